From an optimization exercise on the open Yosys and OpenROAD flow, aimed at a short achievable clock period; shortcuts taken in it are not production practice. Where RTL was checked, it was by simulation tests only, not by an equivalence proof against the original. The runs stand in the order in which they began. Some may have run side by side, so a run need not build on the results above it, and the first need not be the original design. The series may have gaps, and a smaller design here may also do less where the tests do not look. For runs 2 to 5, 8 and 9, only the layout was checked, not whether the RTL still works. Power and IR drop assume default switching activity.

**flow/config.mk**
```make
export PLATFORM = sky130hd
export DESIGN_NAME = mwf1_rx
export DESIGN_NICKNAME = mwf1_rx
export VERILOG_FILES = /design/flow/design.v
export SDC_FILE = /design/flow/constraint.sdc
export NUM_CORES = 4
export LEC_CHECK = 0
export CAP_MARGIN = 20
export CORE_MARGIN = 2
export CORE_UTILIZATION = 40
export PLACE_DENSITY = 0.6
export SLEW_MARGIN = 20
```
**flow/constraint.sdc**
```tcl
create_clock -name core_clock -period 4.0 [get_ports {clk}]
set_input_delay 0.8000 -clock core_clock [delete_from_list [all_inputs] [get_ports {clk}]]
set_output_delay 0.8000 -clock core_clock [all_outputs]
set_load 0.01 [all_outputs]
```
**flow/design.v**
```verilog
module mwf1_crc32 (
    input  wire [31:0] s,
    input  wire [7:0]  b,
    output reg  [31:0] o
);
    integer i;
    reg [31:0] t;
    always @* begin
        t = s ^ {24'd0, b};
        for (i = 0; i < 8; i = i + 1) begin
            if (t[0])
                t = (t >> 1) ^ 32'hEDB88320;
            else
                t = t >> 1;
        end
        o = t;
    end
endmodule
module mwf1_rx (
    input  wire        clk,
    input  wire        rst,
    input  wire        rx_valid,
    input  wire [7:0]  rx_data,
    output wire        rx_ready,
    output wire        tx_valid,
    output wire [7:0]  tx_data,
    input  wire        tx_ready,
    output wire        pay_we,
    output wire [14:0] pay_addr,
    output wire [7:0]  pay_wdata,
    output wire        frm_valid,
    output wire [14:0] frm_len,
    input  wire        frm_ready,
    output wire [1:0]  st_phase,
    output wire [1:0]  st_rx_state
);
    localparam [31:0] FB     = 32'd26928;
    localparam [31:0] MAXLEN = FB + 32'd9;
    localparam [15:0] T_MAGIC = 16'd48;
    localparam [15:0] T_LEN   = 16'd32;
    localparam [15:0] T_PAY   = 16'd40000;
    localparam [15:0] T_CRC   = 16'd32;
    localparam [1:0] PH_RECEIVE  = 2'd1;
    localparam [1:0] PH_DISPATCH = 2'd2;
    localparam [1:0] PH_ACK      = 2'd3;
    localparam [1:0] S_SEEK = 2'd0;
    localparam [1:0] S_LEN  = 2'd1;
    localparam [1:0] S_PAY  = 2'd2;
    localparam [1:0] S_CRC  = 2'd3;
    reg [1:0]  phase;
    reg [1:0]  rx_state;
    reg [7:0]  win [0:3];
    reg [2:0]  win_cnt;
    reg [31:0] fld_acc;
    reg [1:0]  fld_cnt;
    reg [31:0] frm_len_r;
    reg [14:0] pay_cnt;
    reg [31:0] crc;
    reg [15:0] tmr;
    reg [7:0]  ack_q [0:2];
    reg [1:0]  ack_cnt;
    wire rx_fire  = rx_valid && (phase == PH_RECEIVE);
    wire tx_fire  = tx_ready && (ack_cnt != 2'd0);
    wire frm_fire = frm_ready && (phase == PH_DISPATCH);
    wire [31:0] crc_next;
    mwf1_crc32 u_crc (.s(crc), .b(rx_data), .o(crc_next));
    wire [31:0] field = fld_acc | ({24'd0, rx_data} << {fld_cnt, 3'b000});
    wire        len_ok = (field >= 32'd9) && (field <= MAXLEN);
    wire        crc_ok = (field == ~crc);
    wire        pay_last = ({17'd0, pay_cnt} + 32'd1) == frm_len_r;
    reg [7:0] w0, w1, w2, w3;
    always @* begin
        w0 = win[0];
        w1 = win[1];
        w2 = win[2];
        w3 = win[3];
        case (win_cnt)
            3'd0: w0 = rx_data;
            3'd1: w1 = rx_data;
            3'd2: w2 = rx_data;
            default: w3 = rx_data;
        endcase
    end
    wire magic_hit = (win_cnt == 3'd3) &&
                     (w0 == 8'h4D) && (w1 == 8'h57) && (w2 == 8'h46) && (w3 == 8'h31);
    reg [15:0] t_bound;
    always @* begin
        case (rx_state)
            S_SEEK:  t_bound = T_MAGIC;
            S_LEN:   t_bound = T_LEN;
            S_PAY:   t_bound = T_PAY;
            default: t_bound = T_CRC;
        endcase
    end
    wire expire = (phase == PH_RECEIVE) && !rx_valid && (tmr >= t_bound) &&
                  ((rx_state != S_SEEK) || (win_cnt != 3'd0));
    wire [15:0] tmr_inc = (tmr == 16'hFFFF) ? tmr : tmr + 16'd1;
    always @(posedge clk) begin
        if (rst) begin
            phase     <= PH_RECEIVE;
            rx_state  <= S_SEEK;
            win_cnt   <= 3'd0;
            fld_acc   <= 32'd0;
            fld_cnt   <= 2'd0;
            frm_len_r <= 32'd0;
            pay_cnt   <= 15'd0;
            crc       <= 32'hFFFFFFFF;
            tmr       <= 16'd0;
            ack_cnt   <= 2'd0;
        end else begin
            case (phase)
                PH_RECEIVE: begin
                    if (rx_fire) begin
                        tmr <= tmr_inc;
                        case (rx_state)
                            S_SEEK: begin
                                tmr <= 16'd0;
                                if (win_cnt == 3'd3) begin
                                    if (magic_hit) begin
                                        win_cnt  <= 3'd0;
                                        fld_acc  <= 32'd0;
                                        fld_cnt  <= 2'd0;
                                        rx_state <= S_LEN;
                                    end else begin
                                        win[0] <= w1;
                                        win[1] <= w2;
                                        win[2] <= w3;
                                    end
                                end else begin
                                    win[0]  <= w0;
                                    win[1]  <= w1;
                                    win[2]  <= w2;
                                    win[3]  <= w3;
                                    win_cnt <= win_cnt + 3'd1;
                                end
                            end
                            S_LEN: begin
                                if (fld_cnt == 2'd3) begin
                                    fld_cnt <= 2'd0;
                                    if (len_ok) begin
                                        frm_len_r <= field;
                                        pay_cnt   <= 15'd0;
                                        crc       <= 32'hFFFFFFFF;
                                        rx_state  <= S_PAY;
                                        tmr       <= 16'd0;
                                    end else begin
                                        ack_q[0] <= 8'h45;
                                        ack_q[1] <= 8'h52;
                                        ack_q[2] <= 8'h4C;
                                        ack_cnt  <= 2'd3;
                                        phase    <= PH_ACK;
                                        rx_state <= S_SEEK;
                                        win_cnt  <= 3'd0;
                                        tmr      <= 16'd0;
                                    end
                                end else begin
                                    fld_acc <= field;
                                    fld_cnt <= fld_cnt + 2'd1;
                                end
                            end
                            S_PAY: begin
                                crc     <= crc_next;
                                pay_cnt <= pay_cnt + 15'd1;
                                if (pay_last) begin
                                    fld_acc  <= 32'd0;
                                    fld_cnt  <= 2'd0;
                                    rx_state <= S_CRC;
                                    tmr      <= 16'd0;
                                end
                            end
                            default: begin  
                                if (fld_cnt == 2'd3) begin
                                    fld_cnt  <= 2'd0;
                                    rx_state <= S_SEEK;
                                    win_cnt  <= 3'd0;
                                    tmr      <= 16'd0;
                                    if (crc_ok) begin
                                        phase <= PH_DISPATCH;
                                    end else begin
                                        ack_q[0] <= 8'h45;
                                        ack_q[1] <= 8'h52;
                                        ack_q[2] <= 8'h43;
                                        ack_cnt  <= 2'd3;
                                        phase    <= PH_ACK;
                                    end
                                end else begin
                                    fld_acc <= field;
                                    fld_cnt <= fld_cnt + 2'd1;
                                end
                            end
                        endcase
                    end else if (expire) begin
                        rx_state <= S_SEEK;
                        win_cnt  <= 3'd0;
                        fld_cnt  <= 2'd0;
                        tmr      <= 16'd0;
                    end else begin
                        tmr <= tmr_inc;
                    end
                end
                PH_DISPATCH: begin
                    if (frm_fire) begin
                        ack_q[0] <= 8'h4F;
                        ack_q[1] <= 8'h4B;
                        ack_cnt  <= 2'd2;
                        phase    <= PH_ACK;
                    end
                end
                default: begin  
                    if (tx_fire) begin
                        ack_q[0] <= ack_q[1];
                        ack_q[1] <= ack_q[2];
                        ack_cnt  <= ack_cnt - 2'd1;
                        if (ack_cnt == 2'd1)
                            phase <= PH_RECEIVE;
                    end
                end
            endcase
        end
    end
    assign rx_ready    = (phase == PH_RECEIVE);
    assign tx_valid    = (ack_cnt != 2'd0);
    assign tx_data     = ack_q[0];
    assign pay_we      = rx_fire && (rx_state == S_PAY);
    assign pay_addr    = pay_cnt;
    assign pay_wdata   = rx_data;
    assign frm_valid   = (phase == PH_DISPATCH);
    assign frm_len     = frm_len_r[14:0];
    assign st_phase    = phase;
    assign st_rx_state = rx_state;
endmodule
```
**flow/run.sh**
```bash
#!/bin/bash
# synth_recipe.tcl (not shown) runs the flow's synth.tcl, then flattens the netlist and writes it again
# the make line also repeats each setting of config.mk as NAME=value (left out here)
make -C /OpenROAD-flow-scripts/flow DESIGN_CONFIG=/design/flow/config.mk WORK_HOME=/design/flow/orfs CLKGATE_MAP_FILE= SYNTH_SCRIPT=/design/flow/synth_recipe.tcl finish
```
==> run notes, run 1 <==
Yosys mapped the design onto 76 distinct sky130hd cell types. The largest stage delay on the critical path is 640 ps. The share of final-layout standard cells stronger than drive strength 1 came out at 9.44%. The post-place setup slack is 24.7 ps. The remaining global-route overflow came out at 0. Along the worst path, the maximum fanout reaches 10. The post-DP HPWL is 21800 um. Post-CTS repair changed the size of 0 cells. The number of pins exceeding their max-slew limit in the final report came out at 0. The met3 demand-to-capacity share in global routing came out at between 2 and 3%. The count of synthesis-stage warnings from yosys is 4. In this run the core area contains 59 standard-cell rows. The required time at the worst-slack endpoint is 4190 ps. The total power draw is between 4 and 5 mW. The final setup slack of the worst path is about 430 ps. Counting flops with a built-in enable in the synthesized netlist gives 44. Across all hold checks on the routed design, the worst slack comes to 452 ps. The number of port buffers came out at between 60 and 70.

The critical path is of the input pin to register type. The root buffer cell chosen for the clock tree is sky130_fd_sc_hd__clkbuf_16. The antenna diode count came out at 0. The share of synthesized flip-flops with an asynchronous set or reset is 0%.

The global-route wire length before repair came out at 48100 um. In this run the post-CTS setup repair buffer count came out at 0. TritonCTS created 17 clock buffers. The count of clock tree sinks came out at about 180.

The area added between synthesis and finish is 15.8%. Summed over all layers, the routed wires come to about 30000 um. In the final timing run, aggregate negative setup slack is 0 ps. The via count came out at 9073. STA classifies the critical path endpoint as a register. After technology mapping, the gate count stands at 1196. The count of max-cap constraint violations is 0. The count of state elements after synthesis came out at 182.

The clock transition at the registers of the reported paths came out at 70 ps. Headroom to the max-slew limit came out at 33.7%. The flow ran to the end and the layout has no timing, DRC or antenna violations. In the global route stage, met1 resource usage came out at 31.6%. The number of buffers on the longest clock path is 2. After clock tree synthesis, the flow added hold-fix buffers numbering 0. After synthesis the cells add up to between 10000 and 15000 sq um. The post-route minimum period is roughly 3600 ps. The global-route usage over all layers came out at 22.6%. The number of DRC markers in iteration 0 came out at 929. In this run the number of H-tree levels came out at 4.

The die extent in y is roughly 170 um. The share of the Yosys chip area taken by registers is 39.1%. Clock skew on the completed layout was measured at 12.4 ps. Setup repair after global routing left no endpoint under its margin. The final cycle utilization of the critical path came out at 89.1%. The number of antenna violations at the first check in global routing came out at 0.

In this run the power density over the cells is 374 nW/um^2. The via count of the first global-routing pass was 8543. The final net count came out at 1269.

Dividing the detail-routed wire length by the instance count gives around 19 um. In this run the worst hold path is classified as register to register. The leakage power summed over all cells came out at 4.40 nW. The worst-case vdd ir drop is 0.243 mV. Measured along the x axis, the die boundary spans 166 um. The count of boundary I/O pins came out at 67. In the routed design, unresolved DRC markers number 0. Among all stages on the critical path, the largest delay is contributed by sky130_fd_sc_hd__or4b_2. The data arrival time of the critical path came out at 3760 ps. The routability congestion estimate is 0.954. At the pin with the least slew margin, the transition time is between 900 and 1000 ps. The final number of setup-violating endpoints is 0. The floorplan die area is 27400 sq um. The top cell family by delay on the critical path is simple AND/OR/NAND/NOR gates.

The worst setup path is launched from an input pin. The signal on the critical path passes through clkdlybuf4s50_1 > buf_4 > a21o_1 > o22ai_1 > a2111oi_0 > or4b_2 > nor4b_2 > a21o_1 > nor2_1 > buf_4. The per-cell via count in the routed design is 5.72. The hold violation total from the final report was 0. Derived from the worst setup path, the maximum achievable clock frequency is 280 MHz. The pin count of the biggest net entering global routing came out at 50.

The buffer and inverter count on the worst path came out at 3. The area of the core came out at 25800 sq um. The total iterations of the first detailed-routing run is 5. The most congested layer reported by global routing is met2.

TritonCTS built the clock tree. The average size of a mapped cell is 8.73 sq um. The most used flip-flop cell after synthesis is sky130_fd_sc_hd__dfxtp_1. The source-to-sink clock delay at the later pin of the worst-skew pair came out at approximately 440 ps. The global-route met2 utilization came out at between 30 and 40%. The antenna violation net count after detailed routing is 0. The effective utilization at floorplan came out at about two fifths.
[path summary, 6_finish.rpt]
| check | cells past startpoint | slack [ps] | to | from |
|---|---|---|---|---|
| setup / recovery | 10 | 430 | ack_q[0][1] | rx_data[2] |
| hold / removal | 1 | 450 | frm_len_r[22] | frm_len_r[22] |
| setup reg to reg | 8 | 520 | ack_q[0][1] | fld_cnt[1] |
| hold reg to reg | 1 | 450 | frm_len_r[22] | frm_len_r[22] |
[cells in the mapped netlist, types with 3 or more instances]
| cell type | instances | area [sq um] |
|---|---|---|
| sky130_fd_sc_hd__a2111oi_0 | 4 | 35.0 |
| sky130_fd_sc_hd__a211oi_1 | 18 | 135 |
| sky130_fd_sc_hd__a21o_1 | 14 | 105 |
| sky130_fd_sc_hd__a21oi_1 | 56 | 280 |
| sky130_fd_sc_hd__a221oi_1 | 6 | 52.6 |
| sky130_fd_sc_hd__a222oi_1 | 8 | 80.1 |
| sky130_fd_sc_hd__a22o_1 | 12 | 105 |
| sky130_fd_sc_hd__a311oi_1 | 5 | 43.8 |
| sky130_fd_sc_hd__a31oi_1 | 50 | 313 |
| sky130_fd_sc_hd__a41oi_1 | 3 | 26.3 |
| sky130_fd_sc_hd__and2_1 | 24 | 150 |
| sky130_fd_sc_hd__and3_1 | 11 | 68.8 |
| sky130_fd_sc_hd__and4_1 | 5 | 43.8 |
| sky130_fd_sc_hd__buf_1 | 9 | 33.8 |
| sky130_fd_sc_hd__buf_2 | 14 | 70.1 |
| sky130_fd_sc_hd__buf_4 | 28 | 210 |
| sky130_fd_sc_hd__clkbuf_1 | 45 | 169 |
| sky130_fd_sc_hd__dfxtp_1 | 138 | 2760 |
| sky130_fd_sc_hd__edfxtp_1 | 44 | 1320 |
| sky130_fd_sc_hd__ha_1 | 19 | 238 |
| sky130_fd_sc_hd__inv_1 | 49 | 184 |
| sky130_fd_sc_hd__mux2_2 | 8 | 90.1 |
| sky130_fd_sc_hd__mux2i_1 | 31 | 310 |
| sky130_fd_sc_hd__nand2_1 | 87 | 327 |
| sky130_fd_sc_hd__nand2b_1 | 22 | 138 |
| sky130_fd_sc_hd__nand3_1 | 20 | 100 |
| sky130_fd_sc_hd__nand3b_1 | 3 | 22.5 |
| sky130_fd_sc_hd__nand4_1 | 21 | 131 |
| sky130_fd_sc_hd__nor2_1 | 104 | 390 |
| sky130_fd_sc_hd__nor2b_1 | 10 | 62.6 |
| sky130_fd_sc_hd__nor3_1 | 44 | 220 |
| sky130_fd_sc_hd__nor3b_1 | 3 | 22.5 |
| sky130_fd_sc_hd__nor4_1 | 25 | 156 |
| sky130_fd_sc_hd__nor4bb_1 | 6 | 60.1 |
| sky130_fd_sc_hd__o211ai_1 | 3 | 22.5 |
| sky130_fd_sc_hd__o21a_1 | 6 | 45.0 |
| sky130_fd_sc_hd__o21ai_0 | 34 | 170 |
| sky130_fd_sc_hd__o22ai_1 | 36 | 225 |
| sky130_fd_sc_hd__o31a_1 | 7 | 61.3 |
| sky130_fd_sc_hd__o41ai_1 | 3 | 26.3 |
| sky130_fd_sc_hd__or3_1 | 6 | 37.5 |
| sky130_fd_sc_hd__or4_1 | 7 | 52.6 |
| sky130_fd_sc_hd__xnor2_1 | 79 | 692 |
| sky130_fd_sc_hd__xor2_1 | 27 | 236 |
[kinds of logic (layout without fill, tap and decap cells)]
kind of cell             after synthesis  count (layout)  synth area share (%)
buffers and inverters                148             201                  6.65
XOR/XNOR                             107             107                  9.12
AO/OA/AOI/OAI                        284             284                  18.2
AND/OR/NAND/NOR                      414             414                  20.6
adder cells (fa/ha/maj)               19              19                  2.28
other                                  2               3                0.0719
multiplexers                          40              40                  3.98
flip-flops                           182             182                  39.1
[report_power, final]
part | total (mW) | leakage (nW) | switching (mW) | internal [mW]
clock | 1.68 | 0.279 | 0.821 | 0.861
combinational | 0.823 | 2.61 | 0.475 | 0.348
sequential | 2.02 | 1.51 | 0.0493 | 1.97
[registers in the layout, summed over array words and instances (netlist names), 3 cells and up]
name,count
ack_q,12
crc,32
fld_acc,32
pay_cnt,15
frm_len_r,32
tmr,16
win,32
win_cnt,3
[routing by layer]
layer | part of all wire, % | vias up | wire, um
li1 | - | 4413 | -
met1 | 47 | 4334 | 14200
met2 | 46 | 289 | 13800
met3 | 5.4 | 37 | 1620
met4 | 1.7 | 0 | 526
met5 | 0 | - | 0
[per-stage QoR]
stage          cells  cell area [sq um]  util, %
2_1_floorplan   1197              10400        -
3_3_place_gp    1553              11500     44.6
3_5_place_dp    1553              11500     44.6
4_1_cts         1585              12100     46.8
5_1_grt         1585              12100     46.8
6_report        1585              12100     46.8
[cell usage in the layout (no fill, tap or decap), types with 27 or more instances in the layout]
cell,Yosys,final
sky130_fd_sc_hd__o21ai_0,34,34
sky130_fd_sc_hd__o22ai_1,36,36
sky130_fd_sc_hd__edfxtp_1,44,44
sky130_fd_sc_hd__buf_4,28,50
sky130_fd_sc_hd__inv_1,49,49
sky130_fd_sc_hd__a31oi_1,50,50
sky130_fd_sc_hd__clkdlybuf4s50_1,0,62
sky130_fd_sc_hd__nand2_1,87,87
sky130_fd_sc_hd__nor3_1,44,43
sky130_fd_sc_hd__nor2_1,104,103
sky130_fd_sc_hd__xor2_1,27,27
sky130_fd_sc_hd__a21oi_1,56,55
sky130_fd_sc_hd__mux2i_1,31,31
sky130_fd_sc_hd__xnor2_1,79,79
sky130_fd_sc_hd__dfxtp_1,138,138
[final cells by class]
| cell class | count | area (sq um) |
|---|---|---|
| sequential | 182 | 4080 |
| multi-input combinational | 867 | 5690 |
| timing repair buffer | 120 | 1140 |
| clock buffer | 18 | 450 |
| tap | 335 | 419 |
| inverter | 49 | 184 |
| fill | 2520 | 13700 |
| clock inverter | 14 | 130 |
==> run 2: changes to the inputs <==
==> flow/design.v (replaced) <==
module mwf1_crc32 (
    input  wire [31:0] s,
    input  wire [7:0]  b,
    output reg  [31:0] o
);
    integer i;
    reg [31:0] t;
    always @* begin
        t = s ^ {24'd0, b};
        for (i = 0; i < 8; i = i + 1) begin
            if (t[0])
                t = (t >> 1) ^ 32'hEDB88320;
            else
                t = t >> 1;
        end
        o = t;
    end
endmodule
module mwf1_rx (
    input  wire        clk,
    input  wire        rst,
    input  wire        rx_valid,
    input  wire [7:0]  rx_data,
    output wire        rx_ready,
    output wire        tx_valid,
    output wire [7:0]  tx_data,
    input  wire        tx_ready,
    output wire        pay_we,
    output wire [14:0] pay_addr,
    output wire [7:0]  pay_wdata,
    output wire        frm_valid,
    output wire [14:0] frm_len,
    input  wire        frm_ready,
    output wire [1:0]  st_phase,
    output wire [1:0]  st_rx_state
);
    localparam [15:0] MAXLEN = 16'd26937;    
    reg        ph_rx, ph_dis, ph_ack;
    reg [1:0]  ph_enc;
    reg        s_seek, s_len, s_pay, s_crc;
    reg [1:0]  s_enc;
    reg        pw_en;           
    reg [1:0]  mpre;
    reg        wne;
    reg [1:0]  fc;
    reg [7:0]  len_lo, len_hi;
    reg        len_pre;         
    reg [14:0] frm_len_r;
    reg [14:0] lm1;             
    reg [14:0] pay_cnt;
    reg [7:0]  d_r;
    reg        p_v;
    reg [31:0] crc;
    reg [7:0]  c0;
    reg        cm;
    reg [15:0] tmr;
    reg [7:0]  q0, q1, q2;
    reg [1:0]  ac;
    wire fire = rx_valid;       
    wire [31:0] crc_fold;
    mwf1_crc32 u_crc (.s(crc), .b(d_r), .o(crc_fold));
    wire b_4d = (rx_data == 8'h4D);
    wire b_57 = (rx_data == 8'h57);
    wire b_46 = (rx_data == 8'h46);
    wire b_31 = (rx_data == 8'h31);
    wire b_00 = (rx_data == 8'h00);
    reg [7:0] exp_b;
    always @* begin
        case (fc)
            2'd1:    exp_b = ~crc[15:8];
            2'd2:    exp_b = ~crc[23:16];
            default: exp_b = ~crc[31:24];
        endcase
    end
    wire b_exp = (rx_data == exp_b);
    wire c0_ok = (c0 == ~crc[7:0]);
    wire magic_hit = (mpre == 2'd3) && b_31;
    reg  [1:0] mpre_n;
    always @* begin
        case (mpre)
            2'd0: mpre_n = b_4d ? 2'd1 : 2'd0;
            2'd1: mpre_n = b_57 ? 2'd2 : (b_4d ? 2'd1 : 2'd0);
            2'd2: mpre_n = b_46 ? 2'd3 : (b_4d ? 2'd1 : 2'd0);
            default: mpre_n = b_4d ? 2'd1 : 2'd0;   
        endcase
    end
    wire [15:0] len16   = {len_hi, len_lo};
    wire        len_rng = (len16 >= 16'd9) && (len16 <= MAXLEN);
    wire        len_ok  = len_pre && b_00;
    wire        crc_ok  = cm && b_exp;
    wire        pay_last = (pay_cnt == lm1);
    wire ge32    = |tmr[15:5];
    wire ge48    = (|tmr[15:6]) || (tmr[5] && tmr[4]);
    wire ge40000 = (tmr >= 16'd40000);
    wire t_ge    = (s_seek & ge48) | ((s_len | s_crc) & ge32) | (s_pay & ge40000);
    wire expire  = t_ge && (!s_seek || wne);
    wire [15:0] tmr_inc = (&tmr) ? tmr : tmr + 16'd1;
    wire f_last = (fc == 2'd3);
    always @(posedge clk) begin
        d_r <= rx_data;
        p_v <= !rst && ph_rx && s_pay && fire;
        if (p_v)
            crc <= crc_fold;
        if (rst) begin
            ph_rx   <= 1'b1;
            ph_dis  <= 1'b0;
            ph_ack  <= 1'b0;
            ph_enc  <= 2'd1;
            s_seek  <= 1'b1;
            s_len   <= 1'b0;
            s_pay   <= 1'b0;
            s_crc   <= 1'b0;
            s_enc   <= 2'd0;
            pw_en   <= 1'b0;
            mpre    <= 2'd0;
            wne     <= 1'b0;
            fc      <= 2'd0;
            pay_cnt <= 15'd0;
            crc     <= 32'hFFFFFFFF;
            tmr     <= 16'd0;
            ac      <= 2'd0;
        end else if (ph_rx) begin
            if (fire) begin
                tmr <= tmr_inc;
                if (s_seek) begin
                    tmr <= 16'd0;
                    if (magic_hit) begin
                        mpre   <= 2'd0;
                        wne    <= 1'b0;
                        fc     <= 2'd0;
                        s_seek <= 1'b0;
                        s_len  <= 1'b1;
                        s_enc  <= 2'd1;
                    end else begin
                        mpre <= mpre_n;
                        wne  <= 1'b1;
                    end
                end
                if (s_len) begin
                    fc <= fc + 2'd1;
                    case (fc)
                        2'd0: len_lo  <= rx_data;
                        2'd1: len_hi  <= rx_data;
                        2'd2: len_pre <= b_00 && len_rng;
                        default: ;
                    endcase
                    if (f_last) begin
                        tmr   <= 16'd0;
                        s_len <= 1'b0;
                        if (len_ok) begin
                            frm_len_r <= len16[14:0];
                            lm1       <= len16[14:0] - 15'd1;
                            pay_cnt   <= 15'd0;
                            crc       <= 32'hFFFFFFFF;
                            s_pay     <= 1'b1;
                            s_enc     <= 2'd2;
                            pw_en     <= 1'b1;
                        end else begin
                            q0     <= 8'h45;
                            q1     <= 8'h52;
                            q2     <= 8'h4C;
                            ac     <= 2'd3;
                            ph_rx  <= 1'b0;
                            ph_ack <= 1'b1;
                            ph_enc <= 2'd3;
                            s_seek <= 1'b1;
                            s_enc  <= 2'd0;
                        end
                    end
                end
                if (s_pay) begin
                    pay_cnt <= pay_cnt + 15'd1;
                    if (pay_last) begin
                        fc    <= 2'd0;
                        tmr   <= 16'd0;
                        s_pay <= 1'b0;
                        s_crc <= 1'b1;
                        s_enc <= 2'd3;
                        pw_en <= 1'b0;
                    end
                end
                if (s_crc) begin
                    fc <= fc + 2'd1;
                    case (fc)
                        2'd0: c0 <= rx_data;
                        2'd1: cm <= c0_ok && b_exp;
                        2'd2: cm <= cm && b_exp;
                        default: ;
                    endcase
                    if (f_last) begin
                        tmr    <= 16'd0;
                        s_crc  <= 1'b0;
                        s_seek <= 1'b1;
                        s_enc  <= 2'd0;
                        ph_rx  <= 1'b0;
                        if (crc_ok) begin
                            ph_dis <= 1'b1;
                            ph_enc <= 2'd2;
                        end else begin
                            q0     <= 8'h45;
                            q1     <= 8'h52;
                            q2     <= 8'h43;
                            ac     <= 2'd3;
                            ph_ack <= 1'b1;
                            ph_enc <= 2'd3;
                        end
                    end
                end
            end else if (expire) begin
                tmr    <= 16'd0;
                mpre   <= 2'd0;
                wne    <= 1'b0;
                fc     <= 2'd0;
                s_seek <= 1'b1;
                s_len  <= 1'b0;
                s_pay  <= 1'b0;
                s_crc  <= 1'b0;
                s_enc  <= 2'd0;
                pw_en  <= 1'b0;
            end else begin
                tmr <= tmr_inc;
            end
        end else if (ph_dis) begin
            if (frm_ready) begin
                q0     <= 8'h4F;
                q1     <= 8'h4B;
                ac     <= 2'd2;
                ph_dis <= 1'b0;
                ph_ack <= 1'b1;
                ph_enc <= 2'd3;
            end
        end else begin  
            if (tx_ready) begin
                q0 <= q1;
                q1 <= q2;
                ac <= ac - 2'd1;
                if (ac == 2'd1) begin
                    ph_ack <= 1'b0;
                    ph_rx  <= 1'b1;
                    ph_enc <= 2'd1;
                    pw_en  <= s_pay;
                end
            end
        end
    end
    assign rx_ready    = ph_rx;
    assign tx_valid    = ph_ack;
    assign tx_data     = q0;
    assign pay_we      = rx_valid && pw_en;
    assign pay_addr    = pay_cnt;
    assign pay_wdata   = rx_data;
    assign frm_valid   = ph_dis;
    assign frm_len     = frm_len_r;
    assign st_phase    = ph_enc;
    assign st_rx_state = s_enc;
endmodule
==> run notes, run 2 <==
The minimum setup slack among reg-to-reg paths is 920 ps. The effective utilization at floorplan came out at 40.5%. The largest stage delay on the critical path came out at 590 ps.

The number of pins exceeding their max-slew limit in the final report was 0. The tightest min-delay check is of the register to register type. The tree is rooted in a sky130_fd_sc_hd__clkbuf_16. The worst path in the final design needs a cycle of 3090 ps, including I/O delays and setup. The element type at the critical path start is an input pin. The cell count after placement came out at roughly 1200.

The synthesized cell area is a little under 9000 sq um. The final number of setup-violating endpoints is 0. After synthesis, the share of flip-flops with an asynchronous set or reset is 0%.

For this run, design rule violations remaining after detail routing come to 0. The antenna diode count is 0. The routability congestion estimate came out at 0.829.

The global-route usage over all layers came out at between 10% and 20%. The register bank with the most flops is crc. The sequential cell area fraction in the yosys report is 47.9%.

The distinct cell type count of the synthesized netlist is 75. Synthesis handed over a netlist of 895 instances. The area of the core is ~22000 sq um.

In the post-synthesis netlist, the biggest area contributors are sky130_fd_sc_hd__edfxtp_1 (27%), sky130_fd_sc_hd__dfxtp_1 (21%), sky130_fd_sc_hd__xnor2_1 (7.8%), sky130_fd_sc_hd__xor2_1 (4.6%), sky130_fd_sc_hd__nand2_1 (4.4%). The floorplan die area came out at 23300 sq um. The total negative setup slack is 0 ps.

The count of max-cap constraint violations is 0. The worst setup path is captured at a register. The setup clock skew after layout is 14.9 ps.

The area share of the largest cell type after synthesis is approximately 27%. In this run the remaining antenna-violating nets after routing total 0. The library cell with the highest instance count after synthesis is sky130_fd_sc_hd__nand2_1. The hold violation total from the final report is 0.

The via count of the first global-routing pass is 6482. The count of boundary I/O pins is 67. TritonCTS built the clock tree.

The startpoint identified for the worst register-to-register timing path is fc[0]. The type of the setup path with the least slack is input pin to register. Clock latency on the worst-skew pair, taken at its later pin, is approximately 430 ps. The average size of a mapped cell is 9.86 sq um. The pin count of the biggest net entering global routing came out at 34. The worst register-to-register path ends at q0[0]. Along the worst path, the maximum fanout reaches 14. The total power per unit cell area is 368 nW/um^2. The logic depth of the worst register-to-register path is 9. Summed over all layers, the global routing overflow is 0. The global-route wire length before repair is 34900 um. The number of buffers on the longest clock path is 2. The path with the worst hold slack has its endpoint at ac[1]. Sorting the synthesized cells by how often they occur yields sky130_fd_sc_hd__nand2_1 (104), sky130_fd_sc_hd__dfxtp_1 (91), sky130_fd_sc_hd__edfxtp_1 (80). In the finished design, the share of the clock period the worst path needs comes to 77.2%. Setup repair after global routing left no endpoint under its margin. In the synthesized netlist the dominant register cell turns out to be sky130_fd_sc_hd__dfxtp_1. The Yosys step of the flow raised 2 warnings. The origin of the worst min-delay path is ac[1]. The required time at the worst-slack endpoint is 4190 ps. The library cells used most frequently in the layout, excluding fill and tap cells, are sky130_fd_sc_hd__nand2_1 (104), sky130_fd_sc_hd__dfxtp_1 (91), sky130_fd_sc_hd__edfxtp_1 (80). The buffer and inverter count on the worst path is 2.

The post-DP HPWL came out at 15000 um. The flow ran to the end and the layout has no timing, DRC or antenna violations. The final net count came out at 977. The actual transition at the worst max-transition pin is 874 ps.

The count of clock tree sinks is 171. After the first detailed-routing iteration, the DRC count stood at 416. Among all stages on the critical path, the largest delay is contributed by sky130_fd_sc_hd__clkdlybuf4s50_1.

Measured along the y axis, the die boundary spans 153 um. The CTS buffer count came out at 17. The top cell family by delay on the critical path is compound AO/OA/AOI/OAI gates.

The flip-flop count of the largest register after layout came out at 32. The number of instances resized during post-cts repair is 0. The worst pin sits at a relative slew slack of 41.6%. The first TritonRoute pass finished after 5 iterations.

The H-tree generated during clock tree synthesis spans 4 levels. The biggest area consumer among synthesized cells is sky130_fd_sc_hd__edfxtp_1. The fmax came out at 324 MHz. Dividing the detail-routed via count by the number of cells gives 5.36. In the final layout, the registers with the most flip-flops are crc (32), tmr (16). The count of state elements after synthesis is 171. The wire length after detailed routing came out at 21100 um.

The number of antenna violations at the first check in global routing came out at 0. Measured along the x axis, the die boundary spans 153 um. The number of port buffers is 66. Final hold analysis gives a worst-case slack of 474 ps. The library cell used most frequently in the layout, excluding fill and tap cells, is sky130_fd_sc_hd__nand2_1.

The leakage power summed over all cells is 3.51 nW. The via count is 6668. The average wire length per cell after detail routing is 17.0 um. The area added between synthesis and finish is 17.4%. The clock transition at the registers of the reported paths is 70 ps.

The number of rows created at floorplan is 54. The data arrival time of the critical path came out at 3280 ps. The worst-case vdd ir drop is 0.263 mV. Buffers inserted to repair hold after CTS numbered 0. For this run, the share of the core covered by cells in the final layout is 47.6%. The final non-filler cell total is 1244. The critical path goes through clkdlybuf4s50_1 > or3_1 > a31o_1 > a2111oi_2 > buf_4 > nand4_4 > o31a_1.

Yosys mapped a number of flops with a built-in enable equal to 80. The share of final-layout standard cells stronger than drive strength 1 is 7.68%. The number of cells on the worst hold path came out at 2. The number of post-CTS setup repair buffers is 0.
[run 2: cells by family (layout without fill, tap and decap cells)]
family          count (synthesis)  after routing  synth area share [%]
compound gates                152            152                  11.7
flops                         171            171                  47.9
xor+xnor                      135            135                  14.6
simple gates                  337            337                  18.9
mux                            11             11                  1.25
buf+inv                        76            145                  3.80
fa+ha+maj                      13             13                  1.84
[run 2: worst register-to-register path, delay by kind of cell, from the launching register on]
kind | cells | cell delay, ps
AO/OA/AOI/OAI | 3 | 940
AND/OR/NAND/NOR | 3 | 810
flip-flops | 1 | 420
adder cells (fa/ha/maj) | 1 | 360
buffers and inverters | 2 | 340
[run 2: power by group]
group / internal [mW] / switching [mW] / total (mW) / leakage (nW)
Clock: 0.961 / 0.718 / 1.68 / 0.276
Combinational: 0.130 / 0.156 / 0.285 / 1.78
Sequential: 1.84 / 0.0103 / 1.85 / 1.45
[run 2: worst max-delay path by stage]
stage                         to       start  cells past startpoint
global placement           q0[0]  rx_data[6]                      7
floorplan           frm_len_r[0]  rx_data[0]                      4
global route               q0[2]  rx_data[6]                      7
CTS                        q0[0]  rx_data[6]                      7
finish                     q0[0]  rx_data[6]                      7
detailed placement         q0[0]  rx_data[6]                      7
[run 2: cell type report]
type,count,area (sq um)
fill,2025,11400
multi-input combinational,648,4270
sequential,171,4220
timing repair buffer,86,811
clock buffer,19,454
tap,280,350
clock inverter,13,140
inverter,27,101
[run 2: through the flow]
stage	total power, mW	instance area, sq um	setup WS (ps)
3_5_place_dp	2.17	9760	423
6_report	3.81	10400	910
3_3_place_gp	2.17	9760	466
5_1_grt	3.94	10400	728
4_1_cts	3.85	10400	888
2_1_floorplan	2.09	8820	1010
[run 2: layer usage]
metal | global-route usage, % | vias to the layer above | part of all wire [%]
li1 | - | 3295 | -
met1 | 25.5 | 3214 | 47
met2 | 30.7 | 139 | 48
met3 | 3.38 | 20 | 3.6
met4 | 4.72 | 0 | 0.92
met5 | 0 | - | 0
==> run 3: changes to the inputs <==
--- a/flow/config.mk
+++ b/flow/config.mk
@@ -10,3 +10,5 @@
 export CORE_UTILIZATION = 40
 export PLACE_DENSITY = 0.6
+export SETUP_SLACK_MARGIN = 2.4
 export SLEW_MARGIN = 20
+export TNS_END_PERCENT = 100
==> run notes, run 3 <==
The signal on the critical path passes through buf_6 > ha_4 > buf_4 > inv_2 > o22ai_1 > xor2_1 > a2111oi_4 > buf_6 > buf_6 > and4_4 > o21ai_1. The data arrival time of the critical path came out at between 2000 and 3000 ps. The post-route minimum period came out at 2460 ps. Setup violations remaining at the end of the flow were counted as 0. For this design the top-level I/O count stands at 67. The count of synthesis-stage warnings from yosys is 2. The total power per unit cell area is about 300 nW/um^2. The area of the core came out at 21800 sq um. The commonest cells after synthesis are sky130_fd_sc_hd__nand2_1 (104), sky130_fd_sc_hd__dfxtp_1 (91), sky130_fd_sc_hd__edfxtp_1 (80). In the layout the commonest cells are sky130_fd_sc_hd__buf_4 (108), sky130_fd_sc_hd__edfxtp_1 (80), sky130_fd_sc_hd__xnor2_1 (74).

The first global-routing pass estimated 40400 um of wire. The worst register-to-register path has a depth of 11. The number of buffers on the longest clock path came out at 2. The CTS buffer count is 17. The share of final-layout standard cells stronger than drive strength 1 came out at between 40 and 50%. The cell sitting at the root of the clock tree is a sky130_fd_sc_hd__clkbuf_16. The flow ran to the end and the layout has no timing, DRC or antenna violations. Adding up every negative setup slack in the final design gives 0 ps.

For this design, the slowest cell found on the critical path is sky130_fd_sc_hd__dfxtp_4. The final net count is 1127. After legalization and detailed placement, the total HPWL measured 15100 um. The count of state elements after synthesis came out at 171. The die covers roughly 23000 sq um.

The total iterations of the first detailed-routing run is 5. Clock skew on the completed layout was measured at about 11 ps. The per-cell via count in the routed design came out at between 5 and 6. The number of filler cells placed in the layout is 1783.

The effective utilization at floorplan came out at 40.5%. The global-route usage over all layers came out at 21.8%. The via count of the first global-routing pass is 7368. The die extent in y is 153 um. The predominant post-synthesis flop cell is sky130_fd_sc_hd__dfxtp_1. The largest registers in the layout are crc (32), tmr (16). CTS built an H-tree with a depth of 4.

The actual transition at the worst max-transition pin came out at 830 ps. The element type at the critical path start is a register. The flip-flop count of the largest register after layout came out at 32. The clock transition at the registers of the reported paths is 70 ps. The synthesized cell area came out at 8820 sq um. In this run the top signal layer used is met4. The number of rows created at floorplan came out at 54. The source-to-sink clock delay at the later pin of the worst-skew pair came out at 430 ps.

The number of pins exceeding their max-slew limit in the final report is 0. The largest stage delay on the critical path is 370 ps. The distinct cell type count of the synthesized netlist came out at 75. The remaining global-route overflow came out at 0. TritonCTS built the clock tree.

Yosys attributes the largest share of cell area to sky130_fd_sc_hd__edfxtp_1 (27%), sky130_fd_sc_hd__dfxtp_1 (21%), sky130_fd_sc_hd__xnor2_1 (7.8%), sky130_fd_sc_hd__xor2_1 (4.6%), sky130_fd_sc_hd__nand2_1 (4.4%). Setup repair after global routing could not meet its margin everywhere. The wire length after detailed routing came out at 26000 um.

A synthesized cell averages 9.86 sq um. The critical path is of the register to register type. The antenna violation net count after detailed routing came out at 0.

The share of synthesized flip-flops with an asynchronous set or reset came out at 0%. The post-place setup slack is 534 ps. The area added between synthesis and finish is 48.4%. Summed over all cells, the static leakage comes to 4.85 nW.

The biggest area contributor in the post-synthesis netlist is sky130_fd_sc_hd__edfxtp_1. After detailed routing, the average wire length per cell comes to 18.7 um. STA classifies the critical path endpoint as a register.

The sequential cell area fraction in the yosys report is 47.9%. The area share of the largest cell type after synthesis came out at between 20% and 30%. The number of antenna violations at the first check in global routing is 0.

The routed design uses ~13000 um of met2 wire. After clock tree synthesis, the flow added hold-fix buffers numbering 0. The number of standard cells after synthesis is 895. The number of port buffers is 66. The final setup slack of the worst path came out at roughly 1500 ps. The most numerous cell type found on the critical path is sky130_fd_sc_hd__buf_6. Leaving out fill and tap cells, the most frequent cell in the layout is sky130_fd_sc_hd__buf_4.

The routed length on met1 is 11200 um. The fmax came out at 406 MHz. The via count came out at 7503. The worst hold slack is around 480 ps. The maximum fanout encountered on the critical timing path is 6. The count of flip-flops with a built-in enable after synthesis is 80. The final cycle utilization of the critical path came out at between 60% and 70%. The register with the most flip-flops in the final layout is crc. 0 antenna diodes ended up in the layout. Entering global routing, the biggest net connects 31 pins. Among all cell types in the netlist, the one instantiated most often is sky130_fd_sc_hd__nand2_1. The number of cells on the worst hold path came out at 1. Across the run, the number of max-cap violations was 0. The die boundary width came out at 153 um. IR analysis of the VDD net gives a maximum drop of between 0.2 and 0.3 mV. The hold violation total from the final report came to 0.

Routability-driven placement finished with a final weighted congestion of between 0.7 and 0.8. In this run the worst hold path is classified as register to register. The met3 layer wire length in the routed design came out at 1050 um. Data on the critical path is required at its endpoint by roughly 4200 ps. The final routed DRC violation total is 0. The clock drives 171 sinks. The number of DRC markers in iteration 0 came out at 409.

The relative slew slack is 44.6%.
[run 3: cell counts after synthesis]
Identical to the previous run, type by type.
[run 3: logic make-up (layout without fill, tap and decap cells)]
group	after synthesis	in the layout	share of synthesized area, %
flip-flops	171	171	47.9
buffers and inverters	76	288	3.80
multiplexers	11	11	1.25
adder cells (fa/ha/maj)	13	13	1.84
AO/OA/AOI/OAI	152	153	11.7
XOR/XNOR	135	135	14.6
AND/OR/NAND/NOR	337	343	18.9
[run 3: repair_timing]
item                                   CTS  global route
setup endpoints to repair              250           241
gates cloned                            10             2
gates resized for setup                534            81
setup buffers                          103            37
pin swaps                               84            45
endpoints found under the hold margin    0             0
[run 3: metrics by stage]
stage	util [%]	cell area, sq um	power (mW)	instances
3_3_place_gp	46.3	10100	2.18	1210
2_1_floorplan	-	9340	2.11	895
5_1_grt	60.2	13100	4.04	1394
6_report	60.2	13100	3.92	1394
4_1_cts	57.1	12400	3.91	1355
3_5_place_dp	46.3	10100	2.18	1210
[run 3: final timing paths]
| check | slack, ps | endpoint | start |
|---|---|---|---|
| min reg2reg | 480 | ph_enc[1] | ph_enc[1] |
| min | 480 | ph_enc[1] | ph_enc[1] |
| max | 1540 | q2[6] | fc[0] |
| max reg2reg | 1540 | q2[6] | fc[0] |
[run 3: layer usage]
layer	global-route usage, %	vias to the layer above
met1	28.3	3681
met4	6.35	0
met3	3.70	37
met2	37.5	177
li1	-	3608
met5	0	-
[run 3: cell type report]
type                    instances  area, sq um  share of cell area [%]
repair buffers                229         2210                    16.9
flip-flops and latches        171         4330                    33.1
clock buffers                  17          425                    3.25
multi-input cells             655         5490                    41.9
clock inverters                15          164                    1.25
well taps                     280          350                    2.68
inverters                      27          118                   0.898
[run 3: report_power, final]
part	switching [mW]	internal [mW]
clock	0.742	0.934
combinational	0.204	0.206
sequential	0.0138	1.82
[run 3: worst max-delay path: cells and delay by family (launching register included)]
family / cells / cell delay [ps]
and+or+nand+nor: 1 / 290
xor gates and xnor gates: 1 / 180
DFF: 1 / 370
buffers and inverters: 5 / 640
adders and majority gates: 1 / 180
AOI/OAI and AO/OA: 3 / 540
==> run 4: changes to the inputs <==
==> flow/design.v (replaced) <==
module mwf1_crc32 (
    input  wire [31:0] s,
    input  wire [7:0]  b,
    output reg  [31:0] o
);
    integer i;
    reg [31:0] t;
    always @* begin
        t = s ^ {24'd0, b};
        for (i = 0; i < 8; i = i + 1) begin
            if (t[0])
                t = (t >> 1) ^ 32'hEDB88320;
            else
                t = t >> 1;
        end
        o = t;
    end
endmodule
module mwf1_rx (
    input  wire        clk,
    input  wire        rst,
    input  wire        rx_valid,
    input  wire [7:0]  rx_data,
    output wire        rx_ready,
    output wire        tx_valid,
    output wire [7:0]  tx_data,
    input  wire        tx_ready,
    output wire        pay_we,
    output wire [14:0] pay_addr,
    output wire [7:0]  pay_wdata,
    output wire        frm_valid,
    output wire [14:0] frm_len,
    input  wire        frm_ready,
    output wire [1:0]  st_phase,
    output wire [1:0]  st_rx_state
);
    reg        ph_rx, ph_dis, ph_ack;
    reg [1:0]  ph_enc;
    reg        s_seek, s_len, s_pay, s_crc;
    reg [1:0]  s_enc;
    reg        pw_en;           
    reg [1:0]  mpre;
    reg        wne;
    reg [3:0]  fc;
    reg [7:0]  len_lo, len_hi;
    reg        lo_ge9, lo_le39;   
    reg        len_rng;           
    reg        len_pre;           
    reg [14:0] frm_len_r;
    reg [14:0] lm2;               
    reg [14:0] pay_cnt;
    reg        plast;             
    reg [7:0]  d_r;
    reg        p_v;
    reg [31:0] crc;
    reg [7:0]  c0;                
    reg [23:0] cexp;              
    reg        cm;                
    reg [15:0] tmr;
    reg        tge;               
    reg [7:0]  q0, q1, q2;
    reg [1:0]  ac;
    wire fire = rx_valid;       
    wire [31:0] crc_fold;
    mwf1_crc32 u_crc (.s(crc), .b(d_r), .o(crc_fold));
    wire [31:0] crc_cur = p_v ? crc_fold : crc;
    wire b_4d = (rx_data == 8'h4D);
    wire b_57 = (rx_data == 8'h57);
    wire b_46 = (rx_data == 8'h46);
    wire b_31 = (rx_data == 8'h31);
    wire b_00 = (rx_data == 8'h00);
    wire b_exp = (rx_data == cexp[7:0]);
    wire c0_ok = (c0 == ~crc[7:0]);
    wire magic_hit = (mpre == 2'd3) && b_31;
    reg  [1:0] mpre_n;
    always @* begin
        case (mpre)
            2'd0: mpre_n = b_4d ? 2'd1 : 2'd0;
            2'd1: mpre_n = b_57 ? 2'd2 : (b_4d ? 2'd1 : 2'd0);
            2'd2: mpre_n = b_46 ? 2'd3 : (b_4d ? 2'd1 : 2'd0);
            default: mpre_n = b_4d ? 2'd1 : 2'd0;   
        endcase
    end
    wire rng_n = ((rx_data != 8'h00) || lo_ge9) &&
                 ((rx_data < 8'h69) || ((rx_data == 8'h69) && lo_le39));
    wire [15:0] len16  = {len_hi, len_lo};
    wire        len_ok = len_pre && b_00;
    wire        crc_ok = cm && b_exp;
    wire at_bound_m1 = (s_seek && (tmr == 16'd47)) ||
                       ((s_len || s_crc) && (tmr == 16'd31)) ||
                       (s_pay && (tmr == 16'd39999));
    wire expire  = tge && (!s_seek || wne);
    wire [15:0] tmr_inc = tmr + 16'd1;
    wire        tge_inc = tge || at_bound_m1;
    always @(posedge clk) begin
        d_r <= rx_data;
        p_v <= pw_en && fire;
        if (p_v)
            crc <= crc_fold;
        if (ph_rx) begin
            q0 <= 8'h45;
            q1 <= 8'h52;
            q2 <= s_len ? 8'h4C : 8'h43;
            ac <= 2'd3;
        end else if (ph_dis) begin
            q0 <= 8'h4F;
            q1 <= 8'h4B;
            ac <= 2'd2;
        end else if (tx_ready) begin
            q0 <= q1;
            q1 <= q2;
            ac <= ac - 2'd1;
        end
        if (rst) begin
            ph_rx   <= 1'b1;
            ph_dis  <= 1'b0;
            ph_ack  <= 1'b0;
            ph_enc  <= 2'd1;
            s_seek  <= 1'b1;
            s_len   <= 1'b0;
            s_pay   <= 1'b0;
            s_crc   <= 1'b0;
            s_enc   <= 2'd0;
            pw_en   <= 1'b0;
            mpre    <= 2'd0;
            wne     <= 1'b0;
        end else if (ph_rx) begin
            if (fire) begin
                tmr <= tmr_inc;
                tge <= tge_inc;
                if (s_seek) begin
                    tmr <= 16'd0;
                    tge <= 1'b0;
                    if (magic_hit) begin
                        mpre   <= 2'd0;
                        wne    <= 1'b0;
                        fc     <= 4'b0001;
                        s_seek <= 1'b0;
                        s_len  <= 1'b1;
                        s_enc  <= 2'd1;
                    end else begin
                        mpre <= mpre_n;
                        wne  <= 1'b1;
                    end
                end
                if (s_len) begin
                    fc <= {fc[2:0], fc[3]};
                    if (fc[0]) begin
                        len_lo  <= rx_data;
                        lo_ge9  <= (rx_data >= 8'd9);
                        lo_le39 <= (rx_data <= 8'h39);
                    end
                    if (fc[1]) begin
                        len_hi  <= rx_data;
                        len_rng <= rng_n;
                    end
                    if (fc[2])
                        len_pre <= len_rng && b_00;
                    if (fc[3]) begin
                        tmr   <= 16'd0;
                        tge   <= 1'b0;
                        s_len <= 1'b0;
                        if (len_ok) begin
                            frm_len_r <= len16[14:0];
                            lm2       <= len16[14:0] - 15'd2;
                            pay_cnt   <= 15'd0;
                            plast     <= 1'b0;
                            crc       <= 32'hFFFFFFFF;
                            s_pay     <= 1'b1;
                            s_enc     <= 2'd2;
                            pw_en     <= 1'b1;
                        end else begin
                            ph_rx  <= 1'b0;
                            ph_ack <= 1'b1;
                            ph_enc <= 2'd3;
                            s_seek <= 1'b1;
                            s_enc  <= 2'd0;
                        end
                    end
                end
                if (s_pay) begin
                    pay_cnt <= pay_cnt + 15'd1;
                    plast   <= (pay_cnt == lm2);
                    if (plast) begin
                        fc    <= 4'b0001;
                        tmr   <= 16'd0;
                        tge   <= 1'b0;
                        s_pay <= 1'b0;
                        s_crc <= 1'b1;
                        s_enc <= 2'd3;
                        pw_en <= 1'b0;
                    end
                end
                if (s_crc) begin
                    fc <= {fc[2:0], fc[3]};
                    if (fc[0]) begin
                        c0   <= rx_data;
                        cexp <= ~crc_cur[31:8];
                    end else begin
                        cexp <= {8'd0, cexp[23:8]};
                    end
                    if (fc[1])
                        cm <= c0_ok && b_exp;
                    if (fc[2])
                        cm <= cm && b_exp;
                    if (fc[3]) begin
                        tmr    <= 16'd0;
                        tge    <= 1'b0;
                        s_crc  <= 1'b0;
                        s_seek <= 1'b1;
                        s_enc  <= 2'd0;
                        ph_rx  <= 1'b0;
                        if (crc_ok) begin
                            ph_dis <= 1'b1;
                            ph_enc <= 2'd2;
                        end else begin
                            ph_ack <= 1'b1;
                            ph_enc <= 2'd3;
                        end
                    end
                end
            end else if (expire) begin
                tmr    <= 16'd0;
                tge    <= 1'b0;
                mpre   <= 2'd0;
                wne    <= 1'b0;
                s_seek <= 1'b1;
                s_len  <= 1'b0;
                s_pay  <= 1'b0;
                s_crc  <= 1'b0;
                s_enc  <= 2'd0;
                pw_en  <= 1'b0;
            end else begin
                tmr <= tmr_inc;
                tge <= tge_inc;
            end
        end else if (ph_dis) begin
            if (frm_ready) begin
                ph_dis <= 1'b0;
                ph_ack <= 1'b1;
                ph_enc <= 2'd3;
            end
        end else begin  
            if (tx_ready && (ac == 2'd1)) begin
                ph_ack <= 1'b0;
                ph_rx  <= 1'b1;
                ph_enc <= 2'd1;
            end
        end
    end
    assign rx_ready    = ph_rx;
    assign tx_valid    = ph_ack;
    assign tx_data     = q0;
    assign pay_we      = rx_valid && pw_en;
    assign pay_addr    = pay_cnt;
    assign pay_wdata   = rx_data;
    assign frm_valid   = ph_dis;
    assign frm_len     = frm_len_r;
    assign st_phase    = ph_enc;
    assign st_rx_state = s_enc;
endmodule
--- a/flow/config.mk
+++ b/flow/config.mk
@@ -6,9 +6,10 @@
 export NUM_CORES = 4
 export LEC_CHECK = 0
+export ABC_CLOCK_PERIOD_IN_PS = 1800
 export CAP_MARGIN = 20
 export CORE_MARGIN = 2
-export CORE_UTILIZATION = 40
-export PLACE_DENSITY = 0.6
-export SETUP_SLACK_MARGIN = 2.4
+export CORE_UTILIZATION = 50
+export PLACE_DENSITY = 0.7
+export SETUP_SLACK_MARGIN = 2.2
 export SLEW_MARGIN = 20
 export TNS_END_PERCENT = 100
==> run notes, run 4 <==
The run finished with no timing, DRC or antenna violations. The switching share of power is 22.7%. The average wire length per cell after detail routing is 19.9 um. The share of total power dissipated in the clock network is roughly two fifths. The cell count after placement came out at between 1000 and 1500.

The count of state elements after synthesis is about 190. The total iterations of the first detailed-routing run is 5. The number of rows created at floorplan is 49. The root buffer cell is sky130_fd_sc_hd__clkbuf_16. For the finished layout, the period the worst path requires is ~2100 ps. The minimum setup slack among reg-to-reg paths is 1940 ps.

The library cell used most frequently in the layout, excluding fill and tap cells, is sky130_fd_sc_hd__edfxtp_1. The die boundary width is 139 um. The startpoint of the lowest-slack register-to-register path is d_r[5].

Setup repair after global routing could not meet its margin everywhere. Ranked by flip-flop count, first place goes to crc. The number of antenna violations at the first check in global routing was 0. The setup clock skew after layout came out at between 10 and 15 ps.

The actual transition at the worst max-transition pin came out at roughly 700 ps. The via count is 6658. At the worst endpoint, the required time is about 4200 ps. The H-tree level count came out at 4. The area occupied by multi-input gates came out at ~4400 sq um. The via count of the first global-routing pass is 6550. In this design, the stage delay of the slowest critical-path cell is around 480 ps. The die extent in y is around 140 um.

The fmax came out at 485 MHz. Power spread over the standard cell area amounts to ~340 nW/um^2. Together, buffers and inverters on the worst path number 0. The sequential cell area fraction in the yosys report is 54.5%.

The most critical setup path has its startpoint at d_r[5]. The synthesized cell area is 9110 sq um. The kind of capture point of the worst setup path is a register. The count of buffers added on input and output ports is 63. TritonCTS built the clock tree. The relative slew slack is 53.7%. The routability congestion estimate is ~0.83. The share of the core filled with cells is 69.1%. The synthesized design spends more area on one cell type than any other, namely sky130_fd_sc_hd__edfxtp_1. The number of hold-repair buffers added at the cts stage came out at 0. The average size of a mapped cell is roughly 12 sq um. The final cycle utilization of the critical path is 51.6%. The top cell family by delay on the critical path is XOR/XNOR gates. The per-cell via count in the routed design is between 5 and 6. Relative to the synthesized area, the layout overhead comes to 35.8%. The number of standard cells after synthesis came out at ~770. The area share of the largest cell type after synthesis is 39.6%. The end of the worst register-to-register path is cexp[11]. The switching power is 952 uW.

The source-to-sink clock delay at the later pin of the worst-skew pair is about 430 ps. The CTS buffer count came out at 17. The count of clock tree sinks is 188. For this run, the leading register cell type out of synthesis is sky130_fd_sc_hd__edfxtp_1.

After synthesis, the cell types taking the most area are sky130_fd_sc_hd__edfxtp_1 (40%), sky130_fd_sc_hd__dfxtp_1 (15%), sky130_fd_sc_hd__xnor2_1 (6.2%), sky130_fd_sc_hd__xor2_1 (3.6%), sky130_fd_sc_hd__xnor3_1 (3.2%). The global-route wire length before repair is 34900 um. The path class of the lowest-slack min-delay path is register to register. The register with the most flip-flops in the layout has 32 of them. The proportion of power drawn by flip-flops and latches is 49.7%. 0 antenna diodes ended up in the layout. In this run, the combinational gates consume a little over a tenth of the power. In the synthesized netlist, the cells that appear most often are sky130_fd_sc_hd__edfxtp_1 (120), sky130_fd_sc_hd__nand2_1 (74), sky130_fd_sc_hd__dfxtp_1 (68). The final standard cell area without fillers is roughly 12000 sq um. Setup violations remaining at the end of the flow were counted as 0. The wire length after detailed routing is 23700 um. The count of max-cap constraint violations came out at 0. The count of flip-flops with a built-in enable after synthesis came out at 120. The area taken by flip-flops and latches came out at 5030 sq um. No sink is reached through more buffers than the 2 on the longest clock path. Detailed placement finished with a half-perimeter wire length of 12900 um. In this run the static leakage power is 4.77 nW.

The library cells used most frequently in the layout, excluding fill and tap cells, are sky130_fd_sc_hd__edfxtp_1 (120), sky130_fd_sc_hd__buf_4 (86), sky130_fd_sc_hd__nand2_1 (68). Entering global routing, the biggest net connects 32 pins. The synthesized netlist contains 62 unique library cells. Traced cell by cell, the critical path runs through xnor2_4 > xnor3_2 > xnor3_1 > mux2i_1 > mux2_2. For this design, the slowest cell found on the critical path is sky130_fd_sc_hd__xnor3_2. The hold violation total from the final report is 0. The share of final-layout standard cells stronger than drive strength 1 came out at 36.9%. The die covers about 19000 sq um. The Yosys step of the flow raised 2 warnings.

The number of filler cells placed in the layout came out at 1226. Following the worst setup path forward leads to its endpoint at cexp[11]. The worst register-to-register path has a depth of 5.

The remaining global-route overflow is 0. The placed instance area came out at 10100 sq um. The type of the setup path with the least slack is register to register.

Counting flops with an async set or reset pin after synthesis yields a share of 0%. The final routed DRC violation total is 0. For this configuration, the core starts out at a cell density of approximately half. The area of the core came out at around 18000 sq um. The internal power component is 3.23 mW. The number of DRC markers in iteration 0 is ~500. The count of boundary I/O pins came out at 67. The element type at the critical path start is a register.

The number of pins exceeding their max-slew limit in the final report came out at 0. Once layout is complete, the cells apart from fillers number roughly 1200. Adding up every negative setup slack in the final design gives 0 ps. The global-route usage over all layers came out at 22.8%. In the post-synthesis netlist, the cell with the most instances is sky130_fd_sc_hd__edfxtp_1. The maximum fanout encountered on the critical timing path came out at 3. The final net count is 971. In the final layout, the registers with the most flip-flops are crc (32), cexp (24), tmr (16). The data arrival time of the critical path is 2250 ps. The cell count along the critical path is 5. Once detail routing completed, the nets flagged for antenna violations numbered 0. The worst-case vdd ir drop is roughly 0.31 mV. The clock transition at the registers of the reported paths is 70 ps.
==> run 4: through the flow <==
stage                     power [mW]  hold WS [ps]  setup WS [ps]
after CTS                       4.14           442           1970
after global placement          2.41           403            911
after detailed placement        2.42           427            827
after floorplan                 2.36           400           1500
after global routing            4.29           455           1910
final                           4.18           441           1940
==> run 4: power by group through the flow <==
stage          Combinational, mW  Sequential [mW]  Clock (mW)
2_1_floorplan              0.231             2.12           0
3_3_place_gp               0.283             2.13           0
3_5_place_dp               0.289             2.13           0
4_1_cts                    0.392             2.08        1.66
5_1_grt                    0.457             2.08        1.76
6_report                   0.437             2.08        1.67
==> run 4: worst min path at each step <==
| stage | from | to | slack (ps) | cells after the start |
|---|---|---|---|---|
| after CTS | len_lo[0] | frm_len_r[0] | 440 | 0 |
| after floorplan | len_lo[0] | frm_len_r[0] | 400 | 0 |
| after detailed placement | len_lo[0] | frm_len_r[0] | 430 | 0 |
| final | len_lo[0] | frm_len_r[0] | 440 | 0 |
| after global placement | len_lo[0] | frm_len_r[0] | 400 | 0 |
| after global routing | len_lo[0] | frm_len_r[0] | 450 | 0 |
==> run 4: cell type report <==
type / count / share of cell area [%]
clock buffers: 19 / 3.50
well taps: 229 / 2.32
multi-input cells: 523 / 35.8
clock inverters: 13 / 1.15
flip-flops and latches: 188 / 40.6
repair buffers: 200 / 15.9
inverters: 20 / 0.637
repair inverters: 1 / 0.0607
==> run 4: worst reg2reg max path: cells and delay by family (launching register included) <==
family | cells | cell delay [ps]
flip-flops | 1 | 360
multiplexers | 2 | 370
XOR/XNOR | 3 | 1090
==> run 4: cell families (layout without fill, tap and decap cells) <==
kind of cell               count (synthesis)  after routing  share of synthesized area (%)
DFF                                      188            188                           54.5
xor gates and xnor gates                 132            132                           17.3
buffers and inverters                     63            253                           3.12
other                                      2              3                         0.0824
adders and majority gates                  7              7                          0.961
AOI/OAI and AO/OA                         98             99                           6.87
muxes                                     29             29                           3.30
and+or+nand+nor                          253            253                           13.9
==> run 4: per-layer routing <==
metal / GRT usage (%) / vias up / wire [um]
met5: 0 / - / 0
met4: 9.41 / 0 / 768
met3: 3.83 / 65 / 1250
met2: 40.5 / 266 / 12700
met1: 27.4 / 3236 / 8990
li1: - / 3091 / -
==> run 4: timing repair <==
action	4_1_cts	5_1_grt
setup endpoints to repair	251	157
cloned	5	3
pin swaps	35	36
gates resized for setup	357	79
setup buffers	100	19
==> run 5: changes to the inputs <==
==> flow/config.mk (replaced) <==
export PLATFORM = sky130hd
export DESIGN_NAME = mwf1_rx
export DESIGN_NICKNAME = mwf1_rx
export VERILOG_FILES = /design/flow/design.v
export SDC_FILE = /design/flow/constraint.sdc
export NUM_CORES = 4
export LEC_CHECK = 0
export CAP_MARGIN = 20
export CORE_MARGIN = 2
export CORE_UTILIZATION = 40
export PLACE_DENSITY = 0.6
export SETUP_SLACK_MARGIN = 2.4
export SLEW_MARGIN = 20
export TNS_END_PERCENT = 100
==> run notes, run 5 <==
In this run the number of H-tree levels came out at 4. The flip-flop count of the largest register after layout is 32. For the final routed database, the setup TNS stands at 0 ps. The flow ran to the end and the layout has no timing, DRC or antenna violations. Synthesis handed over a netlist of 772 instances. The count of state elements after synthesis came out at 188. The die covers ~24000 sq um. The share of final-layout standard cells stronger than drive strength 1 came out at between 40% and 50%. Between clock sinks in the finished design, the worst skew comes to about 14 ps. The multiplexer area fraction after synthesis came out at roughly 3.3%.

The count of boundary I/O pins came out at 67. Row generation in the floorplan step produced 55 rows. The total power per unit cell area is approximately 320 nW/um^2. The buffer and inverter count on the worst path is 0.

The average size of a mapped cell came out at about 12 sq um. The pin count of the biggest net entering global routing is 32. The number of DRC markers in iteration 0 is around 400. The routed length on met2 is 12000 um. Fill cells in the final layout number roughly 1700. Of the total power, the clock network draws between 30% and 40%.

After layout, the minimum clock period comes to 2080 ps. In the synthesized netlist the dominant register cell turns out to be sky130_fd_sc_hd__edfxtp_1. The Yosys step of the flow raised 2 warnings. The via count is between 6000 and 7000. The parity-gate share of the synthesized area counting xor and xnor cells is roughly 17%. The biggest area consumer among synthesized cells is sky130_fd_sc_hd__edfxtp_1. The per-cell via count in the routed design came out at 5.10. The worst-case vdd ir drop came out at 0.258 mV.

The path class of the lowest-slack min-delay path is register to register. The final number of setup-violating endpoints is 0. Summing the areas of all and, or, nand and nor instances in the mapped netlist gives 13.9% of the synthesized area. The element type at the critical path start is a register. The floorplan step set the die height to between 150 and 200 um. During placement, the flow inserted port buffers numbering 63.

The source-to-sink clock delay at the later pin of the worst-skew pair came out at 440 ps. The part of the power in combinational logic came out at a little over a tenth. For the pin with the worst max-slew slack, the measured transition is 625 ps.

Sorting the synthesized cells by area gives the leading types as sky130_fd_sc_hd__edfxtp_1 (40%), sky130_fd_sc_hd__dfxtp_1 (15%), sky130_fd_sc_hd__xnor2_1 (6.2%), sky130_fd_sc_hd__xor2_1 (3.6%), sky130_fd_sc_hd__xnor3_1 (3.2%). The final cycle utilization of the critical path is around half. The data arrival time of the critical path is 2270 ps.

Routability-driven placement finished with a final weighted congestion of 0.810. The multi-input combinational cells in the finished layout cover a total of 4710 sq um. In this design, the largest share of critical-path delay is due to XOR/XNOR gates.

In this run the worst path has a maximum fanout of 2. The distinct cell type count of the synthesized netlist came out at between 60 and 70. The switching share of power is approximately a quarter. The adder and majority cell fraction of the synthesized area is 0.961%. The effective utilization at floorplan is slightly above 40%. The commonest non-fill, non-tap cell in the layout is sky130_fd_sc_hd__edfxtp_1. By startpoint and endpoint, the worst setup path is classified as register to register. Clock tree synthesis found a total of 188 sinks. The clock transition at the registers of the reported paths came out at about 70 ps.

The leakage power summed over all cells is 5.19 nW. The die boundary width came out at 155 um. Global routing finished with a remaining overflow of 0. In the final layout, the registers with the most flip-flops are crc (32), cexp (24), tmr (16).

The synthesized cell area is 9110 sq um. The routed length on met1 came out at 9820 um. Sorting the synthesized cells by how often they occur yields sky130_fd_sc_hd__edfxtp_1 (120), sky130_fd_sc_hd__nand2_1 (74), sky130_fd_sc_hd__dfxtp_1 (68). The register bank with the most flops is crc. The first global-routing pass estimated between 30000 and 40000 um of wire. The share of synthesized flip-flops with an asynchronous set or reset came out at 0%. In the final design database the tool counted 1026 nets. The proportion of power drawn by flip-flops and latches is 49.3%. Setup repair after global routing could not meet its margin everywhere.

The count of flip-flops with a built-in enable after synthesis came out at 120. The antenna violation net count after detailed routing is 0. The critical path goes through xnor2_4 > xnor3_2 > xnor3_1 > mux2i_1 > mux2_4. Dividing the detail-routed wire length by the instance count gives 17.7 um. Summing the sequential cell areas from Yosys gives 54.5% of the chip area. The slowest stage of the critical path is the sky130_fd_sc_hd__xnor3_2 cell. The synthesized netlist devotes 6.87% of its cell area to compound gates. From synthesis to final layout, the design area changed by 45.9%. In the layout the commonest cells are sky130_fd_sc_hd__edfxtp_1 (120), sky130_fd_sc_hd__buf_4 (118), sky130_fd_sc_hd__buf_6 (69). In the routed design, unresolved DRC markers number 0. The internal power component came out at 3.21 mW. The fmax is around 480 MHz. In this run the clock root is driven by a sky130_fd_sc_hd__clkbuf_16.

The area taken by flip-flops and latches is 5020 sq um. By area, the combinational part of the netlist is dominated by XOR/XNOR gates. The wire length after detailed routing came out at 23100 um. The count of max-cap constraint violations came out at 0. The global-route usage over all layers is between 10% and 20%. The antenna diode count came out at 0. Clock tree synthesis inserted a total of 17 buffers. The number of antenna violations at the first check in global routing is 0. For this design the total switching power over the nets is slightly above 1 mW. The detailed router used layers up to and including met4.

Detailed routing placed a total of 738 um of wire on met3. The area of the core is 22500 sq um. For this run, the slowest stage of the critical path takes 470 ps. The area share of the largest cell type after synthesis is 39.6%. Measured on the finished design, the core utilization comes to 59.1%.

The number of pins exceeding their max-slew limit in the final report is 0. The worst setup path is captured at a register. The number of hold-repair buffers added at the cts stage is 0. The hold violation total from the final report is 0. In the post-synthesis netlist, the cell with the most instances is sky130_fd_sc_hd__edfxtp_1. The relative slew slack came out at 57.9%. TritonCTS built the clock tree. The total iterations of the first detailed-routing run is 4. The number of buffers on the longest clock path came out at 2. Detailed placement ended at an HPWL of 13100 um. The required time at the worst-slack endpoint is 4190 ps. The via count of the first global-routing pass is around 6500.
==> run 5: cell type report <==
class                           count  share of cell area, %
Timing Repair Buffer              255                   19.0
Timing Repair inverter              1                 0.0565
Clock inverter                     15                   1.16
Inverter                           20                  0.687
Sequential cell                   188                   37.8
Tap cell                          285                   2.68
Multi-Input combinational cell    523                   35.4
Clock buffer                       17                   3.20
==> run 5: what timing repair did <==
item / CTS / global route
endpoints found under the hold margin: 0 / 0
cloned: 8 / 0
gates resized for setup: 454 / 82
setup buffers: 131 / 41
pin swaps: 61 / 42
endpoints found under the setup margin: 272 / 235
==> run 5: power groups by stage <==
stage / sequential (mW) / combinational (mW) / clock [mW]
2_1_floorplan: 2.12 / 0.242 / 0
3_3_place_gp: 2.13 / 0.298 / 0
3_5_place_dp: 2.13 / 0.299 / 0
4_1_cts: 2.08 / 0.416 / 1.71
5_1_grt: 2.08 / 0.493 / 1.80
6_report: 2.08 / 0.466 / 1.67
==> run 5: kinds of logic (layout without fill, tap and decap cells) <==
logic type      Yosys count  count (layout)
flops                   188             188
buf+inv                  63             308
other cells               2               3
simple gates            253             253
xor+xnor                132             132
mux                      29              29
compound gates           98              99
fa+ha+maj                 7               7
==> run 5: path summary, 6_finish.rpt <==
kind	cells after the start	startpoint	endpoint	slack (ps)
worst max-delay path	5	d_r[6]	cexp[11]	1920
worst min register to register	0	len_lo[0]	frm_len_r[0]	440
worst min-delay path	0	len_lo[0]	frm_len_r[0]	440
worst max register to register	5	d_r[6]	cexp[11]	1920
==> run 5: metal layers <==
metal / GRT usage [%] / vias to the layer above
met4: 7.58 / 0
met1: 24.0 / 3290
li1: - / 3191
met2: 34.1 / 132
met5: 0 / -
met3: 3.82 / 40
==> run 5: per-stage QoR <==
step / total power [mW] / instance area (sq um) / setup WS [ps] / hold WS (ps) / cells
2_1_floorplan: 2.37 / 9540 / 1500 / 400 / 773
3_3_place_gp: 2.43 / 10300 / 815 / 405 / 1092
5_1_grt: 4.37 / 13300 / 1870 / 442 / 1304
3_5_place_dp: 2.43 / 10300 / 730 / 418 / 1092
6_report: 4.22 / 13300 / 1920 / 436 / 1304
4_1_cts: 4.20 / 12600 / 1950 / 441 / 1263
==> run 6: changes to the inputs <==
--- a/flow/design.v
+++ b/flow/design.v
@@ -53,7 +53,8 @@
     reg [7:0]  d_r;
     reg        p_v;
+    reg [31:0] u_r;
+    reg        u_v;
     reg [31:0] crc;
-    reg [7:0]  c0;                
-    reg [23:0] cexp;              
+    reg [7:0]  c0, c1;            
     reg        cm;                
     reg [15:0] tmr;
@@ -62,7 +63,8 @@
     reg [1:0]  ac;
     wire fire = rx_valid;       
-    wire [31:0] crc_fold;
-    mwf1_crc32 u_crc (.s(crc), .b(d_r), .o(crc_fold));
-    wire [31:0] crc_cur = p_v ? crc_fold : crc;
+    wire [31:0] crc_shift;
+    wire [31:0] d_term;
+    mwf1_crc32 u_crc_s (.s(crc), .b(8'd0), .o(crc_shift));
+    mwf1_crc32 u_crc_d (.s(32'd0), .b(d_r), .o(d_term));
     wire b_4d = (rx_data == 8'h4D);
     wire b_57 = (rx_data == 8'h57);
@@ -70,6 +72,7 @@
     wire b_31 = (rx_data == 8'h31);
     wire b_00 = (rx_data == 8'h00);
-    wire b_exp = (rx_data == cexp[7:0]);
-    wire c0_ok = (c0 == ~crc[7:0]);
+    wire b_c2  = (rx_data == ~crc[23:16]);
+    wire b_c3  = (rx_data == ~crc[31:24]);
+    wire c01_ok = (c0 == ~crc[7:0]) && (c1 == ~crc[15:8]);
     wire magic_hit = (mpre == 2'd3) && b_31;
     reg  [1:0] mpre_n;
@@ -86,5 +89,5 @@
     wire [15:0] len16  = {len_hi, len_lo};
     wire        len_ok = len_pre && b_00;
-    wire        crc_ok = cm && b_exp;
+    wire        crc_ok = cm && b_c3;
     wire at_bound_m1 = (s_seek && (tmr == 16'd47)) ||
                        ((s_len || s_crc) && (tmr == 16'd31)) ||
@@ -96,6 +99,16 @@
         d_r <= rx_data;
         p_v <= pw_en && fire;
-        if (p_v)
-            crc <= crc_fold;
+        u_r <= d_term;
+        u_v <= p_v;
+        if (s_len)
+            crc <= 32'hFFFFFFFF;
+        else if (u_v)
+            crc <= crc_shift ^ u_r;
+        if (s_len) begin
+            frm_len_r <= len16[14:0];
+            lm2       <= len16[14:0] - 15'd2;
+            pay_cnt   <= 15'd0;
+            plast     <= 1'b0;
+        end
         if (ph_rx) begin
             q0 <= 8'h45;
@@ -162,9 +175,4 @@
                         s_len <= 1'b0;
                         if (len_ok) begin
-                            frm_len_r <= len16[14:0];
-                            lm2       <= len16[14:0] - 15'd2;
-                            pay_cnt   <= 15'd0;
-                            plast     <= 1'b0;
-                            crc       <= 32'hFFFFFFFF;
                             s_pay     <= 1'b1;
                             s_enc     <= 2'd2;
@@ -194,14 +202,10 @@
                 if (s_crc) begin
                     fc <= {fc[2:0], fc[3]};
-                    if (fc[0]) begin
-                        c0   <= rx_data;
-                        cexp <= ~crc_cur[31:8];
-                    end else begin
-                        cexp <= {8'd0, cexp[23:8]};
-                    end
+                    if (fc[0])
+                        c0 <= rx_data;
                     if (fc[1])
-                        cm <= c0_ok && b_exp;
+                        c1 <= rx_data;
                     if (fc[2])
-                        cm <= cm && b_exp;
+                        cm <= c01_ok && b_c2;
                     if (fc[3]) begin
                         tmr    <= 16'd0;
--- a/flow/config.mk
+++ b/flow/config.mk
@@ -6,9 +6,10 @@
 export NUM_CORES = 4
 export LEC_CHECK = 0
+export ABC_CLOCK_PERIOD_IN_PS = 1800
 export CAP_MARGIN = 20
 export CORE_MARGIN = 2
-export CORE_UTILIZATION = 40
-export PLACE_DENSITY = 0.6
-export SETUP_SLACK_MARGIN = 2.4
+export CORE_UTILIZATION = 50
+export PLACE_DENSITY = 0.7
+export SETUP_SLACK_MARGIN = 2.2
 export SLEW_MARGIN = 20
 export TNS_END_PERCENT = 100
==> run notes, run 6 <==
The flow ran to the end and the layout has no timing, DRC or antenna violations. The biggest area consumer among synthesized cells is sky130_fd_sc_hd__edfxtp_1. The final routed DRC violation total is 0. The wire length after detailed routing came out at 22300 um. TritonCTS built the clock tree. The final non-filler cell total is 1225. Setup repair after global routing could not meet its margin everywhere. For this run, the leading register cell type out of synthesis is sky130_fd_sc_hd__dfxtp_1. The sequential cell area fraction in the yosys report is 52.4%. The actual transition at the worst max-transition pin came out at 778 ps.

The total power draw is 4.57 mW. The library cell with the highest instance count after synthesis is sky130_fd_sc_hd__xnor2_1. The type of the setup path with the least slack is input pin to primary output. On the final layout, the worst hold slack is approximately 330 ps.

After detailed placement, the total cell area comes to 10200 sq um. The synthesized cell area came out at about 9400 sq um. The minimum setup slack among reg-to-reg paths is 2240 ps. The via count is about 6600.

The CTS buffer count came out at 22. Entering global routing, the biggest net connects 49 pins. The global-route wire length before repair is around 35000 um. The final standard cell area without fillers came out at 11700 sq um. The per-cell via count in the routed design came out at 5.39. The number of antenna violations at the first check in global routing came to 0. The area added between synthesis and finish is 23.9%. The via count of the first global-routing pass is 6488. The leakage power summed over all cells is 4.38 nW.

The H-tree level count came out at 1. The number of buffers on the longest clock path came out at 3. The worst-case vdd ir drop is 0.422 mV. In this run the worst path has a maximum fanout of 2.

The root buffer cell is sky130_fd_sc_hd__clkbuf_16. Before antenna repair, the detailed router went through 5 iterations. The floorplan die area came out at 20000 sq um.

Setup slack on the critical path of the routed design comes to around 2000 ps. The number of DRC markers in iteration 0 is roughly 430. The die extent in y is 141 um. For this design, the sink count on the clock tree is 203. The total power per unit cell area came out at a little under 400 nW/um^2. The library cell used most frequently in the layout, excluding fill and tap cells, is sky130_fd_sc_hd__xnor2_1.

The count of max-cap constraint violations is 0. For this run, the number of Yosys warnings is 2. The register with the most flip-flops in the layout has 32 of them. The number of rows created at floorplan is 50. STA puts the critical path data required time at 3200 ps. The setup clock skew after layout is 14.9 ps. The final number of setup-violating endpoints is 0. Including well taps, the total number of placed cells is 1123. Counting flops with an async set or reset pin after synthesis yields a share of 0%.

The commonest cells after synthesis are sky130_fd_sc_hd__xnor2_1 (138), sky130_fd_sc_hd__dfxtp_1 (115), sky130_fd_sc_hd__edfxtp_1 (88). The effective utilization at floorplan came out at around half. The post-route minimum period is 1960 ps. The post-DP HPWL is 14500 um.

Global routing finished with a remaining overflow of 0. The data arrival time of the critical path is between 1000 and 1500 ps. crc holds more flip-flops than any other register.

The tightest min-delay check is of the register to register type. The average wire length per cell after detail routing is 18.2 um. Yosys attributes the largest share of cell area to sky130_fd_sc_hd__edfxtp_1 (28%), sky130_fd_sc_hd__dfxtp_1 (24%), sky130_fd_sc_hd__xnor2_1 (13%), sky130_fd_sc_hd__xor2_1 (6.3%), sky130_fd_sc_hd__nand2_1 (2.7%). The area of the core came out at 18600 sq um. The share of final-layout standard cells stronger than drive strength 1 came out at 25.0%. The worst setup path is launched from an input pin. The post-place setup slack is 711 ps. The global-route usage over all layers came out at 22.6%. The antenna violation net count after detailed routing is 0.

In this run the count of I/O pins placed on the die edge is between 60 and 70. The number of standard cells after synthesis is 876. The hold violation total from the final report is 0. The final cycle utilization of the critical path came out at 48.9%.

The total negative setup slack came out at 0 ps. The largest registers in the layout are crc (32), u_r (30), tmr (16). The source-to-sink clock delay at the later pin of the worst-skew pair came out at approximately 500 ps.

The fmax came out at approximately 510 MHz. The number of pins exceeding their max-slew limit in the final report came out at 0. The distinct cell type count of the synthesized netlist came out at 60. The number of antenna diodes in the final layout is 0.

The clock transition at the registers of the reported paths came out at around 60 ps. The top cell type by area accounts for 28.0% of the synthesized area. The final net count is 995. The worst setup path is captured at a primary output.

Leaving out fill and tap cells, the most frequent cells in the layout are sky130_fd_sc_hd__xnor2_1 (133), sky130_fd_sc_hd__edfxtp_1 (88), sky130_fd_sc_hd__dfxtp_1 (81). The relative slew slack is around half. The share of the core filled with cells came out at approximately 63%.

Counting flops with a built-in enable in the synthesized netlist gives 88. The number of port buffers is 63. The routability congestion estimate came out at 0.816. The average size of a mapped cell is 10.8 sq um. The die is 141 um wide.

In this run, synthesis produced a sequential element count of 203.
==> run 6: changes by cell type after synthesis, sizes merged, moves of 9 or more <==
cell    delta
xor2      +31
dfxtp     +47
xnor3     -14
o21ai     +17
buf       +15
xnor2     +63
and2      -22
a31oi      +9
edfxtp    -32
==> run 6: repair_timing <==
| item | 4_1_cts | 5_1_grt |
|---|---|---|
| resized for setup | 363 | 31 |
| hold buffers | 0 | 0 |
| cloned | 3 | 0 |
| pin swaps | 9 | 6 |
| endpoints found under the hold margin | 0 | 0 |
| endpoints found under the setup margin | 194 | 81 |
| setup buffers | 37 | 22 |
==> run 6: layer usage <==
layer | up-vias | global-route usage [%] | part of all wire, %
met4 | 0 | 6.63 | 2.6
met1 | 3176 | 29.2 | 43
li1 | 3220 | - | -
met2 | 166 | 39.5 | 50
met3 | 43 | 3.27 | 4.2
met5 | - | 0 | 0
==> run 6: logic make-up after synthesis <==
kind of cell,after synthesis,share of synthesized area (%)
simple gates,240,12.8
mux,22,2.34
other cells,2,0.0796
compound gates,116,7.76
flops,203,52.4
fa+ha+maj,7,0.929
xor+xnor,208,19.7
buf+inv,78,3.94
==> run 6: worst max-delay path, stage by stage <==
cell                     delay, ps
sky130_fd_sc_hd__buf_12        100
sky130_fd_sc_hd__and2_4        150
sky130_fd_sc_hd__buf_6         110
==> run 6: final timing paths <==
| check | start | endpoint | cells after the start |
|---|---|---|---|
| hold / removal | p_v | u_v | 0 |
| setup reg to reg | len_hi[1] | lm2[14] | 4 |
| setup / recovery | rx_valid | pay_we | 3 |
| hold reg to reg | p_v | u_v | 0 |
==> run 6: where the power goes <==
| part | internal, mW | switching, mW |
|---|---|---|
| sequential | 2.22 | 0.0562 |
| clock | 1.10 | 0.801 |
| combinational | 0.207 | 0.184 |
==> run 6: final cells by class <==
cell class | instances | area [sq um]
multi-input cells | 599 | 4470
fillers | 1449 | 6900
inverters | 17 | 63.8
flip-flops and latches | 203 | 5040
clock inverters | 10 | 85.1
repair buffers | 132 | 1150
clock buffers | 30 | 591
well taps | 234 | 293
==> run 7: changes to the inputs <==
==> flow/config.mk (replaced) <==
export PLATFORM = sky130hd
export DESIGN_NAME = mwf1_rx
export DESIGN_NICKNAME = mwf1_rx
export VERILOG_FILES = /design/flow/design.v
export SDC_FILE = /design/flow/constraint.sdc
export NUM_CORES = 4
export LEC_CHECK = 0
export ABC_CLOCK_PERIOD_IN_PS = 1500
export CAP_MARGIN = 20
export CORE_MARGIN = 2
export CORE_UTILIZATION = 60
export PLACE_DENSITY = 0.75
export SETUP_SLACK_MARGIN = 2.3
export SLEW_MARGIN = 20
export TNS_END_PERCENT = 100
==> run notes, run 7 <==
The flow ran to the end and the layout has no timing, DRC or antenna violations. The worst setup path is captured at a primary output. The share of final-layout standard cells stronger than drive strength 1 is 31.0%.

The number of rows created at floorplan came out at 45. The routability congestion estimate came out at 0.914. The final number of setup-violating endpoints came out at 0.

The basic-gate share of the synthesized area counting and, or, nand and nor cells is 12.8%. Data arrives at the worst endpoint at 1140 ps. In this run the clock root is driven by a sky130_fd_sc_hd__clkbuf_16. From left edge to right edge, the die measures 129 um. In the post-synthesis netlist, the cell with the most instances is sky130_fd_sc_hd__xnor2_1.

Across the VDD grid, the largest voltage drop is 0.398 mV. The post-DP HPWL came out at between 10000 and 15000 um. For this configuration, the core starts out at a cell density of 61.8%. The cell count after synthesis came out at 876. The largest registers in the layout are crc (32), u_r (30), tmr (16). The adder and majority cell fraction of the synthesized area is 0.929%. In the post-synthesis netlist, the biggest area contributors are sky130_fd_sc_hd__edfxtp_1 (28%), sky130_fd_sc_hd__dfxtp_1 (24%), sky130_fd_sc_hd__xnor2_1 (13%), sky130_fd_sc_hd__xor2_1 (6.3%), sky130_fd_sc_hd__nand2_1 (2.7%). Based on the critical path, the design can be clocked at up to roughly 520 MHz. crc holds more flip-flops than any other register. The count of state elements after synthesis is 203. The synthesized cell area came out at 9430 sq um. Summed over all instances, the cell type with the most area after synthesis is sky130_fd_sc_hd__edfxtp_1. The count of boundary I/O pins came out at 67. The area share of the largest cell type after synthesis came out at 28.0%. TritonCTS built the clock tree. The maximum fanout encountered on the critical timing path is 2.

The compound-gate portion of the synthesized area came out at 7.76%. The global-route usage over all layers came out at between 20 and 30%. The setup clock skew after layout is 8.31 ps.

The die extent in y came out at around 130 um. During synthesis, Yosys emitted a total of 2 warnings. Dividing the detail-routed via count by the number of cells gives 5.74.

In the routed design, unresolved DRC markers number 0. The number of antenna violations at the first check in global routing is 0. The parity-gate share of the synthesized area counting xor and xnor cells is between 15 and 20%. Setup repair after global routing could not meet its margin everywhere. The average wire length per cell after detail routing came out at 19.4 um. The total iterations of the first detailed-routing run came out at 5. The commonest non-fill, non-tap cell in the layout is sky130_fd_sc_hd__xnor2_1.

The distinct cell type count of the synthesized netlist came out at 60. The final cycle utilization of the critical path is around 48%. The number of hold-repair buffers added at the cts stage came out at 0. The count of flip-flops with a built-in enable after synthesis is between 80 and 90. The die covers between 15000 and 20000 sq um. On the critical path the largest part of the delay comes from buffers and inverters. The final net count came out at between 1000 and 1500. The total negative setup slack came out at 0 ps.

Once detail routing completed, the nets flagged for antenna violations numbered 0. The multiplexer area fraction after synthesis came out at under 10%. The largest stage delay on the critical path came out at 130 ps. The via count of the first global-routing pass came out at ~7000.

The relative slew slack came out at about 29%. The source-to-sink clock delay at the later pin of the worst-skew pair came out at 500 ps. The share of synthesized flip-flops with an asynchronous set or reset came out at 0%. The post-route minimum period came out at 1940 ps. The tightest min-delay check is of the register to register type. The H-tree level count came out at 1. The wire length after detailed routing came out at 24000 um. The required time at the worst-slack endpoint came out at 3200 ps. The flip-flop count of the largest register after layout is 32. The area added between synthesis and finish came out at 30.8%. For this run the aggregate overflow at the end of global routing stands at 0.

For this design the static power due to leakage is 4.66 nW. The predominant post-synthesis flop cell is sky130_fd_sc_hd__dfxtp_1. The antenna diode count came out at 0. The global-route wire length before repair came out at 36300 um. The minimum setup slack among reg-to-reg paths came out at between 2000 and 2500 ps. Counting every sink on the clock net gives 203.

The sequential cell area fraction in the yosys report is 52.4%. The pin count of the biggest net entering global routing is 49. After synthesis, the largest family of logic cells by area is XOR/XNOR gates. The number of port buffers is 63. The critical path goes through buf_8 > and2_4 > buf_6. The commonest cells after synthesis are sky130_fd_sc_hd__xnor2_1 (138), sky130_fd_sc_hd__dfxtp_1 (115), sky130_fd_sc_hd__edfxtp_1 (88). In this run the mean area of a mapped cell was 10.8 sq um. The placed instance area came out at 10200 sq um. The number of buffers on the longest clock path came out at 3. Leaving out fill and tap cells, the most frequent cells in the layout are sky130_fd_sc_hd__xnor2_1 (132), sky130_fd_sc_hd__edfxtp_1 (88), sky130_fd_sc_hd__buf_4 (82). The buffer and inverter count on the worst path came out at 2. Detailed routing inserted a total of 7075 vias. For this design, the slowest cell found on the critical path is sky130_fd_sc_hd__and2_4. The area of the core came out at approximately 15000 sq um. The count of max-cap constraint violations came out at 0.

The total power per unit cell area is 378 nW/um^2. The first routing iteration left around 420 violations. The worst setup path is of the input pin to primary output kind. The number of pins exceeding their max-slew limit in the final report came out at 0. The CTS buffer count came out at 22.

The worst setup path is launched from an input pin. For the pin with the worst max-slew slack, the measured transition is 1070 ps. The clock transition at the registers of the reported paths came out at 60 ps. The hold violation total from the final report is 0. The finished cells cover 12300 sq um.
## run 7: cell types whose count changed in the layout (fill, tap and decap cells not counted), moves of 4 or more
cell / before / now
sky130_fd_sc_hd__nand2_1: 66 / 62
sky130_fd_sc_hd__a21oi_1: 25 / 20
sky130_fd_sc_hd__buf_4: 58 / 82
sky130_fd_sc_hd__buf_2: 39 / 15
sky130_fd_sc_hd__a21oi_2: 5 / 11
sky130_fd_sc_hd__buf_6: 14 / 43
sky130_fd_sc_hd__dfxtp_1: 81 / 76
## run 7: final cells by class
type                            count  area (sq um)
Fill cell                         850          2930
Clock inverter                      8          80.1
Sequential cell                   203          5050
Tap cell                          211           264
Inverter                           17          63.8
Timing Repair Buffer              163          1610
Clock buffer                       32           628
Multi-Input combinational cell    598          4640
## run 7: path summary, 6_finish.rpt
path | from | endpoint | depth (start not counted)
worst max-delay path | rx_valid | pay_we | 3
worst min-delay path | p_v | u_v | 0
worst max register to register | crc[26] | ph_enc[0] | 5
worst min register to register | p_v | u_v | 0
## run 7: timing repair
item / 4_1_cts / 5_1_grt
setup endpoints to repair: 194 / 110
pin swaps: 14 / 25
setup buffers: 49 / 39
cloned: 3 / 1
gates resized for setup: 407 / 51
## run 7: kinds of logic (layout without fill, tap and decap cells)
family | Yosys count | after routing
buffers and inverters | 78 | 220
XOR/XNOR | 208 | 208
multiplexers | 22 | 22
flip-flops | 203 | 203
adder cells (fa/ha/maj) | 7 | 7
AO/OA/AOI/OAI | 116 | 117
other | 2 | 3
AND/OR/NAND/NOR | 240 | 241
## run 7: metrics by stage
step	util, %	instances	worst slack, ps	power (mW)	hold WS (ps)
after global placement	67.1	1100	728	2.67	358
after global routing	80.8	1232	2030	4.82	383
after detailed placement	67.1	1100	706	2.68	350
after CTS	76.8	1192	2060	4.65	371
final	80.8	1232	2060	4.66	385
after floorplan	-	877	1620	2.61	310
## run 7: where the power goes
group	internal, mW	switching, mW
Clock	1.16	0.803
Combinational	0.226	0.200
Sequential	2.22	0.0542
Total	3.61	1.06
## run 7: metal layers
layer / share of wire (%) / vias up / track usage, %
met1: 39 / 3447 / 32.9
met4: 3.5 / 0 / 10.9
li1: - / 3271 / -
met3: 5.3 / 80 / 3.63
met2: 52 / 277 / 51.2
met5: 0 / - / 0
==> run 8: changes to the inputs <==
--- a/flow/design.v
+++ b/flow/design.v
@@ -98,5 +98,5 @@
     always @(posedge clk) begin
         d_r <= rx_data;
-        p_v <= pw_en && fire;
+        p_v <= s_pay && fire;    
         u_r <= d_term;
         u_v <= p_v;
==> run notes, run 8 <==
The run finished with no timing, DRC or antenna violations. The final non-filler cell total is 1215. For flop-to-flop paths, the worst setup slack is 2120 ps.

The path class of the lowest-slack min-delay path is register to register. The register bank with the most flops is crc. For this run, the total global-route usage over all layers was measured as 28.0%. The average wire length per cell after detail routing is 19.1 um. The share of the core filled with cells came out at 78.7%.

The number of filler cells placed in the layout is 945. The largest registers in the layout are crc (32), u_r (30), tmr (16). By instance count, the leading cell after synthesis is sky130_fd_sc_hd__xnor2_1. The via count is around 7000. TritonCTS built the clock tree. After floorplanning, the core was divided into 45 placement rows. Along the worst path, the maximum fanout reaches 3.

The global-route wire length before repair came out at 36500 um. STA classifies the critical path endpoint as a register. IR analysis of the VDD net gives a maximum drop of between 0.4 and 0.5 mV.

The actual transition at the worst max-transition pin came out at about 1100 ps. The count of clock tree sinks came out at 203. The area of the core is 15300 sq um. The data arrival time of the critical path is 2550 ps. The part of the power in the clock network came out at 41.4%.

The routability congestion estimate is 0.952. In the final design database the tool counted 1009 nets. The number of pins exceeding their max-slew limit in the final report came out at 0. 67 I/O pins were placed. The total iterations of the first detailed-routing run is 5.

The post-DP HPWL came out at 14900 um. The number of hold-repair buffers added at the cts stage is 0. The antenna violation net count after detailed routing is 0. The switching power is 1.05 mW.

The final routed DRC violation total came out at 0. The worst hold slack came out at 338 ps. The distinct cell type count of the synthesized netlist is 61. Max-cap violations in this run came to 0. The fmax is 468 MHz. The library cell used most frequently in the layout, excluding fill and tap cells, is sky130_fd_sc_hd__xnor2_1.

The synthesized cell area came out at about 9400 sq um. The final cycle utilization of the critical path is 53.4%. For this configuration, the core starts out at a cell density of roughly three fifths.

The largest stage delay on the critical path came out at 530 ps. The die boundary width came out at 129 um. Synthesis inferred just over 200 register bits.

The sequential cell area fraction in the yosys report is 52.7%. The post-place setup slack is roughly 800 ps. The top cell types in the final layout, fill and taps aside, are sky130_fd_sc_hd__xnor2_1 (129), sky130_fd_sc_hd__edfxtp_1 (88), sky130_fd_sc_hd__dfxtp_1 (76). Of the post-synthesis cell area, the dominant cell type holds 28.2%. The count of flip-flops with a built-in enable after synthesis is a little under 90. Among all stages on the critical path, the largest delay is contributed by sky130_fd_sc_hd__or4_4. The part of the power in combinational logic is 8.6%. Counting instances in the post-synthesis netlist gives the leading cell types as sky130_fd_sc_hd__xnor2_1 (136), sky130_fd_sc_hd__dfxtp_1 (115), sky130_fd_sc_hd__edfxtp_1 (88). The switching share of power is between 20% and 30%. The number of port buffers came out at 63. The wire length after detailed routing is 23200 um. The Yosys step of the flow raised 2 warnings. The final number of setup-violating endpoints came out at 0. In this run the tightest slew margin relative to its limit is between 20% and 30%. After routing, the total negative slack on setup checks comes to 0 ps. The remaining global-route overflow came out at 0. The leakage power summed over all cells came out at between 4 and 5 nW. The die extent in y came out at between 100 and 150 um.

0 antenna diodes ended up in the layout. Each instance of the synthesized netlist takes up on average 10.7 sq um. The number of DRC markers in iteration 0 is 514.

Counting every instance in the synthesized netlist gives 873. The via count of the first global-routing pass came to approximately 6800. After synthesis, the share of flip-flops with an asynchronous set or reset is 0%. The cell that appears most often on the critical path is sky130_fd_sc_hd__buf_6.

The signal on the critical path passes through buf_6 > buf_6 > or4_4 > buf_6 > nor3b_4 > nand3_2 > or3_1 > a21oi_1. After detailed routing, the number of vias per cell comes to 5.69. The floorplan die area is 16600 sq um.

The hold violation total from the final report came to 0. Cells with a size suffix above 1 make up 28.9% of the layout. The source-to-sink clock delay at the later pin of the worst-skew pair is ~500 ps. Entering global routing, the biggest net connects 47 pins. The required time at the worst-slack endpoint is 4420 ps. The flip-flop count of the largest register after layout came out at 32. The worst setup path is launched from an input pin.

The clock arrives with ~11 ps of skew. The worst setup path is of the input pin to register kind. The area added between synthesis and finish is 28.2%. Cell internal power was estimated by the tool at about 3.5 mW. The clock passes through at most 3 buffers. The root buffer cell is sky130_fd_sc_hd__clkbuf_16. The number of antenna violations at the first check in global routing came to 0. The number of clock buffers added by TritonCTS is 21. The proportion of power drawn by flip-flops and latches is approximately 50%. In the post-synthesis netlist, the biggest area contributors are sky130_fd_sc_hd__edfxtp_1 (28%), sky130_fd_sc_hd__dfxtp_1 (25%), sky130_fd_sc_hd__xnor2_1 (13%), sky130_fd_sc_hd__xor2_1 (6.5%), sky130_fd_sc_hd__nand2_1 (2.7%). The biggest area consumer among synthesized cells is sky130_fd_sc_hd__edfxtp_1.

For this run, the leading register cell type out of synthesis is sky130_fd_sc_hd__dfxtp_1. The post-route minimum period is 2140 ps. The total power per unit cell area came out at 378 nW/um^2. Setup repair after global routing could not meet its margin everywhere. The H-tree level count came out at 1. The cell count after placement is between 1000 and 1500.

The clock transition at the registers of the reported paths is 70 ps. The final setup slack of the worst path came out at 1860 ps.
[run 8: cell count changes after synthesis, sizes merged, moves of 3 or more]
cell,previous run,this run
and2,6,10
buf,32,25
clkbuf,29,32
mux2i,22,25
nand3,26,20
nor2b,8,4
nor3,13,8
nor4,15,18
o21ai,36,47
o41ai,4,1
[run 8: path summary, 6_finish.rpt]
check	startpoint	end	cells past startpoint
worst max-delay path	rx_data[6]	s_pay	8
worst min-delay path	p_v	u_v	0
worst max register to register	len_pre	s_seek	5
worst min register to register	p_v	u_v	0
[run 8: metrics by stage]
stage,total power [mW],cell area [sq um]
2_1_floorplan,2.60,9660
3_3_place_gp,2.66,10200
3_5_place_dp,2.67,10200
4_1_cts,4.54,11700
5_1_grt,4.68,12000
6_report,4.55,12000
[run 8: what timing repair did]
item	CTS	global route
resized for setup	388	50
cloned	1	0
setup buffers	58	17
setup endpoints to repair	192	124
pin swaps	18	16
[run 8: layout make-up]
class	count	area (sq um)	share of cell area, %
sequential	203	5040	42.0
clock inverter	9	50.0	0.417
inverter	17	63.8	0.531
multi-input combinational	598	4590	38.2
tap	211	264	2.20
timing repair buffer	148	1390	11.6
clock buffer	29	616	5.12
[run 8: worst max-delay path, delay by kind of cell]
family	cells	cell delay (ps)
AO/OA/AOI/OAI	1	170
AND/OR/NAND/NOR	4	1230
buffers and inverters	3	340
[run 8: cell families after synthesis]
group	after synthesis	synth area share (%)
AOI/OAI and AO/OA	120	7.72
xor gates and xnor gates	208	19.7
adders and majority gates	7	0.934
buffers and inverters	74	3.66
DFF	203	52.7
muxes	25	2.67
other	2	0.0801
and+or+nand+nor	234	12.5
[run 8: power groups by stage]
stage	Sequential [mW]	Clock, mW	Combinational, mW
3_3_place_gp	2.33	0	0.334
4_1_cts	2.27	1.89	0.377
2_1_floorplan	2.31	0	0.287
3_5_place_dp	2.33	0	0.344
5_1_grt	2.28	1.98	0.423
6_report	2.27	1.88	0.392
[run 8: layer usage]
metal | routed length, um | global-route usage, % | up-vias
met3 | 1280 | 3.41 | 47
met2 | 12100 | 51.7 | 266
met1 | 9190 | 34.6 | 3370
li1 | - | - | 3234
met4 | 598 | 7.48 | 0
met5 | 0 | 0 | -
==> run 9: changes to the inputs <==
--- a/flow/config.mk
+++ b/flow/config.mk
@@ -6,5 +6,5 @@
 export NUM_CORES = 4
 export LEC_CHECK = 0
-export ABC_CLOCK_PERIOD_IN_PS = 1500
+export ABC_CLOCK_PERIOD_IN_PS = 300
 export CAP_MARGIN = 20
 export CORE_MARGIN = 2
==> run notes, run 9 <==
The run finished with no timing, DRC or antenna violations. The die is 129 um wide. The placed instance area is 10200 sq um. The critical path crosses 8 cells after its start point. The commonest non-fill, non-tap cell in the layout is sky130_fd_sc_hd__xnor2_1. The data arrival time of the critical path came out at around 2600 ps. After synthesis the netlist holds a flip-flop and latch count of ~200. In the post-synthesis netlist, the cell with the most instances is sky130_fd_sc_hd__xnor2_1.

The effective utilization at floorplan is 61.4%. The flip-flop count of the largest register after layout came out at 32. In this design, the stage delay of the slowest critical-path cell is 530 ps. The global-route wire length before repair came out at 36500 um. For the pin with the worst max-slew slack, the measured transition is 1140 ps. The largest registers in the layout are crc (32), u_r (30), tmr (16).

The count of max-cap constraint violations came out at 0. The area added between synthesis and finish came out at 28.2%. The tightest min-delay check is of the register to register type. The clock transition at the registers of the reported paths came out at 70 ps. The cell that appears most often on the critical path is sky130_fd_sc_hd__buf_6.

Net switching is 23.0% of the power. The total power per unit cell area came out at 378 nW/um^2. The number of standard cells after synthesis is ~870. After floorplanning, the core was divided into 45 placement rows. The fmax is roughly 470 MHz. The logic depth of the worst register-to-register path came out at 5. The final net count is approximately 1000. The final number of setup-violating endpoints came out at 0.

The total iterations of the first detailed-routing run came out at 5. The number of antenna violations at the first check in global routing came out at 0. The count of clock tree sinks came out at around 200.

In the synthesized netlist the dominant register cell turns out to be sky130_fd_sc_hd__dfxtp_1. The distinct cell type count of the synthesized netlist came out at roughly 60. The antenna diode count came out at 0. After routing, the total negative slack on setup checks comes to 0 ps. The CTS buffer count came out at 21. Entering global routing, the biggest net connects 47 pins. The wire length after detailed routing came out at 23200 um.

The count of synthesis-stage warnings from yosys came out at 2. The leakage power summed over all cells is ~4.5 nW. The via count of the first global-routing pass came out at 6793.

The worst-case vdd ir drop is 0.412 mV. The final non-filler cell total is 1215. The synthesized cell area is 9370 sq um.

The remaining global-route overflow came out at 0. The share of synthesized flip-flops with an asynchronous set or reset came out at 0%. The source-to-sink clock delay at the later pin of the worst-skew pair came out at around 500 ps.

The global-route usage over all layers is between 20% and 30%. The number of filler cells placed in the layout is 945. No sink is reached through more buffers than the 3 on the longest clock path. The cell count after placement is 1101. The post-route minimum period is 2140 ps. crc holds more flip-flops than any other register. Ranked by total cell area, the synthesized netlist is headed by sky130_fd_sc_hd__edfxtp_1 (28%), sky130_fd_sc_hd__dfxtp_1 (25%), sky130_fd_sc_hd__xnor2_1 (13%), sky130_fd_sc_hd__xor2_1 (6.5%), sky130_fd_sc_hd__nand2_1 (2.7%). The H-tree level count came out at 1. STA classifies the critical path startpoint as an input pin.

The per-cell via count in the routed design is 5.69. The routability congestion estimate is ~0.95. In the final layout, the share of cells above drive strength 1 is 28.9%. The average size of a mapped cell is ~11 sq um. The count of flip-flops with a built-in enable after synthesis is 88. The final cycle utilization of the critical path is 53.4%. The internal power component is roughly 3.5 mW.

The number of port buffers came out at 63. After detailed routing, the number of remaining DRC violations is 0. The number of DRC markers in iteration 0 is 514. The biggest area consumer among synthesized cells is sky130_fd_sc_hd__edfxtp_1. The kind of capture point of the worst setup path is a register. The antenna violation net count after detailed routing came out at 0. The number of hold-repair buffers added at the cts stage is 0. Summing all non-filler instances in the final layout gives an area of 12000 sq um. The library cells used most frequently in the layout, excluding fill and tap cells, are sky130_fd_sc_hd__xnor2_1 (129), sky130_fd_sc_hd__edfxtp_1 (88), sky130_fd_sc_hd__dfxtp_1 (76). The post-place setup slack is approximately 800 ps. After detailed routing, the average wire length per cell comes to 19.1 um.

In this run the clock root is driven by a sky130_fd_sc_hd__clkbuf_16. The area share of the largest cell type after synthesis came out at between 20% and 30%. After synthesis, the most frequently instantiated cells are sky130_fd_sc_hd__xnor2_1 (136), sky130_fd_sc_hd__dfxtp_1 (115), sky130_fd_sc_hd__edfxtp_1 (88). Of the total power, registers draw 50.0%. The buffer and inverter count on the worst path is 3. The minimum setup slack among reg-to-reg paths is 2120 ps.

The maximum fanout encountered on the critical timing path is 3. TritonCTS built the clock tree. The post-DP HPWL is 14900 um. Power comes to 4.55 mW. The count of boundary I/O pins came out at between 60 and 70. The clock arrives with 11.2 ps of skew. The sequential cell area fraction in the yosys report came out at 52.7%. The part of the power in the clock network came out at between 40% and 50%. The die extent in y is between 100 and 150 um.

The area of the core is 15300 sq um. The startpoint of the lowest-slack register-to-register path is len_pre. The critical path ends at s_pay. The floorplan die area came out at 16600 sq um. The hold violation total from the final report is 0.

The signal on the critical path passes through buf_6 > buf_6 > or4_4 > buf_6 > nor3b_4 > nand3_2 > or3_1 > a21oi_1. The worst setup path is of the input pin to register kind. The part of the power in combinational logic is ~8.6%. The via count is 6917.

Setup repair after global routing could not meet its margin everywhere. The relative slew slack came out at 23.9%. Among cell families on the critical path, the largest total delay comes from simple AND/OR/NAND/NOR gates. The startpoint of the worst setup timing path is rx_data[6]. The required time at the worst-slack endpoint is 4420 ps. After layout, the worst setup slack is 1860 ps. The endpoint identified for the worst register-to-register timing path is s_seek.

The number of pins exceeding their max-slew limit in the final report came out at 0. The largest individual stage delay along the critical path comes from the cell sky130_fd_sc_hd__or4_4. The switching power came out at 1.05 mW.
==> run 9: cell families (layout without fill, tap and decap cells) <==
family / Yosys count / in the layout / share of synthesized area (%)
AO/OA/AOI/OAI: 120 / 120 / 7.72
XOR/XNOR: 208 / 208 / 19.7
adder cells (fa/ha/maj): 7 / 7 / 0.934
buffers and inverters: 74 / 203 / 3.66
flip-flops: 203 / 203 / 52.7
multiplexers: 25 / 25 / 2.67
other: 2 / 3 / 0.0801
AND/OR/NAND/NOR: 234 / 235 / 12.5
==> run 9: through the flow <==
stage | util [%] | hold WS [ps]
CTS | 76.6 | 332
global route | 78.7 | 346
finish | 78.7 | 338
floorplan | - | 310
global placement | 67.1 | 315
detailed placement | 67.1 | 316
==> run 9: area by class of cell <==
class                           count  area, sq um  area share, %
Clock buffer                       29          616           5.12
Clock inverter                      9         50.0          0.417
Inverter                           17         63.8          0.531
Multi-Input combinational cell    598         4590           38.2
Sequential cell                   203         5040           42.0
Tap cell                          211          264           2.20
Timing Repair Buffer              148         1390           11.6
==> run 9: power groups by stage <==
stage,Sequential (mW),Clock [mW],Combinational [mW]
floorplan,2.31,0,0.287
global placement,2.33,0,0.334
detailed placement,2.33,0,0.344
CTS,2.27,1.89,0.377
global route,2.28,1.98,0.423
finish,2.27,1.88,0.392
==> run 9: worst min path at each step <==
stage	start	to	slack [ps]	depth (start not counted)
after CTS	p_v	u_v	330	0
after global routing	p_v	u_v	350	0
final	p_v	u_v	340	0
after global placement	p_v	u_v	320	0
after detailed placement	p_v	u_v	320	0
after floorplan	p_v	u_v	310	0
==> run 9: per-layer routing <==
layer,GRT usage (%),part of all wire (%),up-vias
li1,-,-,3234
met1,34.6,40,3370
met2,51.7,52,266
met3,3.41,5.5,47
met4,7.48,2.6,0
met5,0,0,-
==> run 9: what timing repair did <==
action / CTS / global route
setup buffers: 58 / 17
gates cloned: 1 / 0
pin swaps: 18 / 16
gates resized for setup: 388 / 50
setup endpoints to repair: 192 / 124
==> run 9: worst register-to-register path, delay by kind of cell (launching register included) <==
kind	cells	cell delay (ps)
and+or+nand+nor	2	700
AOI/OAI and AO/OA	3	630
DFF	1	440
==> run 10: changes to the inputs <==
==> flow/design.v (replaced) <==
module mwf1_crc32 (
    input  wire [7:0]  b,
    output reg  [31:0] o
);
    integer i;
    reg [31:0] t;
    always @* begin
        t = {24'd0, b};
        for (i = 0; i < 8; i = i + 1) begin
            if (t[0])
                t = (t >> 1) ^ 32'hEDB88320;
            else
                t = t >> 1;
        end
        o = t;
    end
endmodule
module mwf1_rx (
    input  wire        clk,
    input  wire        rst,
    input  wire        rx_valid,
    input  wire [7:0]  rx_data,
    output wire        rx_ready,
    output wire        tx_valid,
    output wire [7:0]  tx_data,
    input  wire        tx_ready,
    output wire        pay_we,
    output wire [14:0] pay_addr,
    output wire [7:0]  pay_wdata,
    output wire        frm_valid,
    output wire [14:0] frm_len,
    input  wire        frm_ready,
    output wire [1:0]  st_phase,
    output wire [1:0]  st_rx_state
);
    reg        ph_rx, ph_dis, ph_ack;
    reg [1:0]  ph_enc;
    reg        s_seek, s_len, s_pay, s_crc;
    reg [1:0]  s_enc;
    reg        pw_en;           
    reg [1:0]  mpre;
    reg        wne;
    reg [3:0]  fc;
    reg [7:0]  len_lo, len_hi;
    reg        lo_ge9, lo_le39;   
    reg        len_rng;           
    reg        len_pre;           
    reg [14:0] frm_len_r;
    reg [14:0] lm2;               
    reg [14:0] pay_cnt;
    reg        plast;             
    reg [7:0]  d_r;
    reg        p_v;
    reg [31:0] u_r;
    reg        u_v;
    reg [31:0] crc;
    reg [7:0]  c0, c1;            
    reg        cm;                
    reg [15:0] tmr;
    reg        tge;               
    reg [7:0]  q0, q1, q2;
    reg [1:0]  ac;
    wire [31:0] d_term, c_term;
    mwf1_crc32 u_crc_d (.b(d_r), .o(d_term));
    mwf1_crc32 u_crc_c (.b(crc[7:0]), .o(c_term));
    wire [31:0] crc_next = {8'd0, crc[31:8]} ^ c_term ^ u_r;
    wire c01_ok = (c0 == ~crc[7:0]) && (c1 == ~crc[15:8]);
    wire at_bound_m1 = (s_seek && (tmr == 16'd47)) ||
                       ((s_len || s_crc) && (tmr == 16'd31)) ||
                       (s_pay && (tmr == 16'd39999));
    wire expire  = tge && (!s_seek || wne);
    wire [15:0] tmr_inc = tmr + 16'd1;
    wire        tge_inc = tge || at_bound_m1;
    wire [14:0] pay_inc   = pay_cnt + 15'd1;
    wire        plast_inc = (pay_cnt == lm2);
    wire [15:0] len16     = {len_hi, len_lo};
    wire        ph_rx_n, ph_dis_n, ph_ack_n;
    wire [1:0]  ph_enc_n;
    wire        s_seek_n, s_len_n, s_pay_n, s_crc_n;
    wire [1:0]  s_enc_n;
    wire        pw_en_n;
    wire [1:0]  mpre_n;
    wire        wne_n;
    wire [3:0]  fc_n;
    wire        lo_en, hi_en, pre_en, c0_en, c1_en, cm_en, pay_en;
    wire        lo_ge9_n, lo_le39_n, len_rng_n, len_pre_n, cm_n;
    wire        tmr_zero, tmr_en;
    wire        p_v_n;
    wire        q_shift;
    mwf1_rx_ctl u_ctl (
        .rst(rst), .rx_valid(rx_valid), .rx_data(rx_data),
        .tx_ready(tx_ready), .frm_ready(frm_ready),
        .ph_rx(ph_rx), .ph_dis(ph_dis), .ph_ack(ph_ack), .ph_enc(ph_enc),
        .s_seek(s_seek), .s_len(s_len), .s_pay(s_pay), .s_crc(s_crc),
        .s_enc(s_enc), .pw_en(pw_en), .mpre(mpre), .wne(wne), .fc(fc),
        .lo_ge9(lo_ge9), .lo_le39(lo_le39), .len_rng(len_rng),
        .len_pre(len_pre), .plast(plast), .cm(cm), .c01_ok(c01_ok),
        .crc_hi(crc[31:16]), .expire(expire), .ac_last(ac == 2'd1),
        .ph_rx_n(ph_rx_n), .ph_dis_n(ph_dis_n), .ph_ack_n(ph_ack_n),
        .ph_enc_n(ph_enc_n), .s_seek_n(s_seek_n), .s_len_n(s_len_n),
        .s_pay_n(s_pay_n), .s_crc_n(s_crc_n), .s_enc_n(s_enc_n),
        .pw_en_n(pw_en_n), .mpre_n(mpre_n), .wne_n(wne_n), .fc_n(fc_n),
        .lo_en(lo_en), .hi_en(hi_en), .pre_en(pre_en), .c0_en(c0_en),
        .c1_en(c1_en), .cm_en(cm_en), .pay_en(pay_en),
        .lo_ge9_n(lo_ge9_n), .lo_le39_n(lo_le39_n), .len_rng_n(len_rng_n),
        .len_pre_n(len_pre_n), .cm_n(cm_n),
        .tmr_zero(tmr_zero), .tmr_en(tmr_en), .p_v_n(p_v_n),
        .q_shift(q_shift)
    );
    always @(posedge clk) begin
        ph_rx  <= ph_rx_n;
        ph_dis <= ph_dis_n;
        ph_ack <= ph_ack_n;
        ph_enc <= ph_enc_n;
        s_seek <= s_seek_n;
        s_len  <= s_len_n;
        s_pay  <= s_pay_n;
        s_crc  <= s_crc_n;
        s_enc  <= s_enc_n;
        pw_en  <= pw_en_n;
        mpre   <= mpre_n;
        wne    <= wne_n;
        fc     <= fc_n;
        if (lo_en) begin
            len_lo  <= rx_data;
            lo_ge9  <= lo_ge9_n;
            lo_le39 <= lo_le39_n;
        end
        if (hi_en) begin
            len_hi  <= rx_data;
            len_rng <= len_rng_n;
        end
        if (pre_en)
            len_pre <= len_pre_n;
        if (c0_en)
            c0 <= rx_data;
        if (c1_en)
            c1 <= rx_data;
        if (cm_en)
            cm <= cm_n;
        d_r <= rx_data;
        p_v <= p_v_n;
        u_r <= d_term;
        u_v <= p_v;
        if (s_len)
            crc <= 32'hFFFFFFFF;
        else if (u_v)
            crc <= crc_next;
        if (s_len) begin
            frm_len_r <= len16[14:0];
            lm2       <= len16[14:0] - 15'd2;
            pay_cnt   <= 15'd0;
            plast     <= 1'b0;
        end else if (pay_en) begin
            pay_cnt <= pay_inc;
            plast   <= plast_inc;
        end
        if (tmr_zero) begin
            tmr <= 16'd0;
            tge <= 1'b0;
        end else if (tmr_en) begin
            tmr <= tmr_inc;
            tge <= tge_inc;
        end
        if (ph_rx) begin
            q0 <= 8'h45;
            q1 <= 8'h52;
            q2 <= s_len ? 8'h4C : 8'h43;
            ac <= 2'd3;
        end else if (ph_dis) begin
            q0 <= 8'h4F;
            q1 <= 8'h4B;
            ac <= 2'd2;
        end else if (q_shift) begin
            q0 <= q1;
            q1 <= q2;
            ac <= ac - 2'd1;
        end
    end
    assign rx_ready    = ph_rx;
    assign tx_valid    = ph_ack;
    assign tx_data     = q0;
    assign pay_we      = rx_valid && pw_en;
    assign pay_addr    = pay_cnt;
    assign pay_wdata   = rx_data;
    assign frm_valid   = ph_dis;
    assign frm_len     = frm_len_r;
    assign st_phase    = ph_enc;
    assign st_rx_state = s_enc;
endmodule
module mwf1_rx_ctl (
    input  wire        rst,
    input  wire        rx_valid,
    input  wire [7:0]  rx_data,
    input  wire        tx_ready,
    input  wire        frm_ready,
    input  wire        ph_rx, ph_dis, ph_ack,
    input  wire [1:0]  ph_enc,
    input  wire        s_seek, s_len, s_pay, s_crc,
    input  wire [1:0]  s_enc,
    input  wire        pw_en,
    input  wire [1:0]  mpre,
    input  wire        wne,
    input  wire [3:0]  fc,
    input  wire        lo_ge9, lo_le39, len_rng, len_pre,
    input  wire        plast,
    input  wire        cm,
    input  wire        c01_ok,
    input  wire [15:0] crc_hi,
    input  wire        expire,
    input  wire        ac_last,
    output reg         ph_rx_n, ph_dis_n, ph_ack_n,
    output reg  [1:0]  ph_enc_n,
    output reg         s_seek_n, s_len_n, s_pay_n, s_crc_n,
    output reg  [1:0]  s_enc_n,
    output reg         pw_en_n,
    output reg  [1:0]  mpre_n,
    output reg         wne_n,
    output reg  [3:0]  fc_n,
    output reg         lo_en, hi_en, pre_en, c0_en, c1_en, cm_en, pay_en,
    output wire        lo_ge9_n, lo_le39_n, len_rng_n, len_pre_n,
    output reg         cm_n,
    output reg         tmr_zero, tmr_en,
    output wire        p_v_n,
    output wire        q_shift
);
    wire fire = rx_valid;       
    wire b_4d = (rx_data == 8'h4D);
    wire b_57 = (rx_data == 8'h57);
    wire b_46 = (rx_data == 8'h46);
    wire b_31 = (rx_data == 8'h31);
    wire b_00 = (rx_data == 8'h00);
    wire b_c2 = (rx_data == ~crc_hi[7:0]);
    wire b_c3 = (rx_data == ~crc_hi[15:8]);
    wire magic_hit = (mpre == 2'd3) && b_31;
    reg  [1:0] mpre_adv;
    always @* begin
        case (mpre)
            2'd0: mpre_adv = b_4d ? 2'd1 : 2'd0;
            2'd1: mpre_adv = b_57 ? 2'd2 : (b_4d ? 2'd1 : 2'd0);
            2'd2: mpre_adv = b_46 ? 2'd3 : (b_4d ? 2'd1 : 2'd0);
            default: mpre_adv = b_4d ? 2'd1 : 2'd0;   
        endcase
    end
    assign lo_ge9_n  = (rx_data >= 8'd9);
    assign lo_le39_n = (rx_data <= 8'h39);
    assign len_rng_n = ((rx_data != 8'h00) || lo_ge9) &&
                       ((rx_data < 8'h69) || ((rx_data == 8'h69) && lo_le39));
    assign len_pre_n = len_rng && b_00;
    wire   len_ok    = len_pre && b_00;
    wire   crc_ok    = cm && b_c3;
    assign p_v_n   = s_pay && fire;    
    assign q_shift = tx_ready;
    always @* begin
        ph_rx_n  = ph_rx;
        ph_dis_n = ph_dis;
        ph_ack_n = ph_ack;
        ph_enc_n = ph_enc;
        s_seek_n = s_seek;
        s_len_n  = s_len;
        s_pay_n  = s_pay;
        s_crc_n  = s_crc;
        s_enc_n  = s_enc;
        pw_en_n  = pw_en;
        mpre_n   = mpre;
        wne_n    = wne;
        fc_n     = fc;
        lo_en    = 1'b0;
        hi_en    = 1'b0;
        pre_en   = 1'b0;
        c0_en    = 1'b0;
        c1_en    = 1'b0;
        cm_en    = 1'b0;
        cm_n     = c01_ok && b_c2;
        pay_en   = 1'b0;
        tmr_zero = 1'b0;
        tmr_en   = 1'b0;
        if (rst) begin
            ph_rx_n  = 1'b1;
            ph_dis_n = 1'b0;
            ph_ack_n = 1'b0;
            ph_enc_n = 2'd1;
            s_seek_n = 1'b1;
            s_len_n  = 1'b0;
            s_pay_n  = 1'b0;
            s_crc_n  = 1'b0;
            s_enc_n  = 2'd0;
            pw_en_n  = 1'b0;
            mpre_n   = 2'd0;
            wne_n    = 1'b0;
        end else if (ph_rx) begin
            if (fire) begin
                tmr_en = 1'b1;
                if (s_seek) begin
                    tmr_zero = 1'b1;
                    if (magic_hit) begin
                        mpre_n   = 2'd0;
                        wne_n    = 1'b0;
                        fc_n     = 4'b0001;
                        s_seek_n = 1'b0;
                        s_len_n  = 1'b1;
                        s_enc_n  = 2'd1;
                    end else begin
                        mpre_n = mpre_adv;
                        wne_n  = 1'b1;
                    end
                end
                if (s_len) begin
                    fc_n   = {fc[2:0], fc[3]};
                    lo_en  = fc[0];
                    hi_en  = fc[1];
                    pre_en = fc[2];
                    if (fc[3]) begin
                        tmr_zero = 1'b1;
                        s_len_n  = 1'b0;
                        if (len_ok) begin
                            s_pay_n = 1'b1;
                            s_enc_n = 2'd2;
                            pw_en_n = 1'b1;
                        end else begin
                            ph_rx_n  = 1'b0;
                            ph_ack_n = 1'b1;
                            ph_enc_n = 2'd3;
                            s_seek_n = 1'b1;
                            s_enc_n  = 2'd0;
                        end
                    end
                end
                if (s_pay) begin
                    pay_en = 1'b1;
                    if (plast) begin
                        fc_n     = 4'b0001;
                        tmr_zero = 1'b1;
                        s_pay_n  = 1'b0;
                        s_crc_n  = 1'b1;
                        s_enc_n  = 2'd3;
                        pw_en_n  = 1'b0;
                    end
                end
                if (s_crc) begin
                    fc_n  = {fc[2:0], fc[3]};
                    c0_en = fc[0];
                    c1_en = fc[1];
                    cm_en = fc[2];
                    if (fc[3]) begin
                        tmr_zero = 1'b1;
                        s_crc_n  = 1'b0;
                        s_seek_n = 1'b1;
                        s_enc_n  = 2'd0;
                        ph_rx_n  = 1'b0;
                        if (crc_ok) begin
                            ph_dis_n = 1'b1;
                            ph_enc_n = 2'd2;
                        end else begin
                            ph_ack_n = 1'b1;
                            ph_enc_n = 2'd3;
                        end
                    end
                end
            end else if (expire) begin
                tmr_zero = 1'b1;
                mpre_n   = 2'd0;
                wne_n    = 1'b0;
                s_seek_n = 1'b1;
                s_len_n  = 1'b0;
                s_pay_n  = 1'b0;
                s_crc_n  = 1'b0;
                s_enc_n  = 2'd0;
                pw_en_n  = 1'b0;
            end else begin
                tmr_en = 1'b1;
            end
        end else if (ph_dis) begin
            if (frm_ready) begin
                ph_dis_n = 1'b0;
                ph_ack_n = 1'b1;
                ph_enc_n = 2'd3;
            end
        end else begin  
            if (tx_ready && ac_last) begin
                ph_ack_n = 1'b0;
                ph_rx_n  = 1'b1;
                ph_enc_n = 2'd1;
            end
        end
    end
endmodule
--- a/flow/config.mk
+++ b/flow/config.mk
@@ -6,5 +6,4 @@
 export NUM_CORES = 4
 export LEC_CHECK = 0
-export ABC_CLOCK_PERIOD_IN_PS = 300
 export CAP_MARGIN = 20
 export CORE_MARGIN = 2
@@ -13,3 +12,4 @@
 export SETUP_SLACK_MARGIN = 2.3
 export SLEW_MARGIN = 20
+export SYNTH_HIERARCHICAL = 1
 export TNS_END_PERCENT = 100
==> run notes, run 10 <==
For hold timing, the worst endpoint is u_v. By area the synthesized netlist is led by sky130_fd_sc_hd__dfxtp_1 (29%), sky130_fd_sc_hd__edfxtp_1 (21%), sky130_fd_sc_hd__xnor2_1 (10%), sky130_fd_sc_hd__xor2_1 (8.1%), sky130_fd_sc_hd__nand2_1 (3.8%). The largest individual stage delay along the critical path comes from the cell sky130_fd_sc_hd__and2_4. The area share of the largest cell type after synthesis came out at between 20% and 30%.

The number of pins exceeding their max-slew limit in the final report is 0. The maximum fanout encountered on the critical timing path is 2. The number of rows created at floorplan is between 40 and 50. The biggest area consumer among synthesized cells is sky130_fd_sc_hd__dfxtp_1. The count of max-cap constraint violations came out at 0.

The effective utilization at floorplan is 60.9%. Measured along the y axis, the die boundary spans ~130 um. The startpoint of the lowest-slack register-to-register path is crc[5].

The clock transition at the registers of the reported paths is 60 ps. The share of final-layout standard cells stronger than drive strength 1 is about 34%. The largest single stage delay on the critical path is between 100 and 150 ps. The distinct cell type count of the synthesized netlist came out at 65. The number of standard cells after synthesis came out at about 900.

The switching power came out at 1.09 mW. Hold repair after CTS inserted 0 buffers. The clock network is responsible for 43.7% of the overall power.

The data arrival time of the critical path is 1150 ps. The pin count of the biggest net entering global routing came out at 65. The die boundary width came out at approximately 130 um. Across every metal layer, demand over resource in global routing totals 29.8%.

The library cell with the highest instance count after synthesis is sky130_fd_sc_hd__dfxtp_1. The synthesized cell area came out at ~9600 sq um. No sink is reached through more buffers than the 3 on the longest clock path. For the pin with the worst max-slew slack, the measured transition is a little under 800 ps. The sequential cell area fraction in the yosys report came out at 49.9%. The placed instance area came out at 10300 sq um. Counting flops with a built-in enable in the synthesized netlist gives 67. The total power per unit cell area came out at 366 nW/um^2. The number of antenna violations at the first check in global routing is 0. The routability congestion estimate came out at 0.880. The number of DRC markers in iteration 0 came out at 835. The average wire length per cell after detail routing is 21.0 um.

For the finished layout, the period the worst path requires is 1950 ps. The critical path is of the input pin to primary output type. In this run the worst setup path begins at rx_valid. The worst-case vdd ir drop is 0.404 mV. The switching share of power came out at approximately 23%. After the last flow step, the layout net total stands at ~1100. The final layout contains routed wiring with a total length of 26900 um. For this run, the leading register cell type out of synthesis is sky130_fd_sc_hd__dfxtp_1. The cell count after placement came out at 1123.

The signal on the critical path passes through buf_12 > and2_4 > buf_6. The via count of the first global-routing pass is 7090. The worst pin sits at a relative slew slack of 47.1%.

The library cell used most frequently in the layout, excluding fill and tap cells, is sky130_fd_sc_hd__buf_4. Setup violations remaining at the end of the flow were counted as 0. Using the TritonRoute via totals, the vias-per-cell ratio works out to 5.80. The tree built by TritonCTS fans out to 205 sinks.

The floorplan die area came out at approximately 17000 sq um. The tightest min-delay check is of the register to register type. The via count is 7454. The part of the power in combinational logic came out at roughly 8%. The logic depth of the worst register-to-register path came out at 8. The number of port buffers is 63.

The total negative setup slack is 0 ps. The area of the core is 15700 sq um. The total power draw is 4.73 mW. TritonCTS built the clock tree. By count the netlist is led by sky130_fd_sc_hd__dfxtp_1 (138), sky130_fd_sc_hd__xnor2_1 (110), sky130_fd_sc_hd__nand2_1 (97). The worst setup path is launched from an input pin. Leaving out fill and tap cells, the most frequent cells in the layout are sky130_fd_sc_hd__buf_4 (102), sky130_fd_sc_hd__dfxtp_1 (99), sky130_fd_sc_hd__nand2_1 (93). The hold violation total from the final report came out at 0. The final non-filler cell total is around 1300. The end of the worst register-to-register path is crc[17].

The global-route wire length before repair came out at between 30000 and 40000 um. The minimum setup slack among reg-to-reg paths came out at 2140 ps. The largest registers in the layout are crc (32), u_r (32), tmr (16). On the final layout, the worst clock skew is 11.7 ps.

Once detailed placement completed, the half-perimeter wirelength came to 14800 um. Setup repair after global routing could not meet its margin everywhere. The count of synthesis-stage warnings from yosys is 9. From synthesis to final layout, the design area changed by 35.1%.

The average size of a mapped cell is 10.6 sq um. The remaining global-route overflow is 0. The worst hold slack is 347 ps.

The fmax is roughly 510 MHz. The antenna diode count is 0. After synthesis, the share of flip-flops with an asynchronous set or reset is 0%. The internal power component is 3.63 mW.

The total iterations of the first detailed-routing run is 7. The antenna violation net count after detailed routing is 0. The startpoint identified for the worst hold timing path is p_v.

The root buffer cell is sky130_fd_sc_hd__clkbuf_16. Counting flops and latches in the post-synthesis netlist gives 205. The final cycle utilization of the critical path came out at around half. For this run, design rule violations remaining after detail routing come to 0. CTS built an H-tree with a depth of 1. The final standard cell area without fillers is about 13000 sq um. The worst setup path is captured at a primary output.

The count of boundary I/O pins came out at 67. Registers are responsible for 48.2% of the overall power. The required time at the worst-slack endpoint came out at 3200 ps. The number of filler cells placed in the layout came out at 850. For this design the static power due to leakage is approximately 5 nW.

The flow ran to the end and the layout has no timing, DRC or antenna violations. The source-to-sink clock delay at the later pin of the worst-skew pair came out at 510 ps. The CTS buffer count is 23. The number of cells on the worst hold path is 0.
run 10: cell types whose count changed in the layout (fill, tap and decap cells not counted), moves of 6 or more:
cell                       delta
sky130_fd_sc_hd__buf_12      +10
sky130_fd_sc_hd__xor3_1       +8
sky130_fd_sc_hd__dfxtp_1     +23
sky130_fd_sc_hd__nand2_1     +29
sky130_fd_sc_hd__xor2_1      +13
sky130_fd_sc_hd__xnor2_2      +9
sky130_fd_sc_hd__o21ai_1      -6
sky130_fd_sc_hd__inv_1        +8
sky130_fd_sc_hd__buf_4       +33
sky130_fd_sc_hd__edfxtp_1    -21
sky130_fd_sc_hd__a21oi_1      -8
sky130_fd_sc_hd__mux2i_1     -19
sky130_fd_sc_hd__xnor2_1     -41
run 10: logic make-up (layout without fill, tap and decap cells):
kind of cell               Yosys count  after routing  share of synthesized area, %
AOI/OAI and AO/OA                  103            103                          6.61
xor gates and xnor gates           216            216                          22.6
adders and majority gates            7              7                         0.916
buffers and inverters               96            260                          5.18
DFF                                205            205                          49.9
muxes                                7              7                         0.746
other                                2              3                        0.0785
and+or+nand+nor                    268            269                          13.9
run 10: worst max-delay path: cells and delay by family:
family                 cells  cell delay, ps
buffers and inverters      2             210
and+or+nand+nor            1             140
run 10: layout make-up:
| type | count | area [sq um] | area share, % |
|---|---|---|---|
| repair inverters | 1 | 7.51 | 0.0581 |
| well taps | 216 | 270 | 2.09 |
| clock inverters | 5 | 25.0 | 0.194 |
| multi-input cells | 605 | 5040 | 39.0 |
| repair buffers | 193 | 1870 | 14.5 |
| clock buffers | 35 | 713 | 5.52 |
| flip-flops and latches | 205 | 4890 | 37.8 |
| inverters | 26 | 104 | 0.804 |
run 10: power groups by stage:
stage	combinational, mW	sequential [mW]	clock, mW
after floorplan	0.265	2.30	0
after global placement	0.297	2.32	0
after detailed placement	0.304	2.33	0
after CTS	0.346	2.27	2.06
after global routing	0.404	2.28	2.17
final	0.382	2.28	2.07
run 10: Yosys stat by module, one instance, submodules excluded:
| module | times used | cell area, sq um |
|---|---|---|
| mwf1_rx | 1 | 7360 |
| mwf1_crc32 | 2 | 539 |
| mwf1_rx_ctl | 1 | 1120 |
run 10: worst max path at each step:
stage / slack, ps / cells past startpoint / end
after floorplan: 1820 / 5 / ph_enc[0]
after global placement: 820 / 7 / pay_cnt[12]
after detailed placement: 740 / 7 / pay_cnt[12]
after CTS: 2050 / 3 / pay_we
after global routing: 2040 / 3 / pay_we
final: 2050 / 3 / pay_we
run 10: per-layer routing:
metal | GRT usage, % | wire, um
met5 | 0 | 0
met4 | 12.5 | 1260
met3 | 4.43 | 1930
met2 | 52.8 | 13800
met1 | 36.6 | 9960
run 10: per-stage QoR:
stage	utilization (%)	setup slack (ps)
after floorplan	-	1820
after global placement	65.8	819
after detailed placement	65.8	737
after CTS	77.7	2050
after global routing	82.2	2040
final	82.2	2050
run 10: timing repair:
item,4_1_cts,5_1_grt
endpoints found under the setup margin,185,117
gates resized for setup,432,72
pin swaps,43,55
gates cloned,1,1
setup buffers,87,34
==> run 11: changes to the inputs <==
--- a/flow/config.mk
+++ b/flow/config.mk
@@ -12,4 +12,3 @@
 export SETUP_SLACK_MARGIN = 2.3
 export SLEW_MARGIN = 20
-export SYNTH_HIERARCHICAL = 1
 export TNS_END_PERCENT = 100
==> run notes, run 11 <==
Sorting the synthesized cells by how often they occur yields sky130_fd_sc_hd__dfxtp_1 (132), sky130_fd_sc_hd__xnor2_1 (121), sky130_fd_sc_hd__xor2_1 (87). After clock tree synthesis, the flow added hold-fix buffers numbering 0. The wire-length estimate of the detail-placed layout is 14300 um.

Hold timing on the final database bottoms out at a slack of approximately 330 ps. The maximum fanout encountered on the critical timing path is 2. The number of antenna violations at the first check in global routing came to 0. The worst hold path begins at p_v. The final routed DRC violation total came out at 0.

The area added between synthesis and finish is 28.0%. The internal power component is 3.61 mW. Setup repair after global routing could not meet its margin everywhere.

The top cell types in the final layout, fill and taps aside, are sky130_fd_sc_hd__xnor2_1 (117), sky130_fd_sc_hd__dfxtp_1 (90), sky130_fd_sc_hd__xor2_1 (82). The number of antenna diodes in the final layout is 0. The largest registers in the layout are crc (32), u_r (30), tmr (16). During placement, the flow inserted port buffers numbering between 60 and 70. The parity-gate share of the synthesized area counting xor and xnor cells is around a fifth.

Setup violations remaining at the end of the flow were counted as 0. The adder and majority cell fraction of the synthesized area came out at 0.946%. Synthesis produced roughly 850 cells. The biggest area consumer among synthesized cells is sky130_fd_sc_hd__dfxtp_1. The count of state elements after synthesis is 203.

The area share of the largest cell type after synthesis is between 20% and 30%. The predominant post-synthesis flop cell is sky130_fd_sc_hd__dfxtp_1. In the post-synthesis netlist, the cell with the most instances is sky130_fd_sc_hd__dfxtp_1. The multiplexer area fraction after synthesis is 3.03%.

Ranked by total cell area, the synthesized netlist is headed by sky130_fd_sc_hd__dfxtp_1 (29%), sky130_fd_sc_hd__edfxtp_1 (23%), sky130_fd_sc_hd__xnor2_1 (11%), sky130_fd_sc_hd__xor2_1 (8.2%), sky130_fd_sc_hd__nand2_1 (3.3%). The average size of a mapped cell came out at 10.9 sq um. The actual transition at the worst max-transition pin is between 1000 and 1500 ps. The routability congestion estimate came out at 0.839. The path class of the lowest-slack min-delay path is register to register. Timing analysis after detailed placement gives a worst setup slack of 821 ps.

Of the synthesized area, sequential elements account for 51.6%. The final cycle utilization of the critical path is 48.3%. The synthesized cell area is 9260 sq um. The pin count of the biggest net entering global routing is 42. The worst setup path is launched from an input pin. The final layout contains routed wiring with a total length of 23500 um. Combinational logic burns 9.2% of the power. The total negative setup slack came out at 0 ps.

The flip-flop count of the largest register after layout came out at 32. The effective utilization at floorplan came out at 61.1%. Summed over all nets, the switching power comes to ~1.1 mW. The tree is rooted in a sky130_fd_sc_hd__clkbuf_16. The count of clock tree sinks came out at 203. The worst hold path terminates at u_v. Before antenna repair, the detailed router went through 5 iterations. The remaining global-route overflow came out at 0. The switching share of power came out at 23.0%.

The distinct cell type count of the synthesized netlist is 62. The via count came out at 6789. The final non-filler cell total is 1180. The first global-routing pass estimated 35300 um of wire. The final net count is 995. The via count of the first global-routing pass came out at 6592.

The worst path meets setup with 2070 ps of slack. The total power per unit cell area came out at 396 nW/um^2. The CTS buffer count came out at 23. The average wire length per cell after detail routing came out at 19.9 um. The proportion of power drawn by flip-flops and latches came out at 47.9%. The number of rows created at floorplan came out at 45. The setup clock skew after layout is 20.4 ps.

Cells with a size suffix above 1 make up between 20 and 30% of the layout. The share of synthesized flip-flops with an asynchronous set or reset is 0%. Setup slack on the worst reg-to-reg path comes out at 2210 ps.

The number of cells on the worst hold path came out at 0. The final standard cell area without fillers is 11800 sq um. STA classifies the critical path endpoint as a primary output.

The number of pins exceeding their max-slew limit in the final report was 0. The cell count after placement came out at 1057. The hold violation total from the final report came to 0.

Leaving out fill and tap cells, the most frequent cell in the layout is sky130_fd_sc_hd__xnor2_1. The end of the worst register-to-register path is ph_enc[0]. The basic-gate share of the synthesized area counting and, or, nand and nor cells is between 10 and 15%. STA puts the critical path data required time at 3200 ps. The compound-gate portion of the synthesized area came out at 5.52%. The global-route usage over all layers came out at 27.5%. The leakage power summed over all cells is approximately 4.5 nW.

The antenna violation net count after detailed routing came out at 0. The count of max-cap constraint violations is 0. Counting flops per register, the top entry is crc. The clock transition at the registers of the reported paths is 60 ps. After the first detailed-routing iteration, the DRC count stood at 573. The placed instance area is around 10000 sq um. The post-route minimum period is 1930 ps. The count of synthesis-stage warnings from yosys came out at 3.

After synthesis, the largest family of logic cells by area is XOR/XNOR gates. The fmax is 517 MHz. The source-to-sink clock delay at the later pin of the worst-skew pair came out at 510 ps.

The count of boundary I/O pins is 67. Counting along the longest clock path gives a buffer depth of 3. The data arrival time of the critical path came out at 1130 ps. In this run the vertical extent of the chip is between 100 and 150 um.

The logic depth of the worst register-to-register path came out at 5. The critical path is of the input pin to primary output type. The worst register-to-register path begins at crc[27]. The die boundary width is 128 um.

The clock tree from TritonCTS is done. Headroom to the max-slew limit came out at approximately 28%. The count of flip-flops with a built-in enable after synthesis came out at 71. The area of the core came out at 15100 sq um.

The floorplan die area came out at ~16000 sq um. The part of the power in the clock network came out at 43.0%. The worst-case IR drop observed on VDD is 0.371 mV. The flow ran to the end and the layout has no timing, DRC or antenna violations. The per-cell via count in the routed design came out at ~5.8.

CTS built an H-tree with a depth of 1.
## run 11: cell count changes in the layout (fill, tap and decap cells not counted), sizes merged, moves of 8 or more
cell / previous run / this run
nand2: 98 / 82
inv: 25 / 17
nand4: 21 / 13
o21ai: 42 / 23
buf: 191 / 148
xor3: 8 / 0
mux2i: 6 / 28
xnor2: 110 / 123
## run 11: power groups by stage
stage          Sequential [mW]  Clock (mW)  Combinational (mW)
6_report                  2.24        2.01               0.430
4_1_cts                   2.25        2.02               0.407
5_1_grt                   2.25        2.11               0.462
2_1_floorplan             2.29           0               0.308
3_5_place_dp              2.30           0               0.362
3_3_place_gp              2.30           0               0.350
## run 11: final cells by class
type                    instances  area (sq um)
well taps                     188           235
inverters                      18          71.3
clock inverters                14           128
multi-input cells             577          4450
clock buffers                  28           594
repair buffers                152          1480
flip-flops and latches        203          4880
fillers                       869          3300
## run 11: worst max-delay path by stage
stage | startpoint | to | slack, ps
5_1_grt | rx_valid | pay_we | 2060
3_3_place_gp | rx_data[4] | ph_enc[0] | 860
2_1_floorplan | rx_data[1] | fc[1] | 1960
4_1_cts | rx_valid | pay_we | 2070
6_report | rx_valid | pay_we | 2070
3_5_place_dp | rx_valid | pay_we | 820
## run 11: logic make-up (layout without fill, tap and decap cells)
logic type | after synthesis | after routing
AND/OR/NAND/NOR | 242 | 242
multiplexers | 28 | 28
buffers and inverters | 72 | 212
flip-flops | 203 | 203
AO/OA/AOI/OAI | 84 | 84
adder cells (fa/ha/maj) | 7 | 7
XOR/XNOR | 213 | 213
other | 2 | 3
## run 11: routing by layer
layer  track usage [%]  share of wire [%]  vias to the layer above
li1                  -                  -                     3119
met1              36.2                 41                     3320
met2              47.2                 49                      286
met3              4.05                6.5                       64
met4              8.02                3.0                        0
met5                 0                  0                        -
## run 11: worst max-delay path, cell delays in order
cell                     delay (ps)
sky130_fd_sc_hd__buf_12         100
sky130_fd_sc_hd__and2_4         130
sky130_fd_sc_hd__buf_6          110
## run 11: repair_timing
action,in CTS,in global routing
gates resized for setup,403,37
cloned,2,0
setup buffers,47,32
pin swaps,9,14
setup endpoints to repair,171,90
## run 11: stage by stage
stage                     power [mW]  util, %
after global routing            4.82     78.2
final                           4.69     78.2
after global placement          2.65     66.1
after detailed placement        2.67     66.1
after CTS                       4.67     75.4
after floorplan                 2.59        -
==> run 12: changes to the inputs <==
--- a/flow/config.mk
+++ b/flow/config.mk
@@ -10,5 +10,5 @@
 export CORE_UTILIZATION = 60
 export PLACE_DENSITY = 0.75
-export SETUP_SLACK_MARGIN = 2.3
+export SETUP_SLACK_MARGIN = 3.0
 export SLEW_MARGIN = 20
 export TNS_END_PERCENT = 100
==> run notes, run 12 <==
The biggest area consumer among synthesized cells is sky130_fd_sc_hd__dfxtp_1. Synthesis inferred 203 register bits. The flow stopped in global routing. The count of synthesis-stage warnings from yosys came out at 3. Yosys mapped a number of flops with a built-in enable equal to 71. In this run the horizontal extent of the chip is 128 um. The post-place setup slack came out at a little under 800 ps.

The area share of the largest cell type after synthesis is 28.5%. The post-DP HPWL is 14100 um. The pin count of the biggest net entering global routing is 36. After the last repair the worst path ends at a primary output. The placed instance area came out at 10600 sq um.

The share of synthesized flip-flops with an asynchronous set or reset is 0%. The tree is rooted in a sky130_fd_sc_hd__clkbuf_16. The count of boundary I/O pins came out at 67. By instance count, the leading cell after synthesis is sky130_fd_sc_hd__dfxtp_1. The count of clock tree sinks came out at 203. The global-route usage over all layers is between 80% and 90%. The number of hold-repair buffers added at the cts stage came out at 0. Among all flip-flop cells after synthesis, the most frequent one is sky130_fd_sc_hd__dfxtp_1.

The number of standard cells after synthesis came out at 851. The average size of a mapped cell came out at 10.9 sq um. The number of buffers on the longest clock path came out at 3. The remaining global-route overflow came out at 401. The mapped netlist covers 9260 sq um. The flow did not finish.

The CTS buffer count came out at 22. The sequential cell area fraction in the yosys report is approximately 52%. The cell count after placement came out at 1058. The H-tree level count came out at 1. The number of rows created at floorplan is 45.

By area the synthesized netlist is led by sky130_fd_sc_hd__dfxtp_1 (29%), sky130_fd_sc_hd__edfxtp_1 (23%), sky130_fd_sc_hd__xnor2_1 (11%), sky130_fd_sc_hd__xor2_1 (8.2%), sky130_fd_sc_hd__nand2_1 (3.3%). For this configuration, the core starts out at a cell density of 61.1%. The distinct cell type count of the synthesized netlist came out at 62. The count of buffers added on input and output ports is 63.

The endpoint pin with the least setup slack after global-route repair is pay_we. The die extent in y came out at 128 um. The first error in the log reads "[ERROR GRT-0232] Routing congestion too high. Check the congestion heatmap in the GUI". At the end of routability-driven placement, the weighted congestion stood at 0.862. The commonest cells after synthesis are sky130_fd_sc_hd__dfxtp_1 (132), sky130_fd_sc_hd__xnor2_1 (121), sky130_fd_sc_hd__xor2_1 (87).
## run 12: cell counts after synthesis
Identical to the previous run, type by type.
## run 12: cell families after synthesis
| logic type | count (synthesis) | synth area share (%) |
|---|---|---|
| xor+xnor | 213 | 20.9 |
| other cells | 2 | 0.0811 |
| compound gates | 84 | 5.52 |
| simple gates | 242 | 13.6 |
| fa+ha+maj | 7 | 0.946 |
| mux | 28 | 3.03 |
| flops | 203 | 51.6 |
| buf+inv | 72 | 4.38 |
## run 12: stage by stage
stage	util (%)	hold WS, ps
after floorplan	-	310
after global placement	69.7	320
after detailed placement	69.7	321
after CTS	89.8	335
## run 12: worst min path at each step
stage	start	to	slack (ps)	cells past startpoint
floorplan	p_v	u_v	310	0
detailed placement	p_v	u_v	320	0
CTS	p_v	u_v	330	0
global placement	p_v	u_v	320	0
## run 12: metal layers
metal	global-route usage, %	overflow
met1	85.6	2
met2	103	251
met3	72.4	7
met4	95.8	141
met5	24.1	0
## run 12: power groups by stage
stage / registers (mW) / logic, mW / clock network (mW)
floorplan: 2.28 / 0.333 / 0
global placement: 2.30 / 0.376 / 0
detailed placement: 2.30 / 0.387 / 0
CTS: 2.24 / 0.543 / 2.27
## run 12: repair_timing
item                       in CTS
setup buffers                 152
pin swaps                     123
resized for setup             516
gates cloned                    3
setup endpoints to repair     300
==> run 13: changes to the inputs <==
--- a/flow/config.mk
+++ b/flow/config.mk
@@ -8,7 +8,7 @@
 export CAP_MARGIN = 20
 export CORE_MARGIN = 2
-export CORE_UTILIZATION = 60
-export PLACE_DENSITY = 0.75
-export SETUP_SLACK_MARGIN = 3.0
+export CORE_UTILIZATION = 40
+export PLACE_DENSITY = 0.6
+export SETUP_SLACK_MARGIN = 2.3
 export SLEW_MARGIN = 20
 export TNS_END_PERCENT = 100
==> run notes, run 13 <==
The final routed DRC violation total is 0. The routed length on met1 came out at between 9000 and 10000 um. The critical path is of the input pin to primary output type. The register bank with the most flops is crc.

The count of max-cap constraint violations is 0. Once detail routing completed, the nets flagged for antenna violations numbered 0. The distinct cell type count of the synthesized netlist came out at 62. By area the synthesized netlist is led by sky130_fd_sc_hd__dfxtp_1 (29%), sky130_fd_sc_hd__edfxtp_1 (23%), sky130_fd_sc_hd__xnor2_1 (11%), sky130_fd_sc_hd__xor2_1 (8.2%), sky130_fd_sc_hd__nand2_1 (3.3%). The worst register-to-register path begins at ph_rx. The final cycle utilization of the critical path came out at 50.6%. The setup clock skew after layout came out at 11.3 ps. The slowest stage of the critical path belongs to the cell sky130_fd_sc_hd__and2_4. The antenna diode count came out at 0. In this run the critical register-to-register path is captured at tmr[10]. The total iterations of the first detailed-routing run is 6. After synthesis the netlist holds a flip-flop and latch count of 203. Leaving out fill and tap cells, the most frequent cell in the layout is sky130_fd_sc_hd__xnor2_1. The element type at the critical path start is an input pin.

For hold timing, the worst endpoint is u_v. The clock transition at the registers of the reported paths came out at ~60 ps. The total negative setup slack came out at 0 ps. The via count is approximately 6200. The number of antenna violations at the first check in global routing is 0.

In this run the standard cell core region covers 22700 sq um. The basic-gate share of the synthesized area counting and, or, nand and nor cells came out at between 10 and 15%. The met3 layer wire length in the routed design came out at 931 um. The register with the most flip-flops in the layout has 32 of them. In this run, CTS created clock tree buffers numbering 23. The number of pins exceeding their max-slew limit in the final report came out at 0. The final number of setup-violating endpoints came out at 0.

The parity-gate share of the synthesized area counting xor and xnor cells came out at between 20% and 30%. The clock reaches the later pin of the worst-skew pair after 510 ps. By instance count, the leading cell after synthesis is sky130_fd_sc_hd__dfxtp_1. From synthesis to final layout, the design area changed by 28.2%. Wire segments on met2 add up to 10200 um in the final route.

The fmax is 494 MHz. The number of standard cells after synthesis came out at ~850. The highest layer touched by signal routing is met4. The biggest area contributor in the post-synthesis netlist is sky130_fd_sc_hd__dfxtp_1. The share of final-layout standard cells stronger than drive strength 1 is 28.1%.

The number of rows created at floorplan came out at 55. The actual transition at the worst max-transition pin is between 1000 and 1500 ps. The sequential cell area fraction in the yosys report is 51.6%. The per-cell via count in the routed design is around 4.9. The number of buffers on the longest clock path came out at 3. The main combinational cell family by area after synthesis is XOR/XNOR gates. The number of port buffers is 63. The flow ran to the end and the layout has no timing, DRC or antenna violations. The average wire length per cell after detail routing came out at 17.0 um. The path class of the lowest-slack min-delay path is register to register. The routability congestion estimate is 0.769. The floorplan die area is 24400 sq um. Setup repair after global routing could not meet its margin everywhere. STA classifies the critical path endpoint as a primary output. The maximum fanout encountered on the critical timing path is 2. STA puts the critical path data arrival time at 1230 ps. The count of boundary I/O pins is 67. The share of synthesized flip-flops with an asynchronous set or reset is 0%. The leakage power summed over all cells is 4.40 nW. The compound-gate portion of the synthesized area is 5.52%. The final standard cell area without fillers came out at 11900 sq um. In the synthesized netlist the dominant register cell turns out to be sky130_fd_sc_hd__dfxtp_1. The number of cells on the worst hold path came out at 0. The detailed router finished its first iteration with 401 violations.

The final non-filler cell total came out at 1261. The cell count after placement came out at 1156. The largest registers in the layout are crc (32), u_r (30), tmr (16). The hold violation total from the final report is 0. The die is between 150 and 200 um tall. The via count of the first global-routing pass came out at 6023. The mapped netlist covers 9260 sq um. The relative slew slack is 30.8%. The die boundary width came out at 156 um. The H-tree level count is 1.

In this run the power density over the cells is 404 nW/um^2. The global-route wire length before repair is 34100 um. The placed instance area came out at 10100 sq um. The clock tree from TritonCTS is done. The area share of the largest cell type after synthesis is 28.5%. The worst hold slack is 334 ps.

The number of hold-repair buffers added at the cts stage is 0. In the layout the commonest cells are sky130_fd_sc_hd__xnor2_1 (117), sky130_fd_sc_hd__dfxtp_1 (91), sky130_fd_sc_hd__xor2_1 (83). The pin count of the biggest net entering global routing came out at 42.

The global-route usage over all layers is 17.7%. In this design, the stage delay of the slowest critical-path cell is roughly 120 ps. For this run, the post-layout net count is 980. The worst-case vdd ir drop came out at 0.338 mV. By count the netlist is led by sky130_fd_sc_hd__dfxtp_1 (132), sky130_fd_sc_hd__xnor2_1 (121), sky130_fd_sc_hd__xor2_1 (87). The effective utilization at floorplan is ~40%.

The remaining global-route overflow came out at 0. For the worst flop-to-flop path, the logic depth is 6. The smallest clock period supported by the final layout is computed as 2030 ps.

The share of the core filled with cells came out at 52.2%. The count of synthesis-stage warnings from yosys is 3. The wire length after detailed routing came out at 21500 um. The average size of a mapped cell came out at 10.9 sq um. The root buffer cell is sky130_fd_sc_hd__clkbuf_16. The cell that appears most often on the critical path is sky130_fd_sc_hd__buf_6. The synthesized netlist devotes less than 1% of its cell area to adder and majority cells. The minimum setup slack among reg-to-reg paths is 2290 ps.

The multiplexer area fraction after synthesis came out at between 3 and 4%. The worst hold path begins at p_v. The count of clock tree sinks came out at 203.

The required time at the worst-slack endpoint came out at 3200 ps. The post-DP HPWL is 14100 um. The count of flip-flops with a built-in enable after synthesis is between 70 and 80. Walking the worst path, the cells encountered are buf_6 > buf_6 > and2_4 > buf_6.
[run 13: cell counts after synthesis]
No cell type changed its count.
[run 13: worst max-delay path by stage]
| stage | slack (ps) | endpoint | cells past startpoint | startpoint |
|---|---|---|---|---|
| detailed placement | 790 | pay_wdata[7] | 2 | rx_data[7] |
| global placement | 810 | pay_wdata[7] | 2 | rx_data[7] |
| floorplan | 1960 | fc[1] | 5 | rx_data[1] |
| CTS | 1970 | pay_we | 4 | rx_valid |
| global route | 1970 | pay_we | 4 | rx_valid |
| finish | 1970 | pay_we | 4 | rx_valid |
[run 13: worst max-delay path, delay by kind of cell]
kind / cells / cell delay [ps]
buffers and inverters: 3 / 300
and+or+nand+nor: 1 / 120
[run 13: layer usage]
| metal | up-vias | GRT usage (%) |
|---|---|---|
| met2 | 136 | 29.9 |
| met1 | 2935 | 23.8 |
| met4 | 0 | 4.94 |
| met5 | - | 0 |
| li1 | 3099 | - |
| met3 | 43 | 2.58 |
[run 13: cells by family after synthesis]
kind of cell / count (synthesis)
AND/OR/NAND/NOR: 242
XOR/XNOR: 213
flip-flops: 203
AO/OA/AOI/OAI: 84
buffers and inverters: 72
multiplexers: 28
adder cells (fa/ha/maj): 7
other: 2
[run 13: stage by stage]
stage / power (mW) / worst slack (ps)
CTS: 4.83 / 1970
global placement: 2.67 / 815
global route: 4.97 / 1970
floorplan: 2.59 / 1960
detailed placement: 2.67 / 786
finish: 4.79 / 1970
[run 13: final cells by class]
cell class | instances | area [sq um]
Clock inverter | 10 | 128
Clock buffer | 31 | 636
Fill cell | 2016 | 10800
Multi-Input combinational cell | 577 | 4450
Tap cell | 285 | 357
Sequential cell | 203 | 4880
Timing Repair Buffer | 137 | 1340
Inverter | 18 | 71.3
[run 13: timing repair]
item                       CTS  global route
resized for setup          390            44
setup buffers               48            16
pin swaps                   12            14
hold endpoints to repair     0             0
setup endpoints to repair  165           105
[run 13: power breakdown]
part | internal (mW) | leakage, nW | switching [mW]
Sequential | 2.19 | 1.73 | 0.0530
Clock | 1.30 | 0.377 | 0.833
Combinational | 0.216 | 2.29 | 0.189
==> run 14: changes to the inputs <==
--- a/flow/config.mk
+++ b/flow/config.mk
@@ -6,9 +6,10 @@
 export NUM_CORES = 4
 export LEC_CHECK = 0
-export CAP_MARGIN = 20
+export CAP_MARGIN = 0
 export CORE_MARGIN = 2
-export CORE_UTILIZATION = 40
-export PLACE_DENSITY = 0.6
+export CORE_UTILIZATION = 60
+export GPL_TIMING_DRIVEN = 1
+export PLACE_DENSITY = 0.75
 export SETUP_SLACK_MARGIN = 2.3
-export SLEW_MARGIN = 20
+export SLEW_MARGIN = 0
 export TNS_END_PERCENT = 100
==> run notes, run 14 <==
The flow ran to the end and the layout has no timing, DRC or antenna violations. The layer flagged by global routing as most heavily used is met2. Of the total synthesized cell area, the portion taken by full adders, half adders and majority gates is 0.946%.

The average size of a mapped cell is about 11 sq um. The number of standard cells after synthesis is about 850. After the last flow step, the layout net total stands at 995. The effective utilization at floorplan is between 60% and 70%. The H-tree level count came out at 1. The number of pins exceeding their max-slew limit in the final report came out at 0. In this run the critical register-to-register path is launched from crc[27]. Detailed routing inserted a total of 6789 vias.

The source-to-sink clock delay at the later pin of the worst-skew pair came out at 510 ps. STA classifies the critical path startpoint as an input pin. In this run the tightest slew margin relative to its limit is roughly 28%. The count of state elements after synthesis is 203.

The actual transition at the worst max-transition pin is 1080 ps. The synthesized netlist contains 62 unique library cells. The root buffer cell is sky130_fd_sc_hd__clkbuf_16.

Grouping stages by cell kind, the critical path spends the most delay in buffers and inverters. STA puts the critical path data required time at 3200 ps. The hold violation total from the final report is 0.

Setup repair after global routing could not meet its margin everywhere. The remaining global-route overflow came out at 0. The number of buffers on the longest clock path is 3. Ranked by total cell area, the synthesized netlist is headed by sky130_fd_sc_hd__dfxtp_1 (29%), sky130_fd_sc_hd__edfxtp_1 (23%), sky130_fd_sc_hd__xnor2_1 (11%), sky130_fd_sc_hd__xor2_1 (8.2%), sky130_fd_sc_hd__nand2_1 (3.3%).

The post-DP HPWL is 14300 um. The library cell with the highest instance count after synthesis is sky130_fd_sc_hd__dfxtp_1. The routability congestion estimate is about 0.84. The worst setup path is captured at a primary output.

The minimum setup slack among reg-to-reg paths came out at 2210 ps. The leakage power summed over all cells is 4.47 nW. For the final database, setup skew stands at between 20 and 25 ps. The total power per unit cell area is roughly 400 nW/um^2.

Measured in cells, the most critical reg-to-reg path has a length of 5. After Yosys synthesis, XOR and XNOR cells account for 20.9% of the synthesized area. The worst hold path belongs to the class register to register.

The fmax came out at 517 MHz. Compared with the post-synthesis result, the final layout area differs by 28.0%. The register with the most flip-flops in the layout has 32 of them. Of all cell types, the one taking the most synthesized area is sky130_fd_sc_hd__dfxtp_1. The repair_antennas step left the layout with diodes totalling 0. The global-route usage over all layers is 27.5%. For this run, the register share of the synthesized area comes to a little over 50%.

The floorplan die area is 16400 sq um. The final cycle utilization of the critical path came out at 48.3%. The worst setup path is of the input pin to primary output kind.

The number of port buffers came out at 63. For this block, the routed nets add up to 23500 um of wire. The number of rows created at floorplan is 45. The die boundary width came out at 128 um. Entering global routing, the biggest net connects 42 pins. The number of antenna violations at the first check in global routing came out at 0.

The most used flip-flop cell after synthesis is sky130_fd_sc_hd__dfxtp_1. The compound-gate portion of the synthesized area came out at about 5.5%. Walking the worst path, the cells encountered are buf_12 > and2_4 > buf_6. The area taken by flip-flops and latches is 4880 sq um. The commonest cells after synthesis are sky130_fd_sc_hd__dfxtp_1 (132), sky130_fd_sc_hd__xnor2_1 (121), sky130_fd_sc_hd__xor2_1 (87). The final routed DRC violation total came out at 0. The via count of the first global-routing pass was 6592.

The slowest cell on the critical path is sky130_fd_sc_hd__and2_4. The startpoint identified for the worst hold timing path is p_v. More flip-flops sit in one register than any other, and that register is crc. The share of final-layout standard cells stronger than drive strength 1 is about 30%. The area share of the largest cell type after synthesis is 28.5%. VDD sags by at most 0.371 mV. The buffer and inverter count on the worst path came out at 2.

The end of the worst register-to-register path is ph_enc[0]. The main combinational cell family by area after synthesis is XOR/XNOR gates. TritonCTS built the clock tree. The total area inside the core boundary comes to 15100 sq um. The global-route wire length before repair came out at 35300 um. The multiplexer area fraction after synthesis came out at 3.03%. The maximum fanout encountered on the critical timing path is 2. The average wire length per cell after detail routing came out at 19.9 um.

Across the run, the number of max-cap violations was 0. The count of flip-flops with a built-in enable after synthesis is between 70 and 80. The total negative setup slack is 0 ps. In this run the cell area of the synthesized design comes to between 9000 and 10000 sq um. The number of filler cells placed in the layout is 869.

The pre-antenna-repair detailed-routing pass consisted of 5 iterations. The antenna violation net count after detailed routing came out at 0. On the worst path, the slowest cell contributes a delay of 130 ps.

The final number of setup-violating endpoints is 0. Yosys printed 3 warnings. The count of clock tree sinks came out at 203. The die extent in y came out at ~130 um.

In this run the count of I/O pins placed on the die edge is 67. The first routing iteration left 573 violations. The library cell used most frequently in the layout, excluding fill and tap cells, is sky130_fd_sc_hd__xnor2_1. The total power draw came out at 4.69 mW. The largest registers in the layout are crc (32), u_r (30), tmr (16). The worst-case hold path end point is u_v.

After detailed routing, the number of vias per cell comes to between 5 and 6. In the layout the commonest cells are sky130_fd_sc_hd__xnor2_1 (117), sky130_fd_sc_hd__dfxtp_1 (90), sky130_fd_sc_hd__xor2_1 (82). The post-route minimum period came out at 1930 ps. The met1 usage in global routing came out at 36.2%. The global-route met2 utilization came out at 47.2%. Summing all multi-input logic gate instances after layout gives around 4400 sq um.

The share of synthesized flip-flops with an asynchronous set or reset came out at 0%. The number of cells on the worst hold path came out at 0. For met3 alone, demand over resource in global routing was 4.05%.

The data arrival time of the critical path came out at 1130 ps. The basic-gate share of the synthesized area counting and, or, nand and nor cells is 13.6%. The clock transition at the registers of the reported paths came out at 60 ps.

Buffers inserted during clock tree synthesis total 23.
[run 14: changes by cell type in the layout (fill, tap and decap cells not counted), sizes merged]
cell    before  now
buf        135  148
bufbuf       0    2
clkbuf      31   28
bufinv       3    2
clkinv       7   12
[run 14: final cells by class]
cell class	instances	share of cell area [%]
multi-input combinational	577	37.5
inverter	18	0.602
clock buffer	28	5.02
tap	188	1.99
sequential	203	41.2
clock inverter	14	1.08
timing repair buffer	152	12.5
[run 14: report_power, final]
group	leakage (nW)	internal (mW)	switching, mW
sequential	1.73	2.19	0.0513
clock	0.359	1.19	0.824
combinational	2.38	0.226	0.203
total	4.47	3.61	1.08
[run 14: through the flow]
step	instance area [sq um]	cells	hold slack, ps	setup WS, ps	utilization [%]
final	11800	1180	327	2070	78.2
after global routing	11800	1180	333	2060	78.2
after CTS	11400	1148	331	2070	75.4
after detailed placement	10000	1057	314	821	66.1
after global placement	10000	1057	319	856	66.1
after floorplan	9510	852	310	1960	-
[run 14: worst reg2reg max path, stage by stage, from the launching register on]
cell and delay, ps:
sky130_fd_sc_hd__dfxtp_1 490, sky130_fd_sc_hd__xor2_1 180, sky130_fd_sc_hd__nand3_1 190, sky130_fd_sc_hd__o311ai_4 380, sky130_fd_sc_hd__nor4bb_2 340, sky130_fd_sc_hd__a21oi_1 80
[run 14: logic make-up after synthesis]
| kind of cell | Yosys count |
|---|---|
| multiplexers | 28 |
| AND/OR/NAND/NOR | 242 |
| AO/OA/AOI/OAI | 84 |
| buffers and inverters | 72 |
| XOR/XNOR | 213 |
| other | 2 |
| adder cells (fa/ha/maj) | 7 |
| flip-flops | 203 |
[run 14: worst max-delay path by stage]
stage	cells past startpoint	endpoint	from	slack (ps)
floorplan	5	fc[1]	rx_data[1]	1960
CTS	3	pay_we	rx_valid	2070
global route	3	pay_we	rx_valid	2060
global placement	7	ph_enc[0]	rx_data[4]	860
finish	3	pay_we	rx_valid	2070
detailed placement	3	pay_we	rx_valid	820
[run 14: repair_timing]
action	in CTS	in global routing
pin swaps	9	14
gates cloned	2	0
hold buffers	0	0
setup buffers	47	32
resized for setup	403	37
endpoints found under the setup margin	171	90
[run 14: metal layers]
metal,share of wire [%],up-vias
met1,41,3320
met4,3.0,0
met2,49,286
met3,6.5,64
met5,0,-
li1,-,3119
==> run 15: changes to the inputs <==
==> flow/config.mk (replaced) <==
export PLATFORM = sky130hd
export DESIGN_NAME = mwf1_rx
export DESIGN_NICKNAME = mwf1_rx
export VERILOG_FILES = /design/flow/design.v
export SDC_FILE = /design/flow/constraint.sdc
export NUM_CORES = 4
export LEC_CHECK = 0
export CAP_MARGIN = 20
export CORE_MARGIN = 2
export CORE_UTILIZATION = 70
export PLACE_DENSITY = 0.85
export SETUP_SLACK_MARGIN = 2.3
export SLEW_MARGIN = 20
export TNS_END_PERCENT = 100
==> run notes, run 15 <==
The post-route minimum period is 2040 ps. The distinct cell type count of the synthesized netlist came out at between 60 and 70. The post-place setup slack is 882 ps. The minimum setup slack among reg-to-reg paths is between 2000 and 2500 ps.

The average wire length per cell after detail routing came out at about 27 um. Max-cap violations in this run came to 0. The number of antenna violations at the first check in global routing came out at 0. The count of flip-flops with a built-in enable after synthesis came out at 71.

The global-route met2 utilization is 67.5%. The end of the worst register-to-register path is mpre[0]. IR analysis of the VDD net gives a maximum drop of 0.427 mV. The met1 usage in global routing came out at 45.3%.

In this run the number of H-tree levels came out at 1. In the synthesized netlist the async set-or-reset flop fraction comes to 0%. The total power per unit cell area is 382 nW/um^2. The global-route usage over all layers is 38.1%. The worst-case hold path end point is u_v.

STA classifies the critical path startpoint as an input pin. The share of final-layout standard cells stronger than drive strength 1 is 34.5%. The placed instance area came out at 9990 sq um. The number of pins exceeding their max-slew limit in the final report is 0. The origin of the worst min-delay path is p_v. The antenna violation net count after detailed routing is 0. The required time at the worst-slack endpoint came out at 3200 ps. The number of standard cells after synthesis came out at roughly 850. The floorplan die area came out at 14200 sq um. The number of buffers on the longest clock path is 3.

In this run the worst path has a maximum fanout of 2. The number of hold-repair buffers added at the cts stage is 0. The final standard cell area without fillers is ~12000 sq um.

The met3 demand-to-capacity share in global routing came out at 6.32%. The repair_antennas step left the layout with diodes totalling 0. The commonest non-fill, non-tap cell in the layout is sky130_fd_sc_hd__xnor2_1. Leaving out fill and tap cells, the most frequent cells in the layout are sky130_fd_sc_hd__xnor2_1 (114), sky130_fd_sc_hd__dfxtp_1 (89), sky130_fd_sc_hd__buf_4 (82).

The top cell type by area accounts for around 29% of the synthesized area. The number of port buffers came out at 63. Setup repair after global routing could not meet its margin everywhere. The part of the power in combinational logic is 10.5%. The count of synthesis-stage warnings from yosys is 3. The worst register-to-register path begins at mpre[0]. The run finished with no timing, DRC or antenna violations. In this run, synthesis produced a sequential element count of 203. In the final layout, the registers with the most flip-flops are crc (32), u_r (30), tmr (16). TritonCTS built the clock tree. The clock transition at the registers of the reported paths is 60 ps.

Sorting the synthesized cells by how often they occur yields sky130_fd_sc_hd__dfxtp_1 (132), sky130_fd_sc_hd__xnor2_1 (121), sky130_fd_sc_hd__xor2_1 (87). Across all layers, the routed design uses 7879 vias. The effective utilization at floorplan came out at 70.7%. The final non-filler cell total is 1185.

The final setup slack of the worst path came out at 1960 ps. The flip-flop count of the largest register after layout is 32. The count of clock tree sinks came out at 203. Dividing the detail-routed via count by the number of cells gives 6.65. The average size of a mapped cell came out at 10.9 sq um. The floorplan has 42 rows. Setup violations remaining at the end of the flow were counted as 0. The area added between synthesis and finish is 32.9%. At the pin with the least slew margin, the transition time is around 1100 ps. The setup clock skew after layout came out at between 20 and 25 ps. The final layout contains routed wiring with a total length of 32600 um.

Among all flip-flop cells after synthesis, the most frequent one is sky130_fd_sc_hd__dfxtp_1. crc holds more flip-flops than any other register. The worst hold path passes through 0 cells. The remaining global-route overflow is 0. The first TritonRoute pass finished after 5 iterations. For this run, the post-layout net count is 1014. The library cell with the highest instance count after synthesis is sky130_fd_sc_hd__dfxtp_1. The total negative setup slack is 0 ps. The cell count after placement came out at 1045. The worst hold slack came out at 352 ps. The switching share of power came out at 24.8%. The path class of the lowest-slack min-delay path is register to register.

The worst setup path is captured at a primary output. The internal power component is 3.53 mW. The logic depth of the worst register-to-register path is 7. The die extent in y is 119 um. The via count of the first global-routing pass came out at between 7000 and 8000. The tree is rooted in a sky130_fd_sc_hd__clkbuf_16. The routability congestion estimate is a little under 0.9. The area of the core came out at 13100 sq um. The synthesized cell area came out at 9260 sq um.

Timing would allow up to 491 MHz. During I/O placement, the number of pins put on the boundary was 67. After detailed routing, the number of remaining DRC violations is 0. For this design the static power due to leakage is 4.62 nW. The hold violation total from the final report is 0. The proportion of power drawn by flip-flops and latches came out at 47.9%.

The relative slew slack came out at 29.4%. In the post-synthesis netlist, the biggest area contributors are sky130_fd_sc_hd__dfxtp_1 (29%), sky130_fd_sc_hd__edfxtp_1 (23%), sky130_fd_sc_hd__xnor2_1 (11%), sky130_fd_sc_hd__xor2_1 (8.2%), sky130_fd_sc_hd__nand2_1 (3.3%). For this design the total switching power over the nets is 1.17 mW. The global routing stage identified its most utilized layer as met2. The part of the power in the clock network came out at between 40% and 50%. For this block, the initial DRC count from the detailed router was 1087. The sequential cell area fraction in the yosys report came out at 51.6%.

The type of the setup path with the least slack is input pin to primary output. Data arrives at the worst endpoint at 1240 ps. The die is 119 um wide. The first global-routing pass estimated 41600 um of wire. The post-DP HPWL is 14100 um. The biggest area contributor in the post-synthesis netlist is sky130_fd_sc_hd__dfxtp_1.

The CTS buffer count came out at 21. The pin count of the biggest net entering global routing came out at 42. The final cycle utilization of the critical path came out at 50.9%. The source-to-sink clock delay at the later pin of the worst-skew pair came out at 520 ps.
[run 15: cell counts after synthesis]
No cell type changed its count.
[run 15: cell families after synthesis]
| family | synth area share, % |
|---|---|
| AND/OR/NAND/NOR | 13.6 |
| XOR/XNOR | 20.9 |
| flip-flops | 51.6 |
| AO/OA/AOI/OAI | 5.52 |
| buffers and inverters | 4.38 |
| multiplexers | 3.03 |
| adder cells (fa/ha/maj) | 0.946 |
| other | 0.0811 |
[run 15: area by class of cell]
| type | count | area [sq um] |
|---|---|---|
| multi-input combinational | 577 | 4710 |
| sequential | 203 | 4890 |
| tap | 176 | 220 |
| fill | 382 | 782 |
| clock inverter | 7 | 33.8 |
| clock buffer | 31 | 636 |
| timing repair buffer | 173 | 1740 |
| inverter | 18 | 71.3 |
[run 15: metrics by stage]
step | util (%) | power, mW
after global placement | 76.4 | 2.65
after detailed placement | 76.4 | 2.67
after global routing | 94.0 | 4.79
after floorplan | - | 2.59
final | 94.0 | 4.70
after CTS | 88.3 | 4.55
[run 15: layer usage]
layer,vias up,share of wire [%]
li1,3160,-
met1,3742,33
met2,725,50
met3,252,8.9
met4,0,8.6
met5,-,0
[run 15: power groups by stage]
stage	clock, mW	combinational (mW)	sequential, mW
2_1_floorplan	0	0.308	2.29
3_5_place_dp	0	0.365	2.30
5_1_grt	2.02	0.515	2.26
3_3_place_gp	0	0.351	2.30
6_report	1.95	0.496	2.25
4_1_cts	1.88	0.418	2.25
[run 15: worst max-delay path by stage]
stage / startpoint / to / slack (ps) / cells after the start
global placement: rx_data[2] / pay_wdata[2] / 900 / 2
CTS: rx_valid / pay_we / 1970 / 4
floorplan: rx_data[1] / fc[1] / 1960 / 5
detailed placement: rx_data[6] / pay_wdata[6] / 880 / 2
finish: rx_valid / pay_we / 1960 / 4
global route: rx_valid / pay_we / 1960 / 4
[run 15: critical path, cell delays in order]
cell,delay (ps)
sky130_fd_sc_hd__buf_6,100
sky130_fd_sc_hd__buf_6,100
sky130_fd_sc_hd__and2_4,130
sky130_fd_sc_hd__buf_6,110
[run 15: repair_timing]
action | 4_1_cts | 5_1_grt
setup endpoints to repair | 165 | 127
pin swaps | 24 | 55
cloned | 1 | 0
resized for setup | 413 | 94
setup buffers | 63 | 38

-- static timing again, ports no longer ideal --
No port has a modelled driver above. Below, the same layouts with a new extraction and two added sets of constraints. Step 1: set_driving_cell puts a clkbuf_16 on clk and a buf_2 on each other input, an assumption about the parent block. Step 2 also shifts input and output timing later by t, the mid clock arrival at the registers, as if the neighbouring blocks saw the same clock. Three values: ideal, step 1, step 2; two values: the first two.
run	t (ns)	setup WS [ns]	worst setup path at the end	clock arrival spread, ns	pins driven straight from the clock port
run 1	0.481	0.434 / 0.455 / -0.026	input to register	0.012 / 0.012	1
run 2	0.466	0.910 / 0.918 / 0.470	input to register	0.015 / 0.015	1
run 3	0.470	1.535 / 1.535 / 1.197	input to register	0.012 / 0.011	1
run 4	0.467	1.938 / 1.938 / 1.516	input to register	0.010 / 0.011	1
run 5	0.478	1.923 / 1.923 / 1.536	input to register	0.015 / 0.014	1
run 6	0.544	2.044 / 1.998 / 1.539	input to register	0.019 / 0.019	1
run 7	0.547	2.065 / 2.018 / 1.522	input to register	0.011 / 0.012	1
run 8	0.526	1.864 / 1.868 / 1.342	input to register	0.013 / 0.013	1
run 9	0.526	1.864 / 1.868 / 1.342	input to register	0.013 / 0.013	1
run 10	0.546	2.050 / 2.000 / 1.583	input to register	0.014 / 0.015	1
run 11	0.537	2.067 / 2.019 / 1.647	input to register	0.023 / 0.022	1
run 13	0.550	1.975 / 1.940 / 1.607	input to register	0.013 / 0.013	1
run 14	0.537	2.067 / 2.019 / 1.647	input to register	0.023 / 0.022	1
run 15	0.554	1.962 / 1.913 / 1.470	input to register	0.021 / 0.021	1
With both steps, setup timing fails in run 1, where it was met with ideal ports. The setup slack of run 7, which loses most, moves by -0.047 ns with the drivers and by -0.543 ns with both steps.
